From an optimization exercise on the open Yosys and OpenROAD flow, aimed at small area, a short achievable clock period and few clock cycles per item; shortcuts taken in it are not production practice.
The RTL was checked by simulation tests, not by an equivalence proof against the original design.
The runs stand in the order in which they began. Some may have run side by side, so a run need not build on the results above it, and the first need not be the original design.
Not every run is shown, and edits may drop behaviour that the tests do not exercise.

<file path="config.mk">
export PLATFORM = sky130hd
export DESIGN_NAME = bin_smooth
export DESIGN_NICKNAME = bin_smooth
export VERILOG_FILES = /design/flow/design.v
export SDC_FILE = /design/flow/constraint.sdc
export NUM_CORES = 4
export LEC_CHECK = 0
export CAP_MARGIN = 20
export CORE_MARGIN = 2
export CORE_UTILIZATION = 40
export SETUP_SLACK_MARGIN = 5
export SLEW_MARGIN = 20
</file>
<file path="constraint.sdc">
create_clock -name core_clock -period 230.0 [get_ports {clk}]
set_input_delay 46.0000 -clock core_clock [delete_from_list [all_inputs] [get_ports {clk}]]
set_output_delay 46.0000 -clock core_clock [all_outputs]
set_load 0.01 [all_outputs]
</file>
<file path="design.v">
module fp32_round #(
    parameter W = 48
) (
    input  wire                sign,
    input  wire signed [10:0]  exp,
    input  wire [W-1:0]        sig,
    output reg  [31:0]         y
);
    integer          sh;
    reg [W-1:0]      shifted;
    reg [W-1:0]      lost_mask;
    reg              lost;
    reg [23:0]       m;
    reg              g;
    reg              s;
    reg              rup;
    reg [7:0]        efield;
    reg [30:0]       packed_r;
    always @* begin
        if (exp <= 0) begin
            sh = 1 - exp;
            if (sh > W) sh = W;
        end else begin
            sh = 0;
        end
        shifted   = sig >> sh;
        lost_mask = ~({W{1'b1}} << sh);
        lost      = |(sig & lost_mask);
        m   = shifted[W-1 -: 24];
        g   = shifted[W-25];
        s   = (|shifted[W-26:0]) | lost;
        rup = g & (s | m[0]);
        efield   = (exp <= 0) ? 8'd0 : exp[7:0];
        packed_r = {efield, m[22:0]} + {30'd0, rup};
        if (exp >= 255)
            y = {sign, 8'hFF, 23'd0};
        else
            y = {sign, packed_r};
    end
endmodule
module fp32_mul (
    input  wire [31:0] a,
    input  wire [31:0] b,
    output reg  [31:0] y
);
    wire        sa = a[31];
    wire        sb = b[31];
    wire [7:0]  ea = a[30:23];
    wire [7:0]  eb = b[30:23];
    wire [22:0] fa = a[22:0];
    wire [22:0] fb = b[22:0];
    wire a_zero = (ea == 8'd0)   && (fa == 23'd0);
    wire b_zero = (eb == 8'd0)   && (fb == 23'd0);
    wire a_inf  = (ea == 8'hFF)  && (fa == 23'd0);
    wire b_inf  = (eb == 8'hFF)  && (fb == 23'd0);
    wire a_nan  = (ea == 8'hFF)  && (fa != 23'd0);
    wire b_nan  = (eb == 8'hFF)  && (fb != 23'd0);
    wire        sy = sa ^ sb;
    wire [23:0] ma = {ea != 8'd0, fa};
    wire [23:0] mb = {eb != 8'd0, fb};
    wire [9:0]  xa = (ea == 8'd0) ? 10'd1 : {2'b00, ea};
    wire [9:0]  xb = (eb == 8'd0) ? 10'd1 : {2'b00, eb};
    wire [47:0] prod = ma * mb;
    reg [5:0]   lz;
    integer     i;
    always @* begin
        lz = 6'd0;
        for (i = 0; i < 48; i = i + 1)
            if (prod[i]) lz = 6'd47 - i[5:0];
    end
    wire [47:0]        norm = prod << lz;
    wire signed [10:0] e    = $signed({1'b0, xa}) + $signed({1'b0, xb})
                              - 11'sd126 - $signed({5'd0, lz});
    wire [31:0] rounded;
    fp32_round #(.W(48)) u_round (
        .sign (sy),
        .exp  (e),
        .sig  (norm),
        .y    (rounded)
    );
    always @* begin
        if (a_nan || b_nan || (a_inf && b_zero) || (a_zero && b_inf))
            y = 32'h7FC00000;
        else if (a_inf || b_inf)
            y = {sy, 8'hFF, 23'd0};
        else if (a_zero || b_zero)
            y = {sy, 31'd0};
        else
            y = rounded;
    end
endmodule
module fp32_add (
    input  wire [31:0] a,
    input  wire [31:0] b,
    input  wire        sub,
    output reg  [31:0] y
);
    wire [31:0] bb = {b[31] ^ sub, b[30:0]};
    wire a_inf = (a[30:23] == 8'hFF) && (a[22:0] == 23'd0);
    wire b_inf = (bb[30:23] == 8'hFF) && (bb[22:0] == 23'd0);
    wire a_nan = (a[30:23] == 8'hFF) && (a[22:0] != 23'd0);
    wire b_nan = (bb[30:23] == 8'hFF) && (bb[22:0] != 23'd0);
    wire        swap = bb[30:0] > a[30:0];
    wire [31:0] p    = swap ? bb : a;
    wire [31:0] q    = swap ? a  : bb;
    wire        eff_sub = p[31] ^ q[31];
    wire [23:0] mp = {p[30:23] != 8'd0, p[22:0]};
    wire [23:0] mq = {q[30:23] != 8'd0, q[22:0]};
    wire [7:0]  xp = (p[30:23] == 8'd0) ? 8'd1 : p[30:23];
    wire [7:0]  xq = (q[30:23] == 8'd0) ? 8'd1 : q[30:23];
    wire [7:0]  d  = xp - xq;
    wire [26:0] wq      = {mq, 3'b000};
    wire [26:0] q_shift = (d > 8'd26) ? 27'd0 : (wq >> d);
    wire [26:0] q_mask  = (d > 8'd26) ? {27{1'b1}} : ~({27{1'b1}} << d);
    wire        q_stk   = |(wq & q_mask);
    wire [26:0] q_al    = {q_shift[26:1], q_shift[0] | q_stk};
    wire [26:0] p_al    = {mp, 3'b000};
    wire [27:0] sum = eff_sub ? ({1'b0, p_al} - {1'b0, q_al})
                              : ({1'b0, p_al} + {1'b0, q_al});
    reg [4:0] lz;
    integer   i;
    always @* begin
        lz = 5'd0;
        for (i = 0; i < 28; i = i + 1)
            if (sum[i]) lz = 5'd27 - i[4:0];
    end
    wire [27:0]        norm = sum << lz;
    wire signed [10:0] e    = $signed({3'b000, xp}) + 11'sd1 - $signed({6'd0, lz});
    wire [31:0] rounded;
    fp32_round #(.W(28)) u_round (
        .sign (p[31]),
        .exp  (e),
        .sig  (norm),
        .y    (rounded)
    );
    always @* begin
        if (a_nan || b_nan || (a_inf && b_inf && (a[31] != bb[31])))
            y = 32'h7FC00000;
        else if (a_inf)
            y = a;
        else if (b_inf)
            y = bb;
        else if (sum == 28'd0)
            y = {a[31] & bb[31], 31'd0};
        else
            y = rounded;
    end
endmodule
module fp32_sqrt (
    input  wire [31:0] a,
    output reg  [31:0] y
);
    wire        sa = a[31];
    wire [7:0]  ea = a[30:23];
    wire [22:0] fa = a[22:0];
    wire a_zero = (ea == 8'd0)  && (fa == 23'd0);
    wire a_inf  = (ea == 8'hFF) && (fa == 23'd0);
    wire a_nan  = (ea == 8'hFF) && (fa != 23'd0);
    reg [4:0]         lz;
    integer           i;
    always @* begin
        lz = 5'd0;
        for (i = 0; i < 23; i = i + 1)
            if (fa[i]) lz = 5'd22 - i[4:0];
    end
    wire [23:0]        m = (ea == 8'd0) ? ({1'b0, fa} << (lz + 5'd1)) : {1'b1, fa};
    wire signed [9:0]  e = (ea == 8'd0) ? (-10'sd127 - $signed({5'd0, lz}))
                                        : ($signed({2'b00, ea}) - 10'sd127);
    wire [49:0] x = e[0] ? {m, 26'd0} : {1'b0, m, 25'd0};
    reg [24:0] root;
    reg [27:0] rem;
    reg [27:0] trial;
    integer    k;
    always @* begin
        root = 25'd0;
        rem  = 28'd0;
        for (k = 24; k >= 0; k = k - 1) begin
            rem   = {rem[25:0], x[2*k+1], x[2*k]};
            trial = {1'b0, root, 2'b01};
            if (rem >= trial) begin
                rem  = rem - trial;
                root = {root[23:0], 1'b1};
            end else begin
                root = {root[23:0], 1'b0};
            end
        end
    end
    wire signed [9:0] ey   = (e >>> 1) + 10'sd127;      
    wire              g    = root[0];
    wire              stk  = (rem != 28'd0);
    wire              rup  = g & (stk | root[1]);
    wire [30:0]       res  = {ey[7:0], root[23:1]} + {30'd0, rup};
    always @* begin
        if (a_nan || (sa && !a_zero))
            y = 32'h7FC00000;
        else if (a_zero)
            y = a;
        else if (a_inf)
            y = a;
        else
            y = {1'b0, res};
    end
endmodule
module bin_smooth (
    input  wire        clk,
    input  wire        rst,
    input  wire        in_valid,
    output wire        in_ready,
    input  wire [31:0] in_xr,
    input  wire [31:0] in_xi,
    input  wire [31:0] in_state,
    input  wire [31:0] in_alpha,
    output reg         out_valid,
    input  wire        out_ready,
    output reg  [31:0] out_mag,
    output reg  [31:0] out_state
);
    wire [31:0] sq_r, sq_i, sum, mag;
    wire [31:0] oma, keep, add_new, state_new;
    fp32_mul  u_sq_r (.a(in_xr), .b(in_xr), .y(sq_r));
    fp32_mul  u_sq_i (.a(in_xi), .b(in_xi), .y(sq_i));
    fp32_add  u_sum  (.a(sq_r), .b(sq_i), .sub(1'b0), .y(sum));
    fp32_sqrt u_sqrt (.a(sum), .y(mag));
    fp32_add  u_oma  (.a(32'h3F800000), .b(in_alpha), .sub(1'b1), .y(oma));
    fp32_mul  u_keep (.a(in_alpha), .b(in_state), .y(keep));
    fp32_mul  u_new  (.a(oma), .b(mag), .y(add_new));
    fp32_add  u_acc  (.a(keep), .b(add_new), .sub(1'b0), .y(state_new));
    assign in_ready = !out_valid || out_ready;
    always @(posedge clk) begin
        if (rst) begin
            out_valid <= 1'b0;
        end else if (in_ready) begin
            out_valid <= in_valid;
        end
    end
    always @(posedge clk) begin
        if (in_valid && in_ready) begin
            out_mag   <= mag;
            out_state <= state_new;
        end
    end
endmodule
</file>
<file path="run.sh">
#!/bin/bash
# synth_recipe.tcl (not shown) runs the flow's synth.tcl, then flattens the netlist and writes it again
# the make line also repeats each setting of config.mk as NAME=value (left out here)
make -C /OpenROAD-flow-scripts/flow DESIGN_CONFIG=/design/flow/config.mk WORK_HOME=/design/flow/orfs CLKGATE_MAP_FILE= SYNTH_SCRIPT=/design/flow/synth_recipe.tcl finish
</file>
==> results of run 1 <==
==> synthesized netlist by cell type, types with 63 or more instances <==
cell       instances  area (sq um)
inv_1           2486          9330
nand2_1         2357          8850
nor2_1          1991          7470
fa_1            1834         36700
a21oi_1         1678          8400
ha_1            1341         16800
and2_1          1115          6980
clkbuf_1         954          3580
o21ai_0          896          4480
nand3_1          746          3730
xnor2_1          624          5470
nor3_1           619          3100
mux2i_1          416          4160
o21bai_1         322          2420
a21o_1           312          2340
nand4_1          307          1920
o211ai_1         291          2180
a211oi_1         276          2070
xor2_1           270          2360
a31oi_1          246          1540
o21ai_1          242          1210
and3_1           221          1380
nor4_1           202          1260
o22ai_1          196          1230
a22oi_1          195          1460
nand2b_1         190          1190
buf_2            179           896
nor2b_1          175          1090
or3_1            172          1080
o21a_1           153          1150
o31ai_1          147          1100
mux2_2           131          1480
o2111ai_1        122          1070
a221oi_1         113           990
a2111oi_0        111           972
o221ai_1          98           858
a311oi_1          93           815
or2_2             90           563
a211o_1           87           762
a32oi_1           79           692
o32ai_1           71           622
buf_1             70           263
or4_1             68           510
edfxtp_1          63          1890
==> stage by stage <==
stage | instances | cell area [sq um]
detailed placement | 30500 | 193000
finish | 30600 | 194000
global placement | 30500 | 193000
global route | 30600 | 194000
CTS | 30500 | 193000
floorplan | 23800 | 173000
==> metal layers <==
layer	part of all wire (%)	up-vias	wire length (um)	track usage [%]
met4	5.1	16	37400	14.4
met5	0.014	-	106	0.122
met3	9.5	1616	69800	5.58
li1	-	86800	-	-
met2	42	9400	309000	48.9
met1	43	92100	319000	45.5
==> kinds of logic after synthesis <==
group           synth area share (%)
compound gates                  26.5
flops                           1.10
other cells                  0.00434
fa+ha+maj                       30.9
simple gates                    24.5
mux                             3.82
xor+xnor                        4.64
buf+inv                         8.58
==> timing repair <==
action,CTS,global route
setup buffers,0,30
hold buffers,0,0
resized for setup,0,145
endpoints found under the setup margin,0,32
==> flip-flops by register name, summed over array words and instances, names as in the netlist <==
signal     flops
out_state     32
out_mag       31
out_valid      1
==> placed cells by master (no fill, tap or decap), types with 86 or more instances in the layout <==
cell type,synthesis,layout
clkdlybuf4s50_1,0,182
xnor2_1,624,613
o21ai_0,896,891
mux2_2,131,131
o21ai_1,242,237
a2111oi_0,111,102
o221ai_1,98,96
or2_2,90,89
o2111ai_1,122,122
o22ai_1,196,195
mux2i_1,416,415
nor2b_1,175,173
nand2_1,2357,2348
nor3_1,619,602
nor4_1,202,195
ha_1,1341,1339
or3_1,172,172
and3_1,221,219
xor2_1,270,259
a22oi_1,195,195
a21o_1,312,312
inv_1,2486,2482
buf_4,62,2047
a21oi_1,1678,1660
a221oi_1,113,110
a311oi_1,93,91
a211o_1,87,86
and2_1,1115,1111
o21a_1,153,152
nor2_1,1991,1958
o21bai_1,322,321
nand4_1,307,307
o31ai_1,147,144
nand3_1,746,743
fa_1,1834,1832
a31oi_1,246,240
o211ai_1,291,291
a211oi_1,276,267
nand2b_1,190,190
==> area by class of cell <==
cell class | count | area (sq um) | area share (%)
well taps | 5710 | 7140 | 3.68
repair buffers | 2264 | 17700 | 9.12
clock buffers | 9 | 225 | 0.116
multi-input cells | 20000 | 157000 | 81.0
diodes | 44 | 110 | 0.0567
clock inverters | 6 | 85.1 | 0.0438
inverters | 2542 | 9610 | 4.95
repair inverters | 1 | 5.00 | 0.00258
flip-flops and latches | 64 | 1910 | 0.984
==> flow_metrics.env, run 1 <==
export IMPL_dieWidth_um=662
export IMPL_die_h_um=662
export IMPL_ff2ff_setup_slack_ps=228230
export IMPL_drt_iter0_markers=21400
export IMPL_grt_max_degree=71
export IMPL_maxCapViolCount=0
export IMPL_cts_clk_slew_worst_paths_ps=70
export IMPL_n_fill_cell=44300
export IMPL_avgSynthCellArea_sq_um=7.26
export IMPL_syn_instance_count=23800
export IMPL_rsz0062_at_grt="false"
export IMPL_ys_flop_type="edfxtp_1"
export IMPL_dp_hpwl_um=592000
export IMPL_final_max_slew_viol_count=0
export IMPL_htreeDepth=3
export IMPL_hold_viol=0
export IMPL_dieArea_sq_mm=0.438
export IMPL_hold_path_depth=2
export IMPL_status="complete, no violations"
export IMPL_insertion_delay_ps=400
export IMPL_finalSetupViolations=0
export IMPL_skew_ps=19.6
export IMPL_path_class="in2reg"
export IMPL_critPathBufInv=135
export IMPL_hp_start="out_valid"
export IMPL_design_portCount=198
export IMPL_initial_core_util_pct=40.2
export IMPL_grt_pass1_wl_um=1120000
export IMPL_finalWorstPathRequiredPeriod_ps=212960
export IMPL_critical_path_endpoint="out_state[30]"
export IMPL_finalCritPeriodShare_pct=92.6
export IMPL_cts_sinks=64
export IMPL_max_stage_delay_ps=900
export IMPL_via_per_inst=6.21
export IMPL_ant_nets=0
export IMPL_hold_class="reg2reg"
export IMPL_cts_path_max_buffers=2
export IMPL_slew_limit_headroom_pct=17.0
export IMPL_yosysUniqueCellTypes=169
export IMPL_place_ws_ps=8460
export IMPL_fin_ws_ps=17040
export IMPL_portBuffers=194
export IMPL_layout_nets=28100
export IMPL_crit_path_max_fanout=47
export IMPL_synthArstFlopShare_pct=0
export IMPL_critPathTopFamily="compound AO/OA/AOI/OAI gates"
export IMPL_cts_buffers=9
export IMPL_r2r_end="out_state[22]"
export IMPL_fmax_mhz=4.70
export IMPL_critPathLaunch="in_xr[16]"
export IMPL_drc=0
export IMPL_vias=190000
export IMPL_worstPathArrival_ps=213110
export IMPL_cts_tree="built"
export IMPL_synth_edf_count=63
export IMPL_grt_antenna_before_repair=70
export IMPL_ys_warnings_count=6
export IMPL_r2r_start="out_valid"
export IMPL_cts_root_buffer_cell="clkbuf_16"
export IMPL_whs_endpoint="out_valid"
export IMPL_grt_pass1_vias=183000
export IMPL_wl_per_cell_um=24.0
export IMPL_cp_depth=1138
export IMPL_ys_ff_latch=64
export IMPL_whs_ps=540
export IMPL_fin_util_pct=45.1
export IMPL_gp_congestion=1.06
export IMPL_ys_seq_area_share_pct=1.10
export IMPL_required_ps=230140
export IMPL_routed_wl_um=736000
export IMPL_fp_coreArea_sq_mm=0.431
export IMPL_drive_above_1_share_pct=11.7
export IMPL_cp_start_kind="primary input"
export IMPL_cpMostUsedCell="a21oi_1"
export IMPL_syn_area_sq_mm=0.173
export IMPL_drtPass1Iterations=10
export IMPL_cpMaxStageDelayCell="a21oi_1"
export IMPL_worstMarginPinSlew_ps=1230
export IMPL_grt_usage_pct=32.6
export IMPL_endpoint_kind="register"
export IMPL_rows=241
export IMPL_overflow=0
export IMPL_tns_ps=0
export IMPL_syn_to_final_growth_pct=12.2
export IMPL_r2r_cells=3
Testbench counts, summed over its fixed seeds: cycles 16,008, items 16,000.
Power of run 1 is not shown: the default activity estimate is doubtful for this run.
--- run 2: outline of the changes from run 1 ---
design.v: 242 -> 2054 lines; modules unchanged: 0
  sqr24: new, 498 lines, not shown
  mul24: new, 1052 lines, shown in part
  fp_dnr: new, 19 lines
  fp_sqr: new, 23 lines
  fp_mulg: new, 49 lines
  fp_mulnd: new, 38 lines
  rca: new, 20 lines
  rinc: new, 19 lines
  fp_addp: new, 47 lines
  fp_addg: new, 64 lines
  sqrt_pre: new, 24 lines
  sqrt_row: new, 30 lines
  bin_smooth: edited, 39 -> 171 lines
  removed: fp32_round, fp32_mul, fp32_add, fp32_sqrt
==> module mul24 as of run 2, first 50 of 1052 lines <==
module mul24 (
    input  wire [23:0] a,
    input  wire [23:0] b,
    output wire [47:0] p
);
  wire [23:0] r0 = a & {24{b[0]}};
  wire [23:0] r1 = a & {24{b[1]}};
  wire [23:0] r2 = a & {24{b[2]}};
  wire [23:0] r3 = a & {24{b[3]}};
  wire [23:0] r4 = a & {24{b[4]}};
  wire [23:0] r5 = a & {24{b[5]}};
  wire [23:0] r6 = a & {24{b[6]}};
  wire [23:0] r7 = a & {24{b[7]}};
  wire [23:0] r8 = a & {24{b[8]}};
  wire [23:0] r9 = a & {24{b[9]}};
  wire [23:0] r10 = a & {24{b[10]}};
  wire [23:0] r11 = a & {24{b[11]}};
  wire [23:0] r12 = a & {24{b[12]}};
  wire [23:0] r13 = a & {24{b[13]}};
  wire [23:0] r14 = a & {24{b[14]}};
  wire [23:0] r15 = a & {24{b[15]}};
  wire [23:0] r16 = a & {24{b[16]}};
  wire [23:0] r17 = a & {24{b[17]}};
  wire [23:0] r18 = a & {24{b[18]}};
  wire [23:0] r19 = a & {24{b[19]}};
  wire [23:0] r20 = a & {24{b[20]}};
  wire [23:0] r21 = a & {24{b[21]}};
  wire [23:0] r22 = a & {24{b[22]}};
  wire [23:0] r23 = a & {24{b[23]}};
  wire [59:0] t0;
  wire [203:0] t1;
  wire [215:0] t2;
  wire [203:0] t3;
  wire [155:0] t4;
  wire [83:0] t5;
  wire [87:0] t6;
  assign t0[0] = r0[19] ^ r1[18];
  assign t0[1] = r0[19] & r1[18];
  assign t0[2] = r0[20] ^ r1[19] ^ r2[18];
  assign t0[3] = (r0[20] & r1[19]) | (r0[20] & r2[18]) | (r1[19] & r2[18]);
  assign t0[4] = r3[17] ^ r4[16];
  assign t0[5] = r3[17] & r4[16];
  assign t0[6] = r0[21] ^ r1[20] ^ r2[19];
  assign t0[7] = (r0[21] & r1[20]) | (r0[21] & r2[19]) | (r1[20] & r2[19]);
  assign t0[8] = r3[18] ^ r4[17] ^ r5[16];
  assign t0[9] = (r3[18] & r4[17]) | (r3[18] & r5[16]) | (r4[17] & r5[16]);
  assign t0[10] = r6[15] ^ r7[14];
  assign t0[11] = r6[15] & r7[14];
  assign t0[12] = r0[22] ^ r1[21] ^ r2[20];
  assign t0[13] = (r0[22] & r1[21]) | (r0[22] & r2[20]) | (r1[21] & r2[20]);
==> module fp_dnr as of run 2 <==
module fp_dnr (
    input  wire               s,
    input  wire signed [10:0] e,
    input  wire [24:0]        n,
    input  wire               st,
    output wire [31:0]        y
);
    wire        nrm  = e > 11'sd0;
    wire [10:0] dn   = 11'sd1 - e;
    wire [4:0]  d    = nrm ? 5'd0 : ((dn > 11'd26) ? 5'd26 : dn[4:0]);
    wire [25:0] v    = {n, st};
    wire [25:0] w    = v >> d;
    wire        lost = |(v & ~({26{1'b1}} << d));
    wire [7:0]  ef   = nrm ? e[7:0] : 8'd0;
    wire        rup  = w[1] & (w[0] | lost | w[2]);
    wire [30:0] r;
    rinc #(.W(31)) u_r (.a({ef, w[24:2]}), .ci(rup), .s(r), .co());
    assign y = (e >= 11'sd255) ? {s, 8'hFF, 23'd0} : {s, r};
endmodule
==> module fp_sqr as of run 2 <==
module fp_sqr (
    input  wire [31:0] x,
    output reg  [31:0] y
);
    wire [7:0]  ex = x[30:23];
    wire [22:0] f  = x[22:0];
    wire [47:0] pr;
    sqr24 u_sq (.a({1'b1, f}), .p(pr));
    wire        hi  = pr[47];
    wire [24:0] n25 = hi ? pr[47:23] : pr[46:22];
    wire        st0 = hi ? (|f[11:0]) : (|f[10:0]);
    wire signed [10:0] e = $signed({2'b00, ex, hi}) - 11'sd127;
    wire [31:0] r;
    fp_dnr u_dnr (.s(1'b0), .e(e), .n(n25), .st(st0), .y(r));
    always @* begin
        if (ex == 8'hFF)
            y = (f != 23'd0) ? 32'h7FC00000 : 32'h7F800000;
        else if (ex == 8'd0)
            y = 32'd0;
        else
            y = r;
    end
endmodule
==> module fp_mulg as of run 2 <==
module fp_mulg (
    input  wire [31:0] a,
    input  wire [31:0] b,
    output reg  [31:0] y
);
    wire        sy = a[31] ^ b[31];
    wire [7:0]  ea = a[30:23];
    wire [7:0]  eb = b[30:23];
    wire a_zero = (ea == 8'd0)  && (a[22:0] == 23'd0);
    wire b_zero = (eb == 8'd0)  && (b[22:0] == 23'd0);
    wire a_inf  = (ea == 8'hFF) && (a[22:0] == 23'd0);
    wire b_inf  = (eb == 8'hFF) && (b[22:0] == 23'd0);
    wire a_nan  = (ea == 8'hFF) && (a[22:0] != 23'd0);
    wire b_nan  = (eb == 8'hFF) && (b[22:0] != 23'd0);
    wire a_sub  = (ea == 8'd0);
    wire b_sub  = (eb == 8'd0);
    wire [22:0] fu = a_sub ? a[22:0] : b[22:0];
    wire [7:0]  eu = a_sub ? ea : eb;
    wire [22:0] fv = a_sub ? b[22:0] : a[22:0];
    wire [7:0]  ev = a_sub ? eb : ea;
    reg [4:0] lz;
    integer   i;
    always @* begin
        lz = 5'd0;
        for (i = 0; i < 23; i = i + 1)
            if (fu[i]) lz = 5'd22 - i[4:0];
    end
    wire        usub = (eu == 8'd0);
    wire [23:0] mu   = usub ? ({fu, 1'b0} << lz) : {1'b1, fu};
    wire signed [10:0] xu = usub ? -$signed({6'd0, lz}) : $signed({3'd0, eu});
    wire [47:0] pr;
    mul24 u_m (.a(mu), .b({1'b1, fv}), .p(pr));
    wire        hi  = pr[47];
    wire [24:0] n25 = hi ? pr[47:23] : pr[46:22];
    wire        st0 = hi ? (|pr[22:0]) : (|pr[21:0]);
    wire signed [10:0] e = xu + $signed({3'd0, ev}) - 11'sd127 + $signed({10'd0, hi});
    wire [31:0] r;
    fp_dnr u_dnr (.s(sy), .e(e), .n(n25), .st(st0), .y(r));
    always @* begin
        if (a_nan || b_nan || (a_inf && b_zero) || (a_zero && b_inf))
            y = 32'h7FC00000;
        else if (a_inf || b_inf)
            y = {sy, 8'hFF, 23'd0};
        else if (a_zero || b_zero || (a_sub && b_sub))
            y = {sy, 31'd0};
        else
            y = r;
    end
endmodule
==> module fp_mulnd as of run 2 <==
module fp_mulnd (
    input  wire [31:0] a,
    input  wire [31:0] b,
    output reg  [31:0] y
);
    wire        sy = a[31] ^ b[31];
    wire [7:0]  ea = a[30:23];
    wire [7:0]  eb = b[30:23];
    wire a_zero = (ea == 8'd0);
    wire b_zero = (eb == 8'd0);
    wire a_inf  = (ea == 8'hFF) && (a[22:0] == 23'd0);
    wire b_inf  = (eb == 8'hFF) && (b[22:0] == 23'd0);
    wire a_nan  = (ea == 8'hFF) && (a[22:0] != 23'd0);
    wire b_nan  = (eb == 8'hFF) && (b[22:0] != 23'd0);
    wire [47:0] pr;
    mul24 u_m (.a({1'b1, a[22:0]}), .b({1'b1, b[22:0]}), .p(pr));
    wire        hi  = pr[47];
    wire [23:0] sig = hi ? pr[47:24] : pr[46:23];
    wire        g   = hi ? pr[23] : pr[22];
    wire        st  = hi ? (|pr[22:0]) : (|pr[21:0]);
    wire signed [10:0] e = $signed({3'b000, ea}) + $signed({3'b000, eb}) - 11'sd127
                           + $signed({10'd0, hi});
    wire        rup = g & (st | sig[0]);
    wire [30:0] r;
    rinc #(.W(31)) u_r (.a({e[7:0], sig[22:0]}), .ci(rup), .s(r), .co());
    always @* begin
        if (a_nan || b_nan || (a_inf && b_zero) || (a_zero && b_inf))
            y = 32'h7FC00000;
        else if (a_inf || b_inf)
            y = {sy, 8'hFF, 23'd0};
        else if (a_zero || b_zero)
            y = {sy, 31'd0};
        else if (e >= 11'sd255)
            y = {sy, 8'hFF, 23'd0};
        else
            y = {sy, r};
    end
endmodule
==> module rca as of run 2 <==
module rca #(
    parameter W = 8
) (
    input  wire [W-1:0] a,
    input  wire [W-1:0] b,
    input  wire         ci,
    output wire [W-1:0] s,
    output wire         co
);
    wire [W:0] c;
    assign c[0] = ci;
    genvar i;
    generate
        for (i = 0; i < W; i = i + 1) begin : g
            assign s[i]   = a[i] ^ b[i] ^ c[i];
            assign c[i+1] = (a[i] & b[i]) | (a[i] & c[i]) | (b[i] & c[i]);
        end
    endgenerate
    assign co = c[W];
endmodule
==> module rinc as of run 2 <==
module rinc #(
    parameter W = 8
) (
    input  wire [W-1:0] a,
    input  wire         ci,
    output wire [W-1:0] s,
    output wire         co
);
    wire [W:0] c;
    assign c[0] = ci;
    genvar i;
    generate
        for (i = 0; i < W; i = i + 1) begin : g
            assign s[i]   = a[i] ^ c[i];
            assign c[i+1] = a[i] & c[i];
        end
    endgenerate
    assign co = c[W];
endmodule
==> module fp_addp as of run 2 <==
module fp_addp (
    input  wire [31:0] a,
    input  wire [31:0] b,
    output reg  [31:0] y
);
    wire a_nan = (a[30:23] == 8'hFF) && (a[22:0] != 23'd0);
    wire b_nan = (b[30:23] == 8'hFF) && (b[22:0] != 23'd0);
    wire a_inf = (a[30:23] == 8'hFF) && (a[22:0] == 23'd0);
    wire b_inf = (b[30:23] == 8'hFF) && (b[22:0] == 23'd0);
    wire [7:0] dab;
    wire       ab_ge;
    rca #(.W(8)) u_d (.a(a[30:23]), .b(~b[30:23]), .ci(1'b1), .s(dab), .co(ab_ge));
    wire [7:0] ep = ab_ge ? a[30:23] : b[30:23];
    wire [22:0] fp = ab_ge ? a[22:0] : b[22:0];
    wire [7:0] eq = ab_ge ? b[30:23] : a[30:23];
    wire [22:0] fq = ab_ge ? b[22:0] : a[22:0];
    wire [7:0] dd = ab_ge ? dab : (~dab + 8'd1);
    wire [7:0] d = dd - {7'd0, (eq == 8'd0) && (ep != 8'd0)};
    wire [26:0] wq      = {eq != 8'd0, fq, 3'b000};
    wire [26:0] q_shift = (d > 8'd26) ? 27'd0 : (wq >> d);
    wire [26:0] q_mask  = (d > 8'd26) ? {27{1'b1}} : ~({27{1'b1}} << d);
    wire        q_stk   = |(wq & q_mask);
    wire [26:0] q_al    = {q_shift[26:1], q_shift[0] | q_stk};
    wire [26:0] p_al    = {ep != 8'd0, fp, 3'b000};
    wire [26:0] s27;
    wire        cy;
    rca #(.W(27)) u_s (.a(p_al), .b(q_al), .ci(1'b0), .s(s27), .co(cy));
    wire [23:0] sig = cy ? {1'b1, s27[26:4]} : s27[26:3];
    wire        g   = cy ? s27[3] : s27[2];
    wire        st  = cy ? (|s27[2:0]) : (|s27[1:0]);
    wire [7:0]  xp  = (ep == 8'd0) ? 8'd1 : ep;
    wire [7:0]  e1;
    rinc #(.W(8)) u_e (.a(xp), .ci(1'b1), .s(e1), .co());
    wire [7:0]  ef  = cy ? e1 : (s27[26] ? xp : 8'd0);
    wire        rup = g & (st | sig[0]);
    wire [30:0] r;
    rinc #(.W(31)) u_r (.a({ef, sig[22:0]}), .ci(rup), .s(r), .co());
    wire ovf = cy && (e1 == 8'hFF);
    always @* begin
        if (a_nan || b_nan)
            y = 32'h7FC00000;
        else if (a_inf || b_inf || ovf)
            y = 32'h7F800000;
        else
            y = {1'b0, r};
    end
endmodule
==> module fp_addg as of run 2 <==
module fp_addg (
    input  wire [31:0] a,
    input  wire [31:0] b,
    output reg  [31:0] y
);
    wire a_inf = (a[30:23] == 8'hFF) && (a[22:0] == 23'd0);
    wire b_inf = (b[30:23] == 8'hFF) && (b[22:0] == 23'd0);
    wire a_nan = (a[30:23] == 8'hFF) && (a[22:0] != 23'd0);
    wire b_nan = (b[30:23] == 8'hFF) && (b[22:0] != 23'd0);
    wire [30:0] dm;
    wire        a_ge;
    rca #(.W(31)) u_c (.a(a[30:0]), .b(~b[30:0]), .ci(1'b1), .s(dm), .co(a_ge));
    wire [31:0] p = a_ge ? a : b;
    wire [31:0] q = a_ge ? b : a;
    wire        eff_sub = a[31] ^ b[31];
    wire [23:0] mp = {p[30:23] != 8'd0, p[22:0]};
    wire [23:0] mq = {q[30:23] != 8'd0, q[22:0]};
    wire [7:0]  xp = (p[30:23] == 8'd0) ? 8'd1 : p[30:23];
    wire [7:0]  xq = (q[30:23] == 8'd0) ? 8'd1 : q[30:23];
    wire [7:0]  d;
    rca #(.W(8)) u_d (.a(xp), .b(~xq), .ci(1'b1), .s(d), .co());
    wire [26:0] wq      = {mq, 3'b000};
    wire [26:0] q_shift = (d > 8'd26) ? 27'd0 : (wq >> d);
    wire [26:0] q_mask  = (d > 8'd26) ? {27{1'b1}} : ~({27{1'b1}} << d);
    wire        q_stk   = |(wq & q_mask);
    wire [26:0] q_al    = {q_shift[26:1], q_shift[0] | q_stk};
    wire [26:0] p_al    = {mp, 3'b000};
    wire [27:0] sum;
    rca #(.W(28)) u_s (.a({1'b0, p_al}), .b({1'b0, q_al} ^ {28{eff_sub}}), .ci(eff_sub),
                       .s(sum), .co());
    reg [4:0] lz;
    integer   i;
    always @* begin
        lz = 5'd0;
        for (i = 0; i < 28; i = i + 1)
            if (sum[i]) lz = 5'd27 - i[4:0];
    end
    wire        lim = {3'd0, lz} > xp;
    wire [4:0]  s   = lim ? xp[4:0] : lz;
    wire [27:0] n   = sum << s;
    wire [7:0]  en;
    rca #(.W(8)) u_e (.a(xp), .b(~{3'd0, s}), .ci(1'b1), .s(en), .co());
    wire [7:0]  e1;
    rinc #(.W(8)) u_e1 (.a(en), .ci(1'b1), .s(e1), .co());
    wire [7:0]  ef  = n[27] ? e1 : 8'd0;
    wire        rup = n[3] & ((|n[2:0]) | n[4]);
    wire [30:0] r;
    rinc #(.W(31)) u_r (.a({ef, n[26:4]}), .ci(rup), .s(r), .co());
    wire ovf = n[27] && (e1 == 8'hFF);
    always @* begin
        if (a_nan || b_nan || (a_inf && b_inf && (a[31] != b[31])))
            y = 32'h7FC00000;
        else if (a_inf)
            y = a;
        else if (b_inf)
            y = b;
        else if (sum == 28'd0)
            y = {a[31] & b[31], 31'd0};
        else if (ovf)
            y = {p[31], 8'hFF, 23'd0};
        else
            y = {p[31], r};
    end
endmodule
==> module sqrt_pre as of run 2 <==
module sqrt_pre (
    input  wire [30:0] a,
    output wire [24:0] y,
    output wire [7:0]  ey,
    output wire [1:0]  sp
);
    wire [7:0]  ea = a[30:23];
    wire [23:0] f  = {ea != 8'd0, a[22:0]};
    reg  [4:0]  lz;
    integer     i;
    always @* begin
        lz = 5'd0;
        for (i = 0; i < 24; i = i + 1)
            if (f[i]) lz = 5'd23 - i[4:0];
    end
    wire [9:0] xa  = (ea == 8'd0) ? 10'd1 : {2'b00, ea};
    wire [9:0] eu  = xa - 10'd127 - {5'd0, lz};       
    wire       odd = eu[0];
    assign y  = {1'b0, f} << (lz + {4'd0, odd});
    wire [9:0] eh = {eu[9], eu[9:1]} + 10'd127;
    assign ey = eh[7:0];
    assign sp = (ea == 8'hFF) ? ((a[22:0] != 23'd0) ? 2'd3 : 2'd2)
              : ((a[30:0] == 31'd0) ? 2'd1 : 2'd0);
endmodule
==> module sqrt_row as of run 2 <==
module sqrt_row #(
    parameter I = 0
) (
    input  wire [I:0]   r,
    input  wire [I:0]   q,       
    input  wire [1:0]   t,
    output wire [I+1:0] ro,
    output wire [I+1:0] qo       
);
    wire [I+2:0] tv = {r, t};
    wire [I+2:0] tr;
    generate
        if (I == 0) begin : g0
            assign tr = 3'b001;
        end else begin : gn
            assign tr = {1'b0, q[I-1:0], 2'b01};
        end
    endgenerate
    wire [I+2:0] dv;
    wire         ge;
    rca #(.W(I+3)) u_s (.a(tv), .b(~tr), .ci(1'b1), .s(dv), .co(ge));
    assign ro = ge ? dv[I+1:0] : tv[I+1:0];
    generate
        if (I == 0) begin : h0
            assign qo = {1'b0, ge};
        end else begin : hn
            assign qo = {1'b0, q[I-1:0], ge};
        end
    endgenerate
endmodule
==> module bin_smooth as of run 2 <==
module bin_smooth #(
    parameter [25:0] CUT = 26'b10_0000_1000_0001_0000_0100_0000
) (
    input  wire        clk,
    input  wire        rst,
    input  wire        in_valid,
    output wire        in_ready,
    input  wire [31:0] in_xr,
    input  wire [31:0] in_xi,
    input  wire [31:0] in_state,
    input  wire [31:0] in_alpha,
    output reg         out_valid,
    input  wire        out_ready,
    output reg  [31:0] out_mag,
    output reg  [31:0] out_state
);
    reg         k_v;             
    reg         rdy_q;           
    reg         adv_q;           
    reg  [31:0] k_mag, k_state;
    wire        adv = adv_q;     
    assign in_ready = rdy_q;
    reg         v0;
    reg  [31:0] r_xr, r_xi, r_st, r_al;
    always @(posedge clk) begin
        if (rst)      v0 <= 1'b0;
        else if (adv) v0 <= in_valid;
    end
    always @(posedge clk) begin
        if (adv) begin
            r_xr <= in_xr;
            r_xi <= in_xi;
            r_st <= in_state;
            r_al <= in_alpha;
        end
    end
    wire [31:0] sq_r, sq_i, keep1, oma1;
    fp_sqr  u_sq_r (.x(r_xr), .y(sq_r));
    fp_sqr  u_sq_i (.x(r_xi), .y(sq_i));
    fp_mulg u_keep (.a(r_al), .b(r_st), .y(keep1));
    fp_addg u_oma  (.a(32'h3F800000), .b({~r_al[31], r_al[30:0]}), .y(oma1));
    reg         v1;
    reg  [30:0] r_sqr, r_sqi;
    reg  [31:0] r_keep1, r_oma1;
    always @(posedge clk) begin
        if (rst)      v1 <= 1'b0;
        else if (adv) v1 <= v0;
    end
    always @(posedge clk) begin
        if (adv) begin
            r_sqr   <= sq_r[30:0];
            r_sqi   <= sq_i[30:0];
            r_keep1 <= keep1;
            r_oma1  <= oma1;
        end
    end
    wire [31:0] sum;
    fp_addp u_sum (.a({1'b0, r_sqr}), .b({1'b0, r_sqi}), .y(sum));
    wire [24:0] y0;
    wire [7:0]  ey0;
    wire [1:0]  sp0;
    sqrt_pre u_pre (.a(sum[30:0]), .y(y0), .ey(ey0), .sp(sp0));
    localparam SW = 25 + 8 + 2 + 32 + 32 + 1;    
    wire [26:0]   ra [0:25];
    wire [25:0]   qa [0:25];
    wire [SW-1:0] sa [0:25];
    assign ra[0] = 27'd0;
    assign qa[0] = 26'd0;
    assign sa[0] = {y0, ey0, sp0, r_keep1, r_oma1, v1};
    genvar k;
    generate
        for (k = 0; k <= 25; k = k + 1) begin : it
            wire [k:0]    rc;
            wire [k:0]    qc;
            wire [SW-1:0] sc;
            if (CUT[k]) begin : cut
                reg [k:0]    rq;
                reg [k:0]    qq;
                reg [SW-1:0] sq;
                always @(posedge clk) begin
                    if (adv) begin
                        rq <= ra[k][k:0];
                        qq <= qa[k][k:0];
                        sq[SW-1:1] <= sa[k][SW-1:1];
                    end
                end
                always @(posedge clk) begin
                    if (rst)      sq[0] <= 1'b0;
                    else if (adv) sq[0] <= sa[k][0];
                end
                assign rc = rq;
                assign qc = qq;
                assign sc = sq;
            end else begin : thru
                assign rc = ra[k][k:0];
                assign qc = qa[k][k:0];
                assign sc = sa[k];
            end
            if (k < 25) begin : row
                wire [49:0]  xx = {sc[SW-1 -: 25], 25'd0};
                wire [k+1:0] ro, qo;
                sqrt_row #(.I(k)) u_row (.r(rc), .q(qc), .t(xx[49-2*k -: 2]), .ro(ro), .qo(qo));
                if (k < 24) begin : w
                    assign ra[k+1] = {{(25-k){1'b0}}, ro};
                end else begin : wl
                    assign ra[k+1] = {1'b0, ro};
                end
                assign qa[k+1] = {{(24-k){1'b0}}, qo};
                assign sa[k+1] = sc;
            end
        end
    endgenerate
    wire [24:0]   root = it[25].qc[24:0];
    wire [SW-1:0] sz   = it[25].sc;
    wire [7:0]    eyz  = sz[SW-26 -: 8];
    wire [1:0]    spz  = sz[SW-34 -: 2];
    wire [31:0]   keepz = sz[64:33];
    wire [31:0]   omaz  = sz[32:1];
    wire          vz    = sz[0];
    wire [30:0]   magr;
    rinc #(.W(31)) u_mr (.a({eyz, root[23:1]}), .ci(root[0]), .s(magr), .co());
    wire [31:0]   mag = (spz == 2'd0) ? {1'b0, magr}
                      : (spz == 2'd1) ? 32'd0
                      : (spz == 2'd2) ? 32'h7F800000 : 32'h7FC00000;
    wire [31:0]   add_new;
    fp_mulnd u_new (.a(omaz), .b(mag), .y(add_new));
    reg         vm;
    reg  [31:0] r_mag, r_new, r_keep;
    always @(posedge clk) begin
        if (rst)      vm <= 1'b0;
        else if (adv) vm <= vz;
    end
    always @(posedge clk) begin
        if (adv) begin
            r_mag  <= mag;
            r_new  <= add_new;
            r_keep <= keepz;
        end
    end
    wire [31:0] state_new;
    fp_addg u_acc (.a(r_keep), .b(r_new), .y(state_new));
    wire pop  = out_valid && out_ready;
    wire push = adv && vm;
    wire k_nx = k_v ? !pop : (push && out_valid && !pop);
    always @(posedge clk) begin
        if (rst) begin
            out_valid <= 1'b0;
            k_v       <= 1'b0;
            rdy_q     <= 1'b1;
            adv_q     <= 1'b1;
        end else begin
            k_v   <= k_nx;
            rdy_q <= !k_nx;
            adv_q <= !k_nx;
            if (pop)
                out_valid <= k_v || push;
            else if (push)
                out_valid <= 1'b1;
        end
    end
    always @(posedge clk) begin
        if (out_ready || !out_valid) begin
            out_mag   <= k_v ? k_mag   : r_mag;
            out_state <= k_v ? k_state : state_new;
        end
        if (push) begin
            k_mag   <= r_mag;
            k_state <= state_new;
        end
    end
endmodule
--- a/config.mk
+++ b/config.mk
@@ -9,3 +9,3 @@
 export CORE_MARGIN = 2
-export CORE_UTILIZATION = 40
+export CORE_UTILIZATION = 55
 export SETUP_SLACK_MARGIN = 5
==> flow_metrics.env, run 2 <==
export IMPL_ant_nets=0
export IMPL_grt_max_degree=188
export IMPL_critPathTopFamily="buffers and inverters"
export IMPL_cts_clk_slew_worst_paths_ps=80
export IMPL_finalCritPeriodShare_pct=21.0
export IMPL_crit_path_max_fanout=5
export IMPL_required_ps=184000
export IMPL_worstPathArrival_ps=2260
export IMPL_via_per_inst=6.02
export IMPL_synthArstFlopShare_pct=0
export IMPL_maxCapViolCount=0
export IMPL_final_cell_mix="1855 x fa_1, 1555 x inv_1, 1210 x nor2_1"
export IMPL_grt_usage_pct=31.8
export IMPL_gp_congestion=0.966
export IMPL_post_cts_buffers=0
export IMPL_overflow=0
export IMPL_ctsHoldBuffers=0
export IMPL_fp_coreArea_sq_mm=0.212
export IMPL_worstMarginPinSlew_ps=1110
export IMPL_synth_common_cells="1857 x fa_1, 1555 x inv_1, 1214 x nor2_1, 1138 x nand2_1, 883 x edfxtp_1"
export IMPL_path_class="reg2out"
export IMPL_initial_core_util_pct=55.3
export IMPL_grt_antenna_before_repair=11
export IMPL_fmax_mhz=20.7
export IMPL_finalSetupViolations=0
export IMPL_drtPass1Iterations=27
export IMPL_ys_seq_area_share_pct=22.8
export IMPL_cp_start_kind="register"
export IMPL_status="complete, no violations"
export IMPL_vias=88600
export IMPL_final_max_slew_viol_count=0
export IMPL_drive_above_1_share_pct=7.49
export IMPL_avgSynthCellArea_sq_um=9.86
export IMPL_hold_class="reg2reg"
export IMPL_yosys_area_top_type_share_pct=31.7
export IMPL_finalWorstPathRequiredPeriod_ps=48260
export IMPL_rows=169
export IMPL_wl_per_cell_um=22.9
export IMPL_drc=0
export IMPL_htreeDepth=3
export IMPL_yosysUniqueCellTypes=111
export IMPL_die_h_um=466
export IMPL_syn_to_final_growth_pct=7.35
export IMPL_ys_flop_type="edfxtp_1"
export IMPL_layout_commonest_cell="fa_1"
export IMPL_slew_limit_headroom_pct=25.0
export IMPL_endpoint_kind="primary output"
export IMPL_grt_pass1_vias=92600
export IMPL_skew_ps=55.4
export IMPL_cts_tree="built"
export IMPL_drt_iter0_markers=8331
export IMPL_synth_area_leaders="fa_1 32%, edfxtp_1 23%, ha_1 5.0%, inv_1 5.0%, mux2i_1 4.2%"
export IMPL_hold_viol=0
export IMPL_cts_path_max_buffers=3
export IMPL_seqCellArea_sq_mm=0.0267
export IMPL_path_cells="clkdlybuf4s50_1"
export IMPL_synth_edf_count=883
export IMPL_insertion_delay_ps=760
export IMPL_critPathBufInv=1
export IMPL_design_portCount=198
export IMPL_ys_ff_latch=893
export IMPL_tns_ps=0
export IMPL_grt_pass1_wl_um=537000
export IMPL_cts_sinks=893
export IMPL_synth_most_common_cell="fa_1"
export IMPL_max_stage_delay_ps=970
export IMPL_syn_instance_count=11900
export IMPL_syn_area_sq_mm=0.117
export IMPL_n_fill_cell=18200
export IMPL_dp_hpwl_um=251000
export IMPL_largest_reg_flops=217
export IMPL_regMostFlops="it.cut.sq"
export IMPL_cts_root_buffer_cell="clkbuf_16"
export IMPL_dieArea_sq_mm=0.217
export IMPL_ys_warnings_count=7
export IMPL_rsz0062_at_grt="false"
export IMPL_yosysTopAreaCell="fa_1"
export IMPL_portBuffers=194
export IMPL_multi_input_area_sq_mm=0.0824
export IMPL_cts_buffers=98
export IMPL_cts_resized=0
export IMPL_cpMaxStageDelayCell="clkdlybuf4s50_1"
export IMPL_routed_wl_um=338000
export IMPL_dieWidth_um=466
export IMPL_layout_nets=14300
==> run 2: cell types whose count changed after synthesis, sizes merged, moves of 301 or more <==
| cell | previous run | this run |
|---|---|---|
| nor2 | 2002 | 1214 |
| and2 | 1122 | 464 |
| inv | 2519 | 1562 |
| ha | 1341 | 473 |
| edfxtp | 63 | 883 |
| nor3 | 635 | 143 |
| clkbuf | 957 | 539 |
| o21bai | 323 | 22 |
| a21oi | 1697 | 442 |
| xnor2 | 628 | 107 |
| nand3 | 754 | 138 |
| o21ai | 1143 | 365 |
| nand2 | 2366 | 1138 |
==> run 2: through the flow <==
stage / hold WS [ps] / instances / area [sq um] / util, % / setup slack [ps]
2_1_floorplan: 400 / 11900 / 117000 / - / 167040
3_3_place_gp: 401 / 14500 / 123000 / 57.8 / 182320
3_5_place_dp: 405 / 14500 / 123000 / 57.8 / 182310
4_1_cts: 395 / 14700 / 126000 / 59.4 / 181630
5_1_grt: 410 / 14700 / 126000 / 59.4 / 181600
6_report: 400 / 14700 / 126000 / 59.4 / 181740
==> run 2: worst reg2reg max path, delay by kind of cell, from the launching register on <==
| kind | cells | cell delay, ps |
|---|---|---|
| adders and majority gates | 92 | 35560 |
| AOI/OAI and AO/OA | 14 | 2940 |
| muxes | 4 | 1650 |
| buffers and inverters | 9 | 1560 |
| and+or+nand+nor | 8 | 1330 |
| DFF | 1 | 540 |
==> run 2: area by class of cell <==
type                       count  area share [%]
tap                         2821            2.80
inverter                    1595            4.76
timing repair buffer         458            3.14
antenna                        3         0.00596
sequential                   893            21.2
multi-input combinational   8779            65.5
clock inverter                66           0.617
clock buffer                 112            1.99
==> run 2: path summary, 6_finish.rpt <==
check,start,endpoint,slack [ps],cells past startpoint
max,adv_q,in_ready,181740,1
min,it[19].cut.sq[8],it[25].cut.sq[8],400,0
max reg2reg,it[19].cut.qq[0],it[25].cut.qq[0],186150,127
min reg2reg,it[19].cut.sq[8],it[25].cut.sq[8],400,0
==> run 2: cells by family after synthesis <==
| group | synth area share (%) |
|---|---|
| other | 0.00320 |
| flip-flops | 22.8 |
| buffers and inverters | 7.15 |
| adder cells (fa/ha/maj) | 36.9 |
| AND/OR/NAND/NOR | 15.4 |
| AO/OA/AOI/OAI | 8.64 |
| multiplexers | 7.92 |
| XOR/XNOR | 1.17 |
==> run 2: layer usage <==
layer,global-route usage [%],wire [um]
met3,6.24,30500
met5,0,49
met1,44.5,142000
met2,49.6,152000
met4,10.9,13200
Testbench counts for the RTL of run 2, summed over its fixed seeds: cycles 16,064, items 16,000.
Power of run 2 is left out: the tool's default activity adds up to more than one toggle a clock period on the data nets, which glitch-free logic cannot reach.
==> run 3: changes to the inputs <==
--- a/config.mk
+++ b/config.mk
@@ -9,3 +9,5 @@
 export CORE_MARGIN = 2
-export CORE_UTILIZATION = 55
+export CORE_UTILIZATION = 65
+export CTS_BUF_LIST = sky130_fd_sc_hd__clkbuf_8
+export CTS_CLUSTER_SIZE = 30
 export SETUP_SLACK_MARGIN = 5
==> flow_metrics.env, run 3 <==
export IMPL_dpl_cell_area_sq_mm=0.122
export IMPL_final_max_slew_viol_count=0
export IMPL_routed_wl_um=329000
export IMPL_hp_start="it[25].cut.sq[33]"
export IMPL_ys_ff_latch=893
export IMPL_vias=90500
export IMPL_grt_usage_pct=36.4
export IMPL_insertion_delay_ps=940
export IMPL_drtPass1Iterations=8
export IMPL_cts_root_buffer_cell="clkbuf_8"
export IMPL_htreeDepth=4
export IMPL_ff2ff_setup_slack_ps=185940
export IMPL_whs_endpoint="r_keep[0]"
export IMPL_skew_ps=102
export IMPL_final_cell_area_sq_mm=0.125
export IMPL_crit_path_max_fanout=5
export IMPL_final_cell_mix="1855 x fa_1, 1596 x inv_1, 1211 x nor2_1"
export IMPL_worstMarginPinSlew_ps=1170
export IMPL_tns_ps=0
export IMPL_cts_sinks=893
export IMPL_synth_most_common_cell="fa_1"
export IMPL_synth_common_cells="1857 x fa_1, 1555 x inv_1, 1214 x nor2_1, 1138 x nand2_1, 883 x edfxtp_1"
export IMPL_rows=155
export IMPL_path_cells="clkdlybuf4s50_1"
export IMPL_synth_edf_count=883
export IMPL_path_class="reg2out"
export IMPL_finalWorstPathRequiredPeriod_ps=48240
export IMPL_required_ps=184000
export IMPL_regMostFlops="it.cut.sq"
export IMPL_cts_clk_slew_worst_paths_ps=60
export IMPL_fin_ws_ps=181760
export IMPL_via_per_inst=6.31
export IMPL_synth_area_leaders="fa_1 32%, edfxtp_1 23%, ha_1 5.0%, inv_1 5.0%, mux2i_1 4.2%"
export IMPL_yosys_area_top_type_share_pct=31.7
export IMPL_yosysUniqueCellTypes=111
export IMPL_finalCritPeriodShare_pct=21.0
export IMPL_ys_warnings_count=7
export IMPL_critPathBufInv=1
export IMPL_place_ws_ps=182280
export IMPL_fp_coreArea_sq_mm=0.179
export IMPL_drt_iter0_markers=9446
export IMPL_dieWidth_um=429
export IMPL_cts_path_max_buffers=3
export IMPL_dp_hpwl_um=246000
export IMPL_yosysTopAreaCell="fa_1"
export IMPL_drive_above_1_share_pct=7.66
export IMPL_ctsHoldBuffers=0
export IMPL_grt_pass1_vias=94200
export IMPL_initial_core_util_pct=65.6
export IMPL_maxCapViolCount=0
export IMPL_die_h_um=429
export IMPL_synthArstFlopShare_pct=0
export IMPL_finalSetupViolations=0
export IMPL_post_cts_buffers=0
export IMPL_ys_seq_area_share_pct=22.8
export IMPL_ys_flop_type="edfxtp_1"
export IMPL_r2r_cells=128
export IMPL_layout_commonest_cell="fa_1"
export IMPL_grt_pass1_wl_um=526000
export IMPL_syn_to_final_growth_pct=6.50
export IMPL_final_cells=14300
export IMPL_r2r_end="it[25].cut.qq[0]"
export IMPL_avgSynthCellArea_sq_um=9.86
export IMPL_max_stage_delay_ps=780
export IMPL_grt_antenna_before_repair=12
export IMPL_gp_congestion=0.997
export IMPL_n_fill_cell=13600
export IMPL_status="complete, no violations"
export IMPL_fmax_mhz=20.7
export IMPL_ant_nets=0
export IMPL_wl_per_cell_um=23.0
export IMPL_hold_path_depth=0
export IMPL_portBuffers=194
export IMPL_cp_start_kind="register"
export IMPL_cpMaxStageDelayCell="clkdlybuf4s50_1"
export IMPL_syn_area_sq_mm=0.117
export IMPL_overflow=0
export IMPL_cts_tree="built"
export IMPL_design_portCount=198
export IMPL_cts_resized=0
export IMPL_cts_buffers=151
export IMPL_r2r_start="it[19].cut.qq[0]"
export IMPL_endpoint_kind="primary output"
export IMPL_hold_class="reg2reg"
export IMPL_worstPathArrival_ps=2240
export IMPL_hold_viol=0
export IMPL_placed_cells=14100
export IMPL_critPathTopFamily="buffers and inverters"
export IMPL_drc=0
export IMPL_layout_nets=14300
export IMPL_syn_instance_count=11900
export IMPL_grt_max_degree=210
export IMPL_rsz0062_at_grt="false"
export IMPL_largest_reg_flops=217
export IMPL_dieArea_sq_mm=0.184
export IMPL_slew_limit_headroom_pct=21.9
run 3: changes by cell type in the layout (fill, tap and decap cells not counted), sizes merged:
cell	change
inv	+44
diode	+7
clkinv	+7
clkinvlp	-1
buf	-29
clkbuf	+42
run 3: logic make-up after synthesis:
kind of cell / count (synthesis) / synth area share (%)
compound gates: 1577 / 8.64
mux: 836 / 7.92
flops: 893 / 22.8
fa+ha+maj: 2346 / 36.9
simple gates: 3864 / 15.4
xor+xnor: 154 / 1.17
other cells: 1 / 0.00320
buf+inv: 2222 / 7.15
run 3: layout make-up:
class / instances / area (sq um) / share of cell area (%)
antenna: 10 / 25.0 / 0.0200
clock buffer: 154 / 2120 / 1.70
clock inverter: 116 / 937 / 0.750
inverter: 1595 / 5990 / 4.79
multi-input combinational: 8779 / 82400 / 66.0
sequential: 893 / 26700 / 21.4
tap: 2355 / 2950 / 2.36
timing repair buffer: 429 / 3730 / 2.99
run 3: how the worst max path moves through the flow:
stage / start / end / slack (ps) / cells after the start
after floorplan: adv_q / in_ready / 167040 / 0
after global placement: out_ready / out_state[14] / 182330 / 3
after detailed placement: out_ready / out_state[16] / 182280 / 3
after CTS: adv_q / in_ready / 181590 / 1
after global routing: adv_q / in_ready / 181640 / 1
final: adv_q / in_ready / 181760 / 1
run 3: routing by layer:
metal	up-vias	track usage [%]	share of wire (%)
met5	-	0	0.021
met4	10	14.2	4.4
met3	1118	7.93	10
met2	5126	56.7	45
met1	44700	50.2	40
li1	39500	-	-
run 3: metrics by stage:
stage          hold slack [ps]  utilization [%]
2_1_floorplan              400                -
3_3_place_gp               400             68.1
3_5_place_dp               405             68.1
4_1_cts                    354             69.8
5_1_grt                    373             69.8
6_report                   371             69.9
Power of run 3 is left out for the same reason.
==> run 4: changes to the inputs <==
--- a/design.v
+++ b/design.v
@@ -1550,2 +1550,1059 @@
 endmodule
+module mul24s (
+    input  wire [23:0] a,
+    input  wire [23:0] b,
+    output wire [47:0] p
+);
+  wire [23:0] r0 = a & {24{b[0]}};
+  wire [23:0] r1 = a & {24{b[1]}};
+  wire [23:0] r2 = a & {24{b[2]}};
+  wire [23:0] r3 = a & {24{b[3]}};
+  wire [23:0] r4 = a & {24{b[4]}};
+  wire [23:0] r5 = a & {24{b[5]}};
+  wire [23:0] r6 = a & {24{b[6]}};
+  wire [23:0] r7 = a & {24{b[7]}};
+  wire [23:0] r8 = a & {24{b[8]}};
+  wire [23:0] r9 = a & {24{b[9]}};
+  wire [23:0] r10 = a & {24{b[10]}};
+  wire [23:0] r11 = a & {24{b[11]}};
+  wire [23:0] r12 = a & {24{b[12]}};
+  wire [23:0] r13 = a & {24{b[13]}};
+  wire [23:0] r14 = a & {24{b[14]}};
+  wire [23:0] r15 = a & {24{b[15]}};
+  wire [23:0] r16 = a & {24{b[16]}};
+  wire [23:0] r17 = a & {24{b[17]}};
+  wire [23:0] r18 = a & {24{b[18]}};
+  wire [23:0] r19 = a & {24{b[19]}};
+  wire [23:0] r20 = a & {24{b[20]}};
+  wire [23:0] r21 = a & {24{b[21]}};
+  wire [23:0] r22 = a & {24{b[22]}};
+  wire [23:0] r23 = a & {24{b[23]}};
+  wire [59:0] t0;
+  wire [203:0] t1;
+  wire [215:0] t2;
+  wire [203:0] t3;
+  wire [155:0] t4;
+  wire [83:0] t5;
+  wire [87:0] t6;
+  assign t0[0] = r0[19] ^ r1[18];
+  assign t0[1] = r0[19] & r1[18];
+  assign t0[2] = r0[20] ^ r1[19] ^ r2[18];
+  assign t0[3] = (r0[20] & r1[19]) | (r0[20] & r2[18]) | (r1[19] & r2[18]);
+  assign t0[4] = r3[17] ^ r4[16];
+  assign t0[5] = r3[17] & r4[16];
+  assign t0[6] = r0[21] ^ r1[20] ^ r2[19];
+  assign t0[7] = (r0[21] & r1[20]) | (r0[21] & r2[19]) | (r1[20] & r2[19]);
+  assign t0[8] = r3[18] ^ r4[17] ^ r5[16];
+  assign t0[9] = (r3[18] & r4[17]) | (r3[18] & r5[16]) | (r4[17] & r5[16]);
+  assign t0[10] = r6[15] ^ r7[14];
+  assign t0[11] = r6[15] & r7[14];
+  assign t0[12] = r0[22] ^ r1[21] ^ r2[20];
+  assign t0[13] = (r0[22] & r1[21]) | (r0[22] & r2[20]) | (r1[21] & r2[20]);
+  assign t0[14] = r3[19] ^ r4[18] ^ r5[17];
+  assign t0[15] = (r3[19] & r4[18]) | (r3[19] & r5[17]) | (r4[18] & r5[17]);
+  assign t0[16] = r6[16] ^ r7[15] ^ r8[14];
+  assign t0[17] = (r6[16] & r7[15]) | (r6[16] & r8[14]) | (r7[15] & r8[14]);
+  assign t0[18] = r9[13] ^ r10[12];
+  assign t0[19] = r9[13] & r10[12];
+  assign t0[20] = r0[23] ^ r1[22] ^ r2[21];
+  assign t0[21] = (r0[23] & r1[22]) | (r0[23] & r2[21]) | (r1[22] & r2[21]);
+  assign t0[22] = r3[20] ^ r4[19] ^ r5[18];
+  assign t0[23] = (r3[20] & r4[19]) | (r3[20] & r5[18]) | (r4[19] & r5[18]);
+  assign t0[24] = r6[17] ^ r7[16] ^ r8[15];
+  assign t0[25] = (r6[17] & r7[16]) | (r6[17] & r8[15]) | (r7[16] & r8[15]);
+  assign t0[26] = r9[14] ^ r10[13] ^ r11[12];
+  assign t0[27] = (r9[14] & r10[13]) | (r9[14] & r11[12]) | (r10[13] & r11[12]);
+  assign t0[28] = r12[11] ^ r13[10];
+  assign t0[29] = r12[11] & r13[10];
+  assign t0[30] = r1[23] ^ r2[22] ^ r3[21];
+  assign t0[31] = (r1[23] & r2[22]) | (r1[23] & r3[21]) | (r2[22] & r3[21]);
+  assign t0[32] = r4[20] ^ r5[19] ^ r6[18];
+  assign t0[33] = (r4[20] & r5[19]) | (r4[20] & r6[18]) | (r5[19] & r6[18]);
+  assign t0[34] = r7[17] ^ r8[16] ^ r9[15];
+  assign t0[35] = (r7[17] & r8[16]) | (r7[17] & r9[15]) | (r8[16] & r9[15]);
+  assign t0[36] = r10[14] ^ r11[13] ^ r12[12];
+  assign t0[37] = (r10[14] & r11[13]) | (r10[14] & r12[12]) | (r11[13] & r12[12]);
+  assign t0[38] = r13[11] ^ r14[10];
+  assign t0[39] = r13[11] & r14[10];
+  assign t0[40] = r2[23] ^ r3[22] ^ r4[21];
+  assign t0[41] = (r2[23] & r3[22]) | (r2[23] & r4[21]) | (r3[22] & r4[21]);
+  assign t0[42] = r5[20] ^ r6[19] ^ r7[18];
+  assign t0[43] = (r5[20] & r6[19]) | (r5[20] & r7[18]) | (r6[19] & r7[18]);
+  assign t0[44] = r8[17] ^ r9[16] ^ r10[15];
+  assign t0[45] = (r8[17] & r9[16]) | (r8[17] & r10[15]) | (r9[16] & r10[15]);
+  assign t0[46] = r11[14] ^ r12[13] ^ r13[12];
+  assign t0[47] = (r11[14] & r12[13]) | (r11[14] & r13[12]) | (r12[13] & r13[12]);
+  assign t0[48] = r3[23] ^ r4[22] ^ r5[21];
+  assign t0[49] = (r3[23] & r4[22]) | (r3[23] & r5[21]) | (r4[22] & r5[21]);
+  assign t0[50] = r6[20] ^ r7[19] ^ r8[18];
+  assign t0[51] = (r6[20] & r7[19]) | (r6[20] & r8[18]) | (r7[19] & r8[18]);
+  assign t0[52] = r9[17] ^ r10[16] ^ r11[15];
+  assign t0[53] = (r9[17] & r10[16]) | (r9[17] & r11[15]) | (r10[16] & r11[15]);
+  assign t0[54] = r4[23] ^ r5[22] ^ r6[21];
+  assign t0[55] = (r4[23] & r5[22]) | (r4[23] & r6[21]) | (r5[22] & r6[21]);
+  assign t0[56] = r7[20] ^ r8[19] ^ r9[18];
+  assign t0[57] = (r7[20] & r8[19]) | (r7[20] & r9[18]) | (r8[19] & r9[18]);
+  assign t0[58] = r5[23] ^ r6[22] ^ r7[21];
+  assign t0[59] = (r5[23] & r6[22]) | (r5[23] & r7[21]) | (r6[22] & r7[21]);
+  assign t1[0] = r0[13] ^ r1[12];
+  assign t1[1] = r0[13] & r1[12];
+  assign t1[2] = r0[14] ^ r1[13] ^ r2[12];
+  assign t1[3] = (r0[14] & r1[13]) | (r0[14] & r2[12]) | (r1[13] & r2[12]);
+  assign t1[4] = r3[11] ^ r4[10];
+  assign t1[5] = r3[11] & r4[10];
+  assign t1[6] = r0[15] ^ r1[14] ^ r2[13];
+  assign t1[7] = (r0[15] & r1[14]) | (r0[15] & r2[13]) | (r1[14] & r2[13]);
+  assign t1[8] = r3[12] ^ r4[11] ^ r5[10];
+  assign t1[9] = (r3[12] & r4[11]) | (r3[12] & r5[10]) | (r4[11] & r5[10]);
+  assign t1[10] = r6[9] ^ r7[8];
+  assign t1[11] = r6[9] & r7[8];
+  assign t1[12] = r0[16] ^ r1[15] ^ r2[14];
+  assign t1[13] = (r0[16] & r1[15]) | (r0[16] & r2[14]) | (r1[15] & r2[14]);
+  assign t1[14] = r3[13] ^ r4[12] ^ r5[11];
+  assign t1[15] = (r3[13] & r4[12]) | (r3[13] & r5[11]) | (r4[12] & r5[11]);
+  assign t1[16] = r6[10] ^ r7[9] ^ r8[8];
+  assign t1[17] = (r6[10] & r7[9]) | (r6[10] & r8[8]) | (r7[9] & r8[8]);
+  assign t1[18] = r9[7] ^ r10[6];
+  assign t1[19] = r9[7] & r10[6];
+  assign t1[20] = r0[17] ^ r1[16] ^ r2[15];
+  assign t1[21] = (r0[17] & r1[16]) | (r0[17] & r2[15]) | (r1[16] & r2[15]);
+  assign t1[22] = r3[14] ^ r4[13] ^ r5[12];
+  assign t1[23] = (r3[14] & r4[13]) | (r3[14] & r5[12]) | (r4[13] & r5[12]);
+  assign t1[24] = r6[11] ^ r7[10] ^ r8[9];
+  assign t1[25] = (r6[11] & r7[10]) | (r6[11] & r8[9]) | (r7[10] & r8[9]);
+  assign t1[26] = r9[8] ^ r10[7] ^ r11[6];
+  assign t1[27] = (r9[8] & r10[7]) | (r9[8] & r11[6]) | (r10[7] & r11[6]);
+  assign t1[28] = r12[5] ^ r13[4];
+  assign t1[29] = r12[5] & r13[4];
+  assign t1[30] = r0[18] ^ r1[17] ^ r2[16];
+  assign t1[31] = (r0[18] & r1[17]) | (r0[18] & r2[16]) | (r1[17] & r2[16]);
+  assign t1[32] = r3[15] ^ r4[14] ^ r5[13];
+  assign t1[33] = (r3[15] & r4[14]) | (r3[15] & r5[13]) | (r4[14] & r5[13]);
+  assign t1[34] = r6[12] ^ r7[11] ^ r8[10];
+  assign t1[35] = (r6[12] & r7[11]) | (r6[12] & r8[10]) | (r7[11] & r8[10]);
+  assign t1[36] = r9[9] ^ r10[8] ^ r11[7];
+  assign t1[37] = (r9[9] & r10[8]) | (r9[9] & r11[7]) | (r10[8] & r11[7]);
+  assign t1[38] = r12[6] ^ r13[5] ^ r14[4];
+  assign t1[39] = (r12[6] & r13[5]) | (r12[6] & r14[4]) | (r13[5] & r14[4]);
+  assign t1[40] = r15[3] ^ r16[2];
+  assign t1[41] = r15[3] & r16[2];
+  assign t1[42] = r2[17] ^ r3[16] ^ r4[15];
+  assign t1[43] = (r2[17] & r3[16]) | (r2[17] & r4[15]) | (r3[16] & r4[15]);
+  assign t1[44] = r5[14] ^ r6[13] ^ r7[12];
+  assign t1[45] = (r5[14] & r6[13]) | (r5[14] & r7[12]) | (r6[13] & r7[12]);
+  assign t1[46] = r8[11] ^ r9[10] ^ r10[9];
+  assign t1[47] = (r8[11] & r9[10]) | (r8[11] & r10[9]) | (r9[10] & r10[9]);
+  assign t1[48] = r11[8] ^ r12[7] ^ r13[6];
+  assign t1[49] = (r11[8] & r12[7]) | (r11[8] & r13[6]) | (r12[7] & r13[6]);
+  assign t1[50] = r14[5] ^ r15[4] ^ r16[3];
+  assign t1[51] = (r14[5] & r15[4]) | (r14[5] & r16[3]) | (r15[4] & r16[3]);
+  assign t1[52] = r17[2] ^ r18[1] ^ r19[0];
+  assign t1[53] = (r17[2] & r18[1]) | (r17[2] & r19[0]) | (r18[1] & r19[0]);
+  assign t1[54] = r5[15] ^ r6[14] ^ r7[13];
+  assign t1[55] = (r5[15] & r6[14]) | (r5[15] & r7[13]) | (r6[14] & r7[13]);
+  assign t1[56] = r8[12] ^ r9[11] ^ r10[10];
+  assign t1[57] = (r8[12] & r9[11]) | (r8[12] & r10[10]) | (r9[11] & r10[10]);
+  assign t1[58] = r11[9] ^ r12[8] ^ r13[7];
+  assign t1[59] = (r11[9] & r12[8]) | (r11[9] & r13[7]) | (r12[8] & r13[7]);
+  assign t1[60] = r14[6] ^ r15[5] ^ r16[4];
+  assign t1[61] = (r14[6] & r15[5]) | (r14[6] & r16[4]) | (r15[5] & r16[4]);
+  assign t1[62] = r17[3] ^ r18[2] ^ r19[1];
+  assign t1[63] = (r17[3] & r18[2]) | (r17[3] & r19[1]) | (r18[2] & r19[1]);
+  assign t1[64] = r20[0] ^ t0[2] ^ t0[4];
+  assign t1[65] = (r20[0] & t0[2]) | (r20[0] & t0[4]) | (t0[2] & t0[4]);
+  assign t1[66] = r8[13] ^ r9[12] ^ r10[11];
+  assign t1[67] = (r8[13] & r9[12]) | (r8[13] & r10[11]) | (r9[12] & r10[11]);
+  assign t1[68] = r11[10] ^ r12[9] ^ r13[8];
+  assign t1[69] = (r11[10] & r12[9]) | (r11[10] & r13[8]) | (r12[9] & r13[8]);
+  assign t1[70] = r14[7] ^ r15[6] ^ r16[5];
+  assign t1[71] = (r14[7] & r15[6]) | (r14[7] & r16[5]) | (r15[6] & r16[5]);
+  assign t1[72] = r17[4] ^ r18[3] ^ r19[2];
+  assign t1[73] = (r17[4] & r18[3]) | (r17[4] & r19[2]) | (r18[3] & r19[2]);
+  assign t1[74] = r20[1] ^ r21[0] ^ t0[6];
+  assign t1[75] = (r20[1] & r21[0]) | (r20[1] & t0[6]) | (r21[0] & t0[6]);
+  assign t1[76] = t0[8] ^ t0[10] ^ t0[3];
+  assign t1[77] = (t0[8] & t0[10]) | (t0[8] & t0[3]) | (t0[10] & t0[3]);
+  assign t1[78] = r11[11] ^ r12[10] ^ r13[9];
+  assign t1[79] = (r11[11] & r12[10]) | (r11[11] & r13[9]) | (r12[10] & r13[9]);
+  assign t1[80] = r14[8] ^ r15[7] ^ r16[6];
+  assign t1[81] = (r14[8] & r15[7]) | (r14[8] & r16[6]) | (r15[7] & r16[6]);
+  assign t1[82] = r17[5] ^ r18[4] ^ r19[3];
+  assign t1[83] = (r17[5] & r18[4]) | (r17[5] & r19[3]) | (r18[4] & r19[3]);
+  assign t1[84] = r20[2] ^ r21[1] ^ r22[0];
+  assign t1[85] = (r20[2] & r21[1]) | (r20[2] & r22[0]) | (r21[1] & r22[0]);
+  assign t1[86] = t0[12] ^ t0[14] ^ t0[16];
+  assign t1[87] = (t0[12] & t0[14]) | (t0[12] & t0[16]) | (t0[14] & t0[16]);
+  assign t1[88] = t0[18] ^ t0[7] ^ t0[9];
+  assign t1[89] = (t0[18] & t0[7]) | (t0[18] & t0[9]) | (t0[7] & t0[9]);
+  assign t1[90] = r14[9] ^ r15[8] ^ r16[7];
+  assign t1[91] = (r14[9] & r15[8]) | (r14[9] & r16[7]) | (r15[8] & r16[7]);
+  assign t1[92] = r17[6] ^ r18[5] ^ r19[4];
+  assign t1[93] = (r17[6] & r18[5]) | (r17[6] & r19[4]) | (r18[5] & r19[4]);
+  assign t1[94] = r20[3] ^ r21[2] ^ r22[1];
+  assign t1[95] = (r20[3] & r21[2]) | (r20[3] & r22[1]) | (r21[2] & r22[1]);
+  assign t1[96] = r23[0] ^ t0[20] ^ t0[22];
+  assign t1[97] = (r23[0] & t0[20]) | (r23[0] & t0[22]) | (t0[20] & t0[22]);
+  assign t1[98] = t0[24] ^ t0[26] ^ t0[28];
+  assign t1[99] = (t0[24] & t0[26]) | (t0[24] & t0[28]) | (t0[26] & t0[28]);
+  assign t1[100] = t0[13] ^ t0[15] ^ t0[17];
+  assign t1[101] = (t0[13] & t0[15]) | (t0[13] & t0[17]) | (t0[15] & t0[17]);
+  assign t1[102] = r15[9] ^ r16[8] ^ r17[7];
+  assign t1[103] = (r15[9] & r16[8]) | (r15[9] & r17[7]) | (r16[8] & r17[7]);
+  assign t1[104] = r18[6] ^ r19[5] ^ r20[4];
+  assign t1[105] = (r18[6] & r19[5]) | (r18[6] & r20[4]) | (r19[5] & r20[4]);
+  assign t1[106] = r21[3] ^ r22[2] ^ r23[1];
+  assign t1[107] = (r21[3] & r22[2]) | (r21[3] & r23[1]) | (r22[2] & r23[1]);
+  assign t1[108] = t0[30] ^ t0[32] ^ t0[34];
+  assign t1[109] = (t0[30] & t0[32]) | (t0[30] & t0[34]) | (t0[32] & t0[34]);
+  assign t1[110] = t0[36] ^ t0[38] ^ t0[21];
+  assign t1[111] = (t0[36] & t0[38]) | (t0[36] & t0[21]) | (t0[38] & t0[21]);
+  assign t1[112] = t0[23] ^ t0[25] ^ t0[27];
+  assign t1[113] = (t0[23] & t0[25]) | (t0[23] & t0[27]) | (t0[25] & t0[27]);
+  assign t1[114] = r14[11] ^ r15[10] ^ r16[9];
+  assign t1[115] = (r14[11] & r15[10]) | (r14[11] & r16[9]) | (r15[10] & r16[9]);
+  assign t1[116] = r17[8] ^ r18[7] ^ r19[6];
+  assign t1[117] = (r17[8] & r18[7]) | (r17[8] & r19[6]) | (r18[7] & r19[6]);
+  assign t1[118] = r20[5] ^ r21[4] ^ r22[3];
+  assign t1[119] = (r20[5] & r21[4]) | (r20[5] & r22[3]) | (r21[4] & r22[3]);
+  assign t1[120] = r23[2] ^ t0[40] ^ t0[42];
+  assign t1[121] = (r23[2] & t0[40]) | (r23[2] & t0[42]) | (t0[40] & t0[42]);
+  assign t1[122] = t0[44] ^ t0[46] ^ t0[31];
+  assign t1[123] = (t0[44] & t0[46]) | (t0[44] & t0[31]) | (t0[46] & t0[31]);
+  assign t1[124] = t0[33] ^ t0[35] ^ t0[37];
+  assign t1[125] = (t0[33] & t0[35]) | (t0[33] & t0[37]) | (t0[35] & t0[37]);
+  assign t1[126] = r12[14] ^ r13[13] ^ r14[12];
+  assign t1[127] = (r12[14] & r13[13]) | (r12[14] & r14[12]) | (r13[13] & r14[12]);
+  assign t1[128] = r15[11] ^ r16[10] ^ r17[9];
+  assign t1[129] = (r15[11] & r16[10]) | (r15[11] & r17[9]) | (r16[10] & r17[9]);
+  assign t1[130] = r18[8] ^ r19[7] ^ r20[6];
+  assign t1[131] = (r18[8] & r19[7]) | (r18[8] & r20[6]) | (r19[7] & r20[6]);
+  assign t1[132] = r21[5] ^ r22[4] ^ r23[3];
+  assign t1[133] = (r21[5] & r22[4]) | (r21[5] & r23[3]) | (r22[4] & r23[3]);
+  assign t1[134] = t0[48] ^ t0[50] ^ t0[52];
+  assign t1[135] = (t0[48] & t0[50]) | (t0[48] & t0[52]) | (t0[50] & t0[52]);
+  assign t1[136] = t0[41] ^ t0[43] ^ t0[45];
+  assign t1[137] = (t0[41] & t0[43]) | (t0[41] & t0[45]) | (t0[43] & t0[45]);
+  assign t1[138] = r10[17] ^ r11[16] ^ r12[15];
+  assign t1[139] = (r10[17] & r11[16]) | (r10[17] & r12[15]) | (r11[16] & r12[15]);
+  assign t1[140] = r13[14] ^ r14[13] ^ r15[12];
+  assign t1[141] = (r13[14] & r14[13]) | (r13[14] & r15[12]) | (r14[13] & r15[12]);
+  assign t1[142] = r16[11] ^ r17[10] ^ r18[9];
+  assign t1[143] = (r16[11] & r17[10]) | (r16[11] & r18[9]) | (r17[10] & r18[9]);
+  assign t1[144] = r19[8] ^ r20[7] ^ r21[6];
+  assign t1[145] = (r19[8] & r20[7]) | (r19[8] & r21[6]) | (r20[7] & r21[6]);
+  assign t1[146] = r22[5] ^ r23[4] ^ t0[54];
+  assign t1[147] = (r22[5] & r23[4]) | (r22[5] & t0[54]) | (r23[4] & t0[54]);
+  assign t1[148] = t0[56] ^ t0[49] ^ t0[51];
+  assign t1[149] = (t0[56] & t0[49]) | (t0[56] & t0[51]) | (t0[49] & t0[51]);
+  assign t1[150] = r8[20] ^ r9[19] ^ r10[18];
+  assign t1[151] = (r8[20] & r9[19]) | (r8[20] & r10[18]) | (r9[19] & r10[18]);
+  assign t1[152] = r11[17] ^ r12[16] ^ r13[15];
+  assign t1[153] = (r11[17] & r12[16]) | (r11[17] & r13[15]) | (r12[16] & r13[15]);
+  assign t1[154] = r14[14] ^ r15[13] ^ r16[12];
+  assign t1[155] = (r14[14] & r15[13]) | (r14[14] & r16[12]) | (r15[13] & r16[12]);
+  assign t1[156] = r17[11] ^ r18[10] ^ r19[9];
+  assign t1[157] = (r17[11] & r18[10]) | (r17[11] & r19[9]) | (r18[10] & r19[9]);
+  assign t1[158] = r20[8] ^ r21[7] ^ r22[6];
+  assign t1[159] = (r20[8] & r21[7]) | (r20[8] & r22[6]) | (r21[7] & r22[6]);
+  assign t1[160] = r23[5] ^ t0[58] ^ t0[55];
+  assign t1[161] = (r23[5] & t0[58]) | (r23[5] & t0[55]) | (t0[58] & t0[55]);
+  assign t1[162] = r6[23] ^ r7[22] ^ r8[21];
+  assign t1[163] = (r6[23] & r7[22]) | (r6[23] & r8[21]) | (r7[22] & r8[21]);
+  assign t1[164] = r9[20] ^ r10[19] ^ r11[18];
+  assign t1[165] = (r9[20] & r10[19]) | (r9[20] & r11[18]) | (r10[19] & r11[18]);
+  assign t1[166] = r12[17] ^ r13[16] ^ r14[15];
+  assign t1[167] = (r12[17] & r13[16]) | (r12[17] & r14[15]) | (r13[16] & r14[15]);
+  assign t1[168] = r15[14] ^ r16[13] ^ r17[12];
+  assign t1[169] = (r15[14] & r16[13]) | (r15[14] & r17[12]) | (r16[13] & r17[12]);
+  assign t1[170] = r18[11] ^ r19[10] ^ r20[9];
+  assign t1[171] = (r18[11] & r19[10]) | (r18[11] & r20[9]) | (r19[10] & r20[9]);
+  assign t1[172] = r21[8] ^ r22[7] ^ r23[6];
+  assign t1[173] = (r21[8] & r22[7]) | (r21[8] & r23[6]) | (r22[7] & r23[6]);
+  assign t1[174] = r7[23] ^ r8[22] ^ r9[21];
+  assign t1[175] = (r7[23] & r8[22]) | (r7[23] & r9[21]) | (r8[22] & r9[21]);
+  assign t1[176] = r10[20] ^ r11[19] ^ r12[18];
+  assign t1[177] = (r10[20] & r11[19]) | (r10[20] & r12[18]) | (r11[19] & r12[18]);
+  assign t1[178] = r13[17] ^ r14[16] ^ r15[15];
+  assign t1[179] = (r13[17] & r14[16]) | (r13[17] & r15[15]) | (r14[16] & r15[15]);
+  assign t1[180] = r16[14] ^ r17[13] ^ r18[12];
+  assign t1[181] = (r16[14] & r17[13]) | (r16[14] & r18[12]) | (r17[13] & r18[12]);
+  assign t1[182] = r19[11] ^ r20[10] ^ r21[9];
+  assign t1[183] = (r19[11] & r20[10]) | (r19[11] & r21[9]) | (r20[10] & r21[9]);
+  assign t1[184] = r8[23] ^ r9[22] ^ r10[21];
+  assign t1[185] = (r8[23] & r9[22]) | (r8[23] & r10[21]) | (r9[22] & r10[21]);
+  assign t1[186] = r11[20] ^ r12[19] ^ r13[18];
+  assign t1[187] = (r11[20] & r12[19]) | (r11[20] & r13[18]) | (r12[19] & r13[18]);
+  assign t1[188] = r14[17] ^ r15[16] ^ r16[15];
+  assign t1[189] = (r14[17] & r15[16]) | (r14[17] & r16[15]) | (r15[16] & r16[15]);
+  assign t1[190] = r17[14] ^ r18[13] ^ r19[12];
+  assign t1[191] = (r17[14] & r18[13]) | (r17[14] & r19[12]) | (r18[13] & r19[12]);
+  assign t1[192] = r9[23] ^ r10[22] ^ r11[21];
+  assign t1[193] = (r9[23] & r10[22]) | (r9[23] & r11[21]) | (r10[22] & r11[21]);
+  assign t1[194] = r12[20] ^ r13[19] ^ r14[18];
+  assign t1[195] = (r12[20] & r13[19]) | (r12[20] & r14[18]) | (r13[19] & r14[18]);
+  assign t1[196] = r15[17] ^ r16[16] ^ r17[15];
+  assign t1[197] = (r15[17] & r16[16]) | (r15[17] & r17[15]) | (r16[16] & r17[15]);
+  assign t1[198] = r10[23] ^ r11[22] ^ r12[21];
+  assign t1[199] = (r10[23] & r11[22]) | (r10[23] & r12[21]) | (r11[22] & r12[21]);
+  assign t1[200] = r13[20] ^ r14[19] ^ r15[18];
+  assign t1[201] = (r13[20] & r14[19]) | (r13[20] & r15[18]) | (r14[19] & r15[18]);
+  assign t1[202] = r11[23] ^ r12[22] ^ r13[21];
+  assign t1[203] = (r11[23] & r12[22]) | (r11[23] & r13[21]) | (r12[22] & r13[21]);
+  assign t2[0] = r0[9] ^ r1[8];
+  assign t2[1] = r0[9] & r1[8];
+  assign t2[2] = r0[10] ^ r1[9] ^ r2[8];
+  assign t2[3] = (r0[10] & r1[9]) | (r0[10] & r2[8]) | (r1[9] & r2[8]);
+  assign t2[4] = r3[7] ^ r4[6];
+  assign t2[5] = r3[7] & r4[6];
+  assign t2[6] = r0[11] ^ r1[10] ^ r2[9];
+  assign t2[7] = (r0[11] & r1[10]) | (r0[11] & r2[9]) | (r1[10] & r2[9]);
+  assign t2[8] = r3[8] ^ r4[7] ^ r5[6];
+  assign t2[9] = (r3[8] & r4[7]) | (r3[8] & r5[6]) | (r4[7] & r5[6]);
+  assign t2[10] = r6[5] ^ r7[4];
+  assign t2[11] = r6[5] & r7[4];
+  assign t2[12] = r0[12] ^ r1[11] ^ r2[10];
+  assign t2[13] = (r0[12] & r1[11]) | (r0[12] & r2[10]) | (r1[11] & r2[10]);
+  assign t2[14] = r3[9] ^ r4[8] ^ r5[7];
+  assign t2[15] = (r3[9] & r4[8]) | (r3[9] & r5[7]) | (r4[8] & r5[7]);
+  assign t2[16] = r6[6] ^ r7[5] ^ r8[4];
+  assign t2[17] = (r6[6] & r7[5]) | (r6[6] & r8[4]) | (r7[5] & r8[4]);
+  assign t2[18] = r9[3] ^ r10[2];
+  assign t2[19] = r9[3] & r10[2];
+  assign t2[20] = r2[11] ^ r3[10] ^ r4[9];
+  assign t2[21] = (r2[11] & r3[10]) | (r2[11] & r4[9]) | (r3[10] & r4[9]);
+  assign t2[22] = r5[8] ^ r6[7] ^ r7[6];
+  assign t2[23] = (r5[8] & r6[7]) | (r5[8] & r7[6]) | (r6[7] & r7[6]);
+  assign t2[24] = r8[5] ^ r9[4] ^ r10[3];
+  assign t2[25] = (r8[5] & r9[4]) | (r8[5] & r10[3]) | (r9[4] & r10[3]);
+  assign t2[26] = r11[2] ^ r12[1] ^ r13[0];
+  assign t2[27] = (r11[2] & r12[1]) | (r11[2] & r13[0]) | (r12[1] & r13[0]);
+  assign t2[28] = r5[9] ^ r6[8] ^ r7[7];
+  assign t2[29] = (r5[9] & r6[8]) | (r5[9] & r7[7]) | (r6[8] & r7[7]);
+  assign t2[30] = r8[6] ^ r9[5] ^ r10[4];
+  assign t2[31] = (r8[6] & r9[5]) | (r8[6] & r10[4]) | (r9[5] & r10[4]);
+  assign t2[32] = r11[3] ^ r12[2] ^ r13[1];
+  assign t2[33] = (r11[3] & r12[2]) | (r11[3] & r13[1]) | (r12[2] & r13[1]);
+  assign t2[34] = r14[0] ^ t1[2] ^ t1[4];
+  assign t2[35] = (r14[0] & t1[2]) | (r14[0] & t1[4]) | (t1[2] & t1[4]);
+  assign t2[36] = r8[7] ^ r9[6] ^ r10[5];
+  assign t2[37] = (r8[7] & r9[6]) | (r8[7] & r10[5]) | (r9[6] & r10[5]);
+  assign t2[38] = r11[4] ^ r12[3] ^ r13[2];
+  assign t2[39] = (r11[4] & r12[3]) | (r11[4] & r13[2]) | (r12[3] & r13[2]);
+  assign t2[40] = r14[1] ^ r15[0] ^ t1[6];
+  assign t2[41] = (r14[1] & r15[0]) | (r14[1] & t1[6]) | (r15[0] & t1[6]);
+  assign t2[42] = t1[8] ^ t1[10] ^ t1[3];
+  assign t2[43] = (t1[8] & t1[10]) | (t1[8] & t1[3]) | (t1[10] & t1[3]);
+  assign t2[44] = r11[5] ^ r12[4] ^ r13[3];
+  assign t2[45] = (r11[5] & r12[4]) | (r11[5] & r13[3]) | (r12[4] & r13[3]);
+  assign t2[46] = r14[2] ^ r15[1] ^ r16[0];
+  assign t2[47] = (r14[2] & r15[1]) | (r14[2] & r16[0]) | (r15[1] & r16[0]);
+  assign t2[48] = t1[12] ^ t1[14] ^ t1[16];
+  assign t2[49] = (t1[12] & t1[14]) | (t1[12] & t1[16]) | (t1[14] & t1[16]);
+  assign t2[50] = t1[18] ^ t1[7] ^ t1[9];
+  assign t2[51] = (t1[18] & t1[7]) | (t1[18] & t1[9]) | (t1[7] & t1[9]);
+  assign t2[52] = r14[3] ^ r15[2] ^ r16[1];
+  assign t2[53] = (r14[3] & r15[2]) | (r14[3] & r16[1]) | (r15[2] & r16[1]);
+  assign t2[54] = r17[0] ^ t1[20] ^ t1[22];
+  assign t2[55] = (r17[0] & t1[20]) | (r17[0] & t1[22]) | (t1[20] & t1[22]);
+  assign t2[56] = t1[24] ^ t1[26] ^ t1[28];
+  assign t2[57] = (t1[24] & t1[26]) | (t1[24] & t1[28]) | (t1[26] & t1[28]);
+  assign t2[58] = t1[13] ^ t1[15] ^ t1[17];
+  assign t2[59] = (t1[13] & t1[15]) | (t1[13] & t1[17]) | (t1[15] & t1[17]);
+  assign t2[60] = r17[1] ^ r18[0] ^ t1[30];
+  assign t2[61] = (r17[1] & r18[0]) | (r17[1] & t1[30]) | (r18[0] & t1[30]);
+  assign t2[62] = t1[32] ^ t1[34] ^ t1[36];
+  assign t2[63] = (t1[32] & t1[34]) | (t1[32] & t1[36]) | (t1[34] & t1[36]);
+  assign t2[64] = t1[38] ^ t1[40] ^ t1[21];
+  assign t2[65] = (t1[38] & t1[40]) | (t1[38] & t1[21]) | (t1[40] & t1[21]);
+  assign t2[66] = t1[23] ^ t1[25] ^ t1[27];
+  assign t2[67] = (t1[23] & t1[25]) | (t1[23] & t1[27]) | (t1[25] & t1[27]);
+  assign t2[68] = t0[0] ^ t1[42] ^ t1[44];
+  assign t2[69] = (t0[0] & t1[42]) | (t0[0] & t1[44]) | (t1[42] & t1[44]);
+  assign t2[70] = t1[46] ^ t1[48] ^ t1[50];
+  assign t2[71] = (t1[46] & t1[48]) | (t1[46] & t1[50]) | (t1[48] & t1[50]);
+  assign t2[72] = t1[52] ^ t1[31] ^ t1[33];
+  assign t2[73] = (t1[52] & t1[31]) | (t1[52] & t1[33]) | (t1[31] & t1[33]);
+  assign t2[74] = t1[35] ^ t1[37] ^ t1[39];
+  assign t2[75] = (t1[35] & t1[37]) | (t1[35] & t1[39]) | (t1[37] & t1[39]);
+  assign t2[76] = t0[1] ^ t1[54] ^ t1[56];
+  assign t2[77] = (t0[1] & t1[54]) | (t0[1] & t1[56]) | (t1[54] & t1[56]);
+  assign t2[78] = t1[58] ^ t1[60] ^ t1[62];
+  assign t2[79] = (t1[58] & t1[60]) | (t1[58] & t1[62]) | (t1[60] & t1[62]);
+  assign t2[80] = t1[64] ^ t1[43] ^ t1[45];
+  assign t2[81] = (t1[64] & t1[43]) | (t1[64] & t1[45]) | (t1[43] & t1[45]);
+  assign t2[82] = t1[47] ^ t1[49] ^ t1[51];
+  assign t2[83] = (t1[47] & t1[49]) | (t1[47] & t1[51]) | (t1[49] & t1[51]);
+  assign t2[84] = t0[5] ^ t1[66] ^ t1[68];
+  assign t2[85] = (t0[5] & t1[66]) | (t0[5] & t1[68]) | (t1[66] & t1[68]);
+  assign t2[86] = t1[70] ^ t1[72] ^ t1[74];
+  assign t2[87] = (t1[70] & t1[72]) | (t1[70] & t1[74]) | (t1[72] & t1[74]);
+  assign t2[88] = t1[76] ^ t1[55] ^ t1[57];
+  assign t2[89] = (t1[76] & t1[55]) | (t1[76] & t1[57]) | (t1[55] & t1[57]);
+  assign t2[90] = t1[59] ^ t1[61] ^ t1[63];
+  assign t2[91] = (t1[59] & t1[61]) | (t1[59] & t1[63]) | (t1[61] & t1[63]);
+  assign t2[92] = t0[11] ^ t1[78] ^ t1[80];
+  assign t2[93] = (t0[11] & t1[78]) | (t0[11] & t1[80]) | (t1[78] & t1[80]);
+  assign t2[94] = t1[82] ^ t1[84] ^ t1[86];
+  assign t2[95] = (t1[82] & t1[84]) | (t1[82] & t1[86]) | (t1[84] & t1[86]);
+  assign t2[96] = t1[88] ^ t1[67] ^ t1[69];
+  assign t2[97] = (t1[88] & t1[67]) | (t1[88] & t1[69]) | (t1[67] & t1[69]);
+  assign t2[98] = t1[71] ^ t1[73] ^ t1[75];
+  assign t2[99] = (t1[71] & t1[73]) | (t1[71] & t1[75]) | (t1[73] & t1[75]);
+  assign t2[100] = t0[19] ^ t1[90] ^ t1[92];
+  assign t2[101] = (t0[19] & t1[90]) | (t0[19] & t1[92]) | (t1[90] & t1[92]);
+  assign t2[102] = t1[94] ^ t1[96] ^ t1[98];
+  assign t2[103] = (t1[94] & t1[96]) | (t1[94] & t1[98]) | (t1[96] & t1[98]);
+  assign t2[104] = t1[100] ^ t1[79] ^ t1[81];
+  assign t2[105] = (t1[100] & t1[79]) | (t1[100] & t1[81]) | (t1[79] & t1[81]);
+  assign t2[106] = t1[83] ^ t1[85] ^ t1[87];
+  assign t2[107] = (t1[83] & t1[85]) | (t1[83] & t1[87]) | (t1[85] & t1[87]);
+  assign t2[108] = t0[29] ^ t1[102] ^ t1[104];
+  assign t2[109] = (t0[29] & t1[102]) | (t0[29] & t1[104]) | (t1[102] & t1[104]);
+  assign t2[110] = t1[106] ^ t1[108] ^ t1[110];
+  assign t2[111] = (t1[106] & t1[108]) | (t1[106] & t1[110]) | (t1[108] & t1[110]);
+  assign t2[112] = t1[112] ^ t1[91] ^ t1[93];
+  assign t2[113] = (t1[112] & t1[91]) | (t1[112] & t1[93]) | (t1[91] & t1[93]);
+  assign t2[114] = t1[95] ^ t1[97] ^ t1[99];
+  assign t2[115] = (t1[95] & t1[97]) | (t1[95] & t1[99]) | (t1[97] & t1[99]);
+  assign t2[116] = t0[39] ^ t1[114] ^ t1[116];
+  assign t2[117] = (t0[39] & t1[114]) | (t0[39] & t1[116]) | (t1[114] & t1[116]);
+  assign t2[118] = t1[118] ^ t1[120] ^ t1[122];
+  assign t2[119] = (t1[118] & t1[120]) | (t1[118] & t1[122]) | (t1[120] & t1[122]);
+  assign t2[120] = t1[124] ^ t1[103] ^ t1[105];
+  assign t2[121] = (t1[124] & t1[103]) | (t1[124] & t1[105]) | (t1[103] & t1[105]);
+  assign t2[122] = t1[107] ^ t1[109] ^ t1[111];
+  assign t2[123] = (t1[107] & t1[109]) | (t1[107] & t1[111]) | (t1[109] & t1[111]);
+  assign t2[124] = t0[47] ^ t1[126] ^ t1[128];
+  assign t2[125] = (t0[47] & t1[126]) | (t0[47] & t1[128]) | (t1[126] & t1[128]);
+  assign t2[126] = t1[130] ^ t1[132] ^ t1[134];
+  assign t2[127] = (t1[130] & t1[132]) | (t1[130] & t1[134]) | (t1[132] & t1[134]);
+  assign t2[128] = t1[136] ^ t1[115] ^ t1[117];
+  assign t2[129] = (t1[136] & t1[115]) | (t1[136] & t1[117]) | (t1[115] & t1[117]);
+  assign t2[130] = t1[119] ^ t1[121] ^ t1[123];
+  assign t2[131] = (t1[119] & t1[121]) | (t1[119] & t1[123]) | (t1[121] & t1[123]);
+  assign t2[132] = t0[53] ^ t1[138] ^ t1[140];
+  assign t2[133] = (t0[53] & t1[138]) | (t0[53] & t1[140]) | (t1[138] & t1[140]);
+  assign t2[134] = t1[142] ^ t1[144] ^ t1[146];
+  assign t2[135] = (t1[142] & t1[144]) | (t1[142] & t1[146]) | (t1[144] & t1[146]);
+  assign t2[136] = t1[148] ^ t1[127] ^ t1[129];
+  assign t2[137] = (t1[148] & t1[127]) | (t1[148] & t1[129]) | (t1[127] & t1[129]);
+  assign t2[138] = t1[131] ^ t1[133] ^ t1[135];
+  assign t2[139] = (t1[131] & t1[133]) | (t1[131] & t1[135]) | (t1[133] & t1[135]);
+  assign t2[140] = t0[57] ^ t1[150] ^ t1[152];
+  assign t2[141] = (t0[57] & t1[150]) | (t0[57] & t1[152]) | (t1[150] & t1[152]);
+  assign t2[142] = t1[154] ^ t1[156] ^ t1[158];
+  assign t2[143] = (t1[154] & t1[156]) | (t1[154] & t1[158]) | (t1[156] & t1[158]);
+  assign t2[144] = t1[160] ^ t1[139] ^ t1[141];
+  assign t2[145] = (t1[160] & t1[139]) | (t1[160] & t1[141]) | (t1[139] & t1[141]);
+  assign t2[146] = t1[143] ^ t1[145] ^ t1[147];
+  assign t2[147] = (t1[143] & t1[145]) | (t1[143] & t1[147]) | (t1[145] & t1[147]);
+  assign t2[148] = t0[59] ^ t1[162] ^ t1[164];
+  assign t2[149] = (t0[59] & t1[162]) | (t0[59] & t1[164]) | (t1[162] & t1[164]);
+  assign t2[150] = t1[166] ^ t1[168] ^ t1[170];
+  assign t2[151] = (t1[166] & t1[168]) | (t1[166] & t1[170]) | (t1[168] & t1[170]);
+  assign t2[152] = t1[172] ^ t1[151] ^ t1[153];
+  assign t2[153] = (t1[172] & t1[151]) | (t1[172] & t1[153]) | (t1[151] & t1[153]);
+  assign t2[154] = t1[155] ^ t1[157] ^ t1[159];
+  assign t2[155] = (t1[155] & t1[157]) | (t1[155] & t1[159]) | (t1[157] & t1[159]);
+  assign t2[156] = r22[8] ^ r23[7] ^ t1[174];
+  assign t2[157] = (r22[8] & r23[7]) | (r22[8] & t1[174]) | (r23[7] & t1[174]);
+  assign t2[158] = t1[176] ^ t1[178] ^ t1[180];
+  assign t2[159] = (t1[176] & t1[178]) | (t1[176] & t1[180]) | (t1[178] & t1[180]);
+  assign t2[160] = t1[182] ^ t1[163] ^ t1[165];
+  assign t2[161] = (t1[182] & t1[163]) | (t1[182] & t1[165]) | (t1[163] & t1[165]);
+  assign t2[162] = t1[167] ^ t1[169] ^ t1[171];
+  assign t2[163] = (t1[167] & t1[169]) | (t1[167] & t1[171]) | (t1[169] & t1[171]);
+  assign t2[164] = r20[11] ^ r21[10] ^ r22[9];
+  assign t2[165] = (r20[11] & r21[10]) | (r20[11] & r22[9]) | (r21[10] & r22[9]);
+  assign t2[166] = r23[8] ^ t1[184] ^ t1[186];
+  assign t2[167] = (r23[8] & t1[184]) | (r23[8] & t1[186]) | (t1[184] & t1[186]);
+  assign t2[168] = t1[188] ^ t1[190] ^ t1[175];
+  assign t2[169] = (t1[188] & t1[190]) | (t1[188] & t1[175]) | (t1[190] & t1[175]);
+  assign t2[170] = t1[177] ^ t1[179] ^ t1[181];
+  assign t2[171] = (t1[177] & t1[179]) | (t1[177] & t1[181]) | (t1[179] & t1[181]);
+  assign t2[172] = r18[14] ^ r19[13] ^ r20[12];
+  assign t2[173] = (r18[14] & r19[13]) | (r18[14] & r20[12]) | (r19[13] & r20[12]);
+  assign t2[174] = r21[11] ^ r22[10] ^ r23[9];
+  assign t2[175] = (r21[11] & r22[10]) | (r21[11] & r23[9]) | (r22[10] & r23[9]);
+  assign t2[176] = t1[192] ^ t1[194] ^ t1[196];
+  assign t2[177] = (t1[192] & t1[194]) | (t1[192] & t1[196]) | (t1[194] & t1[196]);
+  assign t2[178] = t1[185] ^ t1[187] ^ t1[189];
+  assign t2[179] = (t1[185] & t1[187]) | (t1[185] & t1[189]) | (t1[187] & t1[189]);
+  assign t2[180] = r16[17] ^ r17[16] ^ r18[15];
+  assign t2[181] = (r16[17] & r17[16]) | (r16[17] & r18[15]) | (r17[16] & r18[15]);
+  assign t2[182] = r19[14] ^ r20[13] ^ r21[12];
+  assign t2[183] = (r19[14] & r20[13]) | (r19[14] & r21[12]) | (r20[13] & r21[12]);
+  assign t2[184] = r22[11] ^ r23[10] ^ t1[198];
+  assign t2[185] = (r22[11] & r23[10]) | (r22[11] & t1[198]) | (r23[10] & t1[198]);
+  assign t2[186] = t1[200] ^ t1[193] ^ t1[195];
+  assign t2[187] = (t1[200] & t1[193]) | (t1[200] & t1[195]) | (t1[193] & t1[195]);
+  assign t2[188] = r14[20] ^ r15[19] ^ r16[18];
+  assign t2[189] = (r14[20] & r15[19]) | (r14[20] & r16[18]) | (r15[19] & r16[18]);
+  assign t2[190] = r17[17] ^ r18[16] ^ r19[15];
+  assign t2[191] = (r17[17] & r18[16]) | (r17[17] & r19[15]) | (r18[16] & r19[15]);
+  assign t2[192] = r20[14] ^ r21[13] ^ r22[12];
+  assign t2[193] = (r20[14] & r21[13]) | (r20[14] & r22[12]) | (r21[13] & r22[12]);
+  assign t2[194] = r23[11] ^ t1[202] ^ t1[199];
+  assign t2[195] = (r23[11] & t1[202]) | (r23[11] & t1[199]) | (t1[202] & t1[199]);
+  assign t2[196] = r12[23] ^ r13[22] ^ r14[21];
+  assign t2[197] = (r12[23] & r13[22]) | (r12[23] & r14[21]) | (r13[22] & r14[21]);
+  assign t2[198] = r15[20] ^ r16[19] ^ r17[18];
+  assign t2[199] = (r15[20] & r16[19]) | (r15[20] & r17[18]) | (r16[19] & r17[18]);
+  assign t2[200] = r18[17] ^ r19[16] ^ r20[15];
+  assign t2[201] = (r18[17] & r19[16]) | (r18[17] & r20[15]) | (r19[16] & r20[15]);
+  assign t2[202] = r21[14] ^ r22[13] ^ r23[12];
+  assign t2[203] = (r21[14] & r22[13]) | (r21[14] & r23[12]) | (r22[13] & r23[12]);
+  assign t2[204] = r13[23] ^ r14[22] ^ r15[21];
+  assign t2[205] = (r13[23] & r14[22]) | (r13[23] & r15[21]) | (r14[22] & r15[21]);
+  assign t2[206] = r16[20] ^ r17[19] ^ r18[18];
+  assign t2[207] = (r16[20] & r17[19]) | (r16[20] & r18[18]) | (r17[19] & r18[18]);
+  assign t2[208] = r19[17] ^ r20[16] ^ r21[15];
+  assign t2[209] = (r19[17] & r20[16]) | (r19[17] & r21[15]) | (r20[16] & r21[15]);
+  assign t2[210] = r14[23] ^ r15[22] ^ r16[21];
+  assign t2[211] = (r14[23] & r15[22]) | (r14[23] & r16[21]) | (r15[22] & r16[21]);
+  assign t2[212] = r17[20] ^ r18[19] ^ r19[18];
+  assign t2[213] = (r17[20] & r18[19]) | (r17[20] & r19[18]) | (r18[19] & r19[18]);
+  assign t2[214] = r15[23] ^ r16[22] ^ r17[21];
+  assign t2[215] = (r15[23] & r16[22]) | (r15[23] & r17[21]) | (r16[22] & r17[21]);
+  assign t3[0] = r0[6] ^ r1[5];
+  assign t3[1] = r0[6] & r1[5];
+  assign t3[2] = r0[7] ^ r1[6] ^ r2[5];
+  assign t3[3] = (r0[7] & r1[6]) | (r0[7] & r2[5]) | (r1[6] & r2[5]);
+  assign t3[4] = r3[4] ^ r4[3];
+  assign t3[5] = r3[4] & r4[3];
+  assign t3[6] = r0[8] ^ r1[7] ^ r2[6];
+  assign t3[7] = (r0[8] & r1[7]) | (r0[8] & r2[6]) | (r1[7] & r2[6]);
+  assign t3[8] = r3[5] ^ r4[4] ^ r5[3];
+  assign t3[9] = (r3[5] & r4[4]) | (r3[5] & r5[3]) | (r4[4] & r5[3]);
+  assign t3[10] = r6[2] ^ r7[1];
+  assign t3[11] = r6[2] & r7[1];
+  assign t3[12] = r2[7] ^ r3[6] ^ r4[5];
+  assign t3[13] = (r2[7] & r3[6]) | (r2[7] & r4[5]) | (r3[6] & r4[5]);
+  assign t3[14] = r5[4] ^ r6[3] ^ r7[2];
+  assign t3[15] = (r5[4] & r6[3]) | (r5[4] & r7[2]) | (r6[3] & r7[2]);
+  assign t3[16] = r8[1] ^ r9[0] ^ t2[0];
+  assign t3[17] = (r8[1] & r9[0]) | (r8[1] & t2[0]) | (r9[0] & t2[0]);
+  assign t3[18] = r5[5] ^ r6[4] ^ r7[3];
+  assign t3[19] = (r5[5] & r6[4]) | (r5[5] & r7[3]) | (r6[4] & r7[3]);
+  assign t3[20] = r8[2] ^ r9[1] ^ r10[0];
+  assign t3[21] = (r8[2] & r9[1]) | (r8[2] & r10[0]) | (r9[1] & r10[0]);
+  assign t3[22] = t2[2] ^ t2[4] ^ t2[1];
+  assign t3[23] = (t2[2] & t2[4]) | (t2[2] & t2[1]) | (t2[4] & t2[1]);
+  assign t3[24] = r8[3] ^ r9[2] ^ r10[1];
+  assign t3[25] = (r8[3] & r9[2]) | (r8[3] & r10[1]) | (r9[2] & r10[1]);
+  assign t3[26] = r11[0] ^ t2[6] ^ t2[8];
+  assign t3[27] = (r11[0] & t2[6]) | (r11[0] & t2[8]) | (t2[6] & t2[8]);
+  assign t3[28] = t2[10] ^ t2[3] ^ t2[5];
+  assign t3[29] = (t2[10] & t2[3]) | (t2[10] & t2[5]) | (t2[3] & t2[5]);
+  assign t3[30] = r11[1] ^ r12[0] ^ t2[12];
+  assign t3[31] = (r11[1] & r12[0]) | (r11[1] & t2[12]) | (r12[0] & t2[12]);
+  assign t3[32] = t2[14] ^ t2[16] ^ t2[18];
+  assign t3[33] = (t2[14] & t2[16]) | (t2[14] & t2[18]) | (t2[16] & t2[18]);
+  assign t3[34] = t2[7] ^ t2[9] ^ t2[11];
+  assign t3[35] = (t2[7] & t2[9]) | (t2[7] & t2[11]) | (t2[9] & t2[11]);
+  assign t3[36] = t1[0] ^ t2[20] ^ t2[22];
+  assign t3[37] = (t1[0] & t2[20]) | (t1[0] & t2[22]) | (t2[20] & t2[22]);
+  assign t3[38] = t2[24] ^ t2[26] ^ t2[13];
+  assign t3[39] = (t2[24] & t2[26]) | (t2[24] & t2[13]) | (t2[26] & t2[13]);
+  assign t3[40] = t2[15] ^ t2[17] ^ t2[19];
+  assign t3[41] = (t2[15] & t2[17]) | (t2[15] & t2[19]) | (t2[17] & t2[19]);
+  assign t3[42] = t1[1] ^ t2[28] ^ t2[30];
+  assign t3[43] = (t1[1] & t2[28]) | (t1[1] & t2[30]) | (t2[28] & t2[30]);
+  assign t3[44] = t2[32] ^ t2[34] ^ t2[21];
+  assign t3[45] = (t2[32] & t2[34]) | (t2[32] & t2[21]) | (t2[34] & t2[21]);
+  assign t3[46] = t2[23] ^ t2[25] ^ t2[27];
+  assign t3[47] = (t2[23] & t2[25]) | (t2[23] & t2[27]) | (t2[25] & t2[27]);
+  assign t3[48] = t1[5] ^ t2[36] ^ t2[38];
+  assign t3[49] = (t1[5] & t2[36]) | (t1[5] & t2[38]) | (t2[36] & t2[38]);
+  assign t3[50] = t2[40] ^ t2[42] ^ t2[29];
+  assign t3[51] = (t2[40] & t2[42]) | (t2[40] & t2[29]) | (t2[42] & t2[29]);
+  assign t3[52] = t2[31] ^ t2[33] ^ t2[35];
+  assign t3[53] = (t2[31] & t2[33]) | (t2[31] & t2[35]) | (t2[33] & t2[35]);
+  assign t3[54] = t1[11] ^ t2[44] ^ t2[46];
+  assign t3[55] = (t1[11] & t2[44]) | (t1[11] & t2[46]) | (t2[44] & t2[46]);
+  assign t3[56] = t2[48] ^ t2[50] ^ t2[37];
+  assign t3[57] = (t2[48] & t2[50]) | (t2[48] & t2[37]) | (t2[50] & t2[37]);
+  assign t3[58] = t2[39] ^ t2[41] ^ t2[43];
+  assign t3[59] = (t2[39] & t2[41]) | (t2[39] & t2[43]) | (t2[41] & t2[43]);
+  assign t3[60] = t1[19] ^ t2[52] ^ t2[54];
+  assign t3[61] = (t1[19] & t2[52]) | (t1[19] & t2[54]) | (t2[52] & t2[54]);
+  assign t3[62] = t2[56] ^ t2[58] ^ t2[45];
+  assign t3[63] = (t2[56] & t2[58]) | (t2[56] & t2[45]) | (t2[58] & t2[45]);
+  assign t3[64] = t2[47] ^ t2[49] ^ t2[51];
+  assign t3[65] = (t2[47] & t2[49]) | (t2[47] & t2[51]) | (t2[49] & t2[51]);
+  assign t3[66] = t1[29] ^ t2[60] ^ t2[62];
+  assign t3[67] = (t1[29] & t2[60]) | (t1[29] & t2[62]) | (t2[60] & t2[62]);
+  assign t3[68] = t2[64] ^ t2[66] ^ t2[53];
+  assign t3[69] = (t2[64] & t2[66]) | (t2[64] & t2[53]) | (t2[66] & t2[53]);
+  assign t3[70] = t2[55] ^ t2[57] ^ t2[59];
+  assign t3[71] = (t2[55] & t2[57]) | (t2[55] & t2[59]) | (t2[57] & t2[59]);
+  assign t3[72] = t1[41] ^ t2[68] ^ t2[70];
+  assign t3[73] = (t1[41] & t2[68]) | (t1[41] & t2[70]) | (t2[68] & t2[70]);
+  assign t3[74] = t2[72] ^ t2[74] ^ t2[61];
+  assign t3[75] = (t2[72] & t2[74]) | (t2[72] & t2[61]) | (t2[74] & t2[61]);
+  assign t3[76] = t2[63] ^ t2[65] ^ t2[67];
+  assign t3[77] = (t2[63] & t2[65]) | (t2[63] & t2[67]) | (t2[65] & t2[67]);
+  assign t3[78] = t1[53] ^ t2[76] ^ t2[78];
+  assign t3[79] = (t1[53] & t2[76]) | (t1[53] & t2[78]) | (t2[76] & t2[78]);
+  assign t3[80] = t2[80] ^ t2[82] ^ t2[69];
+  assign t3[81] = (t2[80] & t2[82]) | (t2[80] & t2[69]) | (t2[82] & t2[69]);
+  assign t3[82] = t2[71] ^ t2[73] ^ t2[75];
+  assign t3[83] = (t2[71] & t2[73]) | (t2[71] & t2[75]) | (t2[73] & t2[75]);
+  assign t3[84] = t1[65] ^ t2[84] ^ t2[86];
+  assign t3[85] = (t1[65] & t2[84]) | (t1[65] & t2[86]) | (t2[84] & t2[86]);
+  assign t3[86] = t2[88] ^ t2[90] ^ t2[77];
+  assign t3[87] = (t2[88] & t2[90]) | (t2[88] & t2[77]) | (t2[90] & t2[77]);
+  assign t3[88] = t2[79] ^ t2[81] ^ t2[83];
+  assign t3[89] = (t2[79] & t2[81]) | (t2[79] & t2[83]) | (t2[81] & t2[83]);
+  assign t3[90] = t1[77] ^ t2[92] ^ t2[94];
+  assign t3[91] = (t1[77] & t2[92]) | (t1[77] & t2[94]) | (t2[92] & t2[94]);
+  assign t3[92] = t2[96] ^ t2[98] ^ t2[85];
+  assign t3[93] = (t2[96] & t2[98]) | (t2[96] & t2[85]) | (t2[98] & t2[85]);
+  assign t3[94] = t2[87] ^ t2[89] ^ t2[91];
+  assign t3[95] = (t2[87] & t2[89]) | (t2[87] & t2[91]) | (t2[89] & t2[91]);
+  assign t3[96] = t1[89] ^ t2[100] ^ t2[102];
+  assign t3[97] = (t1[89] & t2[100]) | (t1[89] & t2[102]) | (t2[100] & t2[102]);
+  assign t3[98] = t2[104] ^ t2[106] ^ t2[93];
+  assign t3[99] = (t2[104] & t2[106]) | (t2[104] & t2[93]) | (t2[106] & t2[93]);
+  assign t3[100] = t2[95] ^ t2[97] ^ t2[99];
+  assign t3[101] = (t2[95] & t2[97]) | (t2[95] & t2[99]) | (t2[97] & t2[99]);
+  assign t3[102] = t1[101] ^ t2[108] ^ t2[110];
+  assign t3[103] = (t1[101] & t2[108]) | (t1[101] & t2[110]) | (t2[108] & t2[110]);
+  assign t3[104] = t2[112] ^ t2[114] ^ t2[101];
+  assign t3[105] = (t2[112] & t2[114]) | (t2[112] & t2[101]) | (t2[114] & t2[101]);
+  assign t3[106] = t2[103] ^ t2[105] ^ t2[107];
+  assign t3[107] = (t2[103] & t2[105]) | (t2[103] & t2[107]) | (t2[105] & t2[107]);
+  assign t3[108] = t1[113] ^ t2[116] ^ t2[118];
+  assign t3[109] = (t1[113] & t2[116]) | (t1[113] & t2[118]) | (t2[116] & t2[118]);
+  assign t3[110] = t2[120] ^ t2[122] ^ t2[109];
+  assign t3[111] = (t2[120] & t2[122]) | (t2[120] & t2[109]) | (t2[122] & t2[109]);
+  assign t3[112] = t2[111] ^ t2[113] ^ t2[115];
+  assign t3[113] = (t2[111] & t2[113]) | (t2[111] & t2[115]) | (t2[113] & t2[115]);
+  assign t3[114] = t1[125] ^ t2[124] ^ t2[126];
+  assign t3[115] = (t1[125] & t2[124]) | (t1[125] & t2[126]) | (t2[124] & t2[126]);
+  assign t3[116] = t2[128] ^ t2[130] ^ t2[117];
+  assign t3[117] = (t2[128] & t2[130]) | (t2[128] & t2[117]) | (t2[130] & t2[117]);
+  assign t3[118] = t2[119] ^ t2[121] ^ t2[123];
+  assign t3[119] = (t2[119] & t2[121]) | (t2[119] & t2[123]) | (t2[121] & t2[123]);
+  assign t3[120] = t1[137] ^ t2[132] ^ t2[134];
+  assign t3[121] = (t1[137] & t2[132]) | (t1[137] & t2[134]) | (t2[132] & t2[134]);
+  assign t3[122] = t2[136] ^ t2[138] ^ t2[125];
+  assign t3[123] = (t2[136] & t2[138]) | (t2[136] & t2[125]) | (t2[138] & t2[125]);
+  assign t3[124] = t2[127] ^ t2[129] ^ t2[131];
+  assign t3[125] = (t2[127] & t2[129]) | (t2[127] & t2[131]) | (t2[129] & t2[131]);
+  assign t3[126] = t1[149] ^ t2[140] ^ t2[142];
+  assign t3[127] = (t1[149] & t2[140]) | (t1[149] & t2[142]) | (t2[140] & t2[142]);
+  assign t3[128] = t2[144] ^ t2[146] ^ t2[133];
+  assign t3[129] = (t2[144] & t2[146]) | (t2[144] & t2[133]) | (t2[146] & t2[133]);
+  assign t3[130] = t2[135] ^ t2[137] ^ t2[139];
+  assign t3[131] = (t2[135] & t2[137]) | (t2[135] & t2[139]) | (t2[137] & t2[139]);
+  assign t3[132] = t1[161] ^ t2[148] ^ t2[150];
+  assign t3[133] = (t1[161] & t2[148]) | (t1[161] & t2[150]) | (t2[148] & t2[150]);
+  assign t3[134] = t2[152] ^ t2[154] ^ t2[141];
+  assign t3[135] = (t2[152] & t2[154]) | (t2[152] & t2[141]) | (t2[154] & t2[141]);
+  assign t3[136] = t2[143] ^ t2[145] ^ t2[147];
+  assign t3[137] = (t2[143] & t2[145]) | (t2[143] & t2[147]) | (t2[145] & t2[147]);
+  assign t3[138] = t1[173] ^ t2[156] ^ t2[158];
+  assign t3[139] = (t1[173] & t2[156]) | (t1[173] & t2[158]) | (t2[156] & t2[158]);
+  assign t3[140] = t2[160] ^ t2[162] ^ t2[149];
+  assign t3[141] = (t2[160] & t2[162]) | (t2[160] & t2[149]) | (t2[162] & t2[149]);
+  assign t3[142] = t2[151] ^ t2[153] ^ t2[155];
+  assign t3[143] = (t2[151] & t2[153]) | (t2[151] & t2[155]) | (t2[153] & t2[155]);
+  assign t3[144] = t1[183] ^ t2[164] ^ t2[166];
+  assign t3[145] = (t1[183] & t2[164]) | (t1[183] & t2[166]) | (t2[164] & t2[166]);
+  assign t3[146] = t2[168] ^ t2[170] ^ t2[157];
+  assign t3[147] = (t2[168] & t2[170]) | (t2[168] & t2[157]) | (t2[170] & t2[157]);
+  assign t3[148] = t2[159] ^ t2[161] ^ t2[163];
+  assign t3[149] = (t2[159] & t2[161]) | (t2[159] & t2[163]) | (t2[161] & t2[163]);
+  assign t3[150] = t1[191] ^ t2[172] ^ t2[174];
+  assign t3[151] = (t1[191] & t2[172]) | (t1[191] & t2[174]) | (t2[172] & t2[174]);
+  assign t3[152] = t2[176] ^ t2[178] ^ t2[165];
+  assign t3[153] = (t2[176] & t2[178]) | (t2[176] & t2[165]) | (t2[178] & t2[165]);
+  assign t3[154] = t2[167] ^ t2[169] ^ t2[171];
+  assign t3[155] = (t2[167] & t2[169]) | (t2[167] & t2[171]) | (t2[169] & t2[171]);
+  assign t3[156] = t1[197] ^ t2[180] ^ t2[182];
+  assign t3[157] = (t1[197] & t2[180]) | (t1[197] & t2[182]) | (t2[180] & t2[182]);
+  assign t3[158] = t2[184] ^ t2[186] ^ t2[173];
+  assign t3[159] = (t2[184] & t2[186]) | (t2[184] & t2[173]) | (t2[186] & t2[173]);
+  assign t3[160] = t2[175] ^ t2[177] ^ t2[179];
+  assign t3[161] = (t2[175] & t2[177]) | (t2[175] & t2[179]) | (t2[177] & t2[179]);
+  assign t3[162] = t1[201] ^ t2[188] ^ t2[190];
+  assign t3[163] = (t1[201] & t2[188]) | (t1[201] & t2[190]) | (t2[188] & t2[190]);
+  assign t3[164] = t2[192] ^ t2[194] ^ t2[181];
+  assign t3[165] = (t2[192] & t2[194]) | (t2[192] & t2[181]) | (t2[194] & t2[181]);
+  assign t3[166] = t2[183] ^ t2[185] ^ t2[187];
+  assign t3[167] = (t2[183] & t2[185]) | (t2[183] & t2[187]) | (t2[185] & t2[187]);
+  assign t3[168] = t1[203] ^ t2[196] ^ t2[198];
+  assign t3[169] = (t1[203] & t2[196]) | (t1[203] & t2[198]) | (t2[196] & t2[198]);
+  assign t3[170] = t2[200] ^ t2[202] ^ t2[189];
+  assign t3[171] = (t2[200] & t2[202]) | (t2[200] & t2[189]) | (t2[202] & t2[189]);
+  assign t3[172] = t2[191] ^ t2[193] ^ t2[195];
+  assign t3[173] = (t2[191] & t2[193]) | (t2[191] & t2[195]) | (t2[193] & t2[195]);
+  assign t3[174] = r22[14] ^ r23[13] ^ t2[204];
+  assign t3[175] = (r22[14] & r23[13]) | (r22[14] & t2[204]) | (r23[13] & t2[204]);
+  assign t3[176] = t2[206] ^ t2[208] ^ t2[197];
+  assign t3[177] = (t2[206] & t2[208]) | (t2[206] & t2[197]) | (t2[208] & t2[197]);
+  assign t3[178] = t2[199] ^ t2[201] ^ t2[203];
+  assign t3[179] = (t2[199] & t2[201]) | (t2[199] & t2[203]) | (t2[201] & t2[203]);
+  assign t3[180] = r20[17] ^ r21[16] ^ r22[15];
+  assign t3[181] = (r20[17] & r21[16]) | (r20[17] & r22[15]) | (r21[16] & r22[15]);
+  assign t3[182] = r23[14] ^ t2[210] ^ t2[212];
+  assign t3[183] = (r23[14] & t2[210]) | (r23[14] & t2[212]) | (t2[210] & t2[212]);
+  assign t3[184] = t2[205] ^ t2[207] ^ t2[209];
+  assign t3[185] = (t2[205] & t2[207]) | (t2[205] & t2[209]) | (t2[207] & t2[209]);
+  assign t3[186] = r18[20] ^ r19[19] ^ r20[18];
+  assign t3[187] = (r18[20] & r19[19]) | (r18[20] & r20[18]) | (r19[19] & r20[18]);
+  assign t3[188] = r21[17] ^ r22[16] ^ r23[15];
+  assign t3[189] = (r21[17] & r22[16]) | (r21[17] & r23[15]) | (r22[16] & r23[15]);
+  assign t3[190] = t2[214] ^ t2[211] ^ t2[213];
+  assign t3[191] = (t2[214] & t2[211]) | (t2[214] & t2[213]) | (t2[211] & t2[213]);
+  assign t3[192] = r16[23] ^ r17[22] ^ r18[21];
+  assign t3[193] = (r16[23] & r17[22]) | (r16[23] & r18[21]) | (r17[22] & r18[21]);
+  assign t3[194] = r19[20] ^ r20[19] ^ r21[18];
+  assign t3[195] = (r19[20] & r20[19]) | (r19[20] & r21[18]) | (r20[19] & r21[18]);
+  assign t3[196] = r22[17] ^ r23[16] ^ t2[215];
+  assign t3[197] = (r22[17] & r23[16]) | (r22[17] & t2[215]) | (r23[16] & t2[215]);
+  assign t3[198] = r17[23] ^ r18[22] ^ r19[21];
+  assign t3[199] = (r17[23] & r18[22]) | (r17[23] & r19[21]) | (r18[22] & r19[21]);
+  assign t3[200] = r20[20] ^ r21[19] ^ r22[18];
+  assign t3[201] = (r20[20] & r21[19]) | (r20[20] & r22[18]) | (r21[19] & r22[18]);
+  assign t3[202] = r18[23] ^ r19[22] ^ r20[21];
+  assign t3[203] = (r18[23] & r19[22]) | (r18[23] & r20[21]) | (r19[22] & r20[21]);
+  assign t4[0] = r0[4] ^ r1[3];
+  assign t4[1] = r0[4] & r1[3];
+  assign t4[2] = r0[5] ^ r1[4] ^ r2[3];
+  assign t4[3] = (r0[5] & r1[4]) | (r0[5] & r2[3]) | (r1[4] & r2[3]);
+  assign t4[4] = r3[2] ^ r4[1];
+  assign t4[5] = r3[2] & r4[1];
+  assign t4[6] = r2[4] ^ r3[3] ^ r4[2];
+  assign t4[7] = (r2[4] & r3[3]) | (r2[4] & r4[2]) | (r3[3] & r4[2]);
+  assign t4[8] = r5[1] ^ r6[0] ^ t3[0];
+  assign t4[9] = (r5[1] & r6[0]) | (r5[1] & t3[0]) | (r6[0] & t3[0]);
+  assign t4[10] = r5[2] ^ r6[1] ^ r7[0];
+  assign t4[11] = (r5[2] & r6[1]) | (r5[2] & r7[0]) | (r6[1] & r7[0]);
+  assign t4[12] = t3[2] ^ t3[4] ^ t3[1];
+  assign t4[13] = (t3[2] & t3[4]) | (t3[2] & t3[1]) | (t3[4] & t3[1]);
+  assign t4[14] = r8[0] ^ t3[6] ^ t3[8];
+  assign t4[15] = (r8[0] & t3[6]) | (r8[0] & t3[8]) | (t3[6] & t3[8]);
+  assign t4[16] = t3[10] ^ t3[3] ^ t3[5];
+  assign t4[17] = (t3[10] & t3[3]) | (t3[10] & t3[5]) | (t3[3] & t3[5]);
+  assign t4[18] = t3[12] ^ t3[14] ^ t3[16];
+  assign t4[19] = (t3[12] & t3[14]) | (t3[12] & t3[16]) | (t3[14] & t3[16]);
+  assign t4[20] = t3[7] ^ t3[9] ^ t3[11];
+  assign t4[21] = (t3[7] & t3[9]) | (t3[7] & t3[11]) | (t3[9] & t3[11]);
+  assign t4[22] = t3[18] ^ t3[20] ^ t3[22];
+  assign t4[23] = (t3[18] & t3[20]) | (t3[18] & t3[22]) | (t3[20] & t3[22]);
+  assign t4[24] = t3[13] ^ t3[15] ^ t3[17];
+  assign t4[25] = (t3[13] & t3[15]) | (t3[13] & t3[17]) | (t3[15] & t3[17]);
+  assign t4[26] = t3[24] ^ t3[26] ^ t3[28];
+  assign t4[27] = (t3[24] & t3[26]) | (t3[24] & t3[28]) | (t3[26] & t3[28]);
+  assign t4[28] = t3[19] ^ t3[21] ^ t3[23];
+  assign t4[29] = (t3[19] & t3[21]) | (t3[19] & t3[23]) | (t3[21] & t3[23]);
+  assign t4[30] = t3[30] ^ t3[32] ^ t3[34];
+  assign t4[31] = (t3[30] & t3[32]) | (t3[30] & t3[34]) | (t3[32] & t3[34]);
+  assign t4[32] = t3[25] ^ t3[27] ^ t3[29];
+  assign t4[33] = (t3[25] & t3[27]) | (t3[25] & t3[29]) | (t3[27] & t3[29]);
+  assign t4[34] = t3[36] ^ t3[38] ^ t3[40];
+  assign t4[35] = (t3[36] & t3[38]) | (t3[36] & t3[40]) | (t3[38] & t3[40]);
+  assign t4[36] = t3[31] ^ t3[33] ^ t3[35];
+  assign t4[37] = (t3[31] & t3[33]) | (t3[31] & t3[35]) | (t3[33] & t3[35]);
+  assign t4[38] = t3[42] ^ t3[44] ^ t3[46];
+  assign t4[39] = (t3[42] & t3[44]) | (t3[42] & t3[46]) | (t3[44] & t3[46]);
+  assign t4[40] = t3[37] ^ t3[39] ^ t3[41];
+  assign t4[41] = (t3[37] & t3[39]) | (t3[37] & t3[41]) | (t3[39] & t3[41]);
+  assign t4[42] = t3[48] ^ t3[50] ^ t3[52];
+  assign t4[43] = (t3[48] & t3[50]) | (t3[48] & t3[52]) | (t3[50] & t3[52]);
+  assign t4[44] = t3[43] ^ t3[45] ^ t3[47];
+  assign t4[45] = (t3[43] & t3[45]) | (t3[43] & t3[47]) | (t3[45] & t3[47]);
+  assign t4[46] = t3[54] ^ t3[56] ^ t3[58];
+  assign t4[47] = (t3[54] & t3[56]) | (t3[54] & t3[58]) | (t3[56] & t3[58]);
+  assign t4[48] = t3[49] ^ t3[51] ^ t3[53];
+  assign t4[49] = (t3[49] & t3[51]) | (t3[49] & t3[53]) | (t3[51] & t3[53]);
+  assign t4[50] = t3[60] ^ t3[62] ^ t3[64];
+  assign t4[51] = (t3[60] & t3[62]) | (t3[60] & t3[64]) | (t3[62] & t3[64]);
+  assign t4[52] = t3[55] ^ t3[57] ^ t3[59];
+  assign t4[53] = (t3[55] & t3[57]) | (t3[55] & t3[59]) | (t3[57] & t3[59]);
+  assign t4[54] = t3[66] ^ t3[68] ^ t3[70];
+  assign t4[55] = (t3[66] & t3[68]) | (t3[66] & t3[70]) | (t3[68] & t3[70]);
+  assign t4[56] = t3[61] ^ t3[63] ^ t3[65];
+  assign t4[57] = (t3[61] & t3[63]) | (t3[61] & t3[65]) | (t3[63] & t3[65]);
+  assign t4[58] = t3[72] ^ t3[74] ^ t3[76];
+  assign t4[59] = (t3[72] & t3[74]) | (t3[72] & t3[76]) | (t3[74] & t3[76]);
+  assign t4[60] = t3[67] ^ t3[69] ^ t3[71];
+  assign t4[61] = (t3[67] & t3[69]) | (t3[67] & t3[71]) | (t3[69] & t3[71]);
+  assign t4[62] = t3[78] ^ t3[80] ^ t3[82];
+  assign t4[63] = (t3[78] & t3[80]) | (t3[78] & t3[82]) | (t3[80] & t3[82]);
+  assign t4[64] = t3[73] ^ t3[75] ^ t3[77];
+  assign t4[65] = (t3[73] & t3[75]) | (t3[73] & t3[77]) | (t3[75] & t3[77]);
+  assign t4[66] = t3[84] ^ t3[86] ^ t3[88];
+  assign t4[67] = (t3[84] & t3[86]) | (t3[84] & t3[88]) | (t3[86] & t3[88]);
+  assign t4[68] = t3[79] ^ t3[81] ^ t3[83];
+  assign t4[69] = (t3[79] & t3[81]) | (t3[79] & t3[83]) | (t3[81] & t3[83]);
+  assign t4[70] = t3[90] ^ t3[92] ^ t3[94];
+  assign t4[71] = (t3[90] & t3[92]) | (t3[90] & t3[94]) | (t3[92] & t3[94]);
+  assign t4[72] = t3[85] ^ t3[87] ^ t3[89];
+  assign t4[73] = (t3[85] & t3[87]) | (t3[85] & t3[89]) | (t3[87] & t3[89]);
+  assign t4[74] = t3[96] ^ t3[98] ^ t3[100];
+  assign t4[75] = (t3[96] & t3[98]) | (t3[96] & t3[100]) | (t3[98] & t3[100]);
+  assign t4[76] = t3[91] ^ t3[93] ^ t3[95];
+  assign t4[77] = (t3[91] & t3[93]) | (t3[91] & t3[95]) | (t3[93] & t3[95]);
+  assign t4[78] = t3[102] ^ t3[104] ^ t3[106];
+  assign t4[79] = (t3[102] & t3[104]) | (t3[102] & t3[106]) | (t3[104] & t3[106]);
+  assign t4[80] = t3[97] ^ t3[99] ^ t3[101];
+  assign t4[81] = (t3[97] & t3[99]) | (t3[97] & t3[101]) | (t3[99] & t3[101]);
+  assign t4[82] = t3[108] ^ t3[110] ^ t3[112];
+  assign t4[83] = (t3[108] & t3[110]) | (t3[108] & t3[112]) | (t3[110] & t3[112]);
+  assign t4[84] = t3[103] ^ t3[105] ^ t3[107];
+  assign t4[85] = (t3[103] & t3[105]) | (t3[103] & t3[107]) | (t3[105] & t3[107]);
+  assign t4[86] = t3[114] ^ t3[116] ^ t3[118];
+  assign t4[87] = (t3[114] & t3[116]) | (t3[114] & t3[118]) | (t3[116] & t3[118]);
+  assign t4[88] = t3[109] ^ t3[111] ^ t3[113];
+  assign t4[89] = (t3[109] & t3[111]) | (t3[109] & t3[113]) | (t3[111] & t3[113]);
+  assign t4[90] = t3[120] ^ t3[122] ^ t3[124];
+  assign t4[91] = (t3[120] & t3[122]) | (t3[120] & t3[124]) | (t3[122] & t3[124]);
+  assign t4[92] = t3[115] ^ t3[117] ^ t3[119];
+  assign t4[93] = (t3[115] & t3[117]) | (t3[115] & t3[119]) | (t3[117] & t3[119]);
+  assign t4[94] = t3[126] ^ t3[128] ^ t3[130];
+  assign t4[95] = (t3[126] & t3[128]) | (t3[126] & t3[130]) | (t3[128] & t3[130]);
+  assign t4[96] = t3[121] ^ t3[123] ^ t3[125];
+  assign t4[97] = (t3[121] & t3[123]) | (t3[121] & t3[125]) | (t3[123] & t3[125]);
+  assign t4[98] = t3[132] ^ t3[134] ^ t3[136];
+  assign t4[99] = (t3[132] & t3[134]) | (t3[132] & t3[136]) | (t3[134] & t3[136]);
+  assign t4[100] = t3[127] ^ t3[129] ^ t3[131];
+  assign t4[101] = (t3[127] & t3[129]) | (t3[127] & t3[131]) | (t3[129] & t3[131]);
+  assign t4[102] = t3[138] ^ t3[140] ^ t3[142];
+  assign t4[103] = (t3[138] & t3[140]) | (t3[138] & t3[142]) | (t3[140] & t3[142]);
+  assign t4[104] = t3[133] ^ t3[135] ^ t3[137];
+  assign t4[105] = (t3[133] & t3[135]) | (t3[133] & t3[137]) | (t3[135] & t3[137]);
+  assign t4[106] = t3[144] ^ t3[146] ^ t3[148];
+  assign t4[107] = (t3[144] & t3[146]) | (t3[144] & t3[148]) | (t3[146] & t3[148]);
+  assign t4[108] = t3[139] ^ t3[141] ^ t3[143];
+  assign t4[109] = (t3[139] & t3[141]) | (t3[139] & t3[143]) | (t3[141] & t3[143]);
+  assign t4[110] = t3[150] ^ t3[152] ^ t3[154];
+  assign t4[111] = (t3[150] & t3[152]) | (t3[150] & t3[154]) | (t3[152] & t3[154]);
+  assign t4[112] = t3[145] ^ t3[147] ^ t3[149];
+  assign t4[113] = (t3[145] & t3[147]) | (t3[145] & t3[149]) | (t3[147] & t3[149]);
+  assign t4[114] = t3[156] ^ t3[158] ^ t3[160];
+  assign t4[115] = (t3[156] & t3[158]) | (t3[156] & t3[160]) | (t3[158] & t3[160]);
+  assign t4[116] = t3[151] ^ t3[153] ^ t3[155];
+  assign t4[117] = (t3[151] & t3[153]) | (t3[151] & t3[155]) | (t3[153] & t3[155]);
+  assign t4[118] = t3[162] ^ t3[164] ^ t3[166];
+  assign t4[119] = (t3[162] & t3[164]) | (t3[162] & t3[166]) | (t3[164] & t3[166]);
+  assign t4[120] = t3[157] ^ t3[159] ^ t3[161];
+  assign t4[121] = (t3[157] & t3[159]) | (t3[157] & t3[161]) | (t3[159] & t3[161]);
+  assign t4[122] = t3[168] ^ t3[170] ^ t3[172];
+  assign t4[123] = (t3[168] & t3[170]) | (t3[168] & t3[172]) | (t3[170] & t3[172]);
+  assign t4[124] = t3[163] ^ t3[165] ^ t3[167];
+  assign t4[125] = (t3[163] & t3[165]) | (t3[163] & t3[167]) | (t3[165] & t3[167]);
+  assign t4[126] = t3[174] ^ t3[176] ^ t3[178];
+  assign t4[127] = (t3[174] & t3[176]) | (t3[174] & t3[178]) | (t3[176] & t3[178]);
+  assign t4[128] = t3[169] ^ t3[171] ^ t3[173];
+  assign t4[129] = (t3[169] & t3[171]) | (t3[169] & t3[173]) | (t3[171] & t3[173]);
+  assign t4[130] = t3[180] ^ t3[182] ^ t3[184];
+  assign t4[131] = (t3[180] & t3[182]) | (t3[180] & t3[184]) | (t3[182] & t3[184]);
+  assign t4[132] = t3[175] ^ t3[177] ^ t3[179];
+  assign t4[133] = (t3[175] & t3[177]) | (t3[175] & t3[179]) | (t3[177] & t3[179]);
+  assign t4[134] = t3[186] ^ t3[188] ^ t3[190];
+  assign t4[135] = (t3[186] & t3[188]) | (t3[186] & t3[190]) | (t3[188] & t3[190]);
+  assign t4[136] = t3[181] ^ t3[183] ^ t3[185];
+  assign t4[137] = (t3[181] & t3[183]) | (t3[181] & t3[185]) | (t3[183] & t3[185]);
+  assign t4[138] = t3[192] ^ t3[194] ^ t3[196];
+  assign t4[139] = (t3[192] & t3[194]) | (t3[192] & t3[196]) | (t3[194] & t3[196]);
+  assign t4[140] = t3[187] ^ t3[189] ^ t3[191];
+  assign t4[141] = (t3[187] & t3[189]) | (t3[187] & t3[191]) | (t3[189] & t3[191]);
+  assign t4[142] = r23[17] ^ t3[198] ^ t3[200];
+  assign t4[143] = (r23[17] & t3[198]) | (r23[17] & t3[200]) | (t3[198] & t3[200]);
+  assign t4[144] = t3[193] ^ t3[195] ^ t3[197];
+  assign t4[145] = (t3[193] & t3[195]) | (t3[193] & t3[197]) | (t3[195] & t3[197]);
+  assign t4[146] = r21[20] ^ r22[19] ^ r23[18];
+  assign t4[147] = (r21[20] & r22[19]) | (r21[20] & r23[18]) | (r22[19] & r23[18]);
+  assign t4[148] = t3[202] ^ t3[199] ^ t3[201];
+  assign t4[149] = (t3[202] & t3[199]) | (t3[202] & t3[201]) | (t3[199] & t3[201]);
+  assign t4[150] = r19[23] ^ r20[22] ^ r21[21];
+  assign t4[151] = (r19[23] & r20[22]) | (r19[23] & r21[21]) | (r20[22] & r21[21]);
+  assign t4[152] = r22[20] ^ r23[19] ^ t3[203];
+  assign t4[153] = (r22[20] & r23[19]) | (r22[20] & t3[203]) | (r23[19] & t3[203]);
+  assign t4[154] = r20[23] ^ r21[22] ^ r22[21];
+  assign t4[155] = (r20[23] & r21[22]) | (r20[23] & r22[21]) | (r21[22] & r22[21]);
+  assign t5[0] = r0[3] ^ r1[2];
+  assign t5[1] = r0[3] & r1[2];
+  assign t5[2] = r2[2] ^ r3[1] ^ r4[0];
+  assign t5[3] = (r2[2] & r3[1]) | (r2[2] & r4[0]) | (r3[1] & r4[0]);
+  assign t5[4] = r5[0] ^ t4[2] ^ t4[4];
+  assign t5[5] = (r5[0] & t4[2]) | (r5[0] & t4[4]) | (t4[2] & t4[4]);
+  assign t5[6] = t4[6] ^ t4[8] ^ t4[3];
+  assign t5[7] = (t4[6] & t4[8]) | (t4[6] & t4[3]) | (t4[8] & t4[3]);
+  assign t5[8] = t4[10] ^ t4[12] ^ t4[7];
+  assign t5[9] = (t4[10] & t4[12]) | (t4[10] & t4[7]) | (t4[12] & t4[7]);
+  assign t5[10] = t4[14] ^ t4[16] ^ t4[11];
+  assign t5[11] = (t4[14] & t4[16]) | (t4[14] & t4[11]) | (t4[16] & t4[11]);
+  assign t5[12] = t4[18] ^ t4[20] ^ t4[15];
+  assign t5[13] = (t4[18] & t4[20]) | (t4[18] & t4[15]) | (t4[20] & t4[15]);
+  assign t5[14] = t4[22] ^ t4[24] ^ t4[19];
+  assign t5[15] = (t4[22] & t4[24]) | (t4[22] & t4[19]) | (t4[24] & t4[19]);
+  assign t5[16] = t4[26] ^ t4[28] ^ t4[23];
+  assign t5[17] = (t4[26] & t4[28]) | (t4[26] & t4[23]) | (t4[28] & t4[23]);
+  assign t5[18] = t4[30] ^ t4[32] ^ t4[27];
+  assign t5[19] = (t4[30] & t4[32]) | (t4[30] & t4[27]) | (t4[32] & t4[27]);
+  assign t5[20] = t4[34] ^ t4[36] ^ t4[31];
+  assign t5[21] = (t4[34] & t4[36]) | (t4[34] & t4[31]) | (t4[36] & t4[31]);
+  assign t5[22] = t4[38] ^ t4[40] ^ t4[35];
+  assign t5[23] = (t4[38] & t4[40]) | (t4[38] & t4[35]) | (t4[40] & t4[35]);
+  assign t5[24] = t4[42] ^ t4[44] ^ t4[39];
+  assign t5[25] = (t4[42] & t4[44]) | (t4[42] & t4[39]) | (t4[44] & t4[39]);
+  assign t5[26] = t4[46] ^ t4[48] ^ t4[43];
+  assign t5[27] = (t4[46] & t4[48]) | (t4[46] & t4[43]) | (t4[48] & t4[43]);
+  assign t5[28] = t4[50] ^ t4[52] ^ t4[47];
+  assign t5[29] = (t4[50] & t4[52]) | (t4[50] & t4[47]) | (t4[52] & t4[47]);
+  assign t5[30] = t4[54] ^ t4[56] ^ t4[51];
+  assign t5[31] = (t4[54] & t4[56]) | (t4[54] & t4[51]) | (t4[56] & t4[51]);
+  assign t5[32] = t4[58] ^ t4[60] ^ t4[55];
+  assign t5[33] = (t4[58] & t4[60]) | (t4[58] & t4[55]) | (t4[60] & t4[55]);
+  assign t5[34] = t4[62] ^ t4[64] ^ t4[59];
+  assign t5[35] = (t4[62] & t4[64]) | (t4[62] & t4[59]) | (t4[64] & t4[59]);
+  assign t5[36] = t4[66] ^ t4[68] ^ t4[63];
+  assign t5[37] = (t4[66] & t4[68]) | (t4[66] & t4[63]) | (t4[68] & t4[63]);
+  assign t5[38] = t4[70] ^ t4[72] ^ t4[67];
+  assign t5[39] = (t4[70] & t4[72]) | (t4[70] & t4[67]) | (t4[72] & t4[67]);
+  assign t5[40] = t4[74] ^ t4[76] ^ t4[71];
+  assign t5[41] = (t4[74] & t4[76]) | (t4[74] & t4[71]) | (t4[76] & t4[71]);
+  assign t5[42] = t4[78] ^ t4[80] ^ t4[75];
+  assign t5[43] = (t4[78] & t4[80]) | (t4[78] & t4[75]) | (t4[80] & t4[75]);
+  assign t5[44] = t4[82] ^ t4[84] ^ t4[79];
+  assign t5[45] = (t4[82] & t4[84]) | (t4[82] & t4[79]) | (t4[84] & t4[79]);
+  assign t5[46] = t4[86] ^ t4[88] ^ t4[83];
+  assign t5[47] = (t4[86] & t4[88]) | (t4[86] & t4[83]) | (t4[88] & t4[83]);
+  assign t5[48] = t4[90] ^ t4[92] ^ t4[87];
+  assign t5[49] = (t4[90] & t4[92]) | (t4[90] & t4[87]) | (t4[92] & t4[87]);
+  assign t5[50] = t4[94] ^ t4[96] ^ t4[91];
+  assign t5[51] = (t4[94] & t4[96]) | (t4[94] & t4[91]) | (t4[96] & t4[91]);
+  assign t5[52] = t4[98] ^ t4[100] ^ t4[95];
+  assign t5[53] = (t4[98] & t4[100]) | (t4[98] & t4[95]) | (t4[100] & t4[95]);
+  assign t5[54] = t4[102] ^ t4[104] ^ t4[99];
+  assign t5[55] = (t4[102] & t4[104]) | (t4[102] & t4[99]) | (t4[104] & t4[99]);
+  assign t5[56] = t4[106] ^ t4[108] ^ t4[103];
+  assign t5[57] = (t4[106] & t4[108]) | (t4[106] & t4[103]) | (t4[108] & t4[103]);
+  assign t5[58] = t4[110] ^ t4[112] ^ t4[107];
+  assign t5[59] = (t4[110] & t4[112]) | (t4[110] & t4[107]) | (t4[112] & t4[107]);
+  assign t5[60] = t4[114] ^ t4[116] ^ t4[111];
+  assign t5[61] = (t4[114] & t4[116]) | (t4[114] & t4[111]) | (t4[116] & t4[111]);
+  assign t5[62] = t4[118] ^ t4[120] ^ t4[115];
+  assign t5[63] = (t4[118] & t4[120]) | (t4[118] & t4[115]) | (t4[120] & t4[115]);
+  assign t5[64] = t4[122] ^ t4[124] ^ t4[119];
+  assign t5[65] = (t4[122] & t4[124]) | (t4[122] & t4[119]) | (t4[124] & t4[119]);
+  assign t5[66] = t4[126] ^ t4[128] ^ t4[123];
+  assign t5[67] = (t4[126] & t4[128]) | (t4[126] & t4[123]) | (t4[128] & t4[123]);
+  assign t5[68] = t4[130] ^ t4[132] ^ t4[127];
+  assign t5[69] = (t4[130] & t4[132]) | (t4[130] & t4[127]) | (t4[132] & t4[127]);
+  assign t5[70] = t4[134] ^ t4[136] ^ t4[131];
+  assign t5[71] = (t4[134] & t4[136]) | (t4[134] & t4[131]) | (t4[136] & t4[131]);
+  assign t5[72] = t4[138] ^ t4[140] ^ t4[135];
+  assign t5[73] = (t4[138] & t4[140]) | (t4[138] & t4[135]) | (t4[140] & t4[135]);
+  assign t5[74] = t4[142] ^ t4[144] ^ t4[139];
+  assign t5[75] = (t4[142] & t4[144]) | (t4[142] & t4[139]) | (t4[144] & t4[139]);
+  assign t5[76] = t4[146] ^ t4[148] ^ t4[143];
+  assign t5[77] = (t4[146] & t4[148]) | (t4[146] & t4[143]) | (t4[148] & t4[143]);
+  assign t5[78] = t4[150] ^ t4[152] ^ t4[147];
+  assign t5[79] = (t4[150] & t4[152]) | (t4[150] & t4[147]) | (t4[152] & t4[147]);
+  assign t5[80] = r23[20] ^ t4[154] ^ t4[151];
+  assign t5[81] = (r23[20] & t4[154]) | (r23[20] & t4[151]) | (t4[154] & t4[151]);
+  assign t5[82] = r21[23] ^ r22[22] ^ r23[21];
+  assign t5[83] = (r21[23] & r22[22]) | (r21[23] & r23[21]) | (r22[22] & r23[21]);
+  assign t6[0] = r0[2] ^ r1[1];
+  assign t6[1] = r0[2] & r1[1];
+  assign t6[2] = r2[1] ^ r3[0] ^ t5[0];
+  assign t6[3] = (r2[1] & r3[0]) | (r2[1] & t5[0]) | (r3[0] & t5[0]);
+  assign t6[4] = t4[0] ^ t5[2] ^ t5[1];
+  assign t6[5] = (t4[0] & t5[2]) | (t4[0] & t5[1]) | (t5[2] & t5[1]);
+  assign t6[6] = t4[1] ^ t5[4] ^ t5[3];
+  assign t6[7] = (t4[1] & t5[4]) | (t4[1] & t5[3]) | (t5[4] & t5[3]);
+  assign t6[8] = t4[5] ^ t5[6] ^ t5[5];
+  assign t6[9] = (t4[5] & t5[6]) | (t4[5] & t5[5]) | (t5[6] & t5[5]);
+  assign t6[10] = t4[9] ^ t5[8] ^ t5[7];
+  assign t6[11] = (t4[9] & t5[8]) | (t4[9] & t5[7]) | (t5[8] & t5[7]);
+  assign t6[12] = t4[13] ^ t5[10] ^ t5[9];
+  assign t6[13] = (t4[13] & t5[10]) | (t4[13] & t5[9]) | (t5[10] & t5[9]);
+  assign t6[14] = t4[17] ^ t5[12] ^ t5[11];
+  assign t6[15] = (t4[17] & t5[12]) | (t4[17] & t5[11]) | (t5[12] & t5[11]);
+  assign t6[16] = t4[21] ^ t5[14] ^ t5[13];
+  assign t6[17] = (t4[21] & t5[14]) | (t4[21] & t5[13]) | (t5[14] & t5[13]);
+  assign t6[18] = t4[25] ^ t5[16] ^ t5[15];
+  assign t6[19] = (t4[25] & t5[16]) | (t4[25] & t5[15]) | (t5[16] & t5[15]);
+  assign t6[20] = t4[29] ^ t5[18] ^ t5[17];
+  assign t6[21] = (t4[29] & t5[18]) | (t4[29] & t5[17]) | (t5[18] & t5[17]);
+  assign t6[22] = t4[33] ^ t5[20] ^ t5[19];
+  assign t6[23] = (t4[33] & t5[20]) | (t4[33] & t5[19]) | (t5[20] & t5[19]);
+  assign t6[24] = t4[37] ^ t5[22] ^ t5[21];
+  assign t6[25] = (t4[37] & t5[22]) | (t4[37] & t5[21]) | (t5[22] & t5[21]);
+  assign t6[26] = t4[41] ^ t5[24] ^ t5[23];
+  assign t6[27] = (t4[41] & t5[24]) | (t4[41] & t5[23]) | (t5[24] & t5[23]);
+  assign t6[28] = t4[45] ^ t5[26] ^ t5[25];
+  assign t6[29] = (t4[45] & t5[26]) | (t4[45] & t5[25]) | (t5[26] & t5[25]);
+  assign t6[30] = t4[49] ^ t5[28] ^ t5[27];
+  assign t6[31] = (t4[49] & t5[28]) | (t4[49] & t5[27]) | (t5[28] & t5[27]);
+  assign t6[32] = t4[53] ^ t5[30] ^ t5[29];
+  assign t6[33] = (t4[53] & t5[30]) | (t4[53] & t5[29]) | (t5[30] & t5[29]);
+  assign t6[34] = t4[57] ^ t5[32] ^ t5[31];
+  assign t6[35] = (t4[57] & t5[32]) | (t4[57] & t5[31]) | (t5[32] & t5[31]);
+  assign t6[36] = t4[61] ^ t5[34] ^ t5[33];
+  assign t6[37] = (t4[61] & t5[34]) | (t4[61] & t5[33]) | (t5[34] & t5[33]);
+  assign t6[38] = t4[65] ^ t5[36] ^ t5[35];
+  assign t6[39] = (t4[65] & t5[36]) | (t4[65] & t5[35]) | (t5[36] & t5[35]);
+  assign t6[40] = t4[69] ^ t5[38] ^ t5[37];
+  assign t6[41] = (t4[69] & t5[38]) | (t4[69] & t5[37]) | (t5[38] & t5[37]);
+  assign t6[42] = t4[73] ^ t5[40] ^ t5[39];
+  assign t6[43] = (t4[73] & t5[40]) | (t4[73] & t5[39]) | (t5[40] & t5[39]);
+  assign t6[44] = t4[77] ^ t5[42] ^ t5[41];
+  assign t6[45] = (t4[77] & t5[42]) | (t4[77] & t5[41]) | (t5[42] & t5[41]);
+  assign t6[46] = t4[81] ^ t5[44] ^ t5[43];
+  assign t6[47] = (t4[81] & t5[44]) | (t4[81] & t5[43]) | (t5[44] & t5[43]);
+  assign t6[48] = t4[85] ^ t5[46] ^ t5[45];
+  assign t6[49] = (t4[85] & t5[46]) | (t4[85] & t5[45]) | (t5[46] & t5[45]);
+  assign t6[50] = t4[89] ^ t5[48] ^ t5[47];
+  assign t6[51] = (t4[89] & t5[48]) | (t4[89] & t5[47]) | (t5[48] & t5[47]);
+  assign t6[52] = t4[93] ^ t5[50] ^ t5[49];
+  assign t6[53] = (t4[93] & t5[50]) | (t4[93] & t5[49]) | (t5[50] & t5[49]);
+  assign t6[54] = t4[97] ^ t5[52] ^ t5[51];
+  assign t6[55] = (t4[97] & t5[52]) | (t4[97] & t5[51]) | (t5[52] & t5[51]);
+  assign t6[56] = t4[101] ^ t5[54] ^ t5[53];
+  assign t6[57] = (t4[101] & t5[54]) | (t4[101] & t5[53]) | (t5[54] & t5[53]);
+  assign t6[58] = t4[105] ^ t5[56] ^ t5[55];
+  assign t6[59] = (t4[105] & t5[56]) | (t4[105] & t5[55]) | (t5[56] & t5[55]);
+  assign t6[60] = t4[109] ^ t5[58] ^ t5[57];
+  assign t6[61] = (t4[109] & t5[58]) | (t4[109] & t5[57]) | (t5[58] & t5[57]);
+  assign t6[62] = t4[113] ^ t5[60] ^ t5[59];
+  assign t6[63] = (t4[113] & t5[60]) | (t4[113] & t5[59]) | (t5[60] & t5[59]);
+  assign t6[64] = t4[117] ^ t5[62] ^ t5[61];
+  assign t6[65] = (t4[117] & t5[62]) | (t4[117] & t5[61]) | (t5[62] & t5[61]);
+  assign t6[66] = t4[121] ^ t5[64] ^ t5[63];
+  assign t6[67] = (t4[121] & t5[64]) | (t4[121] & t5[63]) | (t5[64] & t5[63]);
+  assign t6[68] = t4[125] ^ t5[66] ^ t5[65];
+  assign t6[69] = (t4[125] & t5[66]) | (t4[125] & t5[65]) | (t5[66] & t5[65]);
+  assign t6[70] = t4[129] ^ t5[68] ^ t5[67];
+  assign t6[71] = (t4[129] & t5[68]) | (t4[129] & t5[67]) | (t5[68] & t5[67]);
+  assign t6[72] = t4[133] ^ t5[70] ^ t5[69];
+  assign t6[73] = (t4[133] & t5[70]) | (t4[133] & t5[69]) | (t5[70] & t5[69]);
+  assign t6[74] = t4[137] ^ t5[72] ^ t5[71];
+  assign t6[75] = (t4[137] & t5[72]) | (t4[137] & t5[71]) | (t5[72] & t5[71]);
+  assign t6[76] = t4[141] ^ t5[74] ^ t5[73];
+  assign t6[77] = (t4[141] & t5[74]) | (t4[141] & t5[73]) | (t5[74] & t5[73]);
+  assign t6[78] = t4[145] ^ t5[76] ^ t5[75];
+  assign t6[79] = (t4[145] & t5[76]) | (t4[145] & t5[75]) | (t5[76] & t5[75]);
+  assign t6[80] = t4[149] ^ t5[78] ^ t5[77];
+  assign t6[81] = (t4[149] & t5[78]) | (t4[149] & t5[77]) | (t5[78] & t5[77]);
+  assign t6[82] = t4[153] ^ t5[80] ^ t5[79];
+  assign t6[83] = (t4[153] & t5[80]) | (t4[153] & t5[79]) | (t5[80] & t5[79]);
+  assign t6[84] = t4[155] ^ t5[82] ^ t5[81];
+  assign t6[85] = (t4[155] & t5[82]) | (t4[155] & t5[81]) | (t5[82] & t5[81]);
+  assign t6[86] = r22[23] ^ r23[22] ^ t5[83];
+  assign t6[87] = (r22[23] & r23[22]) | (r22[23] & t5[83]) | (r23[22] & t5[83]);
+  wire [47:0] fa = {1'b0, r23[23], t6[86], t6[84], t6[82], t6[80], t6[78], t6[76], t6[74], t6[72], t6[70], t6[68], t6[66], t6[64], t6[62], t6[60], t6[58], t6[56], t6[54], t6[52], t6[50], t6[48], t6[46], t6[44], t6[42], t6[40], t6[38], t6[36], t6[34], t6[32], t6[30], t6[28], t6[26], t6[24], t6[22], t6[20], t6[18], t6[16], t6[14], t6[12], t6[10], t6[8], t6[6], t6[4], t6[2], r2[0], r0[1], r0[0]};
+  wire [47:0] fb = {1'b0, t6[87], t6[85], t6[83], t6[81], t6[79], t6[77], t6[75], t6[73], t6[71], t6[69], t6[67], t6[65], t6[63], t6[61], t6[59], t6[57], t6[55], t6[53], t6[51], t6[49], t6[47], t6[45], t6[43], t6[41], t6[39], t6[37], t6[35], t6[33], t6[31], t6[29], t6[27], t6[25], t6[23], t6[21], t6[19], t6[17], t6[15], t6[13], t6[11], t6[9], t6[7], t6[5], t6[3], t6[1], t6[0], r1[0], 1'b0};
+  wire cl;
+  wire [23:0] h0, h1;
+  rca #(.W(24)) u_l (.a(fa[23:0]), .b(fb[23:0]), .ci(1'b0), .s(p[23:0]), .co(cl));
+  rca #(.W(24)) u_h0 (.a(fa[47:24]), .b(fb[47:24]), .ci(1'b0), .s(h0), .co());
+  rca #(.W(24)) u_h1 (.a(fa[47:24]), .b(fb[47:24]), .ci(1'b1), .s(h1), .co());
+  assign p[47:24] = cl ? h1 : h0;
+endmodule
 module fp_dnr (
@@ -1557,12 +2614,17 @@
 );
-    wire        nrm  = e > 11'sd0;
-    wire [10:0] dn   = 11'sd1 - e;
-    wire [4:0]  d    = nrm ? 5'd0 : ((dn > 11'd26) ? 5'd26 : dn[4:0]);
-    wire [25:0] v    = {n, st};
-    wire [25:0] w    = v >> d;
-    wire        lost = |(v & ~({26{1'b1}} << d));
-    wire [7:0]  ef   = nrm ? e[7:0] : 8'd0;
-    wire        rup  = w[1] & (w[0] | lost | w[2]);
+    wire        nrm = !e[10] && (e != 11'sd0);
+    wire [10:0] dn  = 11'd1 - e;
+    wire [4:0]  d   = nrm ? 5'd0 : ((dn[10:5] != 6'd0) ? 5'd31 : dn[4:0]);
+    wire [25:0] v0  = {n, st};
+    wire [25:0] v1  = d[4] ? {16'd0, v0[25:16]} : v0;
+    wire [25:0] v2  = d[3] ? {8'd0, v1[25:8]} : v1;
+    wire [25:0] v3  = d[2] ? {4'd0, v2[25:4]} : v2;
+    wire [25:0] v4  = d[1] ? {2'd0, v3[25:2]} : v3;
+    wire [25:0] w   = d[0] ? {1'd0, v4[25:1]} : v4;
+    wire        lost = (d[4] & (|v0[15:0])) | (d[3] & (|v1[7:0])) | (d[2] & (|v2[3:0]))
+                     | (d[1] & (|v3[1:0])) | (d[0] & v4[0]);
+    wire [7:0]  ef  = nrm ? e[7:0] : 8'd0;
+    wire        rup = w[1] & (w[0] | lost | w[2]);
     wire [30:0] r;
-    rinc #(.W(31)) u_r (.a({ef, w[24:2]}), .ci(rup), .s(r), .co());
+    finc #(.W(31)) u_r (.a({ef, w[24:2]}), .ci(rup), .s(r));
     assign y = (e >= 11'sd255) ? {s, 8'hFF, 23'd0} : {s, r};
@@ -1656,3 +2718,3 @@
     wire [47:0] pr;
-    mul24 u_m (.a({1'b1, a[22:0]}), .b({1'b1, b[22:0]}), .p(pr));
+    mul24s u_m (.a({1'b1, a[22:0]}), .b({1'b1, b[22:0]}), .p(pr));
     wire        hi  = pr[47];
@@ -1665,3 +2727,3 @@
     wire [30:0] r;
-    rinc #(.W(31)) u_r (.a({e[7:0], sig[22:0]}), .ci(rup), .s(r), .co());
+    finc #(.W(31)) u_r (.a({e[7:0], sig[22:0]}), .ci(rup), .s(r));
     always @* begin
@@ -1718,2 +2780,29 @@
 endmodule
+module finc #(
+    parameter W = 31
+) (
+    input  wire [W-1:0] a,
+    input  wire         ci,
+    output wire [W-1:0] s
+);
+    localparam NB = (W + 3) / 4;
+    wire [NB:0] bc;
+    wire [W-1:0] k;
+    assign bc[0] = ci;
+    genvar i, j;
+    generate
+        for (i = 0; i < NB; i = i + 1) begin : b
+            localparam L = (i * 4 + 4 > W) ? W : i * 4 + 4;
+            assign bc[i+1] = bc[i] & (&a[L-1:i*4]);
+            for (j = i * 4; j < L; j = j + 1) begin : e
+                if (j == i * 4) begin : f
+                    assign k[j] = bc[i];
+                end else begin : h
+                    assign k[j] = k[j-1] & a[j-1];
+                end
+                assign s[j] = a[j] ^ k[j];
+            end
+        end
+    endgenerate
+endmodule
 module fp_addp (
@@ -1754,3 +2843,3 @@
     wire [30:0] r;
-    rinc #(.W(31)) u_r (.a({ef, sig[22:0]}), .ci(rup), .s(r), .co());
+    finc #(.W(31)) u_r (.a({ef, sig[22:0]}), .ci(rup), .s(r));
     wire ovf = cy && (e1 == 8'hFF);
@@ -1812,3 +2901,3 @@
     wire [30:0] r;
-    rinc #(.W(31)) u_r (.a({ef, n[26:4]}), .ci(rup), .s(r), .co());
+    finc #(.W(31)) u_r (.a({ef, n[26:4]}), .ci(rup), .s(r));
     wire ovf = n[27] && (e1 == 8'hFF);
@@ -1829,2 +2918,63 @@
 endmodule
+module fp_oma (
+    input  wire [31:0] al,
+    output reg  [31:0] y
+);
+    wire        sa    = al[31];
+    wire [7:0]  ea    = al[30:23];
+    wire [22:0] fa    = al[22:0];
+    wire        a_nan = (ea == 8'hFF) && (fa != 23'd0);
+    wire        a_inf = (ea == 8'hFF) && (fa == 23'd0);
+    wire [23:0] ma    = {ea != 8'd0, fa};
+    wire [7:0]  xa    = (ea == 8'd0) ? 8'd1 : ea;
+    wire        ge1   = ea[7] || (ea == 8'd127);     
+    wire        eff_sub = !sa;
+    wire [7:0]  dg = ea - 8'd127;                    
+    wire [7:0]  dl = 8'd127 - xa;                    
+    wire [7:0]  d8 = ge1 ? dg : dl;
+    wire [4:0]  d  = (d8[7:5] != 3'd0) ? 5'd31 : d8[4:0];
+    wire [26:0] p_al = ge1 ? {ma, 3'b000} : {1'b1, 26'd0};
+    wire [7:0]  xp   = ge1 ? ea : 8'd127;
+    wire [26:0] one_al = (d > 5'd26) ? 27'd1 : ({1'b1, 26'd0} >> d);
+    wire [26:0] wq      = {ma, 3'b000};
+    wire [26:0] a_shift = wq >> d;
+    wire        a_stk   = |(wq & ~({27{1'b1}} << d));
+    wire [26:0] a_al    = {a_shift[26:1], a_shift[0] | a_stk};
+    wire [26:0] q_al    = ge1 ? one_al : a_al;
+    wire [27:0] sum;
+    rca #(.W(28)) u_s (.a({1'b0, p_al}), .b({1'b0, q_al} ^ {28{eff_sub}}), .ci(eff_sub),
+                       .s(sum), .co());
+    reg [4:0] lz;
+    integer   i;
+    always @* begin
+        lz = 5'd0;
+        for (i = 0; i < 28; i = i + 1)
+            if (sum[i]) lz = 5'd27 - i[4:0];
+    end
+    wire        lim = {3'd0, lz} > xp;
+    wire [4:0]  s   = lim ? xp[4:0] : lz;
+    wire [27:0] n   = sum << s;
+    wire [7:0]  en;
+    rca #(.W(8)) u_e (.a(xp), .b(~{3'd0, s}), .ci(1'b1), .s(en), .co());
+    wire [7:0]  e1;
+    rinc #(.W(8)) u_e1 (.a(en), .ci(1'b1), .s(e1), .co());
+    wire [7:0]  ef  = n[27] ? e1 : 8'd0;
+    wire        rup = n[3] & ((|n[2:0]) | n[4]);
+    wire [30:0] r;
+    rinc #(.W(31)) u_r (.a({ef, n[26:4]}), .ci(rup), .s(r), .co());
+    wire ovf = n[27] && (e1 == 8'hFF);
+    wire neg = ge1 && eff_sub;
+    always @* begin
+        if (a_nan)
+            y = 32'h7FC00000;
+        else if (a_inf)
+            y = {~sa, 8'hFF, 23'd0};
+        else if (sum == 28'd0)
+            y = 32'd0;
+        else if (ovf)
+            y = {neg, 8'hFF, 23'd0};
+        else
+            y = {neg, r};
+    end
+endmodule
 module sqrt_pre (
@@ -1884,3 +3034,3 @@
 module bin_smooth #(
-    parameter [25:0] CUT = 26'b10_0000_1000_0001_0000_0100_0000
+    parameter [25:0] CUT = 26'b10_0001_0000_0010_0000_0000_0000
 ) (
@@ -1901,5 +3051,5 @@
     reg         rdy_q;           
-    reg         adv_q;           
+    reg         stall_q;         
     reg  [31:0] k_mag, k_state;
-    wire        adv = adv_q;     
+    wire        adv = !stall_q;  
     assign in_ready = rdy_q;
@@ -1923,5 +3073,7 @@
     fp_mulg u_keep (.a(r_al), .b(r_st), .y(keep1));
-    fp_addg u_oma  (.a(32'h3F800000), .b({~r_al[31], r_al[30:0]}), .y(oma1));
+    fp_oma  u_oma  (.al(r_al), .y(oma1));
+    wire [31:0] sum;
+    fp_addp u_sum (.a({1'b0, sq_r[30:0]}), .b({1'b0, sq_i[30:0]}), .y(sum));
     reg         v1;
-    reg  [30:0] r_sqr, r_sqi;
+    reg  [30:0] r_sum;
     reg  [31:0] r_keep1, r_oma1;
@@ -1933,4 +3085,3 @@
         if (adv) begin
-            r_sqr   <= sq_r[30:0];
-            r_sqi   <= sq_i[30:0];
+            r_sum   <= sum[30:0];
             r_keep1 <= keep1;
@@ -1939,4 +3090,2 @@
     end
-    wire [31:0] sum;
-    fp_addp u_sum (.a({1'b0, r_sqr}), .b({1'b0, r_sqi}), .y(sum));
     wire [24:0] y0;
@@ -1944,3 +3093,3 @@
     wire [1:0]  sp0;
-    sqrt_pre u_pre (.a(sum[30:0]), .y(y0), .ey(ey0), .sp(sp0));
+    sqrt_pre u_pre (.a(r_sum), .y(y0), .ey(ey0), .sp(sp0));
     localparam SW = 25 + 8 + 2 + 32 + 32 + 1;    
@@ -2003,3 +3152,3 @@
     wire [30:0]   magr;
-    rinc #(.W(31)) u_mr (.a({eyz, root[23:1]}), .ci(root[0]), .s(magr), .co());
+    finc #(.W(31)) u_mr (.a({eyz, root[23:1]}), .ci(root[0]), .s(magr));
     wire [31:0]   mag = (spz == 2'd0) ? {1'b0, magr}
@@ -2009,17 +3158,6 @@
     fp_mulnd u_new (.a(omaz), .b(mag), .y(add_new));
-    reg         vm;
-    reg  [31:0] r_mag, r_new, r_keep;
-    always @(posedge clk) begin
-        if (rst)      vm <= 1'b0;
-        else if (adv) vm <= vz;
-    end
-    always @(posedge clk) begin
-        if (adv) begin
-            r_mag  <= mag;
-            r_new  <= add_new;
-            r_keep <= keepz;
-        end
-    end
     wire [31:0] state_new;
-    fp_addg u_acc (.a(r_keep), .b(r_new), .y(state_new));
+    fp_addg u_acc (.a(keepz), .b(add_new), .y(state_new));
+    wire        vm    = vz;
+    wire [31:0] r_mag = mag;
     wire pop  = out_valid && out_ready;
@@ -2032,7 +3170,7 @@
             rdy_q     <= 1'b1;
-            adv_q     <= 1'b1;
+            stall_q   <= 1'b0;
         end else begin
             k_v   <= k_nx;
-            rdy_q <= !k_nx;
-            adv_q <= !k_nx;
+            rdy_q   <= !k_nx;
+            stall_q <= k_nx;
             if (pop)
==> flow_metrics.env, run 4 <==
export IMPL_avgSynthCellArea_sq_um=9.25
export IMPL_required_ps=184000
export IMPL_dieWidth_um=420
export IMPL_via_per_inst=6.41
export IMPL_synthArstFlopShare_pct=0
export IMPL_finalCritPeriodShare_pct=20.9
export IMPL_grt_max_degree=153
export IMPL_critPathBufInv=1
export IMPL_ys_seq_area_share_pct=17.7
export IMPL_slew_limit_headroom_pct=24.6
export IMPL_dp_hpwl_um=254000
export IMPL_maxCapViolCount=0
export IMPL_htreeDepth=3
export IMPL_critPathLaunch="out_mag[25]"
export IMPL_grt_usage_pct=39.1
export IMPL_fmax_mhz=20.8
export IMPL_gp_congestion=0.993
export IMPL_endpoint_kind="primary output"
export IMPL_portBuffers=194
export IMPL_drtPass1Iterations=9
export IMPL_cts_path_max_buffers=3
export IMPL_die_h_um=420
export IMPL_cts_tree="built"
export IMPL_r2r_cells=142
export IMPL_wl_per_cell_um=23.4
export IMPL_cts_buffers=112
export IMPL_ff2ff_setup_slack_ps=185660
export IMPL_cts_resized=0
export IMPL_syn_to_final_growth_pct=5.99
export IMPL_cpMaxStageDelayCell="clkdlybuf4s50_1"
export IMPL_ant_nets=0
export IMPL_initial_core_util_pct=65.5
export IMPL_largest_reg_flops=216
export IMPL_hold_viol=0
export IMPL_synth_mux_area_share_pct=7.14
export IMPL_syn_area_sq_mm=0.113
export IMPL_ys_flop_type="edfxtp_1"
export IMPL_whs_endpoint="it[20].cut.sq[60]"
export IMPL_grt_pass1_wl_um=537000
export IMPL_grt_pass1_vias=96000
export IMPL_ys_warnings_count=8
export IMPL_vias=92900
export IMPL_dieArea_sq_mm=0.177
export IMPL_crit_path_max_fanout=1
export IMPL_regMostFlops="it.cut.sq"
export IMPL_synth_simple_gate_area_share_pct=17.3
export IMPL_yosysUniqueCellTypes=125
export IMPL_synth_xor_area_share_pct=1.72
export IMPL_synth_adder_area_share_pct=37.8
export IMPL_syn_instance_count=12200
export IMPL_overflow=0
export IMPL_status="complete, no violations"
export IMPL_synth_common_cells="1830 x fa_1, 1603 x inv_1, 1327 x nand2_1, 1252 x nor2_1, 660 x edfxtp_1"
export IMPL_drt_iter0_markers=9599
export IMPL_grt_antenna_before_repair=8
export IMPL_synth_compound_area_share_pct=10.6
export IMPL_placed_cells=14300
export IMPL_skew_ps=113
export IMPL_r2r_start="r_sum[23]"
export IMPL_fp_coreArea_sq_mm=0.172
export IMPL_final_max_slew_viol_count=0
export IMPL_hold_path_depth=0
export IMPL_drive_above_1_share_pct=6.81
export IMPL_cts_root_buffer_cell="clkbuf_8"
export IMPL_layout_nets=14500
export IMPL_max_stage_delay_ps=600
export IMPL_cts_clk_slew_worst_paths_ps=60
export IMPL_yosys_area_top_type_share_pct=32.5
export IMPL_worstPathArrival_ps=2020
export IMPL_post_cts_buffers=0
export IMPL_ys_ff_latch=668
export IMPL_path_cells="clkdlybuf4s50_1"
export IMPL_r2r_end="it[13].cut.rq[12]"
export IMPL_n_fill_cell=13300
export IMPL_finalWorstPathRequiredPeriod_ps=48020
export IMPL_ctsHoldBuffers=0
export IMPL_cts_sinks=668
export IMPL_design_portCount=198
export IMPL_synth_comb_area_leader="adder cells"
export IMPL_tns_ps=0
export IMPL_yosysTopAreaCell="fa_1"
export IMPL_hold_class="reg2reg"
export IMPL_drc=0
export IMPL_routed_wl_um=340000
export IMPL_synth_edf_count=660
export IMPL_layout_commonest_cell="fa_1"
export IMPL_final_cell_mix="1829 x fa_1, 1633 x inv_1, 1327 x nand2_1"
export IMPL_worstMarginPinSlew_ps=1130
export IMPL_insertion_delay_ps=920
export IMPL_critPathTopFamily="buffers and inverters"
export IMPL_synth_area_leaders="fa_1 33%, edfxtp_1 18%, inv_1 5.3%, ha_1 5.1%, nand2_1 4.4%"
export IMPL_hp_start="it[13].cut.sq[60]"
export IMPL_rsz0062_at_grt="false"
export IMPL_synth_most_common_cell="fa_1"
export IMPL_path_class="reg2out"
export IMPL_finalSetupViolations=0
export IMPL_final_cells=14500
export IMPL_cp_start_kind="register"
export IMPL_rows=152
[run 4: metrics by stage]
stage / cell area [sq um] / hold slack [ps] / setup WS (ps) / util (%)
after global routing: 119000 / 360 / 181960 / 69.5
after floorplan: 113000 / 400 / 182020 / -
after CTS: 119000 / 356 / 181910 / 69.5
after detailed placement: 117000 / 405 / 182270 / 68.2
final: 119000 / 360 / 181980 / 69.5
after global placement: 117000 / 400 / 182310 / 68.2
[run 4: final cells by class]
| class | instances | area, sq um | area share [%] |
|---|---|---|---|
| clock inverters | 88 | 657 | 0.550 |
| inverters | 1639 | 6170 | 5.17 |
| well taps | 2310 | 2890 | 2.42 |
| repair buffers | 452 | 3910 | 3.27 |
| flip-flops and latches | 668 | 20000 | 16.7 |
| multi-input cells | 9224 | 84200 | 70.5 |
| diodes | 3 | 7.51 | 0.00629 |
| clock buffers | 115 | 1580 | 1.33 |
[run 4: kinds of logic after synthesis]
group                      count (synthesis)
DFF                                      668
other                                      1
muxes                                    731
adders and majority gates               2307
and+or+nand+nor                         4168
buffers and inverters                   2294
AOI/OAI and AO/OA                       1799
xor gates and xnor gates                 217
[run 4: per-layer routing]
| metal | part of all wire (%) | global-route usage, % | wire length, um |
|---|---|---|---|
| met1 | 38 | 51.7 | 130000 |
| met2 | 45 | 60.7 | 152000 |
| met3 | 11 | 9.49 | 37900 |
| met4 | 5.8 | 19.3 | 19600 |
| met5 | 0.014 | 0 | 48 |
[run 4: worst max path at each step]
| stage | endpoint | slack, ps | cells past startpoint |
|---|---|---|---|
| 4_1_cts | out_mag[25] | 181910 | 1 |
| 2_1_floorplan | out_mag[0] | 182020 | 1 |
| 5_1_grt | out_mag[25] | 181960 | 1 |
| 3_3_place_gp | out_mag[10] | 182310 | 2 |
| 6_report | out_mag[25] | 181980 | 1 |
| 3_5_place_dp | out_mag[10] | 182270 | 2 |
Testbench counts for the RTL of run 4, summed over its fixed seeds: cycles 16,048, items 16,000.
Power of run 4 is left out for the same reason.
==> run 5: changes to the inputs <==
==> flow/run.sh (new file) <==
#!/bin/bash
set -euo pipefail
bash standard.sh place > flow_place.log 2>&1
openroad -no_init -exit flow/ports.tcl > flow_ports.log 2>&1
bash standard.sh finish > flow_finish.log 2>&1
==> flow/ports.tcl (new file) <==
# Resize the port buffers in the placed design (3_place.odb) to buf_2.
set res orfs/results/sky130hd/bin_smooth/base
read_db $res/3_place.odb
set block [ord::get_db_block]
set master [[ord::get_db] findMaster sky130_fd_sc_hd__buf_2]
set n 0
foreach inst [$block getInsts] {
  set name [$inst getName]
  if {[regexp {^(input|output)[0-9]+$} $name] &&
      [[$inst getMaster] getName] eq "sky130_fd_sc_hd__clkdlybuf4s50_1"} {
    $inst swapMaster $master
    incr n
  }
}
puts "resized $n port buffers"

check_placement
write_db $res/3_place.odb
==> standard.sh (new file) <==
#!/bin/bash
# synth_recipe.tcl (not shown) runs the flow's synth.tcl, then flattens the netlist and writes it again
# the make line also repeats each setting of config.mk as NAME=value (left out here)
make -C /OpenROAD-flow-scripts/flow DESIGN_CONFIG=/design/flow/config.mk WORK_HOME=/design/flow/orfs CLKGATE_MAP_FILE= SYNTH_SCRIPT=/design/flow/synth_recipe.tcl "${@:-finish}"
removed: run.sh
==> flow_metrics.env, run 5 <==
export IMPL_grt_max_degree=153
export IMPL_syn_to_final_growth_pct=5.14
export IMPL_ys_warnings_count=8
export IMPL_grt_usage_pct=39.2
export IMPL_initial_core_util_pct=65.5
export IMPL_cts_sinks=668
export IMPL_fmax_mhz=21.0
export IMPL_htreeDepth=3
export IMPL_whs_endpoint="it[20].cut.sq[60]"
export IMPL_status="complete, no violations"
export IMPL_synth_adder_area_share_pct=37.8
export IMPL_fp_coreArea_sq_mm=0.172
export IMPL_critPathTopFamily="flip-flops"
export IMPL_synth_comb_area_leader="adder cells"
export IMPL_regMostFlops="it.cut.sq"
export IMPL_ys_flop_type="edfxtp_1"
export IMPL_worstMarginPinSlew_ps=1180
export IMPL_layout_nets=14500
export IMPL_grt_pass1_vias=96000
export IMPL_cts_resized=0
export IMPL_ff2ff_setup_slack_ps=185630
export IMPL_fin_ws_ps=182370
export IMPL_maxCapViolCount=0
export IMPL_place_ws_ps=182270
export IMPL_cts_tree="built"
export IMPL_finalWorstPathRequiredPeriod_ps=47630
export IMPL_drive_above_1_share_pct=8.40
export IMPL_post_cts_buffers=0
export IMPL_vias=92800
export IMPL_dp_hpwl_um=254000
export IMPL_final_cell_area_sq_mm=0.118
export IMPL_design_portCount=198
export IMPL_r2r_start="r_sum[23]"
export IMPL_drt_iter0_markers=9872
export IMPL_via_per_inst=6.40
export IMPL_tns_ps=0
export IMPL_routed_wl_um=340000
export IMPL_synth_area_leaders="fa_1 33%, edfxtp_1 18%, inv_1 5.3%, ha_1 5.1%, nand2_1 4.4%"
export IMPL_synth_most_common_cell="fa_1"
export IMPL_wl_per_cell_um=23.4
export IMPL_drtPass1Iterations=8
export IMPL_worstPathArrival_ps=1630
export IMPL_layout_commonest_cell="fa_1"
export IMPL_ys_seq_area_share_pct=17.7
export IMPL_die_h_um=420
export IMPL_dieWidth_um=420
export IMPL_path_cells="buf_2"
export IMPL_rsz0062_at_grt="false"
export IMPL_critPathBufInv=1
export IMPL_syn_area_sq_mm=0.113
export IMPL_endpoint_kind="primary output"
export IMPL_synth_mux_area_share_pct=7.14
export IMPL_path_class="reg2out"
export IMPL_r2r_cells=142
export IMPL_grt_pass1_wl_um=537000
export IMPL_avgSynthCellArea_sq_um=9.25
export IMPL_synth_edf_count=660
export IMPL_ant_nets=0
export IMPL_grt_antenna_before_repair=8
export IMPL_dieArea_sq_mm=0.177
export IMPL_yosysTopAreaCell="fa_1"
export IMPL_overflow=0
export IMPL_cp_start_kind="register"
export IMPL_synth_compound_area_share_pct=10.6
export IMPL_finalSetupViolations=0
export IMPL_synthArstFlopShare_pct=0
export IMPL_cts_buffers=112
export IMPL_synth_xor_area_share_pct=1.72
export IMPL_cpMaxStageDelayCell="edfxtp_1"
export IMPL_slew_limit_headroom_pct=20.4
export IMPL_drc=0
export IMPL_synth_common_cells="1830 x fa_1, 1603 x inv_1, 1327 x nand2_1, 1252 x nor2_1, 660 x edfxtp_1"
export IMPL_ys_ff_latch=668
export IMPL_cts_root_buffer_cell="clkbuf_8"
export IMPL_gp_congestion=0.993
export IMPL_hold_class="reg2reg"
export IMPL_r2r_end="it[13].cut.rq[12]"
export IMPL_synth_simple_gate_area_share_pct=17.3
export IMPL_syn_instance_count=12200
export IMPL_yosys_area_top_type_share_pct=32.5
export IMPL_yosysUniqueCellTypes=125
export IMPL_finalCritPeriodShare_pct=20.7
export IMPL_skew_ps=112
export IMPL_hp_start="it[13].cut.sq[60]"
export IMPL_hold_path_depth=0
export IMPL_portBuffers=194
export IMPL_largest_reg_flops=216
export IMPL_final_max_slew_viol_count=0
export IMPL_insertion_delay_ps=910
export IMPL_ctsHoldBuffers=0
export IMPL_final_cell_mix="1829 x fa_1, 1633 x inv_1, 1327 x nand2_1"
export IMPL_cts_path_max_buffers=3
export IMPL_hold_viol=0
export IMPL_rows=152
export IMPL_max_stage_delay_ps=520
export IMPL_dpl_cell_area_sq_mm=0.117
export IMPL_cts_clk_slew_worst_paths_ps=60
export IMPL_required_ps=184000
export IMPL_crit_path_max_fanout=1
run 5: cell counts after synthesis:
No cell type changed its count.
run 5: layout make-up:
| cell class | instances | area, sq um |
|---|---|---|
| Antenna cell | 5 | 12.5 |
| Clock buffer | 115 | 1580 |
| Clock inverter | 88 | 657 |
| Fill cell | 13400 | 53500 |
| Inverter | 1639 | 6170 |
| Multi-Input combinational cell | 9224 | 84200 |
| Sequential cell | 668 | 20000 |
| Tap cell | 2310 | 2890 |
| Timing Repair Buffer | 452 | 2940 |
run 5: how the worst max path moves through the flow:
stage / start / endpoint / slack (ps) / cells past startpoint
after global routing: out_mag[25] / out_mag[25] / 182350 / 1
after CTS: out_mag[25] / out_mag[25] / 182300 / 1
after floorplan: out_ready / out_mag[0] / 182020 / 1
after global placement: out_ready / out_mag[10] / 182310 / 2
after detailed placement: out_ready / out_mag[10] / 182270 / 2
final: out_mag[25] / out_mag[25] / 182370 / 1
run 5: through the flow:
stage / util, % / hold slack (ps) / cells
after detailed placement: 68.2 / 405 / 14300
after floorplan: - / 400 / 12200
after CTS: 68.9 / 357 / 14500
after global routing: 68.9 / 360 / 14500
final: 68.9 / 362 / 14500
after global placement: 68.2 / 400 / 14300
run 5: layer usage:
metal / global-route usage [%] / part of all wire (%) / up-vias
met1: 51.7 / 38 / 45500
met2: 60.7 / 45 / 5485
li1: - / - / 40400
met4: 19.3 / 5.8 / 6
met3: 9.51 / 11 / 1407
met5: 0 / 0.012 / -
run 5: cell families after synthesis:
family | Yosys count
AOI/OAI and AO/OA | 1799
xor gates and xnor gates | 217
adders and majority gates | 2307
buffers and inverters | 2294
DFF | 668
muxes | 731
other | 1
and+or+nand+nor | 4168
Power of run 5 is left out for the same reason.
## Run 6: large edit since run 5, in outline
design.v: 3192 -> 2446 lines; modules unchanged: 14
  mul24: edited, 1052 -> 679 lines, not shown
  mul24s: edited, 1057 -> 684 lines, shown in part
==> module mul24s as of run 6, first 42 of 684 lines <==
module mul24s (
    input  wire [23:0] a,
    input  wire [23:0] b,
    output wire [47:0] p
);
  wire [26:0] bx = {2'b00, b, 1'b0};
  wire one0 = bx[1] ^ bx[0];
  wire two0 = (bx[2] & ~bx[1] & ~bx[0]) | (~bx[2] & bx[1] & bx[0]);
  wire neg0 = bx[2];
  wire [24:0] bm0 = ({25{one0}} & {1'b0, a}) | ({25{two0}} & {a, 1'b0});
  wire [24:0] bp0 = bm0 ^ {25{neg0}};
  wire one1 = bx[3] ^ bx[2];
  wire two1 = (bx[4] & ~bx[3] & ~bx[2]) | (~bx[4] & bx[3] & bx[2]);
  wire neg1 = bx[4];
  wire [24:0] bm1 = ({25{one1}} & {1'b0, a}) | ({25{two1}} & {a, 1'b0});
  wire [24:0] bp1 = bm1 ^ {25{neg1}};
  wire one2 = bx[5] ^ bx[4];
  wire two2 = (bx[6] & ~bx[5] & ~bx[4]) | (~bx[6] & bx[5] & bx[4]);
  wire neg2 = bx[6];
  wire [24:0] bm2 = ({25{one2}} & {1'b0, a}) | ({25{two2}} & {a, 1'b0});
  wire [24:0] bp2 = bm2 ^ {25{neg2}};
  wire one3 = bx[7] ^ bx[6];
  wire two3 = (bx[8] & ~bx[7] & ~bx[6]) | (~bx[8] & bx[7] & bx[6]);
  wire neg3 = bx[8];
  wire [24:0] bm3 = ({25{one3}} & {1'b0, a}) | ({25{two3}} & {a, 1'b0});
  wire [24:0] bp3 = bm3 ^ {25{neg3}};
  wire one4 = bx[9] ^ bx[8];
  wire two4 = (bx[10] & ~bx[9] & ~bx[8]) | (~bx[10] & bx[9] & bx[8]);
  wire neg4 = bx[10];
  wire [24:0] bm4 = ({25{one4}} & {1'b0, a}) | ({25{two4}} & {a, 1'b0});
  wire [24:0] bp4 = bm4 ^ {25{neg4}};
  wire one5 = bx[11] ^ bx[10];
  wire two5 = (bx[12] & ~bx[11] & ~bx[10]) | (~bx[12] & bx[11] & bx[10]);
  wire neg5 = bx[12];
  wire [24:0] bm5 = ({25{one5}} & {1'b0, a}) | ({25{two5}} & {a, 1'b0});
  wire [24:0] bp5 = bm5 ^ {25{neg5}};
  wire one6 = bx[13] ^ bx[12];
  wire two6 = (bx[14] & ~bx[13] & ~bx[12]) | (~bx[14] & bx[13] & bx[12]);
  wire neg6 = bx[14];
  wire [24:0] bm6 = ({25{one6}} & {1'b0, a}) | ({25{two6}} & {a, 1'b0});
  wire [24:0] bp6 = bm6 ^ {25{neg6}};
  wire one7 = bx[15] ^ bx[14];
--- a/config.mk
+++ b/config.mk
@@ -7,2 +7,3 @@
 export LEC_CHECK = 0
+export ABC_AREA = 1
 export CAP_MARGIN = 20
@@ -10,4 +11,2 @@
 export CORE_UTILIZATION = 65
-export CTS_BUF_LIST = sky130_fd_sc_hd__clkbuf_8
-export CTS_CLUSTER_SIZE = 30
 export SETUP_SLACK_MARGIN = 5
==> flow_metrics.env, run 6 <==
export IMPL_cts_path_max_buffers=3
export IMPL_required_ps=184000
export IMPL_fmax_mhz=21.1
export IMPL_initial_core_util_pct=65.5
export IMPL_path_class="reg2out"
export IMPL_final_cells=15200
export IMPL_drt_iter0_markers=9957
export IMPL_die_h_um=404
export IMPL_endpoint_kind="primary output"
export IMPL_cts_root_buffer_cell="clkbuf_16"
export IMPL_rsz0062_at_grt="false"
export IMPL_slew_limit_headroom_pct=21.4
export IMPL_finalWorstPathRequiredPeriod_ps=47310
export IMPL_htreeDepth=3
export IMPL_hp_start="r_oma1[8]"
export IMPL_whs_endpoint="it[13].cut.sq[9]"
export IMPL_crit_path_max_fanout=1
export IMPL_overflow=0
export IMPL_finalCritPeriodShare_pct=20.6
export IMPL_final_max_slew_viol_count=0
export IMPL_drive_above_1_share_pct=5.63
export IMPL_cts_clk_slew_worst_paths_ps=70
export IMPL_place_ws_ps=182320
export IMPL_synth_common_cells="2952 x nand2_1, 2313 x inv_1, 1353 x fa_1, 1106 x o21ai_0, 724 x nor2_1"
export IMPL_drc=0
export IMPL_critPathTopFamily="flip-flops"
export IMPL_layout_commonest_cell="nand2_1"
export IMPL_synth_edf_count=660
export IMPL_syn_to_final_growth_pct=5.09
export IMPL_syn_instance_count=13200
export IMPL_post_cts_buffers=0
export IMPL_fin_util_pct=68.9
export IMPL_ys_warnings_count=8
export IMPL_max_stage_delay_ps=420
export IMPL_hold_class="reg2reg"
export IMPL_critPathBufInv=1
export IMPL_drtPass1Iterations=7
export IMPL_regMostFlops="it.cut.sq"
export IMPL_largest_reg_flops=216
export IMPL_ys_ff_latch=668
export IMPL_dieWidth_um=404
export IMPL_yosys_area_top_type_share_pct=26.0
export IMPL_maxCapViolCount=0
export IMPL_portBuffers=194
export IMPL_cts_buffers=78
export IMPL_grt_usage_pct=36.5
export IMPL_ys_seq_area_share_pct=19.2
export IMPL_grt_pass1_wl_um=478000
export IMPL_cp_start_kind="register"
export IMPL_grt_pass1_vias=91500
export IMPL_fp_coreArea_sq_mm=0.159
export IMPL_r2r_end="r_sum[26]"
export IMPL_ys_flop_type="edfxtp_1"
export IMPL_gp_congestion=0.975
export IMPL_layout_nets=15000
export IMPL_hold_viol=0
export IMPL_path_cells="buf_2"
export IMPL_n_fill_cell=13000
export IMPL_tns_ps=0
export IMPL_vias=91100
export IMPL_placed_cells=15000
export IMPL_synth_most_common_cell="nand2_1"
export IMPL_synth_area_leaders="fa_1 26%, edfxtp_1 19%, nand2_1 11%, inv_1 8.3%, ha_1 6.1%"
export IMPL_dieArea_sq_mm=0.163
export IMPL_insertion_delay_ps=740
export IMPL_final_cell_mix="2951 x nand2_1, 2310 x inv_1, 1353 x fa_1"
export IMPL_ctsHoldBuffers=0
export IMPL_via_per_inst=6.00
export IMPL_hold_path_depth=0
export IMPL_synthArstFlopShare_pct=0
export IMPL_yosysTopAreaCell="fa_1"
export IMPL_worstPathArrival_ps=1310
export IMPL_routed_wl_um=295000
export IMPL_cpMaxStageDelayCell="edfxtp_1"
export IMPL_status="complete, no violations"
export IMPL_yosysUniqueCellTypes=76
export IMPL_dp_hpwl_um=221000
export IMPL_r2r_start="r_xi[0]"
export IMPL_rows=146
export IMPL_cts_resized=0
export IMPL_fin_ws_ps=182690
export IMPL_ant_nets=0
export IMPL_avgSynthCellArea_sq_um=7.86
export IMPL_finalSetupViolations=0
export IMPL_r2r_cells=151
export IMPL_design_portCount=198
export IMPL_worstMarginPinSlew_ps=1170
export IMPL_grt_max_degree=186
export IMPL_ff2ff_setup_slack_ps=186370
export IMPL_grt_antenna_before_repair=2
export IMPL_cts_sinks=668
export IMPL_skew_ps=57.4
export IMPL_wl_per_cell_um=19.5
export IMPL_cts_tree="built"
export IMPL_syn_area_sq_mm=0.104
==> run 6: area by class of cell <==
type | count | area [sq um] | share of cell area [%]
multi-input combinational | 9481 | 72400 | 66.2
sequential | 668 | 20000 | 18.3
inverter | 2391 | 8980 | 8.22
timing repair buffer | 415 | 2680 | 2.45
tap | 2072 | 2590 | 2.37
clock buffer | 93 | 2050 | 1.87
clock inverter | 50 | 627 | 0.573
antenna | 1 | 2.50 | 0.00229
==> run 6: worst max path at each step <==
| stage | startpoint | end | slack (ps) | depth (start not counted) |
|---|---|---|---|---|
| detailed placement | out_ready | out_mag[29] | 182320 | 4 |
| floorplan | out_ready | out_mag[0] | 182320 | 2 |
| global placement | out_ready | out_mag[29] | 182350 | 4 |
| CTS | out_mag[16] | out_mag[16] | 182660 | 1 |
| global route | out_mag[16] | out_mag[16] | 182670 | 1 |
| finish | out_mag[16] | out_mag[16] | 182690 | 1 |
==> run 6: cells by family after synthesis <==
logic type | Yosys count | synth area share [%]
other cells | 1 | 0.00361
buf+inv | 3090 | 11.3
compound gates | 2271 | 12.4
fa+ha+maj | 1865 | 32.2
mux | 104 | 1.00
simple gates | 4536 | 18.0
xor+xnor | 703 | 5.92
flops | 668 | 19.2
==> run 6: metal layers <==
metal / GRT usage [%] / vias to the layer above / wire length (um)
met4: 15.0 / 2 / 13700
met2: 59.1 / 4831 / 136000
met3: 6.69 / 1070 / 29100
met1: 48.7 / 43300 / 117000
li1: - / 41900 / -
met5: 0 / - / 11
==> run 6: through the flow <==
stage | hold slack [ps] | area (sq um)
after global placement | 401 | 108000
final | 387 | 109000
after CTS | 388 | 109000
after global routing | 404 | 109000
after floorplan | 400 | 104000
after detailed placement | 405 | 108000
Testbench counts for the RTL of run 6, summed over its fixed seeds: cycles 16,048, items 16,000.
Power of run 6 is left out for the same reason.
==> run 7: changes to the inputs <==
--- a/flow/run.sh
+++ b/flow/run.sh
@@ -2,2 +2,6 @@
 set -euo pipefail
+R=orfs/results/sky130hd/bin_smooth/base
+bash standard.sh synth > flow_synth.log 2>&1
+python3 flow/fapol.py $R/1_2_yosys.v > flow_fapol.log 2>&1
+rm -f $R/1_synth.odb $R/1_synth.sdc
 bash standard.sh place > flow_place.log 2>&1
==> flow/fapol.py (new file) <==
#!/usr/bin/env python3
"""Full-adder polarity clean-up on a mapped sky130 netlist.

A full adder is self-dual: FA(~a, ~b, ~c) = ~FA(a, b, c) on both outputs.
After synthesis many fa cells sit between inverters. For each fa cell this
pass may swap to the complemented form (feed it the inverters' inputs and
take complemented outputs) when that removes more inverters than it adds.
Registers and ports are untouched; the logic function is unchanged.
Afterwards an inverting gate whose only load is an inverter is replaced
by the matching non-inverting gate.
usage: fapol.py netlist.v (rewritten in place)"""
import re
import sys

path = sys.argv[1]
lines = open(path).read().split('\n')

INV = re.compile(r'^sky130_fd_sc_hd__(clk)?inv_\d+$')
FA = re.compile(r'^sky130_fd_sc_hd__fa_\d+$')

header, insts, footer = [], [], []
order = []
i = 0
while i < len(lines):
    l = lines[i]
    m = re.match(r'^  (sky130_fd_sc_hd__\w+) (\S+) +\($', l)
    if m:
        typ, name = m.group(1), m.group(2)
        pins = {}
        i += 1
        while lines[i] != '  );':
            pm = re.match(r'^    \.(\w+)\((.*)\),?$', lines[i])
            pins[pm.group(1)] = pm.group(2).strip()
            i += 1
        insts.append([typ, name, pins])
        order.append(name)
        i += 1
        continue
    if insts:
        footer.append(l)
    else:
        header.append(l)
    i += 1

for l in header + footer:
    if re.match(r'^  sky130_fd_sc_hd__', l):
        sys.exit('fapol: unparsed instance line: ' + l)

ports = set()
for l in header:
    m = re.match(r'^\s*(input|output|inout)\s+(\[[^\]]*\]\s*)?(\S+);', l)
    if m:
        ports.add(m.group(3))


def is_port(n):
    base = n.split('[')[0].strip()
    return base in ports or n in ports


OUTP = ('X', 'Y', 'Q', 'Q_N', 'COUT', 'SUM', 'HI', 'LO')
inst = {}
drv, loads = {}, {}
for typ, name, pins in insts:
    inst[name] = [typ, pins]
    for p, n in pins.items():
        if p in OUTP:
            drv[n] = (name, p)
        else:
            loads.setdefault(n, set()).add((name, p))

cnt = [0]
new_wires = []


def newnet():
    cnt[0] += 1
    n = f'_fpol{cnt[0]}_'
    new_wires.append(n)
    return n


def inv_of(n):
    """inverter instance whose input is n, if any"""
    for (nm, p) in loads.get(n, ()):
        if INV.match(inst[nm][0]) and p == 'A' and not is_port(inst[nm][1]['Y']):
            return nm
    return None


def driven_by_inv(n):
    d = drv.get(n)
    if d and INV.match(inst[d[0]][0]):
        return d[0]
    return None


def add_inv(a, y):
    nm = f'_fpoli{cnt[0]}_'
    cnt[0] += 1
    inst[nm] = ['sky130_fd_sc_hd__inv_1', {'A': a, 'Y': y}]
    order.append(nm)
    drv[y] = (nm, 'Y')
    loads.setdefault(a, set()).add((nm, 'A'))
    return nm


def connect(nm, p, old, new):
    inst[nm][1][p] = new
    loads[old].discard((nm, p))
    loads.setdefault(new, set()).add((nm, p))


def delta(f):
    pins = inst[f][1]
    d = 0
    ins = [pins[p] for p in ('A', 'B', 'CIN')]
    if len(set(ins)) < 3 or any(n.startswith("1'") for n in ins):
        return 1
    for n in ins:
        j = driven_by_inv(n)
        if j:
            if not is_port(n) and all(x[0] == f for x in loads[n]):
                d -= 1
        elif inv_of(n) is None:
            d += 1
    for o in ('SUM', 'COUT'):
        s = pins[o]
        need = is_port(s)
        for (nm, p) in loads.get(s, ()):
            if INV.match(inst[nm][0]) and not is_port(inst[nm][1]['Y']):
                d -= 1
            else:
                need = True
        if need:
            d += 1
    return d


def flip(f):
    pins = inst[f][1]
    for p in ('A', 'B', 'CIN'):
        n = pins[p]
        j = driven_by_inv(n)
        if j:
            connect(f, p, n, inst[j][1]['A'])
            if not loads[n] and not is_port(n):
                loads[inst[j][1]['A']].discard((j, 'A'))
                del inst[j]
                del drv[n]
        else:
            k = inv_of(n)
            if k is None:
                y = newnet()
                k = add_inv(n, y)
            connect(f, p, n, inst[k][1]['Y'])
    for o in ('SUM', 'COUT'):
        s = pins[o]
        s2 = newnet()
        pins[o] = s2
        drv[s2] = (f, o)
        del drv[s]
        need = is_port(s)
        for (nm, p) in list(loads.get(s, ())):
            if INV.match(inst[nm][0]) and not is_port(inst[nm][1]['Y']):
                t = inst[nm][1]['Y']
                for (m2, p2) in list(loads.get(t, ())):
                    connect(m2, p2, t, s2)
                loads[s].discard((nm, p))
                del inst[nm]
                del drv[t]
            else:
                need = True
        if need:
            add_inv(s2, s)


fas = [nm for nm in order if nm in inst and FA.match(inst[nm][0])]
total = 0
for it in range(10):
    changed = 0
    for f in fas:
        if delta(f) < 0:
            flip(f)
            changed += 1
    total += changed
    if not changed:
        break

# An inverting gate whose only load is an inverter becomes the matching
# non-inverting gate, and the inverter goes.
POS = {'nand2_1': ('and2_1', 'Y', 'X'), 'nor2_1': ('or2_1', 'Y', 'X'),
       'nand3_1': ('and3_1', 'Y', 'X'), 'nor3_1': ('or3_1', 'Y', 'X'),
       'o21ai_0': ('o21a_1', 'Y', 'X'), 'o21ai_1': ('o21a_1', 'Y', 'X'),
       'o22ai_1': ('o22a_1', 'Y', 'X'), 'a21oi_1': ('a21o_1', 'Y', 'X'),
       'a22oi_1': ('a22o_1', 'Y', 'X'), 'mux2i_1': ('mux2_1', 'Y', 'X'),
       'xor2_1': ('xnor2_1', 'X', 'Y'), 'xnor2_1': ('xor2_1', 'Y', 'X')}
merged = 0
for nm in list(order):
    if nm not in inst or not INV.match(inst[nm][0]):
        continue
    a, y = inst[nm][1]['A'], inst[nm][1]['Y']
    d = drv.get(a)
    if d is None or is_port(a) or len(loads.get(a, ())) != 1:
        continue
    g = d[0]
    short = inst[g][0].replace('sky130_fd_sc_hd__', '')
    if short not in POS or d[1] != POS[short][1]:
        continue
    newt, op, np_ = POS[short]
    pins = inst[g][1]
    del pins[op]
    pins[np_] = y
    inst[g][0] = 'sky130_fd_sc_hd__' + newt
    del drv[a]
    loads[a].discard((nm, 'A'))
    drv[y] = (g, np_)
    del inst[nm]
    merged += 1

ninv = sum(1 for v in inst.values() if INV.match(v[0]))
out = []
last_wire = max(k for k, l in enumerate(header) if l.strip().startswith('wire'))
for k, l in enumerate(header):
    out.append(l)
    if k == last_wire:
        for w in new_wires:
            out.append(f'  wire {w};')


def fmt(n):
    return n + ' ' if n.startswith('\\') and not n.endswith(' ') else n


for nm in order:
    if nm not in inst:
        continue
    typ, pins = inst[nm]
    out.append(f'  {typ} {fmt(nm)} (')
    items = list(pins.items())
    for k, (p, n) in enumerate(items):
        out.append(f'    .{p}({fmt(n)})' + (',' if k < len(items) - 1 else ''))
    out.append('  );')
out += footer
open(path, 'w').write('\n'.join(out))
print(f'fapol: {total} full adders flipped, {merged} inverters merged into gates, '
      f'{ninv} inverters left')
--- a/config.mk
+++ b/config.mk
@@ -10,3 +10,3 @@
 export CORE_MARGIN = 2
-export CORE_UTILIZATION = 65
+export CORE_UTILIZATION = 70
 export SETUP_SLACK_MARGIN = 5
==> flow_metrics.env, run 7 <==
export IMPL_status="complete, no violations"
export IMPL_final_max_slew_viol_count=0
export IMPL_required_ps=184000
export IMPL_cts_tree="built"
export IMPL_placed_cells=13800
export IMPL_portBuffers=194
export IMPL_worstPathArrival_ps=1270
export IMPL_rsz0062_at_grt="false"
export IMPL_critPathTopFamily="flip-flops"
export IMPL_dieArea_sq_mm=0.147
export IMPL_path_class="reg2out"
export IMPL_ant_nets=0
export IMPL_crit_path_max_fanout=1
export IMPL_initial_core_util_pct=70.4
export IMPL_final_cells=13900
export IMPL_n_fill_cell=10500
export IMPL_hold_viol=0
export IMPL_final_cell_area_sq_mm=0.105
export IMPL_grt_pass1_wl_um=472000
export IMPL_syn_to_final_growth_pct=4.56
export IMPL_largest_reg_flops=216
export IMPL_drtPass1Iterations=9
export IMPL_endpoint_kind="primary output"
export IMPL_final_cell_mix="2826 x nand2_1, 1353 x fa_1, 1272 x inv_1"
export IMPL_critPathBufInv=1
export IMPL_tns_ps=0
export IMPL_post_cts_buffers=0
export IMPL_dpl_cell_area_sq_mm=0.104
export IMPL_cts_resized=0
export IMPL_fmax_mhz=21.2
export IMPL_grt_max_degree=113
export IMPL_grt_usage_pct=40.1
export IMPL_cp_start_kind="register"
export IMPL_maxCapViolCount=0
export IMPL_whs_ps=408
export IMPL_rows=139
export IMPL_die_h_um=384
export IMPL_finalCritPeriodShare_pct=20.6
export IMPL_htreeDepth=3
export IMPL_drc=0
export IMPL_cpMaxStageDelayCell="edfxtp_1"
export IMPL_avgSynthCellArea_sq_um=8.27
export IMPL_drt_iter0_markers=10900
export IMPL_grt_antenna_before_repair=3
export IMPL_cts_clk_slew_worst_paths_ps=60
export IMPL_syn_instance_count=12200
export IMPL_ys_warnings_count=8
export IMPL_dp_hpwl_um=218000
export IMPL_routed_wl_um=294000
export IMPL_layout_nets=13900
export IMPL_dieWidth_um=384
export IMPL_syn_area_sq_mm=0.101
export IMPL_design_portCount=198
export IMPL_max_stage_delay_ps=420
export IMPL_cts_sinks=668
export IMPL_grt_pass1_vias=89600
export IMPL_finalSetupViolations=0
export IMPL_skew_ps=52.9
export IMPL_slew_limit_headroom_pct=22.4
export IMPL_via_per_inst=6.41
export IMPL_path_cells="buf_2"
export IMPL_regMostFlops="it.cut.sq"
export IMPL_hold_class="reg2reg"
export IMPL_drive_above_1_share_pct=5.75
export IMPL_overflow=0
export IMPL_vias=89200
export IMPL_finalWorstPathRequiredPeriod_ps=47280
export IMPL_wl_per_cell_um=21.1
export IMPL_gp_congestion=0.992
export IMPL_insertion_delay_ps=710
export IMPL_layout_commonest_cell="nand2_1"
export IMPL_cts_path_max_buffers=3
export IMPL_fp_coreArea_sq_mm=0.143
export IMPL_ctsHoldBuffers=0
export IMPL_cts_buffers=71
export IMPL_cts_root_buffer_cell="clkbuf_16"
export IMPL_worstMarginPinSlew_ps=1150
-- run 7: path summary, 6_finish.rpt --
kind                         start          endpoint  slack [ps]  cells past startpoint
setup reg to reg  it[13].cut.qq[0]  it[20].cut.rq[6]      187310                    128
hold / removal           r_oma1[2]  it[13].cut.sq[3]         410                      0
hold reg to reg          r_oma1[2]  it[13].cut.sq[3]         410                      0
setup / recovery       out_mag[16]       out_mag[16]      182730                      1
-- run 7: per-stage QoR --
stage	setup WS [ps]	util, %
2_1_floorplan	182320	-
3_3_place_gp	182430	72.5
3_5_place_dp	182410	72.5
4_1_cts	182690	73.5
5_1_grt	182710	73.6
6_report	182730	73.6
-- run 7: final cells by class --
type / instances / area, sq um / area share, %
clock buffer: 85 / 1830 / 1.74
multi-input combinational: 9481 / 73100 / 69.3
timing repair buffer: 389 / 2450 / 2.32
antenna: 1 / 2.50 / 0.00237
clock inverter: 46 / 609 / 0.578
sequential: 668 / 20000 / 19.0
inverter: 1348 / 5070 / 4.81
tap: 1903 / 2380 / 2.26
-- run 7: routing by layer --
layer	global-route usage, %	vias to the layer above	share of wire (%)
met1	52.5	42200	38
met3	8.86	1398	11
li1	-	39800	-
met4	18.1	4	5.3
met2	64.3	5821	46
met5	0	-	0.011
Power of run 7 is left out for the same reason.
==> run 8: changes to the inputs <==
--- a/config.mk
+++ b/config.mk
@@ -10,3 +10,3 @@
 export CORE_MARGIN = 2
-export CORE_UTILIZATION = 70
+export CORE_UTILIZATION = 65
 export SETUP_SLACK_MARGIN = 5
==> flow_metrics.env, run 8 <==
export IMPL_hold_viol=0
export IMPL_slew_limit_headroom_pct=13.7
export IMPL_drc=0
export IMPL_dp_hpwl_um=216000
export IMPL_drt_iter0_markers=8980
export IMPL_die_h_um=398
export IMPL_cp_start_kind="register"
export IMPL_cts_buffers=74
export IMPL_wl_per_cell_um=20.4
export IMPL_final_max_slew_viol_count=0
export IMPL_layout_commonest_cell="nand2_1"
export IMPL_grt_max_degree=146
export IMPL_grt_usage_pct=36.5
export IMPL_critPathBufInv=1
export IMPL_final_cell_mix="2826 x nand2_1, 1353 x fa_1, 1273 x inv_1"
export IMPL_cts_sinks=668
export IMPL_layout_nets=14000
export IMPL_crit_path_max_fanout=1
export IMPL_initial_core_util_pct=65.4
export IMPL_status="complete, no violations"
export IMPL_regMostFlops="it.cut.sq"
export IMPL_tns_ps=0
export IMPL_avgSynthCellArea_sq_um=8.27
export IMPL_ant_nets=0
export IMPL_grt_pass1_wl_um=465000
export IMPL_path_class="reg2out"
export IMPL_max_stage_delay_ps=410
export IMPL_path_cells="buf_2"
export IMPL_portBuffers=194
export IMPL_cts_tree="built"
export IMPL_skew_ps=56.2
export IMPL_vias=87200
export IMPL_cts_root_buffer_cell="clkbuf_16"
export IMPL_critPathTopFamily="flip-flops"
export IMPL_via_per_inst=6.20
export IMPL_route_met3_wl_um=29200
export IMPL_ctsHoldBuffers=0
export IMPL_worstMarginPinSlew_ps=1290
export IMPL_finalCritPeriodShare_pct=20.5
export IMPL_overflow=0
export IMPL_maxCapViolCount=0
export IMPL_ys_warnings_count=8
export IMPL_syn_area_sq_mm=0.101
export IMPL_gp_congestion=0.988
export IMPL_routed_wl_um=286000
export IMPL_dieWidth_um=398
export IMPL_fmax_mhz=21.2
export IMPL_grt_pass1_vias=88500
export IMPL_maxUsedRoutingLayer="met5"
export IMPL_post_cts_buffers=0
export IMPL_fp_coreArea_sq_mm=0.154
export IMPL_syn_instance_count=12200
export IMPL_largest_reg_flops=216
export IMPL_htreeDepth=3
export IMPL_design_portCount=198
export IMPL_cts_clk_slew_worst_paths_ps=60
export IMPL_drtPass1Iterations=10
export IMPL_cts_resized=0
export IMPL_rows=144
export IMPL_cpMaxStageDelayCell="edfxtp_1"
export IMPL_drive_above_1_share_pct=5.84
export IMPL_syn_to_final_growth_pct=4.70
export IMPL_met2WireLength_um=131000
export IMPL_endpoint_kind="primary output"
export IMPL_dieArea_sq_mm=0.158
export IMPL_worstPathArrival_ps=1250
export IMPL_met1Wirelength_um=114000
export IMPL_finalSetupViolations=0
export IMPL_finalWorstPathRequiredPeriod_ps=47250
export IMPL_hold_class="reg2reg"
export IMPL_rsz0062_at_grt="false"
export IMPL_required_ps=184000
export IMPL_grt_antenna_before_repair=3
export IMPL_insertion_delay_ps=700
export IMPL_cts_path_max_buffers=3
[run 8: routing by layer]
metal  track usage [%]  vias to the layer above
met4              14.7                        2
met3              7.93                      997
met1              48.8                    41800
li1                  -                    39800
met2              58.2                     4680
met5                 0                        -
[run 8: final timing paths]
check	slack, ps	endpoint	depth (start not counted)	start
worst min register to register	400	it[13].cut.sq[9]	0	r_oma1[8]
worst max register to register	186630	it[20].cut.rq[6]	128	it[13].cut.qq[0]
worst max-delay path	182750	out_mag[19]	1	out_mag[19]
worst min-delay path	400	it[13].cut.sq[9]	0	r_oma1[8]
[run 8: final cells by class]
| type | instances | area (sq um) |
|---|---|---|
| well taps | 2044 | 2560 |
| repair buffers | 394 | 2490 |
| fillers | 12600 | 48500 |
| clock buffers | 83 | 1890 |
| multi-input cells | 9481 | 73100 |
| diodes | 1 | 2.50 |
| inverters | 1348 | 5070 |
| flip-flops and latches | 668 | 20000 |
| clock inverters | 45 | 459 |
[run 8: stage by stage]
step	setup WS, ps	instance area [sq um]	utilization [%]	hold slack [ps]	std cells
floorplan	182320	101000	-	400	12200
global placement	182390	104000	67.6	400	13900
detailed placement	182360	104000	67.6	405	13900
CTS	182710	106000	68.5	402	14100
global route	182720	106000	68.5	416	14100
finish	182750	106000	68.5	396	14100
Power of run 8 is left out for the same reason.

## afterwards: timing with drivers on the ports
How much do the figures lean on ideal ports? The routed layouts below were timed once more, with nothing changed but the port constraints. Step 1 assumes that a clkbuf_16 drives the clock port and a buf_2 every other input. Step 2 also shifts input and output timing later by t, the mid clock arrival at the registers, as if the neighbouring blocks saw the same clock. Slacks: ideal / step 1 / step 2; pairs: ideal / step 1.
run | shift t [ns] | slack for setup (ns) | worst slew at a driven data input, ns
run 1 | 0.466 | 17.038 / 17.095 / 16.629 | 0.47
run 2 | 0.824 | 181.737 / 181.643 / 182.325 | 0.09
run 3 | 0.978 | 181.757 / 181.669 / 182.297 | 0.05
run 4 | 0.953 | 181.981 / 181.888 / 182.193 | 0.06
run 5 | 0.953 | 182.371 / 182.277 / 182.629 | 0.06
run 6 | 0.797 | 182.694 / 182.606 / 182.694 | 0.05
run 7 | 0.766 | 182.725 / 182.642 / 182.764 | 0.05
run 8 | 0.759 | 182.748 / 182.663 / 182.743 | 0.06
After both steps every run listed still meets setup and hold. The setup slack of run 1, which loses most, moves by +0.057 ns with the drivers and by -0.409 ns with both steps.
